This design comes from an exercise in tuning for small area on the open sky130 flow, not from production work. The RTL was checked by simulation tests, not by an equivalence proof against the original design. Runs are listed by start time; runs that overlapped did not see each other's results, and the first one shown may already differ from the original design. Not every run is shown, and edits may drop behaviour that the tests do not exercise. The clock port is modelled as an ideal driver; clocking choices that lean on that would not hold on a real chip.

**flow/run.sh**
```bash
#!/bin/bash
# synth_recipe.tcl (not shown) runs the flow's synth.tcl, then flattens the netlist and writes it again
# the make line also repeats each setting of config.mk as NAME=value (left out here)
make -C /OpenROAD-flow-scripts/flow DESIGN_CONFIG=/design/flow/config.mk WORK_HOME=/design/flow/orfs CLKGATE_MAP_FILE= SYNTH_SCRIPT=/design/flow/synth_recipe.tcl finish
```
**flow/config.mk**
```make
export PLATFORM = sky130hd
export DESIGN_NAME = ea_engine
export DESIGN_NICKNAME = ea_engine
export VERILOG_FILES = /design/flow/design.v
export SDC_FILE = /design/flow/constraint.sdc
export NUM_CORES = 4
export LEC_CHECK = 0
export CAP_MARGIN = 20
export CORE_MARGIN = 2
export CORE_UTILIZATION = 40
export SLEW_MARGIN = 20
```
**flow/constraint.sdc**
```tcl
create_clock -name core_clock -period 12.0 [get_ports {clk}]
set_input_delay 2.4000 -clock core_clock [delete_from_list [all_inputs] [get_ports {clk}]]
set_output_delay 2.4000 -clock core_clock [all_outputs]
set_load 0.01 [all_outputs]
```
**flow/design.v**
```verilog
module ea_divider (
    input  wire        clk,
    input  wire        load,
    input  wire        mul,
    input  wire        div,
    input  wire        round,
    input  wire        down,
    input  wire        neg,
    input  wire [31:0] bus,
    output wire        fits,
    output wire        ovf,
    output wire [30:0] q
);
    reg [48:0] A;
    wire        b    = A[0] ^ neg;
    wire [15:0] m    = down ? bus[15:0] : 16'd25600;
    wire        c    = round ? A[0] : 1'b1;
    reg  [32:0] opb;
    reg         cin;
    always @(*) begin
        if (mul) begin
            opb = {1'b0, (b ? m : 16'd0), 16'd0};
            cin = 1'b0;
        end else if (down) begin
            opb = {~18'd25600, {15{c}}};
            cin = c;
        end else begin
            opb = ~{1'b0, bus};
            cin = c;
        end
    end
    wire [33:0] s = {1'b0, A[48:16]} + {1'b0, opb} + {33'd0, cin};
    assign fits = s[33];
    always @(posedge clk) begin
        if (load)
            A <= {1'b0, (neg ? 16'd25600 : 16'd0), bus};
        else if (mul)
            A <= {1'b0, s[32:16], A[31:1]};
        else if (div && !round)
            A <= {(fits ? s[31:0] : A[47:16]), A[15:0], fits};
    end
    wire [16:0] lo = {1'b0, A[15:0] ^ {16{neg}}} + {16'd0, fits ^ neg};
    wire [15:0] hi = {1'b0, A[30:16]} + {15'd0, lo[16]};
    assign q   = {hi[14:0], lo[15:0]};
    assign ovf = down ? hi[15] : ((lo[16] | lo[15]) ^ neg);
endmodule
module ea_engine (
    input  wire        clk,
    input  wire        rst,
    input  wire        req,
    input  wire        we,
    input  wire [1:0]  space,
    input  wire [7:0]  addr,
    input  wire [31:0] wdata,
    output reg  [31:0] rdata,
    output wire        busy
);
    localparam S_IDLE  = 3'd0;
    localparam S_ENC   = 3'd1;
    localparam S_DEC   = 3'd2;
    localparam S_UNPK  = 3'd3;
    localparam S_CSADD = 3'd4;
    localparam S_SLD   = 3'd5;
    localparam S_SMUL  = 3'd6;
    localparam S_SDIV  = 3'd7;
    reg [7:0]  cmd;
    reg [3:0]  err;
    reg        sticky;
    reg        rx_valid;
    reg        rx_ack;
    reg        cal_lock;
    reg [7:0]  fault_code;    
    reg [15:0] csacc;
    reg [7:0]  cs_in;
    reg [7:0]  tx_node;
    reg [7:0]  tx_obj;
    reg [4:0]  pay_len;
    reg [4:0]  tx_len;
    reg [12:0] tx_cs;         
    reg [7:0]  rx_len;
    reg [4:0]  rx_plen;       
    reg [12:0] rx_cscalc;     
    reg [15:0] rx_csrecv;
    reg [7:0]  fld_off;
    reg [15:0] raw16;
    reg [31:0] fld_w32;
    reg [31:0] phys;
    reg [31:0] cal_v;
    reg [31:0] cal_i;
    reg [7:0]  pay [0:15];
    reg [4:0]  tx0;           
    reg [7:0]  tx  [1:20];
    reg [7:0]  rx  [0:20];
    reg [2:0]  st;
    reg [5:0]  idx;
    assign busy = (st != S_IDLE);
    wire acc    = req && !busy;
    wire hw     = acc && we;
    wire hw_reg = hw && (space == 2'd0);
    wire hw_pay = hw && (space == 2'd1) && (addr[7:4] == 4'd0);
    wire hw_rx  = hw && (space == 2'd3) && (addr < 8'd21);
    wire cmd_go = hw_reg && (addr == 8'h00);
    wire [7:0] c = wdata[7:0];
    wire       down = cmd[1];             
    wire       ch   = cmd[0];             
    wire       neg  = phys[31] & ~down;   
    wire [5:0] n3   = {1'b0, pay_len} + 6'd3;
    reg  [1:0] isp;
    reg  [4:0] iad;
    always @(*) begin
        isp = 2'd0;
        iad = 5'h0F;
        case (st)
            S_ENC: begin
                if (idx < 6'd3) begin
                    isp = 2'd0;
                    iad = {3'b001, idx[1:0]};         
                end else begin
                    isp = 2'd1;
                    iad = idx[4:0] - 5'd3;
                end
            end
            S_DEC: begin
                isp = 2'd3;
                iad = idx[4:0];
            end
            S_UNPK: begin
                isp = 2'd3;
                iad = fld_off[4:0] + {4'd0, idx[0]};
            end
            S_CSADD: iad = 5'h04;
            S_SLD:   iad = down ? {4'b1001, ch} : 5'h11;
            S_SMUL:  iad = 5'h0F;
            S_SDIV:  iad = {4'b1001, ch};
            default: ;
        endcase
    end
    wire [1:0] rsp = busy ? isp : space;
    wire [7:0] rad = busy ? {3'b000, iad} : addr;
    reg [3:0] fault_kind;
    always @(*) begin
        case (fault_code)
            8'h00:   fault_kind = 4'd0;
            8'h03:   fault_kind = 4'd1;
            8'h04:   fault_kind = 4'd2;
            8'h05:   fault_kind = 4'd3;
            8'h07:   fault_kind = 4'd4;
            8'h08:   fault_kind = 4'd5;
            8'h09:   fault_kind = 4'd6;
            8'h0F:   fault_kind = 4'd7;
            8'h30:   fault_kind = 4'd8;
            8'h31:   fault_kind = 4'd9;
            default: fault_kind = 4'd10;
        endcase
    end
    always @(*) begin
        rdata = 32'h0;
        case (rsp)
            2'd0: begin
                case (rad)
                    8'h00: rdata = {24'h0, cmd};
                    8'h01: rdata = {24'h0, cal_lock, rx_ack, rx_valid, sticky, err};
                    8'h02: rdata = {16'h0, fault_code, 4'h0, fault_kind};
                    8'h03: rdata = {16'h0, csacc};
                    8'h04: rdata = {24'h0, cs_in};
                    8'h05: rdata = {24'h0, tx_node};
                    8'h06: rdata = {24'h0, tx_obj};
                    8'h07: rdata = {27'h0, pay_len};
                    8'h08: rdata = {27'h0, tx_len};
                    8'h09: rdata = {19'h0, tx_cs};
                    8'h0A: rdata = {24'h0, rx_len};
                    8'h0B: rdata = {27'h0, rx_plen};
                    8'h0C: rdata = {19'h0, rx_cscalc};
                    8'h0D: rdata = {16'h0, rx_csrecv};
                    8'h0E: rdata = {24'h0, fld_off};
                    8'h0F: rdata = {16'h0, raw16};
                    8'h10: rdata = fld_w32;
                    8'h11: rdata = phys;
                    8'h12: rdata = cal_v;
                    8'h13: rdata = cal_i;
                    default: rdata = 32'h0;
                endcase
            end
            2'd1: if (rad[7:4] == 4'd0) rdata = {24'h0, pay[rad[3:0]]};
            2'd2: begin
                if (rad == 8'd0)
                    rdata = {24'h0, tx0[4], 3'b111, tx0[3:0]};
                else if (rad < 8'd21)
                    rdata = {24'h0, tx[rad[4:0]]};
            end
            2'd3: if (rad < 8'd21) rdata = {24'h0, rx[rad[4:0]]};
        endcase
    end
    wire [7:0] rbyte = rdata[7:0];
    wire [15:0] cs_a   = (st == S_ENC) ? {3'b000, tx_cs} :
                         (st == S_DEC) ? {3'b000, rx_cscalc} : csacc;
    wire [15:0] cs_sum = cs_a + {8'h00, rbyte};
    wire        sc_mul   = (st == S_SMUL);
    wire        sc_load  = (st == S_SLD);
    wire        sc_div   = (st == S_SDIV);
    wire [5:0]  div_last = down ? 6'd31 : 6'd16;
    wire        sc_round = sc_div && (idx == div_last + 6'd1);
    wire        sc_first = sc_div && (idx == 6'd0);
    wire        sc_fits;
    wire        sc_ovf;
    wire [30:0] sc_q;
    ea_divider u_div (
        .clk   (clk),
        .load  (sc_load),
        .mul   (sc_mul),
        .div   (sc_div),
        .round (sc_round),
        .down  (down),
        .neg   (neg),
        .bus   (rdata),
        .fits  (sc_fits),
        .ovf   (sc_ovf),
        .q     (sc_q)
    );
    wire [7:0]  dec_s    = rx[2];
    wire [7:0]  dec_e    = rx[3];
    wire        dec_sff  = (dec_s == 8'hFF);
    wire        dec_e0   = (dec_e == 8'h00);
    wire [15:0] dec_recv = {rx_csrecv[7:0], rbyte};
    wire [3:0]  sd_nib   = (pay_len == 5'd0) ? 4'd0 : (pay_len[3:0] - 4'd1);
    wire pk16_go = cmd_go && (c == 8'h41);
    wire enc_go  = cmd_go && (c[7:1] == 7'b0010000) && (pay_len <= 5'd16);
    wire enc_body = (idx < n3);
    always @(posedge clk) begin
        if (hw_pay)
            pay[addr[3:0]] <= wdata[7:0];
        if (pk16_go) begin
            pay[0] <= raw16[15:8];
            pay[1] <= raw16[7:0];
        end
        if (hw_rx)
            rx[addr[4:0]] <= wdata[7:0];
        if (enc_go)
            tx0 <= {c[0], sd_nib};
        if (!rst && st == S_ENC)
            tx[idx[4:0]] <= enc_body ? rbyte :
                            (idx == n3) ? {3'b000, tx_cs[12:8]} : tx_cs[7:0];
    end
    always @(posedge clk) begin
        if (rst) begin
            cmd        <= 8'h00;
            err        <= 4'd0;
            sticky     <= 1'b0;
            rx_valid   <= 1'b0;
            rx_ack     <= 1'b0;
            cal_lock   <= 1'b0;
            fault_code <= 8'h00;
            csacc      <= 16'h0000;
            cs_in      <= 8'h00;
            tx_node    <= 8'h00;
            tx_obj     <= 8'h00;
            pay_len    <= 5'd0;
            tx_len     <= 5'd0;
            tx_cs      <= 13'h0000;
            rx_len     <= 8'h00;
            rx_plen    <= 5'd0;
            rx_cscalc  <= 13'h0000;
            rx_csrecv  <= 16'h0000;
            fld_off    <= 8'h00;
            raw16      <= 16'h0000;
            fld_w32    <= 32'h0;
            phys       <= 32'h0;
            cal_v      <= 32'h0;
            cal_i      <= 32'h0;
            st         <= S_IDLE;
            idx        <= 6'd0;
        end else begin
            if (hw_rx) begin
                rx_valid <= 1'b0;
                rx_ack   <= 1'b0;
            end
            if (hw_reg) begin
                case (addr)
                    8'h03: csacc   <= wdata[15:0];
                    8'h04: cs_in   <= wdata[7:0];
                    8'h05: tx_node <= wdata[7:0];
                    8'h06: tx_obj  <= wdata[7:0];
                    8'h07: pay_len <= wdata[4:0];
                    8'h0A: begin
                        rx_len   <= wdata[7:0];
                        rx_valid <= 1'b0;
                        rx_ack   <= 1'b0;
                    end
                    8'h0E: fld_off <= wdata[7:0];
                    8'h0F: raw16   <= wdata[15:0];
                    8'h11: phys    <= wdata;
                    8'h12: if (!cal_lock) cal_v <= wdata;
                    8'h13: if (!cal_lock) cal_i <= wdata;
                    default: ;
                endcase
            end
            if (cmd_go) begin
                cmd <= c;
                err <= 4'd0;
                idx <= 6'd0;
                case (c)
                    8'h00: ;
                    8'h01: sticky <= 1'b0;
                    8'h10: csacc <= 16'h0000;
                    8'h11: st <= S_CSADD;
                    8'h20, 8'h21: begin
                        if (pay_len > 5'd16) begin
                            tx_len <= 5'd0;
                            tx_cs  <= 13'h0000;
                            err    <= 4'd2;
                            sticky <= 1'b1;
                        end else begin
                            tx_len <= pay_len + 5'd5;
                            tx_cs  <= {5'd0, c[0], 3'b111, sd_nib};
                            idx    <= 6'd1;
                            st     <= S_ENC;
                        end
                    end
                    8'h30: begin
                        rx_valid   <= 1'b0;
                        rx_ack     <= 1'b0;
                        fault_code <= 8'h00;
                        rx_plen    <= 5'd0;
                        rx_cscalc  <= 13'h0000;
                        rx_csrecv  <= 16'h0000;
                        if (rx_len > 8'd21) begin
                            err    <= 4'd3;
                            sticky <= 1'b1;
                        end else if (rx_len < 8'd5) begin
                            err    <= 4'd4;
                            sticky <= 1'b1;
                        end else
                            st <= S_DEC;
                    end
                    8'h40: begin
                        if (rx_len > 8'd21) begin
                            err    <= 4'd3;
                            sticky <= 1'b1;
                        end else if ({1'b0, fld_off} + 9'd1 >= {1'b0, rx_len}) begin
                            err    <= 4'd7;
                            sticky <= 1'b1;
                        end else
                            st <= S_UNPK;
                    end
                    8'h41: pay_len <= 5'd2;
                    8'h42: begin
                        if (rx_len > 8'd21) begin
                            err    <= 4'd3;
                            sticky <= 1'b1;
                        end else if (rx_len != 8'd9) begin
                            err    <= 4'd7;
                            sticky <= 1'b1;
                        end else
                            fld_w32 <= {rx[6], rx[5], rx[4], rx[3]};
                    end
                    8'h50, 8'h51, 8'h52, 8'h53: begin
                        if (!cal_lock) begin
                            err    <= 4'd8;
                            sticky <= 1'b1;
                        end else
                            st <= S_SLD;
                    end
                    8'h60: begin
                        if (!cal_lock) begin
                            if (cal_v == 32'd0 || cal_i == 32'd0) begin
                                err    <= 4'd9;
                                sticky <= 1'b1;
                            end else
                                cal_lock <= 1'b1;
                        end
                    end
                    default: begin
                        err    <= 4'd1;
                        sticky <= 1'b1;
                    end
                endcase
            end
            case (st)
                S_CSADD: begin
                    csacc <= cs_sum;
                    st    <= S_IDLE;
                end
                S_ENC: begin
                    if (enc_body)
                        tx_cs <= cs_sum[12:0];
                    idx <= idx + 6'd1;
                    if (idx == n3 + 6'd1)
                        st <= S_IDLE;
                end
                S_DEC: begin
                    idx <= idx + 6'd1;
                    if (idx < {1'b0, rx_len[4:0]} - 6'd2)
                        rx_cscalc <= cs_sum[12:0];
                    else
                        rx_csrecv <= dec_recv;
                    if (idx == {1'b0, rx_len[4:0]} - 6'd1) begin
                        st <= S_IDLE;
                        if (dec_recv != {3'b000, rx_cscalc}) begin
                            err    <= 4'd5;
                            sticky <= 1'b1;
                        end else begin
                            rx_valid <= 1'b1;
                            rx_plen  <= rx_len[4:0] - 5'd5;
                            rx_ack   <= dec_sff && dec_e0;
                            if (dec_sff && !dec_e0) begin
                                fault_code <= dec_e;
                                err        <= 4'd6;
                                sticky     <= 1'b1;
                            end
                        end
                    end
                end
                S_UNPK: begin
                    raw16 <= {raw16[7:0], rbyte};
                    idx   <= idx + 6'd1;
                    if (idx[0])
                        st <= S_IDLE;
                end
                S_SLD: begin
                    st  <= S_SMUL;
                    idx <= 6'd0;
                end
                S_SMUL: begin
                    idx <= idx + 6'd1;
                    if (idx == 6'd31) begin
                        st  <= S_SDIV;
                        idx <= 6'd0;
                    end
                end
                S_SDIV: begin
                    idx <= idx + 6'd1;
                    if (sc_first && sc_fits) begin
                        err    <= 4'd10;
                        sticky <= 1'b1;
                        st     <= S_IDLE;
                    end
                    if (sc_round) begin
                        st <= S_IDLE;
                        if (sc_ovf) begin
                            err    <= 4'd10;
                            sticky <= 1'b1;
                        end else if (down)
                            phys  <= {1'b0, sc_q};
                        else
                            raw16 <= sc_q[15:0];
                    end
                end
                default: ;
            endcase
        end
    end
endmodule
```
==> results of run 1 <==
[layer usage]
| metal | up-vias | track usage, % | wire [um] |
|---|---|---|---|
| li1 | 16669 | - | - |
| met1 | 18777 | 42.8 | 72200 |
| met2 | 2304 | 46.4 | 76200 |
| met3 | 462 | 5.66 | 17700 |
| met4 | 0 | 13.7 | 9240 |
| met5 | - | 0 | 0 |
[metrics by stage]
step / cells / hold WS [ns]
global placement: 5887 / 0.435
floorplan: 4535 / 0.427
detailed placement: 5887 / 0.444
finish: 6063 / 0.449
CTS: 6060 / 0.450
global route: 6063 / 0.469
[final timing paths]
kind | from | endpoint | slack, ns
worst max-delay path | addr[3] | phys[17] | 0.72
worst min-delay path | tx_obj[6] | tx_obj[6] | 0.45
worst max register to register | idx[0] | phys[17] | 1.14
worst min register to register | tx_obj[6] | tx_obj[6] | 0.45
[state kept, by name (all words and copies together) (netlist names), 16 cells and up]
register / count
raw16: 16
rx: 192
u_div.A: 49
pay: 128
tx: 160
rx_csrecv: 16
csacc: 16
fld_w32: 32
cal_i: 32
phys: 32
cal_v: 32
[critical path: cells and delay by family]
family,cells,cell delay (ns)
compound gates,15,4.35
simple gates,12,2.26
buf+inv,5,1.54
fa+ha+maj,4,1.17
xor+xnor,1,0.13
[kinds of logic after synthesis]
| logic type | synth area share (%) |
|---|---|
| AOI/OAI and AO/OA | 17.7 |
| xor gates and xnor gates | 2.38 |
| adders and majority gates | 2.47 |
| buffers and inverters | 3.92 |
| DFF | 50.7 |
| muxes | 4.47 |
| other | 0.00871 |
| and+or+nand+nor | 18.4 |
[area by class of cell]
type / instances / share of cell area, %
flip-flops and latches: 824 / 44.5
multi-input cells: 3320 / 40.3
clock buffers: 123 / 5.16
repair buffers: 279 / 4.85
well taps: 1403 / 3.58
clock inverters: 50 / 1.12
inverters: 62 / 0.474
diodes: 2 / 0.0102
[Yosys cell counts, types with 13 or more instances]
cell,instances
a211oi_1,107
a21boi_0,13
a21o_1,48
a21oi_1,417
a221oi_1,27
a22oi_1,46
a311oi_1,37
a31oi_1,62
a32oi_1,16
and2_1,21
and3_1,64
buf_1,20
buf_2,66
buf_4,19
clkbuf_1,217
dfxtp_1,291
edfxtp_1,533
ha_1,80
inv_1,58
mux2i_1,144
mux4_2,13
nand2_1,850
nand2b_1,44
nand3_1,160
nand4_1,30
nor2_1,333
nor2b_1,25
nor3_1,68
nor3b_1,17
nor4_1,38
o211ai_1,21
o21ai_0,157
o21bai_1,15
o22ai_1,48
o31ai_1,15
or3_1,22
xnor2_1,83
xor2_1,34
==> results.json, run 1 <==
{
  "insertion_delay_ns": 0.71,
  "cp_max_fo": 41,
  "drt_wl_total_um": 175000,
  "cts_tree": "done",
  "start_util_pct": 40.3,
  "grt.overflow.total": 0,
  "post-route-util_pct": 45.9,
  "report.final.slew_viol_count": 0,
  "slew-limit-headroom_pct": 22.0,
  "worstPathRequired_ns": 12.59,
  "dpl_cell_area_um2": 46000,
  "nFillCells": 10179,
  "ioPinCount": 79,
  "clock-sinks": 824,
  "final.period_utilization_pct": 94.0,
  "multi_input_area_um2": 19800,
  "rsz0062_at_grt": "false",
  "fin_crit_ns": 11.28,
  "max-clock-path-buffers": 3,
  "grt_pass1_vias": 34972,
  "place_ws_ns": 0.137,
  "cts_setup_buffers": 0,
  "drc": 0,
  "grtUsageTotal_pct": 30.7,
  "fin_ws_ns": 0.718,
  "synth-warning-count": 2,
  "wire_per_inst_um": 28.9,
  "post_cts_resized": 0,
  "fmax_mhz": 88.6,
  "slowest_delay_ns": 0.62,
  "clkTransAtPathRegs_ns": 0.06,
  "hold_violations": 0,
  "start_kind": "input port",
  "synth_top_cell_area_share_pct": 37.2,
  "worst_clock_skew_ns": 0.0384,
  "synth_seq_cells": 824,
  "core-area_um2": 107000,
  "synth_area_per_cell_um2": 9.54,
  "status": "no timing/DRC/antenna violations",
  "ctsHoldBuffers": 0,
  "ff2ff_path_depth": 39,
  "worst_pin_slew_ns": 1.17,
  "synthFlopType": "edfxtp_1",
  "final_cell_mix": "nand2_1, edfxtp_1, a21oi_1",
  "die_x_um": 332,
  "seq_area_frac_synth_pct": 50.7,
  "final_net_count": 4709,
  "cp-end-kind": "flip-flop",
  "dieArea_um2": 110000,
  "hp-class": "reg2reg",
  "drtIter0Drc": 5419,
  "port_buffers": 78,
  "maxCapViolations": 0,
  "synth_cells": 4512,
  "antenna_found_initial": 6,
  "firstDrtPassIters": 8,
  "final_common_cell": "nand2_1",
  "drive_above_1_share_pct": 9.77,
  "root_buffer": "clkbuf_16",
  "setup_violations": 0,
  "drt-vias-per-instance": 6.30,
  "synth-edff-count": 533,
  "cts_htree_levels": 3,
  "slowest_stage": "o41a_1",
  "synth_cell_types": 112,
  "design_area_um2": 49100,
  "whs_path_depth": 2,
  "fp-row-count": 120,
  "route.vias.total": 38212,
  "synthArstFlopShare_pct": 0,
  "syn_to_final_growth_pct": 14.0,
  "routabilityCongestion": 0.985,
  "final.setup.tns_ns": 0,
  "dp_hpwl_um": 125000,
  "cts_buffers": 93,
  "synth_area_leaders": "edfxtp_1, dfxtp_1, nand2_1, a21oi_1, mux2i_1",
  "worstPathArrival_ns": 11.87,
  "ant_nets": 0,
  "ff_latch_area_um2": 21800,
  "dieHeight_um": 332,
  "yosysTopAreaCell": "edfxtp_1",
  "syn-cell-area_um2": 43000,
  "grt_max_degree": 95,
  "critPathKind": "in2reg",
  "grt_pass1_wl_um": 250000
}
Power of run 1 is not shown: the default activity estimate is doubtful for this run.
==> run 2, diff against run 1 <==
==> flow/design.v (replaced) <==
module ea_divider (
    input  wire [48:0] a,
    input  wire        load,
    input  wire        mul,
    input  wire        mzero,
    input  wire        down,
    input  wire        neg,
    input  wire [31:0] bus,
    input  wire        n_odd,
    output reg  [48:0] a_next,
    output wire        fits,
    output wire [15:0] raw,
    output wire        ovf
);
    wire        b   = a[0] & ~mzero;
    wire [32:0] opb = mul  ? {1'b0, (bus ^ {32{neg}}) & {32{b}}} :
                      down ? {~18'd25600, 15'h7FFF} : ~{1'b0, bus};
    wire        cin = mul ? (b & neg) : 1'b1;
    wire [33:0] s = {1'b0, a[48:16]} + {1'b0, opb} + {33'd0, cin};
    assign fits = s[33];
    always @(*) begin
        if (load)
            a_next = down ? {33'd12800, bus[15:0]} : {1'b0, bus, 16'd51200};
        else if (mul)
            a_next = {s, a[15:1]};
        else
            a_next = {(fits ? s[31:0] : a[47:16]), a[15:0], fits};
    end
    wire        tie = (a[48:17] == 32'd0) && !n_odd;
    wire [15:0] q   = {a[15:1], a[0] & ~tie};
    assign raw = neg ? (~q + 16'd1) : q;
    assign ovf = neg ? (q[15] && (q[14:0] != 15'd0)) : a[15];
endmodule
module ea_aoi222 (input wire a1, a2, b1, b2, c1, c2, output wire y);
    assign y = ~((a1 & a2) | (b1 & b2) | (c1 & c2));
endmodule
module ea_nand2 (input wire a, b, output wire y);
    assign y = ~(a & b);
endmodule
module ea_nand3 (input wire a, b, c, output wire y);
    assign y = ~(a & b & c);
endmodule
module ea_nand4 (input wire a, b, c, d, output wire y);
    assign y = ~(a & b & c & d);
endmodule
module ea_or2 (input wire a, b, output wire y);
    assign y = a | b;
endmodule
module ea_or3 (input wire a, b, c, output wire y);
    assign y = a | b | c;
endmodule
module ea_or4 (input wire a, b, c, d, output wire y);
    assign y = a | b | c | d;
endmodule
module ea_inv (input wire a, output wire y);
    assign y = ~a;
endmodule
module ea_rmux (
    input  wire [1:0]   rsp,
    input  wire [7:0]   rad,
    input  wire         w32_set,
    input  wire [7:0] r_cmd,
    input  wire [7:0] r_status,
    input  wire [3:0] r_kind,
    input  wire [7:0] r_fcode,
    input  wire [15:0] r_csacc,
    input  wire [7:0] r_csin,
    input  wire [7:0] r_node,
    input  wire [7:0] r_obj,
    input  wire [4:0] r_paylen,
    input  wire [4:0] r_txlen,
    input  wire [12:0] r_txcs,
    input  wire [7:0] r_rxlen,
    input  wire [4:0] r_rxplen,
    input  wire [12:0] r_cscalc,
    input  wire [15:0] r_csrecv,
    input  wire [7:0] r_fldoff,
    input  wire [15:0] r_raw16,
    input  wire [31:0] r_w32,
    input  wire [31:0] r_phys,
    input  wire [31:0] r_calv,
    input  wire [31:0] r_cali,
    input  wire [4:0]   tx0,
    input  wire [127:0] payf,
    input  wire [159:0] txf,
    input  wire [167:0] rxf,
    output wire [31:0]  rdata
);
    wire hi0 = (rad[7:5] == 3'd0);
    wire [20:0] rl;
    genvar k;
    generate for (k = 0; k < 21; k = k + 1) begin : g_rl
        assign rl[k] = hi0 && (rad[4:0] == k);
    end endgenerate
    wire [20:0] s0 = rl & {21{rsp == 2'd0}} & ~(21'd1 << 16 & {21{~w32_set}});
    wire [20:0] s1 = rl & {21{rsp == 2'd1}};
    wire [20:0] s2 = rl & {21{rsp == 2'd2}};
    wire [20:0] s3 = rl & {21{rsp == 2'd3}};
    wire n1;
    ea_aoi222 u_n1 (s0[0], r_cmd[0], s0[1], r_status[0], s0[2], r_kind[0], n1);
    wire n2;
    ea_aoi222 u_n2 (s0[3], r_csacc[0], s0[4], r_csin[0], s0[5], r_node[0], n2);
    wire n3;
    ea_aoi222 u_n3 (s0[6], r_obj[0], s0[7], r_paylen[0], s0[8], r_txlen[0], n3);
    wire n4;
    ea_aoi222 u_n4 (s0[9], r_txcs[0], s0[10], r_rxlen[0], s0[11], r_rxplen[0], n4);
    wire n5;
    ea_aoi222 u_n5 (s0[12], r_cscalc[0], s0[13], r_csrecv[0], s0[14], r_fldoff[0], n5);
    wire n6;
    ea_aoi222 u_n6 (s0[15], r_raw16[0], s0[16], r_w32[0], s0[17], r_phys[0], n6);
    wire n7;
    ea_aoi222 u_n7 (s0[18], r_calv[0], s0[19], r_cali[0], s1[0], payf[0], n7);
    wire n8;
    ea_aoi222 u_n8 (s1[1], payf[8], s1[2], payf[16], s1[3], payf[24], n8);
    wire n9;
    ea_aoi222 u_n9 (s1[4], payf[32], s1[5], payf[40], s1[6], payf[48], n9);
    wire n10;
    ea_aoi222 u_n10 (s1[7], payf[56], s1[8], payf[64], s1[9], payf[72], n10);
    wire n11;
    ea_aoi222 u_n11 (s1[10], payf[80], s1[11], payf[88], s1[12], payf[96], n11);
    wire n12;
    ea_aoi222 u_n12 (s1[13], payf[104], s1[14], payf[112], s1[15], payf[120], n12);
    wire n13;
    ea_aoi222 u_n13 (s2[0], tx0[0], s2[1], txf[0], s2[2], txf[8], n13);
    wire n14;
    ea_aoi222 u_n14 (s2[3], txf[16], s2[4], txf[24], s2[5], txf[32], n14);
    wire n15;
    ea_aoi222 u_n15 (s2[6], txf[40], s2[7], txf[48], s2[8], txf[56], n15);
    wire n16;
    ea_aoi222 u_n16 (s2[9], txf[64], s2[10], txf[72], s2[11], txf[80], n16);
    wire n17;
    ea_aoi222 u_n17 (s2[12], txf[88], s2[13], txf[96], s2[14], txf[104], n17);
    wire n18;
    ea_aoi222 u_n18 (s2[15], txf[112], s2[16], txf[120], s2[17], txf[128], n18);
    wire n19;
    ea_aoi222 u_n19 (s2[18], txf[136], s2[19], txf[144], s2[20], txf[152], n19);
    wire n20;
    ea_aoi222 u_n20 (s3[0], rxf[0], s3[1], rxf[8], s3[2], rxf[16], n20);
    wire n21;
    ea_aoi222 u_n21 (s3[3], rxf[24], s3[4], rxf[32], s3[5], rxf[40], n21);
    wire n22;
    ea_aoi222 u_n22 (s3[6], rxf[48], s3[7], rxf[56], s3[8], rxf[64], n22);
    wire n23;
    ea_aoi222 u_n23 (s3[9], rxf[72], s3[10], rxf[80], s3[11], rxf[88], n23);
    wire n24;
    ea_aoi222 u_n24 (s3[12], rxf[96], s3[13], rxf[104], s3[14], rxf[112], n24);
    wire n25;
    ea_aoi222 u_n25 (s3[15], rxf[120], s3[16], rxf[128], s3[17], rxf[136], n25);
    wire n26;
    ea_aoi222 u_n26 (s3[18], rxf[144], s3[19], rxf[152], s3[20], rxf[160], n26);
    wire n27;
    ea_nand4 u_n27 (n1, n2, n3, n4, n27);
    wire n28;
    ea_nand4 u_n28 (n5, n6, n7, n8, n28);
    wire n29;
    ea_nand4 u_n29 (n9, n10, n11, n12, n29);
    wire n30;
    ea_nand4 u_n30 (n13, n14, n15, n16, n30);
    wire n31;
    ea_nand4 u_n31 (n17, n18, n19, n20, n31);
    wire n32;
    ea_nand3 u_n32 (n21, n22, n23, n32);
    wire n33;
    ea_nand3 u_n33 (n24, n25, n26, n33);
    wire n34;
    ea_or4 u_n34 (n27, n28, n29, n30, n34);
    wire n35;
    ea_or3 u_n35 (n31, n32, n33, n35);
    wire n36;
    ea_or2 u_n36 (n34, n35, n36);
    assign rdata[0] = n36;
    wire n37;
    ea_aoi222 u_n37 (s0[0], r_cmd[1], s0[1], r_status[1], s0[2], r_kind[1], n37);
    wire n38;
    ea_aoi222 u_n38 (s0[3], r_csacc[1], s0[4], r_csin[1], s0[5], r_node[1], n38);
    wire n39;
    ea_aoi222 u_n39 (s0[6], r_obj[1], s0[7], r_paylen[1], s0[8], r_txlen[1], n39);
    wire n40;
    ea_aoi222 u_n40 (s0[9], r_txcs[1], s0[10], r_rxlen[1], s0[11], r_rxplen[1], n40);
    wire n41;
    ea_aoi222 u_n41 (s0[12], r_cscalc[1], s0[13], r_csrecv[1], s0[14], r_fldoff[1], n41);
    wire n42;
    ea_aoi222 u_n42 (s0[15], r_raw16[1], s0[16], r_w32[1], s0[17], r_phys[1], n42);
    wire n43;
    ea_aoi222 u_n43 (s0[18], r_calv[1], s0[19], r_cali[1], s1[0], payf[1], n43);
    wire n44;
    ea_aoi222 u_n44 (s1[1], payf[9], s1[2], payf[17], s1[3], payf[25], n44);
    wire n45;
    ea_aoi222 u_n45 (s1[4], payf[33], s1[5], payf[41], s1[6], payf[49], n45);
    wire n46;
    ea_aoi222 u_n46 (s1[7], payf[57], s1[8], payf[65], s1[9], payf[73], n46);
    wire n47;
    ea_aoi222 u_n47 (s1[10], payf[81], s1[11], payf[89], s1[12], payf[97], n47);
    wire n48;
    ea_aoi222 u_n48 (s1[13], payf[105], s1[14], payf[113], s1[15], payf[121], n48);
    wire n49;
    ea_aoi222 u_n49 (s2[0], tx0[1], s2[1], txf[1], s2[2], txf[9], n49);
    wire n50;
    ea_aoi222 u_n50 (s2[3], txf[17], s2[4], txf[25], s2[5], txf[33], n50);
    wire n51;
    ea_aoi222 u_n51 (s2[6], txf[41], s2[7], txf[49], s2[8], txf[57], n51);
    wire n52;
    ea_aoi222 u_n52 (s2[9], txf[65], s2[10], txf[73], s2[11], txf[81], n52);
    wire n53;
    ea_aoi222 u_n53 (s2[12], txf[89], s2[13], txf[97], s2[14], txf[105], n53);
    wire n54;
    ea_aoi222 u_n54 (s2[15], txf[113], s2[16], txf[121], s2[17], txf[129], n54);
    wire n55;
    ea_aoi222 u_n55 (s2[18], txf[137], s2[19], txf[145], s2[20], txf[153], n55);
    wire n56;
    ea_aoi222 u_n56 (s3[0], rxf[1], s3[1], rxf[9], s3[2], rxf[17], n56);
    wire n57;
    ea_aoi222 u_n57 (s3[3], rxf[25], s3[4], rxf[33], s3[5], rxf[41], n57);
    wire n58;
    ea_aoi222 u_n58 (s3[6], rxf[49], s3[7], rxf[57], s3[8], rxf[65], n58);
    wire n59;
    ea_aoi222 u_n59 (s3[9], rxf[73], s3[10], rxf[81], s3[11], rxf[89], n59);
    wire n60;
    ea_aoi222 u_n60 (s3[12], rxf[97], s3[13], rxf[105], s3[14], rxf[113], n60);
    wire n61;
    ea_aoi222 u_n61 (s3[15], rxf[121], s3[16], rxf[129], s3[17], rxf[137], n61);
    wire n62;
    ea_aoi222 u_n62 (s3[18], rxf[145], s3[19], rxf[153], s3[20], rxf[161], n62);
    wire n63;
    ea_nand4 u_n63 (n37, n38, n39, n40, n63);
    wire n64;
    ea_nand4 u_n64 (n41, n42, n43, n44, n64);
    wire n65;
    ea_nand4 u_n65 (n45, n46, n47, n48, n65);
    wire n66;
    ea_nand4 u_n66 (n49, n50, n51, n52, n66);
    wire n67;
    ea_nand4 u_n67 (n53, n54, n55, n56, n67);
    wire n68;
    ea_nand3 u_n68 (n57, n58, n59, n68);
    wire n69;
    ea_nand3 u_n69 (n60, n61, n62, n69);
    wire n70;
    ea_or4 u_n70 (n63, n64, n65, n66, n70);
    wire n71;
    ea_or3 u_n71 (n67, n68, n69, n71);
    wire n72;
    ea_or2 u_n72 (n70, n71, n72);
    assign rdata[1] = n72;
    wire n73;
    ea_aoi222 u_n73 (s0[0], r_cmd[2], s0[1], r_status[2], s0[2], r_kind[2], n73);
    wire n74;
    ea_aoi222 u_n74 (s0[3], r_csacc[2], s0[4], r_csin[2], s0[5], r_node[2], n74);
    wire n75;
    ea_aoi222 u_n75 (s0[6], r_obj[2], s0[7], r_paylen[2], s0[8], r_txlen[2], n75);
    wire n76;
    ea_aoi222 u_n76 (s0[9], r_txcs[2], s0[10], r_rxlen[2], s0[11], r_rxplen[2], n76);
    wire n77;
    ea_aoi222 u_n77 (s0[12], r_cscalc[2], s0[13], r_csrecv[2], s0[14], r_fldoff[2], n77);
    wire n78;
    ea_aoi222 u_n78 (s0[15], r_raw16[2], s0[16], r_w32[2], s0[17], r_phys[2], n78);
    wire n79;
    ea_aoi222 u_n79 (s0[18], r_calv[2], s0[19], r_cali[2], s1[0], payf[2], n79);
    wire n80;
    ea_aoi222 u_n80 (s1[1], payf[10], s1[2], payf[18], s1[3], payf[26], n80);
    wire n81;
    ea_aoi222 u_n81 (s1[4], payf[34], s1[5], payf[42], s1[6], payf[50], n81);
    wire n82;
    ea_aoi222 u_n82 (s1[7], payf[58], s1[8], payf[66], s1[9], payf[74], n82);
    wire n83;
    ea_aoi222 u_n83 (s1[10], payf[82], s1[11], payf[90], s1[12], payf[98], n83);
    wire n84;
    ea_aoi222 u_n84 (s1[13], payf[106], s1[14], payf[114], s1[15], payf[122], n84);
    wire n85;
    ea_aoi222 u_n85 (s2[0], tx0[2], s2[1], txf[2], s2[2], txf[10], n85);
    wire n86;
    ea_aoi222 u_n86 (s2[3], txf[18], s2[4], txf[26], s2[5], txf[34], n86);
    wire n87;
    ea_aoi222 u_n87 (s2[6], txf[42], s2[7], txf[50], s2[8], txf[58], n87);
    wire n88;
    ea_aoi222 u_n88 (s2[9], txf[66], s2[10], txf[74], s2[11], txf[82], n88);
    wire n89;
    ea_aoi222 u_n89 (s2[12], txf[90], s2[13], txf[98], s2[14], txf[106], n89);
    wire n90;
    ea_aoi222 u_n90 (s2[15], txf[114], s2[16], txf[122], s2[17], txf[130], n90);
    wire n91;
    ea_aoi222 u_n91 (s2[18], txf[138], s2[19], txf[146], s2[20], txf[154], n91);
    wire n92;
    ea_aoi222 u_n92 (s3[0], rxf[2], s3[1], rxf[10], s3[2], rxf[18], n92);
    wire n93;
    ea_aoi222 u_n93 (s3[3], rxf[26], s3[4], rxf[34], s3[5], rxf[42], n93);
    wire n94;
    ea_aoi222 u_n94 (s3[6], rxf[50], s3[7], rxf[58], s3[8], rxf[66], n94);
    wire n95;
    ea_aoi222 u_n95 (s3[9], rxf[74], s3[10], rxf[82], s3[11], rxf[90], n95);
    wire n96;
    ea_aoi222 u_n96 (s3[12], rxf[98], s3[13], rxf[106], s3[14], rxf[114], n96);
    wire n97;
    ea_aoi222 u_n97 (s3[15], rxf[122], s3[16], rxf[130], s3[17], rxf[138], n97);
    wire n98;
    ea_aoi222 u_n98 (s3[18], rxf[146], s3[19], rxf[154], s3[20], rxf[162], n98);
    wire n99;
    ea_nand4 u_n99 (n73, n74, n75, n76, n99);
    wire n100;
    ea_nand4 u_n100 (n77, n78, n79, n80, n100);
    wire n101;
    ea_nand4 u_n101 (n81, n82, n83, n84, n101);
    wire n102;
    ea_nand4 u_n102 (n85, n86, n87, n88, n102);
    wire n103;
    ea_nand4 u_n103 (n89, n90, n91, n92, n103);
    wire n104;
    ea_nand3 u_n104 (n93, n94, n95, n104);
    wire n105;
    ea_nand3 u_n105 (n96, n97, n98, n105);
    wire n106;
    ea_or4 u_n106 (n99, n100, n101, n102, n106);
    wire n107;
    ea_or3 u_n107 (n103, n104, n105, n107);
    wire n108;
    ea_or2 u_n108 (n106, n107, n108);
    assign rdata[2] = n108;
    wire n109;
    ea_aoi222 u_n109 (s0[0], r_cmd[3], s0[1], r_status[3], s0[2], r_kind[3], n109);
    wire n110;
    ea_aoi222 u_n110 (s0[3], r_csacc[3], s0[4], r_csin[3], s0[5], r_node[3], n110);
    wire n111;
    ea_aoi222 u_n111 (s0[6], r_obj[3], s0[7], r_paylen[3], s0[8], r_txlen[3], n111);
    wire n112;
    ea_aoi222 u_n112 (s0[9], r_txcs[3], s0[10], r_rxlen[3], s0[11], r_rxplen[3], n112);
    wire n113;
    ea_aoi222 u_n113 (s0[12], r_cscalc[3], s0[13], r_csrecv[3], s0[14], r_fldoff[3], n113);
    wire n114;
    ea_aoi222 u_n114 (s0[15], r_raw16[3], s0[16], r_w32[3], s0[17], r_phys[3], n114);
    wire n115;
    ea_aoi222 u_n115 (s0[18], r_calv[3], s0[19], r_cali[3], s1[0], payf[3], n115);
    wire n116;
    ea_aoi222 u_n116 (s1[1], payf[11], s1[2], payf[19], s1[3], payf[27], n116);
    wire n117;
    ea_aoi222 u_n117 (s1[4], payf[35], s1[5], payf[43], s1[6], payf[51], n117);
    wire n118;
    ea_aoi222 u_n118 (s1[7], payf[59], s1[8], payf[67], s1[9], payf[75], n118);
    wire n119;
    ea_aoi222 u_n119 (s1[10], payf[83], s1[11], payf[91], s1[12], payf[99], n119);
    wire n120;
    ea_aoi222 u_n120 (s1[13], payf[107], s1[14], payf[115], s1[15], payf[123], n120);
    wire n121;
    ea_aoi222 u_n121 (s2[0], tx0[3], s2[1], txf[3], s2[2], txf[11], n121);
    wire n122;
    ea_aoi222 u_n122 (s2[3], txf[19], s2[4], txf[27], s2[5], txf[35], n122);
    wire n123;
    ea_aoi222 u_n123 (s2[6], txf[43], s2[7], txf[51], s2[8], txf[59], n123);
    wire n124;
    ea_aoi222 u_n124 (s2[9], txf[67], s2[10], txf[75], s2[11], txf[83], n124);
    wire n125;
    ea_aoi222 u_n125 (s2[12], txf[91], s2[13], txf[99], s2[14], txf[107], n125);
    wire n126;
    ea_aoi222 u_n126 (s2[15], txf[115], s2[16], txf[123], s2[17], txf[131], n126);
    wire n127;
    ea_aoi222 u_n127 (s2[18], txf[139], s2[19], txf[147], s2[20], txf[155], n127);
    wire n128;
    ea_aoi222 u_n128 (s3[0], rxf[3], s3[1], rxf[11], s3[2], rxf[19], n128);
    wire n129;
    ea_aoi222 u_n129 (s3[3], rxf[27], s3[4], rxf[35], s3[5], rxf[43], n129);
    wire n130;
    ea_aoi222 u_n130 (s3[6], rxf[51], s3[7], rxf[59], s3[8], rxf[67], n130);
    wire n131;
    ea_aoi222 u_n131 (s3[9], rxf[75], s3[10], rxf[83], s3[11], rxf[91], n131);
    wire n132;
    ea_aoi222 u_n132 (s3[12], rxf[99], s3[13], rxf[107], s3[14], rxf[115], n132);
    wire n133;
    ea_aoi222 u_n133 (s3[15], rxf[123], s3[16], rxf[131], s3[17], rxf[139], n133);
    wire n134;
    ea_aoi222 u_n134 (s3[18], rxf[147], s3[19], rxf[155], s3[20], rxf[163], n134);
    wire n135;
    ea_nand4 u_n135 (n109, n110, n111, n112, n135);
    wire n136;
    ea_nand4 u_n136 (n113, n114, n115, n116, n136);
    wire n137;
    ea_nand4 u_n137 (n117, n118, n119, n120, n137);
    wire n138;
    ea_nand4 u_n138 (n121, n122, n123, n124, n138);
    wire n139;
    ea_nand4 u_n139 (n125, n126, n127, n128, n139);
    wire n140;
    ea_nand3 u_n140 (n129, n130, n131, n140);
    wire n141;
    ea_nand3 u_n141 (n132, n133, n134, n141);
    wire n142;
    ea_or4 u_n142 (n135, n136, n137, n138, n142);
    wire n143;
    ea_or3 u_n143 (n139, n140, n141, n143);
    wire n144;
    ea_or2 u_n144 (n142, n143, n144);
    assign rdata[3] = n144;
    wire n145;
    ea_aoi222 u_n145 (s0[0], r_cmd[4], s0[1], r_status[4], s0[3], r_csacc[4], n145);
    wire n146;
    ea_aoi222 u_n146 (s0[4], r_csin[4], s0[5], r_node[4], s0[6], r_obj[4], n146);
    wire n147;
    ea_aoi222 u_n147 (s0[7], r_paylen[4], s0[8], r_txlen[4], s0[9], r_txcs[4], n147);
    wire n148;
    ea_aoi222 u_n148 (s0[10], r_rxlen[4], s0[11], r_rxplen[4], s0[12], r_cscalc[4], n148);
    wire n149;
    ea_aoi222 u_n149 (s0[13], r_csrecv[4], s0[14], r_fldoff[4], s0[15], r_raw16[4], n149);
    wire n150;
    ea_aoi222 u_n150 (s0[16], r_w32[4], s0[17], r_phys[4], s0[18], r_calv[4], n150);
    wire n151;
    ea_aoi222 u_n151 (s0[19], r_cali[4], s1[0], payf[4], s1[1], payf[12], n151);
    wire n152;
    ea_aoi222 u_n152 (s1[2], payf[20], s1[3], payf[28], s1[4], payf[36], n152);
    wire n153;
    ea_aoi222 u_n153 (s1[5], payf[44], s1[6], payf[52], s1[7], payf[60], n153);
    wire n154;
    ea_aoi222 u_n154 (s1[8], payf[68], s1[9], payf[76], s1[10], payf[84], n154);
    wire n155;
    ea_aoi222 u_n155 (s1[11], payf[92], s1[12], payf[100], s1[13], payf[108], n155);
    wire n156;
    ea_aoi222 u_n156 (s1[14], payf[116], s1[15], payf[124], s2[1], txf[4], n156);
    wire n157;
    ea_aoi222 u_n157 (s2[2], txf[12], s2[3], txf[20], s2[4], txf[28], n157);
    wire n158;
    ea_aoi222 u_n158 (s2[5], txf[36], s2[6], txf[44], s2[7], txf[52], n158);
    wire n159;
    ea_aoi222 u_n159 (s2[8], txf[60], s2[9], txf[68], s2[10], txf[76], n159);
    wire n160;
    ea_aoi222 u_n160 (s2[11], txf[84], s2[12], txf[92], s2[13], txf[100], n160);
    wire n161;
    ea_aoi222 u_n161 (s2[14], txf[108], s2[15], txf[116], s2[16], txf[124], n161);
    wire n162;
    ea_aoi222 u_n162 (s2[17], txf[132], s2[18], txf[140], s2[19], txf[148], n162);
    wire n163;
    ea_aoi222 u_n163 (s2[20], txf[156], s3[0], rxf[4], s3[1], rxf[12], n163);
    wire n164;
    ea_aoi222 u_n164 (s3[2], rxf[20], s3[3], rxf[28], s3[4], rxf[36], n164);
    wire n165;
    ea_aoi222 u_n165 (s3[5], rxf[44], s3[6], rxf[52], s3[7], rxf[60], n165);
    wire n166;
    ea_aoi222 u_n166 (s3[8], rxf[68], s3[9], rxf[76], s3[10], rxf[84], n166);
    wire n167;
    ea_aoi222 u_n167 (s3[11], rxf[92], s3[12], rxf[100], s3[13], rxf[108], n167);
    wire n168;
    ea_aoi222 u_n168 (s3[14], rxf[116], s3[15], rxf[124], s3[16], rxf[132], n168);
    wire n169;
    ea_aoi222 u_n169 (s3[17], rxf[140], s3[18], rxf[148], s3[19], rxf[156], n169);
    wire n170;
    ea_nand2 u_n170 (s3[20], rxf[164], n170);
    wire n171;
    ea_nand4 u_n171 (n145, n146, n147, n148, n171);
    wire n172;
    ea_nand4 u_n172 (n149, n150, n151, n152, n172);
    wire n173;
    ea_nand4 u_n173 (n153, n154, n155, n156, n173);
    wire n174;
    ea_nand4 u_n174 (n157, n158, n159, n160, n174);
    wire n175;
    ea_nand4 u_n175 (n161, n162, n163, n164, n175);
    wire n176;
    ea_nand3 u_n176 (n165, n166, n167, n176);
    wire n177;
    ea_nand3 u_n177 (n168, n169, n170, n177);
    wire n178;
    ea_or4 u_n178 (s2[0], n171, n172, n173, n178);
    wire n179;
    ea_or4 u_n179 (n174, n175, n176, n177, n179);
    wire n180;
    ea_or2 u_n180 (n178, n179, n180);
    assign rdata[4] = n180;
    wire n181;
    ea_aoi222 u_n181 (s0[0], r_cmd[5], s0[1], r_status[5], s0[3], r_csacc[5], n181);
    wire n182;
    ea_aoi222 u_n182 (s0[4], r_csin[5], s0[5], r_node[5], s0[6], r_obj[5], n182);
    wire n183;
    ea_aoi222 u_n183 (s0[9], r_txcs[5], s0[10], r_rxlen[5], s0[12], r_cscalc[5], n183);
    wire n184;
    ea_aoi222 u_n184 (s0[13], r_csrecv[5], s0[14], r_fldoff[5], s0[15], r_raw16[5], n184);
    wire n185;
    ea_aoi222 u_n185 (s0[16], r_w32[5], s0[17], r_phys[5], s0[18], r_calv[5], n185);
    wire n186;
    ea_aoi222 u_n186 (s0[19], r_cali[5], s1[0], payf[5], s1[1], payf[13], n186);
    wire n187;
    ea_aoi222 u_n187 (s1[2], payf[21], s1[3], payf[29], s1[4], payf[37], n187);
    wire n188;
    ea_aoi222 u_n188 (s1[5], payf[45], s1[6], payf[53], s1[7], payf[61], n188);
    wire n189;
    ea_aoi222 u_n189 (s1[8], payf[69], s1[9], payf[77], s1[10], payf[85], n189);
    wire n190;
    ea_aoi222 u_n190 (s1[11], payf[93], s1[12], payf[101], s1[13], payf[109], n190);
    wire n191;
    ea_aoi222 u_n191 (s1[14], payf[117], s1[15], payf[125], s2[1], txf[5], n191);
    wire n192;
    ea_aoi222 u_n192 (s2[2], txf[13], s2[3], txf[21], s2[4], txf[29], n192);
    wire n193;
    ea_aoi222 u_n193 (s2[5], txf[37], s2[6], txf[45], s2[7], txf[53], n193);
    wire n194;
    ea_aoi222 u_n194 (s2[8], txf[61], s2[9], txf[69], s2[10], txf[77], n194);
    wire n195;
    ea_aoi222 u_n195 (s2[11], txf[85], s2[12], txf[93], s2[13], txf[101], n195);
    wire n196;
    ea_aoi222 u_n196 (s2[14], txf[109], s2[15], txf[117], s2[16], txf[125], n196);
    wire n197;
    ea_aoi222 u_n197 (s2[17], txf[133], s2[18], txf[141], s2[19], txf[149], n197);
    wire n198;
    ea_aoi222 u_n198 (s2[20], txf[157], s3[0], rxf[5], s3[1], rxf[13], n198);
    wire n199;
    ea_aoi222 u_n199 (s3[2], rxf[21], s3[3], rxf[29], s3[4], rxf[37], n199);
    wire n200;
    ea_aoi222 u_n200 (s3[5], rxf[45], s3[6], rxf[53], s3[7], rxf[61], n200);
    wire n201;
    ea_aoi222 u_n201 (s3[8], rxf[69], s3[9], rxf[77], s3[10], rxf[85], n201);
    wire n202;
    ea_aoi222 u_n202 (s3[11], rxf[93], s3[12], rxf[101], s3[13], rxf[109], n202);
    wire n203;
    ea_aoi222 u_n203 (s3[14], rxf[117], s3[15], rxf[125], s3[16], rxf[133], n203);
    wire n204;
    ea_aoi222 u_n204 (s3[17], rxf[141], s3[18], rxf[149], s3[19], rxf[157], n204);
    wire n205;
    ea_nand2 u_n205 (s3[20], rxf[165], n205);
    wire n206;
    ea_nand4 u_n206 (n181, n182, n183, n184, n206);
    wire n207;
    ea_nand4 u_n207 (n185, n186, n187, n188, n207);
    wire n208;
    ea_nand4 u_n208 (n189, n190, n191, n192, n208);
    wire n209;
    ea_nand4 u_n209 (n193, n194, n195, n196, n209);
    wire n210;
    ea_nand3 u_n210 (n197, n198, n199, n210);
    wire n211;
    ea_nand3 u_n211 (n200, n201, n202, n211);
    wire n212;
    ea_nand3 u_n212 (n203, n204, n205, n212);
    wire n213;
    ea_or4 u_n213 (s2[0], n206, n207, n208, n213);
    wire n214;
    ea_or4 u_n214 (n209, n210, n211, n212, n214);
    wire n215;
    ea_or2 u_n215 (n213, n214, n215);
    assign rdata[5] = n215;
    wire n216;
    ea_aoi222 u_n216 (s0[0], r_cmd[6], s0[1], r_status[6], s0[3], r_csacc[6], n216);
    wire n217;
    ea_aoi222 u_n217 (s0[4], r_csin[6], s0[5], r_node[6], s0[6], r_obj[6], n217);
    wire n218;
    ea_aoi222 u_n218 (s0[9], r_txcs[6], s0[10], r_rxlen[6], s0[12], r_cscalc[6], n218);
    wire n219;
    ea_aoi222 u_n219 (s0[13], r_csrecv[6], s0[14], r_fldoff[6], s0[15], r_raw16[6], n219);
    wire n220;
    ea_aoi222 u_n220 (s0[16], r_w32[6], s0[17], r_phys[6], s0[18], r_calv[6], n220);
    wire n221;
    ea_aoi222 u_n221 (s0[19], r_cali[6], s1[0], payf[6], s1[1], payf[14], n221);
    wire n222;
    ea_aoi222 u_n222 (s1[2], payf[22], s1[3], payf[30], s1[4], payf[38], n222);
    wire n223;
    ea_aoi222 u_n223 (s1[5], payf[46], s1[6], payf[54], s1[7], payf[62], n223);
    wire n224;
    ea_aoi222 u_n224 (s1[8], payf[70], s1[9], payf[78], s1[10], payf[86], n224);
    wire n225;
    ea_aoi222 u_n225 (s1[11], payf[94], s1[12], payf[102], s1[13], payf[110], n225);
    wire n226;
    ea_aoi222 u_n226 (s1[14], payf[118], s1[15], payf[126], s2[1], txf[6], n226);
    wire n227;
    ea_aoi222 u_n227 (s2[2], txf[14], s2[3], txf[22], s2[4], txf[30], n227);
    wire n228;
    ea_aoi222 u_n228 (s2[5], txf[38], s2[6], txf[46], s2[7], txf[54], n228);
    wire n229;
    ea_aoi222 u_n229 (s2[8], txf[62], s2[9], txf[70], s2[10], txf[78], n229);
    wire n230;
    ea_aoi222 u_n230 (s2[11], txf[86], s2[12], txf[94], s2[13], txf[102], n230);
    wire n231;
    ea_aoi222 u_n231 (s2[14], txf[110], s2[15], txf[118], s2[16], txf[126], n231);
    wire n232;
    ea_aoi222 u_n232 (s2[17], txf[134], s2[18], txf[142], s2[19], txf[150], n232);
    wire n233;
    ea_aoi222 u_n233 (s2[20], txf[158], s3[0], rxf[6], s3[1], rxf[14], n233);
    wire n234;
    ea_aoi222 u_n234 (s3[2], rxf[22], s3[3], rxf[30], s3[4], rxf[38], n234);
    wire n235;
    ea_aoi222 u_n235 (s3[5], rxf[46], s3[6], rxf[54], s3[7], rxf[62], n235);
    wire n236;
    ea_aoi222 u_n236 (s3[8], rxf[70], s3[9], rxf[78], s3[10], rxf[86], n236);
    wire n237;
    ea_aoi222 u_n237 (s3[11], rxf[94], s3[12], rxf[102], s3[13], rxf[110], n237);
    wire n238;
    ea_aoi222 u_n238 (s3[14], rxf[118], s3[15], rxf[126], s3[16], rxf[134], n238);
    wire n239;
    ea_aoi222 u_n239 (s3[17], rxf[142], s3[18], rxf[150], s3[19], rxf[158], n239);
    wire n240;
    ea_nand2 u_n240 (s3[20], rxf[166], n240);
    wire n241;
    ea_nand4 u_n241 (n216, n217, n218, n219, n241);
    wire n242;
    ea_nand4 u_n242 (n220, n221, n222, n223, n242);
    wire n243;
    ea_nand4 u_n243 (n224, n225, n226, n227, n243);
    wire n244;
    ea_nand4 u_n244 (n228, n229, n230, n231, n244);
    wire n245;
    ea_nand3 u_n245 (n232, n233, n234, n245);
    wire n246;
    ea_nand3 u_n246 (n235, n236, n237, n246);
    wire n247;
    ea_nand3 u_n247 (n238, n239, n240, n247);
    wire n248;
    ea_or4 u_n248 (s2[0], n241, n242, n243, n248);
    wire n249;
    ea_or4 u_n249 (n244, n245, n246, n247, n249);
    wire n250;
    ea_or2 u_n250 (n248, n249, n250);
    assign rdata[6] = n250;
    wire n251;
    ea_aoi222 u_n251 (s0[0], r_cmd[7], s0[1], r_status[7], s0[3], r_csacc[7], n251);
    wire n252;
    ea_aoi222 u_n252 (s0[4], r_csin[7], s0[5], r_node[7], s0[6], r_obj[7], n252);
    wire n253;
    ea_aoi222 u_n253 (s0[9], r_txcs[7], s0[10], r_rxlen[7], s0[12], r_cscalc[7], n253);
    wire n254;
    ea_aoi222 u_n254 (s0[13], r_csrecv[7], s0[14], r_fldoff[7], s0[15], r_raw16[7], n254);
    wire n255;
    ea_aoi222 u_n255 (s0[16], r_w32[7], s0[17], r_phys[7], s0[18], r_calv[7], n255);
    wire n256;
    ea_aoi222 u_n256 (s0[19], r_cali[7], s1[0], payf[7], s1[1], payf[15], n256);
    wire n257;
    ea_aoi222 u_n257 (s1[2], payf[23], s1[3], payf[31], s1[4], payf[39], n257);
    wire n258;
    ea_aoi222 u_n258 (s1[5], payf[47], s1[6], payf[55], s1[7], payf[63], n258);
    wire n259;
    ea_aoi222 u_n259 (s1[8], payf[71], s1[9], payf[79], s1[10], payf[87], n259);
    wire n260;
    ea_aoi222 u_n260 (s1[11], payf[95], s1[12], payf[103], s1[13], payf[111], n260);
    wire n261;
    ea_aoi222 u_n261 (s1[14], payf[119], s1[15], payf[127], s2[0], tx0[4], n261);
    wire n262;
    ea_aoi222 u_n262 (s2[1], txf[7], s2[2], txf[15], s2[3], txf[23], n262);
    wire n263;
    ea_aoi222 u_n263 (s2[4], txf[31], s2[5], txf[39], s2[6], txf[47], n263);
    wire n264;
    ea_aoi222 u_n264 (s2[7], txf[55], s2[8], txf[63], s2[9], txf[71], n264);
    wire n265;
    ea_aoi222 u_n265 (s2[10], txf[79], s2[11], txf[87], s2[12], txf[95], n265);
    wire n266;
    ea_aoi222 u_n266 (s2[13], txf[103], s2[14], txf[111], s2[15], txf[119], n266);
    wire n267;
    ea_aoi222 u_n267 (s2[16], txf[127], s2[17], txf[135], s2[18], txf[143], n267);
    wire n268;
    ea_aoi222 u_n268 (s2[19], txf[151], s2[20], txf[159], s3[0], rxf[7], n268);
    wire n269;
    ea_aoi222 u_n269 (s3[1], rxf[15], s3[2], rxf[23], s3[3], rxf[31], n269);
    wire n270;
    ea_aoi222 u_n270 (s3[4], rxf[39], s3[5], rxf[47], s3[6], rxf[55], n270);
    wire n271;
    ea_aoi222 u_n271 (s3[7], rxf[63], s3[8], rxf[71], s3[9], rxf[79], n271);
    wire n272;
    ea_aoi222 u_n272 (s3[10], rxf[87], s3[11], rxf[95], s3[12], rxf[103], n272);
    wire n273;
    ea_aoi222 u_n273 (s3[13], rxf[111], s3[14], rxf[119], s3[15], rxf[127], n273);
    wire n274;
    ea_aoi222 u_n274 (s3[16], rxf[135], s3[17], rxf[143], s3[18], rxf[151], n274);
    wire n275;
    ea_nand2 u_n275 (s3[19], rxf[159], n275);
    wire n276;
    ea_nand2 u_n276 (s3[20], rxf[167], n276);
    wire n277;
    ea_nand4 u_n277 (n251, n252, n253, n254, n277);
    wire n278;
    ea_nand4 u_n278 (n255, n256, n257, n258, n278);
    wire n279;
    ea_nand4 u_n279 (n259, n260, n261, n262, n279);
    wire n280;
    ea_nand4 u_n280 (n263, n264, n265, n266, n280);
    wire n281;
    ea_nand4 u_n281 (n267, n268, n269, n270, n281);
    wire n282;
    ea_nand3 u_n282 (n271, n272, n273, n282);
    wire n283;
    ea_nand3 u_n283 (n274, n275, n276, n283);
    wire n284;
    ea_or4 u_n284 (n277, n278, n279, n280, n284);
    wire n285;
    ea_or3 u_n285 (n281, n282, n283, n285);
    wire n286;
    ea_or2 u_n286 (n284, n285, n286);
    assign rdata[7] = n286;
    wire n287;
    ea_aoi222 u_n287 (s0[2], r_fcode[0], s0[3], r_csacc[8], s0[9], r_txcs[8], n287);
    wire n288;
    ea_aoi222 u_n288 (s0[12], r_cscalc[8], s0[13], r_csrecv[8], s0[15], r_raw16[8], n288);
    wire n289;
    ea_aoi222 u_n289 (s0[16], r_w32[8], s0[17], r_phys[8], s0[18], r_calv[8], n289);
    wire n290;
    ea_nand2 u_n290 (s0[19], r_cali[8], n290);
    wire n291;
    ea_nand4 u_n291 (n287, n288, n289, n290, n291);
    assign rdata[8] = n291;
    wire n292;
    ea_aoi222 u_n292 (s0[2], r_fcode[1], s0[3], r_csacc[9], s0[9], r_txcs[9], n292);
    wire n293;
    ea_aoi222 u_n293 (s0[12], r_cscalc[9], s0[13], r_csrecv[9], s0[15], r_raw16[9], n293);
    wire n294;
    ea_aoi222 u_n294 (s0[16], r_w32[9], s0[17], r_phys[9], s0[18], r_calv[9], n294);
    wire n295;
    ea_nand2 u_n295 (s0[19], r_cali[9], n295);
    wire n296;
    ea_nand4 u_n296 (n292, n293, n294, n295, n296);
    assign rdata[9] = n296;
    wire n297;
    ea_aoi222 u_n297 (s0[2], r_fcode[2], s0[3], r_csacc[10], s0[9], r_txcs[10], n297);
    wire n298;
    ea_aoi222 u_n298 (s0[12], r_cscalc[10], s0[13], r_csrecv[10], s0[15], r_raw16[10], n298);
    wire n299;
    ea_aoi222 u_n299 (s0[16], r_w32[10], s0[17], r_phys[10], s0[18], r_calv[10], n299);
    wire n300;
    ea_nand2 u_n300 (s0[19], r_cali[10], n300);
    wire n301;
    ea_nand4 u_n301 (n297, n298, n299, n300, n301);
    assign rdata[10] = n301;
    wire n302;
    ea_aoi222 u_n302 (s0[2], r_fcode[3], s0[3], r_csacc[11], s0[9], r_txcs[11], n302);
    wire n303;
    ea_aoi222 u_n303 (s0[12], r_cscalc[11], s0[13], r_csrecv[11], s0[15], r_raw16[11], n303);
    wire n304;
    ea_aoi222 u_n304 (s0[16], r_w32[11], s0[17], r_phys[11], s0[18], r_calv[11], n304);
    wire n305;
    ea_nand2 u_n305 (s0[19], r_cali[11], n305);
    wire n306;
    ea_nand4 u_n306 (n302, n303, n304, n305, n306);
    assign rdata[11] = n306;
    wire n307;
    ea_aoi222 u_n307 (s0[2], r_fcode[4], s0[3], r_csacc[12], s0[9], r_txcs[12], n307);
    wire n308;
    ea_aoi222 u_n308 (s0[12], r_cscalc[12], s0[13], r_csrecv[12], s0[15], r_raw16[12], n308);
    wire n309;
    ea_aoi222 u_n309 (s0[16], r_w32[12], s0[17], r_phys[12], s0[18], r_calv[12], n309);
    wire n310;
    ea_nand2 u_n310 (s0[19], r_cali[12], n310);
    wire n311;
    ea_nand4 u_n311 (n307, n308, n309, n310, n311);
    assign rdata[12] = n311;
    wire n312;
    ea_aoi222 u_n312 (s0[2], r_fcode[5], s0[3], r_csacc[13], s0[13], r_csrecv[13], n312);
    wire n313;
    ea_aoi222 u_n313 (s0[15], r_raw16[13], s0[16], r_w32[13], s0[17], r_phys[13], n313);
    wire n314;
    ea_nand2 u_n314 (s0[18], r_calv[13], n314);
    wire n315;
    ea_nand2 u_n315 (s0[19], r_cali[13], n315);
    wire n316;
    ea_nand4 u_n316 (n312, n313, n314, n315, n316);
    assign rdata[13] = n316;
    wire n317;
    ea_aoi222 u_n317 (s0[2], r_fcode[6], s0[3], r_csacc[14], s0[13], r_csrecv[14], n317);
    wire n318;
    ea_aoi222 u_n318 (s0[15], r_raw16[14], s0[16], r_w32[14], s0[17], r_phys[14], n318);
    wire n319;
    ea_nand2 u_n319 (s0[18], r_calv[14], n319);
    wire n320;
    ea_nand2 u_n320 (s0[19], r_cali[14], n320);
    wire n321;
    ea_nand4 u_n321 (n317, n318, n319, n320, n321);
    assign rdata[14] = n321;
    wire n322;
    ea_aoi222 u_n322 (s0[2], r_fcode[7], s0[3], r_csacc[15], s0[13], r_csrecv[15], n322);
    wire n323;
    ea_aoi222 u_n323 (s0[15], r_raw16[15], s0[16], r_w32[15], s0[17], r_phys[15], n323);
    wire n324;
    ea_nand2 u_n324 (s0[18], r_calv[15], n324);
    wire n325;
    ea_nand2 u_n325 (s0[19], r_cali[15], n325);
    wire n326;
    ea_nand4 u_n326 (n322, n323, n324, n325, n326);
    assign rdata[15] = n326;
    wire n327;
    ea_aoi222 u_n327 (s0[16], r_w32[16], s0[17], r_phys[16], s0[18], r_calv[16], n327);
    wire n328;
    ea_nand2 u_n328 (s0[19], r_cali[16], n328);
    wire n329;
    ea_nand2 u_n329 (n327, n328, n329);
    assign rdata[16] = n329;
    wire n330;
    ea_aoi222 u_n330 (s0[16], r_w32[17], s0[17], r_phys[17], s0[18], r_calv[17], n330);
    wire n331;
    ea_nand2 u_n331 (s0[19], r_cali[17], n331);
    wire n332;
    ea_nand2 u_n332 (n330, n331, n332);
    assign rdata[17] = n332;
    wire n333;
    ea_aoi222 u_n333 (s0[16], r_w32[18], s0[17], r_phys[18], s0[18], r_calv[18], n333);
    wire n334;
    ea_nand2 u_n334 (s0[19], r_cali[18], n334);
    wire n335;
    ea_nand2 u_n335 (n333, n334, n335);
    assign rdata[18] = n335;
    wire n336;
    ea_aoi222 u_n336 (s0[16], r_w32[19], s0[17], r_phys[19], s0[18], r_calv[19], n336);
    wire n337;
    ea_nand2 u_n337 (s0[19], r_cali[19], n337);
    wire n338;
    ea_nand2 u_n338 (n336, n337, n338);
    assign rdata[19] = n338;
    wire n339;
    ea_aoi222 u_n339 (s0[16], r_w32[20], s0[17], r_phys[20], s0[18], r_calv[20], n339);
    wire n340;
    ea_nand2 u_n340 (s0[19], r_cali[20], n340);
    wire n341;
    ea_nand2 u_n341 (n339, n340, n341);
    assign rdata[20] = n341;
    wire n342;
    ea_aoi222 u_n342 (s0[16], r_w32[21], s0[17], r_phys[21], s0[18], r_calv[21], n342);
    wire n343;
    ea_nand2 u_n343 (s0[19], r_cali[21], n343);
    wire n344;
    ea_nand2 u_n344 (n342, n343, n344);
    assign rdata[21] = n344;
    wire n345;
    ea_aoi222 u_n345 (s0[16], r_w32[22], s0[17], r_phys[22], s0[18], r_calv[22], n345);
    wire n346;
    ea_nand2 u_n346 (s0[19], r_cali[22], n346);
    wire n347;
    ea_nand2 u_n347 (n345, n346, n347);
    assign rdata[22] = n347;
    wire n348;
    ea_aoi222 u_n348 (s0[16], r_w32[23], s0[17], r_phys[23], s0[18], r_calv[23], n348);
    wire n349;
    ea_nand2 u_n349 (s0[19], r_cali[23], n349);
    wire n350;
    ea_nand2 u_n350 (n348, n349, n350);
    assign rdata[23] = n350;
    wire n351;
    ea_aoi222 u_n351 (s0[16], r_w32[24], s0[17], r_phys[24], s0[18], r_calv[24], n351);
    wire n352;
    ea_nand2 u_n352 (s0[19], r_cali[24], n352);
    wire n353;
    ea_nand2 u_n353 (n351, n352, n353);
    assign rdata[24] = n353;
    wire n354;
    ea_aoi222 u_n354 (s0[16], r_w32[25], s0[17], r_phys[25], s0[18], r_calv[25], n354);
    wire n355;
    ea_nand2 u_n355 (s0[19], r_cali[25], n355);
    wire n356;
    ea_nand2 u_n356 (n354, n355, n356);
    assign rdata[25] = n356;
    wire n357;
    ea_aoi222 u_n357 (s0[16], r_w32[26], s0[17], r_phys[26], s0[18], r_calv[26], n357);
    wire n358;
    ea_nand2 u_n358 (s0[19], r_cali[26], n358);
    wire n359;
    ea_nand2 u_n359 (n357, n358, n359);
    assign rdata[26] = n359;
    wire n360;
    ea_aoi222 u_n360 (s0[16], r_w32[27], s0[17], r_phys[27], s0[18], r_calv[27], n360);
    wire n361;
    ea_nand2 u_n361 (s0[19], r_cali[27], n361);
    wire n362;
    ea_nand2 u_n362 (n360, n361, n362);
    assign rdata[27] = n362;
    wire n363;
    ea_aoi222 u_n363 (s0[16], r_w32[28], s0[17], r_phys[28], s0[18], r_calv[28], n363);
    wire n364;
    ea_nand2 u_n364 (s0[19], r_cali[28], n364);
    wire n365;
    ea_nand2 u_n365 (n363, n364, n365);
    assign rdata[28] = n365;
    wire n366;
    ea_aoi222 u_n366 (s0[16], r_w32[29], s0[17], r_phys[29], s0[18], r_calv[29], n366);
    wire n367;
    ea_nand2 u_n367 (s0[19], r_cali[29], n367);
    wire n368;
    ea_nand2 u_n368 (n366, n367, n368);
    assign rdata[29] = n368;
    wire n369;
    ea_aoi222 u_n369 (s0[16], r_w32[30], s0[17], r_phys[30], s0[18], r_calv[30], n369);
    wire n370;
    ea_nand2 u_n370 (s0[19], r_cali[30], n370);
    wire n371;
    ea_nand2 u_n371 (n369, n370, n371);
    assign rdata[30] = n371;
    wire n372;
    ea_aoi222 u_n372 (s0[16], r_w32[31], s0[17], r_phys[31], s0[18], r_calv[31], n372);
    wire n373;
    ea_nand2 u_n373 (s0[19], r_cali[31], n373);
    wire n374;
    ea_nand2 u_n374 (n372, n373, n374);
    assign rdata[31] = n374;
endmodule
module ea_engine (
    input  wire        clk,
    input  wire        rst,
    input  wire        req,
    input  wire        we,
    input  wire [1:0]  space,
    input  wire [7:0]  addr,
    input  wire [31:0] wdata,
    output reg  [31:0] rdata,
    output wire        busy
);
    localparam S_IDLE  = 3'd0;
    localparam S_ENC   = 3'd1;
    localparam S_DEC   = 3'd2;
    localparam S_UNPK  = 3'd3;
    localparam S_CSADD = 3'd4;
    localparam S_SLD   = 3'd5;
    localparam S_SMUL  = 3'd6;
    localparam S_SDIV  = 3'd7;
    reg [7:0]  cmd;
    reg [3:0]  err;
    reg        sticky;
    reg        rx_valid;
    reg        rx_ack;
    reg        cal_lock;
    reg [7:0]  fault_code;    
    reg [15:0] csacc;
    reg [7:0]  cs_in;
    reg [7:0]  tx_node;
    reg [7:0]  tx_obj;
    reg [4:0]  pay_len;
    reg [4:0]  tx_len;
    reg [12:0] tx_cs;         
    reg [7:0]  rx_len;
    reg [4:0]  rx_plen;       
    reg [12:0] rx_cscalc;     
    reg [15:0] rx_csrecv;
    reg [7:0]  fld_off;
    reg [15:0] raw16;
    reg [31:0] fld_w32;       
    reg        w32_set;
    reg [31:0] phys;
    reg [31:0] cal_v;
    reg [31:0] cal_i;
    reg [7:0]  pay [0:15];
    reg [4:0]  tx0;           
    reg [7:0]  tx  [1:20];
    reg [7:0]  rx  [0:20];
    reg [2:0]  st;
    reg [5:0]  idx;
    reg [48:0] sc_a;
    assign busy = (st != S_IDLE);
    wire st_enc  = (st == S_ENC);
    wire st_dec  = (st == S_DEC);
    wire st_unpk = (st == S_UNPK);
    wire st_csad = (st == S_CSADD);
    wire st_sld  = (st == S_SLD);
    wire st_smul = (st == S_SMUL);
    wire st_sdiv = (st == S_SDIV);
    wire        hw     = req && !busy && !rst && we;
    wire        hw_reg = hw && (space == 2'd0) && (addr[7:5] == 3'd0);
    wire        hw_pay = hw && (space == 2'd1) && (addr[7:4] == 4'd0);
    wire        hw_rx  = hw && (space == 2'd3) && (addr < 8'd21);
    wire [19:0] hwr;
    genvar gi;
    generate
        for (gi = 0; gi < 20; gi = gi + 1) begin : g_hwr
            assign hwr[gi] = hw_reg && (addr[4:0] == gi);
        end
    endgenerate
    wire        cmd_go = hwr[0];
    wire [7:0]  c      = wdata[7:0];
    wire [31:0] wdm    = wdata & {32{~rst}};
    wire c_nop    = (c == 8'h00);
    wire c_clrerr = (c == 8'h01);
    wire c_csclr  = (c == 8'h10);
    wire c_csadd  = (c == 8'h11);
    wire c_enc    = (c[7:1] == 7'b0010000);
    wire c_dec    = (c == 8'h30);
    wire c_unpk   = (c == 8'h40);
    wire c_pk16   = (c == 8'h41);
    wire c_f32    = (c == 8'h42);
    wire c_scale  = (c[7:2] == 6'b010100);
    wire c_lock   = (c == 8'h60);
    wire c_legal  = c_nop | c_clrerr | c_csclr | c_csadd | c_enc | c_dec |
                    c_unpk | c_pk16 | c_f32 | c_scale | c_lock;
    wire rx_over  = (rx_len > 8'd21);
    wire enc_bad  = (pay_len > 5'd16);
    wire fld_bad  = ({1'b0, fld_off} + 9'd1 >= {1'b0, rx_len});
    wire lock_bad = (cal_v == 32'd0) || (cal_i == 32'd0);
    reg [3:0] go_err;
    always @(*) begin
        go_err = 4'd0;
        if (!c_legal)
            go_err = 4'd1;
        else if (c_enc && enc_bad)
            go_err = 4'd2;
        else if ((c_dec || c_unpk || c_f32) && rx_over)
            go_err = 4'd3;
        else if (c_dec && (rx_len < 8'd5))
            go_err = 4'd4;
        else if ((c_unpk && fld_bad) || (c_f32 && (rx_len != 8'd9)))
            go_err = 4'd7;
        else if (c_scale && !cal_lock)
            go_err = 4'd8;
        else if (c_lock && !cal_lock && lock_bad)
            go_err = 4'd9;
    end
    wire go_ok = (go_err == 4'd0);
    wire       down = cmd[1];             
    wire       ch   = cmd[0];             
    wire       neg  = phys[31] & ~down;   
    wire [5:0] n3   = {1'b0, pay_len} + 6'd3;
    reg  [1:0] isp;
    reg  [4:0] iad;
    always @(*) begin
        isp = 2'd0;
        iad = {4'b1001, ch};                           
        case (st)
            S_ENC: begin
                if (idx < 6'd3)
                    iad = {3'b001, idx[1:0]};          
                else begin
                    isp = 2'd1;
                    iad = idx[4:0] - 5'd3;
                end
            end
            S_DEC: begin
                isp = 2'd3;
                iad = idx[4:0];
            end
            S_UNPK: begin
                isp = 2'd3;
                iad = fld_off[4:0] + {4'd0, idx[0]};
            end
            S_CSADD: iad = 5'h04;
            S_SLD:   if (down) iad = 5'h0F;                
            S_SMUL:  if (!down) iad = 5'h11;               
            default: ;
        endcase
    end
    wire [1:0] rsp = busy ? isp : space;
    wire [7:0] rad = busy ? {3'b000, iad} : addr;
    reg [3:0] fault_kind;
    always @(*) begin
        case (fault_code)
            8'h00:   fault_kind = 4'd0;
            8'h03:   fault_kind = 4'd1;
            8'h04:   fault_kind = 4'd2;
            8'h05:   fault_kind = 4'd3;
            8'h07:   fault_kind = 4'd4;
            8'h08:   fault_kind = 4'd5;
            8'h09:   fault_kind = 4'd6;
            8'h0F:   fault_kind = 4'd7;
            8'h30:   fault_kind = 4'd8;
            8'h31:   fault_kind = 4'd9;
            default: fault_kind = 4'd10;
        endcase
    end
    wire [127:0] payf;
    wire [159:0] txf;
    wire [167:0] rxf;
    wire [31:0]  rd_w;
    generate
        for (gi = 0; gi < 16; gi = gi + 1) begin : g_payf
            assign payf[gi*8 +: 8] = pay[gi];
        end
        for (gi = 1; gi < 21; gi = gi + 1) begin : g_txf
            assign txf[(gi-1)*8 +: 8] = tx[gi];
        end
        for (gi = 0; gi < 21; gi = gi + 1) begin : g_rxf
            assign rxf[gi*8 +: 8] = rx[gi];
        end
    endgenerate
    ea_rmux u_rmux (
        .rsp      (rsp),
        .rad      (rad),
        .w32_set  (w32_set),
        .r_cmd    (cmd),
        .r_status ({cal_lock, rx_ack, rx_valid, sticky, err}),
        .r_kind   (fault_kind),
        .r_fcode  (fault_code),
        .r_csacc  (csacc),
        .r_csin   (cs_in),
        .r_node   (tx_node),
        .r_obj    (tx_obj),
        .r_paylen (pay_len),
        .r_txlen  (tx_len),
        .r_txcs   (tx_cs),
        .r_rxlen  (rx_len),
        .r_rxplen (rx_plen),
        .r_cscalc (rx_cscalc),
        .r_csrecv (rx_csrecv),
        .r_fldoff (fld_off),
        .r_raw16  (raw16),
        .r_w32    (fld_w32),
        .r_phys   (phys),
        .r_calv   (cal_v),
        .r_cali   (cal_i),
        .tx0      (tx0),
        .payf     (payf),
        .txf      (txf),
        .rxf      (rxf),
        .rdata    (rd_w)
    );
    always @(*) rdata = rd_w;
    wire [7:0] rbyte = rdata[7:0];
    wire [15:0] cs_a   = st_enc ? {3'b000, tx_cs} :
                         st_dec ? {3'b000, rx_cscalc} : csacc;
    wire [15:0] cs_sum = cs_a + {8'h00, rbyte};
    wire [5:0]  div_last = down ? 6'd31 : 6'd16;
    wire        mul_last = (idx[4:0] == (down ? 5'd15 : 5'd16));
    wire        sc_fin   = st_sdiv && (idx == div_last + 6'd1);
    wire        sc_first = st_sdiv && (idx == 6'd0);
    reg         sc_ovf0;      
    wire        sc_abort = st_sdiv && (idx == 6'd1) && sc_ovf0;
    wire [48:0] sc_a_next;
    wire        sc_fits;
    wire [15:0] sc_raw;
    wire        sc_ovf;
    ea_divider u_div (
        .a      (sc_a),
        .load   (st_sld),
        .mul    (st_smul),
        .mzero  (st_smul && idx[4]),
        .down   (down),
        .neg    (neg),
        .bus    (rdata),
        .n_odd  (ch ? cal_i[0] : cal_v[0]),
        .a_next (sc_a_next),
        .fits   (sc_fits),
        .raw    (sc_raw),
        .ovf    (sc_ovf)
    );
    wire [30:0] sc_phys = {sc_a[30:1], sc_a[0] & (sc_a[48:32] != 17'd0)};
    always @(posedge clk) begin
        sc_a    <= sc_a_next;
        sc_ovf0 <= sc_first && sc_fits;
    end
    wire sc_wr_raw  = sc_fin && !down && !sc_ovf;
    wire sc_wr_phys = sc_fin && down;
    wire [7:0]  dec_s    = rx[2];
    wire [7:0]  dec_e    = rx[3];
    wire        dec_sff  = (dec_s == 8'hFF);
    wire        dec_e0   = (dec_e == 8'h00);
    wire [15:0] dec_recv = {rx_csrecv[7:0], rbyte};
    wire        dec_sum  = st_dec && (idx < {1'b0, rx_len[4:0]} - 6'd2);
    wire        dec_fin  = st_dec && (idx == {1'b0, rx_len[4:0]} - 6'd1);
    wire        dec_csok = (dec_recv == {3'b000, rx_cscalc});
    wire        dec_ok   = dec_fin && dec_csok;
    wire        dec_flt  = dec_ok && dec_sff && !dec_e0;
    wire [3:0] sd_nib   = (pay_len == 5'd0) ? 4'd0 : (pay_len[3:0] - 4'd1);
    wire       enc_go   = cmd_go && c_enc;
    wire       enc_body = (idx < n3);
    wire       enc_fin  = st_enc && (idx == n3 + 6'd1);
    wire pk16_go = cmd_go && c_pk16;
    always @(posedge clk) begin
        if (hw_pay)
            pay[addr[3:0]] <= wdata[7:0];
        if (pk16_go) begin
            pay[0] <= raw16[15:8];
            pay[1] <= raw16[7:0];
        end
        if (hw_rx)
            rx[addr[4:0]] <= wdata[7:0];
        if (enc_go && !enc_bad)
            tx0 <= {c[0], sd_nib};
        if (!rst && st_enc)
            tx[idx[4:0]] <= enc_body ? rbyte :
                            (idx == n3) ? {3'b000, tx_cs[12:8]} : tx_cs[7:0];
    end
    always @(posedge clk) begin
        if (rst || cmd_go)  cmd     <= wdm[7:0];
        if (rst || hwr[4])  cs_in   <= wdm[7:0];
        if (rst || hwr[5])  tx_node <= wdm[7:0];
        if (rst || hwr[6])  tx_obj  <= wdm[7:0];
        if (rst || hwr[10]) rx_len  <= wdm[7:0];
        if (rst || hwr[14]) fld_off <= wdm[7:0];
        if (rst || (hwr[18] && !cal_lock)) cal_v <= wdm;
        if (rst || (hwr[19] && !cal_lock)) cal_i <= wdm;
    end
    wire csadd_run = st_csad && !rst;
    wire csclr_go  = cmd_go && c_csclr;
    always @(posedge clk) begin
        if (rst || hwr[3] || csclr_go || st_csad)
            csacc <= csadd_run ? cs_sum : (wdm[15:0] & {16{!csclr_go}});
        if (rst || hwr[7] || pk16_go)
            pay_len <= pk16_go ? 5'd2 : wdm[4:0];
        if (rst || hwr[15] || st_unpk || sc_wr_raw)
            raw16 <= rst ? 16'd0 :
                     st_unpk ? {raw16[7:0], rbyte} :
                     sc_wr_raw ? sc_raw : wdm[15:0];
        if (rst || hwr[17] || sc_wr_phys)
            phys <= (sc_wr_phys && !rst) ? {1'b0, sc_phys} : wdm;
        if (cmd_go && c_f32 && go_ok)
            fld_w32 <= {rx[6], rx[5], rx[4], rx[3]};
    end
    wire enc_cmd = cmd_go && c_enc;
    wire dec_cmd = cmd_go && c_dec;
    always @(posedge clk) begin
        if (rst || enc_cmd)
            tx_len <= (rst || enc_bad) ? 5'd0 : pay_len + 5'd5;
        if (rst || enc_cmd || (st_enc && enc_body))
            tx_cs <= rst ? 13'd0 :
                     st_enc ? cs_sum[12:0] :
                     enc_bad ? 13'd0 : {5'd0, c[0], 3'b111, sd_nib};
        if (rst || dec_cmd || dec_sum)
            rx_cscalc <= (st_dec && !rst) ? cs_sum[12:0] : 13'd0;
        if (rst || dec_cmd || (st_dec && !dec_sum))
            rx_csrecv <= (st_dec && !rst) ? dec_recv : 16'd0;
        if (rst || dec_cmd || dec_ok)
            rx_plen <= (dec_ok && !rst) ? (rx_len[4:0] - 5'd5) : 5'd0;
        if (rst || dec_cmd || dec_flt)
            fault_code <= (dec_flt && !rst) ? dec_e : 8'd0;
    end
    always @(posedge clk) begin
        if (rst) begin
            err      <= 4'd0;
            sticky   <= 1'b0;
            rx_valid <= 1'b0;
            rx_ack   <= 1'b0;
            cal_lock <= 1'b0;
            w32_set  <= 1'b0;
            st       <= S_IDLE;
            idx      <= 6'd0;
        end else begin
            if (hw_rx || hwr[10] || dec_cmd) begin
                rx_valid <= 1'b0;
                rx_ack   <= 1'b0;
            end
            if (cmd_go) begin
                err <= go_err;
                idx <= 6'd0;
                if (!go_ok)
                    sticky <= 1'b1;
                else if (c_clrerr)
                    sticky <= 1'b0;
                if (go_ok) begin
                    if (c_csadd) st <= S_CSADD;
                    if (c_enc) begin
                        st  <= S_ENC;
                        idx <= 6'd1;
                    end
                    if (c_dec)   st <= S_DEC;
                    if (c_unpk)  st <= S_UNPK;
                    if (c_scale) st <= S_SLD;
                    if (c_lock)  cal_lock <= 1'b1;
                    if (c_f32)   w32_set <= 1'b1;
                end
            end
            if (busy)
                idx <= idx + 6'd1;
            if (st_csad || enc_fin || (st_unpk && idx[0]))
                st <= S_IDLE;
            if (dec_fin) begin
                st <= S_IDLE;
                if (!dec_csok) begin
                    err    <= 4'd5;
                    sticky <= 1'b1;
                end else begin
                    rx_valid <= 1'b1;
                    rx_ack   <= dec_sff && dec_e0;
                    if (dec_flt) begin
                        err    <= 4'd6;
                        sticky <= 1'b1;
                    end
                end
            end
            if (st_sld)
                idx <= 6'd0;
            if (st_sld || st_smul)
                st <= S_SMUL;
            if (st_smul && mul_last) begin
                st  <= S_SDIV;
                idx <= 6'd0;
            end
            if (sc_abort || (sc_fin && !down && sc_ovf)) begin
                err    <= 4'd10;
                sticky <= 1'b1;
            end
            if (sc_abort || sc_fin)
                st <= S_IDLE;
        end
    end
endmodule
==> flow/config.mk (replaced) <==
export PLATFORM = sky130hd
export DESIGN_NAME = ea_engine
export DESIGN_NICKNAME = ea_engine
export VERILOG_FILES = /design/flow/design.v
export SDC_FILE = /design/flow/constraint.sdc
export NUM_CORES = 4
export LEC_CHECK = 0
export CAP_MARGIN = 15
export CORE_MARGIN = 2
export CORE_UTILIZATION = 60
export CTS_BUF_LIST = sky130_fd_sc_hd__clkbuf_16
export CTS_CLUSTER_DIAMETER = 80
export CTS_CLUSTER_SIZE = 20
export GPL_TIMING_DRIVEN = 0
export SETUP_SLACK_MARGIN = 0.2
export SLEW_MARGIN = 15
export SYNTH_HIERARCHICAL = 1
export SYNTH_MINIMUM_KEEP_SIZE = 0
==> run 2 against run 1 <==
Register-to-register slack gained 0.38 ns. Die area shrank 40%. Critical endpoint is now rdata[0]. Clock skew grew 0.017 ns. Sequential share of layout area grew 11 points. Clock-buffer cell count shrank 73. Flip-flop and latch count shrank 22. Area after synthesis shrank 11%. Worst setup slack gained 0.66 ns. Synthesized cell count shrank 32%.
==> results.json, run 2 <==
{
  "status": "no timing/DRC/antenna violations",
  "maxCapViolations": 0,
  "final.setup.tns_ns": 0,
  "synth_area_leaders": "edfxtp_1, a222oi_1, dfxtp_1, nand2_1, ha_1",
  "max-clock-path-buffers": 3,
  "cts_htree_levels": 2,
  "antenna_found_initial": 4,
  "ant_nets": 0,
  "insertion_delay_ns": 0.67,
  "ys_top_cells_by_count": "edfxtp_1, nand2_1, a222oi_1, nor2_1, o21ai_0",
  "dieHeight_um": 256,
  "root_buffer": "clkbuf_16",
  "synth-edff-count": 734,
  "grt_max_degree": 42,
  "synth.most_common_cell": "edfxtp_1",
  "grt_pass1_vias": 28432,
  "grt_pass1_wl_um": 195000,
  "syn_to_final_growth_pct": 9.80,
  "finalNonFillerCells": 4095,
  "drtIter0Drc": 6379,
  "port_buffers": 78,
  "synth_area_per_cell_um2": 12.4,
  "cp_max_fo": 10,
  "synthFlopType": "edfxtp_1",
  "routabilityCongestion": 1.06,
  "drt_wl_total_um": 136000,
  "firstDrtPassIters": 12,
  "hold_violations": 0,
  "synthArstFlopShare_pct": 0,
  "hp-class": "reg2reg",
  "ioPinCount": 79,
  "hold_slack_ns": 0.454,
  "worst_pin_slew_ns": 1.24,
  "synth_cells": 3075,
  "final_net_count": 3356,
  "cts_tree": "done",
  "worstPathRequired_ns": 9.60,
  "ctsHoldBuffers": 0,
  "post_cts_resized": 0,
  "place_inst": 4022,
  "grt.overflow.total": 0,
  "synth_top_cell_area_share_pct": 57.8,
  "rsz0062_at_grt": "false",
  "yosysTopAreaCell": "edfxtp_1",
  "largest_register_ffs": 168,
  "synth-warning-count": 8,
  "cts_setup_buffers": 0,
  "grtUsageTotal_pct": 40.6,
  "cts_buffers": 50,
  "fp-row-count": 92,
  "start_util_pct": 60.6,
  "wire_per_inst_um": 33.3,
  "syn-cell-area_um2": 38100,
  "drive_above_1_share_pct": 7.48,
  "synth_seq_cells": 802,
  "worst_clock_skew_ns": 0.0551,
  "dp_hpwl_um": 102000,
  "fin_crit_ns": 10.62,
  "start_kind": "input port",
  "critPathKind": "in2out",
  "final_common_cell": "edfxtp_1",
  "fmax_mhz": 94.2,
  "synth_cell_types": 93,
  "seq_area_frac_synth_pct": 61.4,
  "report.final.slew_viol_count": 0,
  "worstPathArrival_ns": 8.22,
  "dieArea_um2": 65600,
  "setup_violations": 0,
  "final_cell_mix": "edfxtp_1, nand2_1, a222oi_1",
  "die_x_um": 256,
  "final.period_utilization_pct": 88.5,
  "slew-limit-headroom_pct": 16.9,
  "nFillCells": 4768,
  "clock-sinks": 802,
  "dpl_cell_area_um2": 40400,
  "cp-end-kind": "primary output",
  "drt-vias-per-instance": 7.45,
  "core-area_um2": 63000,
  "route.vias.total": 30495,
  "drc": 0,
  "clkTransAtPathRegs_ns": 0.08,
  "design_area_um2": 41900
}
## run 2: changes by cell type after synthesis, sizes merged, moves of 42 or more
cell    change
a211oi     -84
a21oi     -286
a222oi    +233
a31oi      -42
clkbuf    -111
dfxtp     -223
edfxtp    +201
mux2i      -86
nand2     -575
nand3      -73
nor2      -140
nor3       +53
o22ai      -45
## run 2: critical path: stages
cell and delay [ns]:
clkdlybuf4s50_1 0.54, clkbuf_1 0.53, mux2i_1 0.17, nor3_1 0.18
a31oi_1 0.06, o211ai_1 0.29, clkbuf_1 0.46, nand4bb_1 0.50
nor3_1 1.02, a222oi_1 0.43, nand4_1 0.34, or4_1 0.21
or2_1 0.12, buf_4 0.34, clkdlybuf4s50_1 0.61
## run 2: per-layer routing
layer / global-route usage, % / wire, um / up-vias
met5: 0 / 8 / -
met1: 56.4 / 49500 / 14892
met4: 19.9 / 7850 / 2
met3: 11.5 / 20700 / 412
li1: - / - / 12632
met2: 59.0 / 58400 / 2557
## run 2: cell families (layout without fill, tap and decap cells)
logic type	after synthesis	count (layout)	synth area share (%)
AND/OR/NAND/NOR	1033	1033	13.9
XOR/XNOR	99	99	2.27
adder cells (fa/ha/maj)	82	82	2.75
multiplexers	63	63	1.67
AO/OA/AOI/OAI	763	763	15.2
flip-flops	802	802	61.4
buffers and inverters	233	405	2.82
other	0	2	0
## run 2: Yosys stat by module (local to each module, per instance)
module | cells inside | flip-flops and latches
ea_engine | 1936 | 802
ea_divider | 609 | 0
ea_rmux | 156 | 0
ea_aoi222 | 1 | 0
ea_or4 | 1 | 0
ea_nand4 | 1 | 0
ea_or2 | 1 | 0
ea_or3 | 1 | 0
ea_nand3 | 1 | 0
ea_nand2 | 1 | 0
## run 2: stage by stage
stage	util, %	setup WS (ns)
2_1_floorplan	-	3.53
3_3_place_gp	63.5	0.269
3_5_place_dp	64.1	1.31
4_1_cts	66.5	1.79
5_1_grt	66.5	1.35
6_report	66.5	1.38
## run 2: final cells by class
type / count / area [um2] / area share (%)
Buffer: 179 / 873 / 2.09
Clock buffer: 50 / 1250 / 2.99
Multi-Input combinational cell: 2040 / 13800 / 33.0
Sequential cell: 802 / 23400 / 55.9
Inverter: 54 / 203 / 0.484
Timing Repair Buffer: 101 / 1060 / 2.52
Clock inverter: 21 / 215 / 0.514
Antenna cell: 2 / 5.00 / 0.0120
Tap cell: 846 / 1060 / 2.53
## run 2: path summary, 6_finish.rpt
| kind | start | to | slack (ns) | cells after the start |
|---|---|---|---|---|
| max reg2reg | st[0] | sc_a[47] | 1.52 | 31 |
| max | addr[3] | rdata[0] | 1.38 | 15 |
| min | rx[6][7] | fld_w32[31] | 0.45 | 0 |
| min reg2reg | rx[6][7] | fld_w32[31] | 0.45 | 0 |
Power of run 2 is not shown: the default activity estimate is doubtful for this run.
==> run 3, diff against run 2 <==
--- a/flow/design.v
+++ b/flow/design.v
@@ -2,6 +2,7 @@
     input  wire [48:0] a,
     input  wire        load,
     input  wire        mul,
+    input  wire        acc,
     input  wire        mzero,
     input  wire        down,
     input  wire        neg,
@@ -9,20 +10,25 @@
     input  wire        n_odd,
     output reg  [48:0] a_next,
     output wire        fits,
+    output wire [15:0] sum,
     output wire [15:0] raw,
     output wire        ovf
 );
     wire        b   = a[0] & ~mzero;
     wire [32:0] opb = mul  ? {1'b0, (bus ^ {32{neg}}) & {32{b}}} :
+                      acc  ? {1'b0, bus} :
                       down ? {~18'd25600, 15'h7FFF} : ~{1'b0, bus};
-    wire        cin = mul ? (b & neg) : 1'b1;
+    wire        cin = mul ? (b & neg) : !acc;
     wire [33:0] s = {1'b0, a[48:16]} + {1'b0, opb} + {33'd0, cin};
     assign fits = s[33];
+    assign sum  = s[15:0];
     always @(*) begin
         if (load)
             a_next = down ? {33'd12800, bus[15:0]} : {1'b0, bus, 16'd51200};
         else if (mul)
             a_next = {s, a[15:1]};
+        else if (acc)
+            a_next = {s[32:0], a[16:1]};
         else
             a_next = {(fits ? s[31:0] : a[47:16]), a[15:0], fits};
     end
@@ -997,7 +1003,11 @@
         iad = {4'b1001, ch};                           
         case (st)
             S_ENC: begin
-                if (idx < 6'd3)
+                if (idx == 6'd0) begin
+                    isp = 2'd2;                        
+                    iad = 5'h00;
+                end
+                else if (idx < 6'd3)
                     iad = {3'b001, idx[1:0]};          
                 else begin
                     isp = 2'd1;
@@ -1012,7 +1022,7 @@
                 isp = 2'd3;
                 iad = fld_off[4:0] + {4'd0, idx[0]};
             end
-            S_CSADD: iad = 5'h04;
+            S_CSADD: iad = idx[0] ? 5'h04 : 5'h03;      
             S_SLD:   if (down) iad = 5'h0F;                
             S_SMUL:  if (!down) iad = 5'h11;               
             default: ;
@@ -1084,11 +1094,11 @@
     );
     always @(*) rdata = rd_w;
     wire [7:0] rbyte = rdata[7:0];
-    wire [15:0] cs_a   = st_enc ? {3'b000, tx_cs} :
-                         st_dec ? {3'b000, rx_cscalc} : csacc;
-    wire [15:0] cs_sum = cs_a + {8'h00, rbyte};
+    wire [15:0] cs_sum;
     wire [5:0]  div_last = down ? 6'd31 : 6'd16;
     wire        mul_last = (idx[4:0] == (down ? 5'd15 : 5'd16));
+    wire        cs_first = (st_enc || st_dec || st_csad) && (idx == 6'd0);
+    wire        cs_acc;
     wire        sc_fin   = st_sdiv && (idx == div_last + 6'd1);
     wire        sc_first = st_sdiv && (idx == 6'd0);
     reg         sc_ovf0;      
@@ -1099,8 +1109,9 @@
     wire        sc_ovf;
     ea_divider u_div (
         .a      (sc_a),
-        .load   (st_sld),
+        .load   (st_sld || cs_first),
         .mul    (st_smul),
+        .acc    (cs_acc),
         .mzero  (st_smul && idx[4]),
         .down   (down),
         .neg    (neg),
@@ -1108,6 +1119,7 @@
         .n_odd  (ch ? cal_i[0] : cal_v[0]),
         .a_next (sc_a_next),
         .fits   (sc_fits),
+        .sum    (cs_sum),
         .raw    (sc_raw),
         .ovf    (sc_ovf)
     );
@@ -1124,6 +1136,7 @@
     wire        dec_e0   = (dec_e == 8'h00);
     wire [15:0] dec_recv = {rx_csrecv[7:0], rbyte};
     wire        dec_sum  = st_dec && (idx < {1'b0, rx_len[4:0]} - 6'd2);
+    wire        dec_acc  = dec_sum && (idx != 6'd0);
     wire        dec_fin  = st_dec && (idx == {1'b0, rx_len[4:0]} - 6'd1);
     wire        dec_csok = (dec_recv == {3'b000, rx_cscalc});
     wire        dec_ok   = dec_fin && dec_csok;
@@ -1131,6 +1144,8 @@
     wire [3:0] sd_nib   = (pay_len == 5'd0) ? 4'd0 : (pay_len[3:0] - 4'd1);
     wire       enc_go   = cmd_go && c_enc;
     wire       enc_body = (idx < n3);
+    wire       enc_acc  = st_enc && enc_body && (idx != 6'd0);
+    assign     cs_acc   = enc_acc || dec_acc || (st_csad && idx[0]);
     wire       enc_fin  = st_enc && (idx == n3 + 6'd1);
     wire pk16_go = cmd_go && c_pk16;
     always @(posedge clk) begin
@@ -1144,7 +1159,7 @@
             rx[addr[4:0]] <= wdata[7:0];
         if (enc_go && !enc_bad)
             tx0 <= {c[0], sd_nib};
-        if (!rst && st_enc)
+        if (!rst && st_enc && (idx != 6'd0))
             tx[idx[4:0]] <= enc_body ? rbyte :
                             (idx == n3) ? {3'b000, tx_cs[12:8]} : tx_cs[7:0];
     end
@@ -1158,10 +1173,10 @@
         if (rst || (hwr[18] && !cal_lock)) cal_v <= wdm;
         if (rst || (hwr[19] && !cal_lock)) cal_i <= wdm;
     end
-    wire csadd_run = st_csad && !rst;
+    wire csadd_run = st_csad && idx[0] && !rst;
     wire csclr_go  = cmd_go && c_csclr;
     always @(posedge clk) begin
-        if (rst || hwr[3] || csclr_go || st_csad)
+        if (rst || hwr[3] || csclr_go || (st_csad && idx[0]))
             csacc <= csadd_run ? cs_sum : (wdm[15:0] & {16{!csclr_go}});
         if (rst || hwr[7] || pk16_go)
             pay_len <= pk16_go ? 5'd2 : wdm[4:0];
@@ -1179,11 +1194,9 @@
     always @(posedge clk) begin
         if (rst || enc_cmd)
             tx_len <= (rst || enc_bad) ? 5'd0 : pay_len + 5'd5;
-        if (rst || enc_cmd || (st_enc && enc_body))
-            tx_cs <= rst ? 13'd0 :
-                     st_enc ? cs_sum[12:0] :
-                     enc_bad ? 13'd0 : {5'd0, c[0], 3'b111, sd_nib};
-        if (rst || dec_cmd || dec_sum)
+        if (rst || enc_cmd || enc_acc)
+            tx_cs <= (enc_acc && !rst) ? cs_sum[12:0] : 13'd0;
+        if (rst || dec_cmd || dec_acc)
             rx_cscalc <= (st_dec && !rst) ? cs_sum[12:0] : 13'd0;
         if (rst || dec_cmd || (st_dec && !dec_sum))
             rx_csrecv <= (st_dec && !rst) ? dec_recv : 16'd0;
@@ -1216,10 +1229,7 @@
                     sticky <= 1'b0;
                 if (go_ok) begin
                     if (c_csadd) st <= S_CSADD;
-                    if (c_enc) begin
-                        st  <= S_ENC;
-                        idx <= 6'd1;
-                    end
+                    if (c_enc) st <= S_ENC;
                     if (c_dec)   st <= S_DEC;
                     if (c_unpk)  st <= S_UNPK;
                     if (c_scale) st <= S_SLD;
@@ -1229,7 +1239,7 @@
             end
             if (busy)
                 idx <= idx + 6'd1;
-            if (st_csad || enc_fin || (st_unpk && idx[0]))
+            if (((st_csad || st_unpk) && idx[0]) || enc_fin)
                 st <= S_IDLE;
             if (dec_fin) begin
                 st <= S_IDLE;
==> run 3 against run 2 <==
Die area fell by 1.1%. Hold slack better by 0.0068 ns. Core utilization increased by 0.18 points. Via count is 2.8% lower. Highest routed layer unchanged.
==> results.json, run 3 <==
{
  "status": "no timing/DRC/antenna violations",
  "clock-sinks": 802,
  "drt_wl_total_um": 133000,
  "start_kind": "input port",
  "r2r_start": "idx[0]",
  "final_net_count": 3270,
  "antenna_found_initial": 6,
  "ioPinCount": 79,
  "synth-warning-count": 8,
  "grt.overflow.total": 0,
  "place_inst": 3939,
  "maxCapViolations": 0,
  "fin_crit_ns": 11.65,
  "path_delay_family": "compound AO/OA/AOI/OAI gates",
  "report.final.slew_viol_count": 0,
  "ys_top_cells_by_count": "edfxtp_1, nand2_1, a222oi_1, nor2_1, a21oi_1",
  "max-clock-path-buffers": 3,
  "ff2ff_path_depth": 29,
  "route.vias.total": 29642,
  "r2r_end": "sc_a[42]",
  "cp_num_buf_inv": 6,
  "design_area_um2": 41300,
  "fp-row-count": 91,
  "final.setup.tns_ns": 0,
  "seq_area_frac_synth_pct": 62.1,
  "final_common_cell": "edfxtp_1",
  "dpl_cell_area_um2": 39800,
  "synth-edff-count": 734,
  "slowest_delay_ns": 1.09,
  "hold_violations": 0,
  "synthArstFlopShare_pct": 0,
  "synth_area_per_cell_um2": 12.6,
  "cp-end-kind": "flip-flop",
  "hp-class": "reg2reg",
  "multi_input_area_um2": 13300,
  "whs_endpoint": "fld_w32[28]",
  "worstHoldStart": "rx[6][4]",
  "critPathKind": "in2reg",
  "core-area_um2": 61900,
  "grt_max_degree": 41,
  "cts_htree_levels": 2,
  "syn-cell-area_um2": 37700,
  "cts_buffers": 50,
  "worst_clock_skew_ns": 0.0257,
  "routabilityCongestion": 1.02,
  "cp_max_fo": 10,
  "start_util_pct": 60.9,
  "rsz0062_at_grt": "false",
  "wire_per_inst_um": 33.2,
  "synth.most_common_cell": "edfxtp_1",
  "synth_area_leaders": "edfxtp_1, a222oi_1, dfxtp_1, nand2_1, ha_1",
  "slowest_stage": "a222oi_1",
  "ant_nets": 0,
  "synth_cell_types": 88,
  "drtIter0Drc": 6411,
  "grt_pass1_wl_um": 190000,
  "post-route-util_pct": 66.7,
  "synth_top_cell_area_share_pct": 58.5,
  "worstPathRequired_ns": 12.56,
  "r2r_slack_ns": 0.36,
  "worst_pin_slew_ns": 1.26,
  "largest_register_ffs": 168,
  "dp_hpwl_um": 99300,
  "synth_seq_cells": 802,
  "clkTransAtPathRegs_ns": 0.08,
  "yosysTopAreaCell": "edfxtp_1",
  "firstDrtPassIters": 13,
  "grtUsageTotal_pct": 40.9,
  "cts_setup_buffers": 0,
  "dieHeight_um": 255,
  "final.period_utilization_pct": 97.1,
  "fmax_mhz": 85.8,
  "whs_path_depth": 0,
  "slew-limit-headroom_pct": 15.1,
  "dieArea_um2": 64900,
  "grt_pass1_vias": 27321,
  "synthFlopType": "edfxtp_1",
  "setup_violations": 0,
  "drt-vias-per-instance": 7.39,
  "syn_to_final_growth_pct": 9.55,
  "die_x_um": 255,
  "ff_latch_area_um2": 23400,
  "root_buffer": "clkbuf_16",
  "insertion_delay_ns": 0.64,
  "synth_cells": 3003,
  "ctsHoldBuffers": 0,
  "post_cts_resized": 0,
  "drc": 0,
  "cts_tree": "done",
  "worstPathArrival_ns": 12.21,
  "final_cell_mix": "edfxtp_1, nand2_1, a222oi_1",
  "nFillCells": 4602,
  "port_buffers": 77,
  "finalNonFillerCells": 4011,
  "drive_above_1_share_pct": 7.51
}
-- run 3: cell types whose count changed in the layout (fill, tap and decap cells not counted), sizes merged, moves of 14 or more --
cell and delta:
a22oi -40, o21ai -41, nor2 -19, and2 +28, a21oi +24, nand2 -21
nand3 -17, xnor2 -14, mux2i -16, mux2 +14
-- run 3: logic make-up (layout without fill, tap and decap cells) --
family	after synthesis	count (layout)	synth area share (%)
buf+inv	232	400	2.78
fa+ha+maj	70	70	2.36
simple gates	1010	1010	14.1
other cells	0	3	0
flops	802	802	62.1
xor+xnor	94	94	2.18
mux	61	61	1.68
compound gates	734	734	14.8
-- run 3: worst max-delay path by stage --
stage,start,end,slack [ns],depth (start not counted)
finish,addr[3],sc_a[42],0.35,27
global route,addr[3],sc_a[42],0.42,27
CTS,addr[3],sc_a[48],1.08,27
detailed placement,addr[3],sc_a[48],0.44,27
global placement,addr[3],sc_a[48],-0.86,26
floorplan,addr[3],sc_a[37],3.39,25
-- run 3: layer usage --
layer | up-vias | track usage, % | part of all wire [%]
met1 | 14421 | 57.9 | 36
met2 | 2521 | 60.7 | 44
met3 | 359 | 10.9 | 15
li1 | 12339 | - | -
met4 | 2 | 15.7 | 4.7
met5 | - | 0 | 0.011
-- run 3: worst reg2reg max path: cells and delay by family (launching register included) --
kind	cells	cell delay (ns)
adders and majority gates	2	0.73
DFF	1	0.46
and+or+nand+nor	11	4.31
buffers and inverters	6	2.42
AOI/OAI and AO/OA	10	3.67
-- run 3: metrics by stage --
step	hold WS (ns)	worst slack, ns
2_1_floorplan	0.425	3.39
3_3_place_gp	0.443	-0.856
3_5_place_dp	0.436	0.439
4_1_cts	0.452	1.08
5_1_grt	0.456	0.418
6_report	0.461	0.351
-- run 3: modules after synthesis (local to each module, per instance) --
module / flip-flops and latches / cells / times used / area, um2
ea_aoi222: 0 / 1 / 238 / 10.0
ea_divider: 0 / 673 / 1 / 4190
ea_engine: 802 / 1800 / 1 / 29300
ea_nand2: 0 / 1 / 48 / 3.75
ea_nand3: 0 / 1 / 18 / 5.00
ea_nand4: 0 / 1 / 46 / 6.26
ea_or2: 0 / 1 / 8 / 6.26
ea_or3: 0 / 1 / 5 / 6.26
ea_or4: 0 / 1 / 11 / 7.51
ea_rmux: 0 / 156 / 1 / 1080
-- run 3: final cells by class --
| type | instances | share of cell area, % |
|---|---|---|
| clock buffer | 50 | 3.03 |
| timing repair buffer | 99 | 2.44 |
| buffer | 184 | 2.11 |
| antenna | 3 | 0.0182 |
| inverter | 48 | 0.436 |
| clock inverter | 19 | 0.488 |
| sequential | 802 | 56.7 |
| multi-input combinational | 1969 | 32.3 |
| tap | 837 | 2.54 |
Power of run 3 is not shown: the default activity estimate is doubtful for this run.
==> run 4, diff against run 3 <==
==> flow/flow/run.sh (new file) <==
#!/bin/bash
# The standard layout (standard.sh: the standard synthesis and ORFS
# flow) with three ORFS options set through the environment:
#  - the buffers ABC inserted are removed at floorplan (REMOVE_ABC_BUFFERS),
#  - ports buffered with the smallest buffer cell,
#  - CTS without dummy balancing loads.
# The whole output goes to standard.log in this folder.
set -uo pipefail
export BUFFER_PORTS_ARGS="-buffer_cell sky130_fd_sc_hd__buf_1"
export CTS_ARGS="-sink_clustering_enable -repair_clock_nets -sink_clustering_size 20 -sink_clustering_max_diameter 80 -buf_list sky130_fd_sc_hd__clkbuf_16 -dont_use_dummy_load"
export REMOVE_ABC_BUFFERS=1
bash standard.sh > standard.log 2>&1
==> flow/standard.sh (new file) <==
#!/bin/bash
# synth_recipe.tcl (not shown) runs the flow's synth.tcl, then flattens the netlist and writes it again
# the make line also repeats each setting of config.mk as NAME=value (left out here)
make -C /OpenROAD-flow-scripts/flow DESIGN_CONFIG=/design/flow/config.mk WORK_HOME=/design/flow/orfs CLKGATE_MAP_FILE= SYNTH_SCRIPT=/design/flow/synth_recipe.tcl "${@:-finish}"
removed: flow/run.sh
==> run 4 against run 3 <==
Critical path type is now reg2reg. Sequential share of layout area rose by 1.4 points. Flip-flop and latch count is the same. Register-to-register slack improved by 0.67 ns. Cell count shrank 4.4%. Critical endpoint is now sc_a[46].
==> results.json, run 4 <==
{
  "status": "no timing/DRC/antenna violations",
  "post_cts_resized": 0,
  "slowest_delay_ns": 0.95,
  "firstDrtPassIters": 8,
  "synth_cell_types": 88,
  "port_buffers": 78,
  "whs_endpoint": "fld_w32[11]",
  "wire_per_inst_um": 32.6,
  "syn_to_final_growth_pct": 6.98,
  "r2r_start": "idx[2]",
  "synth-edff-count": 734,
  "seq_area_frac_synth_pct": 62.1,
  "grt_max_degree": 50,
  "ctsHoldBuffers": 0,
  "r2r_slack_ns": 1.03,
  "setup_violations": 0,
  "drt-vias-per-instance": 7.46,
  "start_util_pct": 60.9,
  "grtUsageTotal_pct": 38.3,
  "whs_path_depth": 0,
  "drive_above_1_share_pct": 7.31,
  "cp_common_cell": "o21ai_0",
  "drtIter0Drc": 5781,
  "cts_buffers": 49,
  "maxCapViolations": 0,
  "grt_pass1_vias": 26301,
  "nFillCells": 4766,
  "drc": 0,
  "worstPathRequired_ns": 12.44,
  "ff_latch_area_um2": 23400,
  "worst_clock_skew_ns": 0.0902,
  "synthArstFlopShare_pct": 0,
  "worstPathArrival_ns": 11.41,
  "synth_cells": 3003,
  "insertion_delay_ns": 0.65,
  "r2r_end": "sc_a[46]",
  "path_delay_family": "simple AND/OR/NAND/NOR gates",
  "rsz0062_at_grt": "false",
  "critPathKind": "reg2reg",
  "cts_htree_levels": 2,
  "synth_area_per_cell_um2": 12.6,
  "drt_wl_total_um": 125000,
  "cp.depth": 26,
  "clock-sinks": 802,
  "synth_seq_cells": 802,
  "synthFlopType": "edfxtp_1",
  "cts_tree": "done",
  "core-area_um2": 61900,
  "final_cell_mix": "edfxtp_1, nand2_1, a222oi_1",
  "cts_setup_buffers": 0,
  "fmax_mhz": 91.1,
  "dp_hpwl_um": 90700,
  "cp_max_fo": 20,
  "synth_top_cell_area_share_pct": 58.5,
  "ys_top_cells_by_count": "edfxtp_1, nand2_1, a222oi_1, nor2_1, a21oi_1",
  "synth.most_common_cell": "edfxtp_1",
  "final_net_count": 3115,
  "worst_pin_slew_ns": 1.23,
  "route.vias.total": 28595,
  "multi_input_area_um2": 13400,
  "largest_register_ffs": 168,
  "ff2ff_path_depth": 26,
  "fin_crit_ns": 10.97,
  "slew-limit-headroom_pct": 17.3,
  "ant_nets": 0,
  "final_common_cell": "edfxtp_1",
  "post-route-util_pct": 65.1,
  "root_buffer": "clkbuf_16",
  "grt_pass1_wl_um": 179000,
  "antenna_found_initial": 4,
  "dieHeight_um": 255,
  "final.period_utilization_pct": 91.4,
  "slowest_stage": "a222oi_1",
  "ioPinCount": 79,
  "worstHoldStart": "rx[4][3]",
  "synth-warning-count": 8,
  "synth_area_leaders": "edfxtp_1, a222oi_1, dfxtp_1, nand2_1, ha_1",
  "yosysTopAreaCell": "edfxtp_1",
  "report.final.slew_viol_count": 0,
  "dieArea_um2": 64900,
  "grt.overflow.total": 0,
  "start_kind": "flip-flop",
  "hold_violations": 0,
  "syn-cell-area_um2": 37700,
  "cp-end-kind": "flip-flop",
  "routabilityCongestion": 1.02,
  "clkTransAtPathRegs_ns": 0.09,
  "cp_num_buf_inv": 2,
  "max-clock-path-buffers": 3,
  "die_x_um": 255,
  "hp-class": "reg2reg",
  "fp-row-count": 91
}
-- run 4: cell counts after synthesis --
No cell type changed its count.
-- run 4: layout make-up --
cell class / instances / area share (%)
Sequential cell: 802 / 58.0
Multi-Input combinational cell: 1969 / 33.3
Clock buffer: 49 / 3.04
Timing Repair Buffer: 129 / 2.62
Tap cell: 837 / 2.60
Inverter: 48 / 0.447
Antenna cell: 1 / 0.00620
-- run 4: routing by layer --
layer  GRT usage [%]  share of wire, %  vias up
met1            54.1                37    14143
met5               0             0.010        -
met4            11.1               3.3        2
met2            58.6                45     2171
li1                -                 -    12023
met3            10.4                15      256
-- run 4: how the worst max path moves through the flow --
stage                    end  slack [ns]    start
floorplan           sc_a[48]        2.00  addr[3]
global placement    sc_a[48]       -3.84  addr[3]
detailed placement  sc_a[46]        1.10  addr[2]
CTS                 sc_a[46]        1.62   idx[2]
global route        sc_a[45]        0.84   idx[2]
finish              sc_a[46]        1.03   idx[2]
-- run 4: Yosys stat by module (local to each module, per instance) --
module,cells,flip-flops and latches,copies in the design,area (um2)
ea_engine,1800,802,1,29300
ea_divider,673,0,1,4190
ea_rmux,156,0,1,1080
ea_aoi222,1,0,238,10.0
ea_or4,1,0,11,7.51
ea_nand4,1,0,46,6.26
ea_or2,1,0,8,6.26
ea_or3,1,0,5,6.26
ea_nand3,1,0,18,5.00
ea_nand2,1,0,48,3.75
-- run 4: cells by family (layout without fill, tap and decap cells) --
| kind of cell | count (synthesis) | count (layout) | share of synthesized area [%] |
|---|---|---|---|
| other | 0 | 1 | 0 |
| buffers and inverters | 232 | 226 | 2.78 |
| muxes | 61 | 61 | 1.68 |
| DFF | 802 | 802 | 62.1 |
| xor gates and xnor gates | 94 | 94 | 2.18 |
| AOI/OAI and AO/OA | 734 | 734 | 14.8 |
| adders and majority gates | 70 | 70 | 2.36 |
| and+or+nand+nor | 1010 | 1010 | 14.1 |
-- run 4: worst reg2reg max path: stages, from the launching register on --
cell and delay (ns):
dfxtp_1 0.92, or3_1 0.35, nor2_1 0.08, and2_1 0.29
or4_1 0.55, inv_1 0.21, a221oi_1 0.14, o31ai_1 0.40
or3b_2 0.88, nor3_1 0.42, a222oi_1 0.95, nand4_1 0.34
or4_1 0.73, or2_1 0.59, o21ai_0 0.42, fa_1 0.30
inv_1 0.07, fa_1 0.42, a211oi_1 0.24, o21ai_0 0.23
o21a_1 0.25, a221o_1 0.34, a211oi_1 0.69, nor3_1 0.18
o21ai_0 0.29, xor2_1 0.32, o311ai_0 0.15
-- run 4: through the flow --
| step | setup slack (ns) | area (um2) | instances | TNS (ns) | hold WS [ns] |
|---|---|---|---|---|---|
| 2_1_floorplan | 2.00 | 36800 | 2819 | 0 | 0.425 |
| 3_3_place_gp | -3.84 | 38200 | 3734 | -90.05 | 0.442 |
| 3_5_place_dp | 1.10 | 39100 | 3785 | 0 | 0.436 |
| 4_1_cts | 1.62 | 40300 | 3834 | 0 | 0.454 |
| 5_1_grt | 0.843 | 40300 | 3834 | 0 | 0.462 |
| 6_report | 1.03 | 40300 | 3835 | 0 | 0.457 |
Power of run 4 is not shown: the default activity estimate is doubtful for this run.
==> run 5, diff against run 4 <==
==> flow/flow/run.sh (replaced) <==
#!/bin/bash
# The standard layout (standard.sh: the standard synthesis and ORFS
# flow) with four ORFS options set through the environment:
#  - the buffers ABC inserted are removed at floorplan (REMOVE_ABC_BUFFERS),
#  - ports buffered with the smallest buffer cell,
#  - CTS without dummy balancing loads,
#  - after CTS, flow/post_cts.tcl (POST_CTS_TCL hook): power recovery
#    (downsizing off the critical paths), then slew/cap repair again.
# The whole output goes to standard.log in this folder.
set -uo pipefail
export BUFFER_PORTS_ARGS="-buffer_cell sky130_fd_sc_hd__buf_1"
export CTS_ARGS="-sink_clustering_enable -repair_clock_nets -sink_clustering_size 20 -sink_clustering_max_diameter 80 -buf_list sky130_fd_sc_hd__clkbuf_16 -dont_use_dummy_load"
export REMOVE_ABC_BUFFERS=1
export POST_CTS_TCL="$PWD/flow/post_cts.tcl"
bash standard.sh > standard.log 2>&1
==> flow/flow/post_cts.tcl (new file) <==
# Sourced at the end of ORFS's CTS step (POST_CTS_TCL): downsize gates off
# the critical paths (repair_timing's power recovery), then repair slew and
# capacitance again and legalize the placement.
log_cmd repair_timing -recover_power 100 -setup_margin 0.2 -verbose
log_cmd estimate_parasitics -placement
log_cmd repair_design -slew_margin 15 -cap_margin 15 -verbose
log_cmd detailed_placement
check_placement -verbose
log_cmd estimate_parasitics -placement
report_design_area
==> run 5 against run 4 <==
Still clean. Synthesized cell count unchanged. Die area did not move. Clock skew increased by 0.0062 ns. Highest routed layer is now met4.
==> results.json, run 5 <==
{
  "ff2ff_path_depth": 26,
  "firstDrtPassIters": 14,
  "drc": 0,
  "start_kind": "flip-flop",
  "cp_common_cell": "o21ai_0",
  "fp-row-count": 91,
  "antenna_found_initial": 2,
  "grt_max_degree": 50,
  "yosysTopAreaCell": "edfxtp_1",
  "grt.overflow.total": 0,
  "slowest_delay_ns": 0.91,
  "antenna_cells": 0,
  "synthFlopType": "edfxtp_1",
  "die_x_um": 255,
  "start_util_pct": 60.9,
  "nFillCells": 4800,
  "r2r_start": "idx[2]",
  "drt_wl_total_um": 126000,
  "grt_pass1_vias": 26340,
  "report.final.slew_viol_count": 0,
  "drive_above_1_share_pct": 6.58,
  "synth_area_per_cell_um2": 12.6,
  "synth_cells": 3003,
  "wire_per_inst_um": 32.6,
  "fmax_mhz": 91.9,
  "cp-end-kind": "flip-flop",
  "worst_clock_skew_ns": 0.0965,
  "synth_seq_cells": 802,
  "syn-cell-area_um2": 37700,
  "synth_top_cell_area_share_pct": 58.5,
  "synth_area_leaders": "edfxtp_1, a222oi_1, dfxtp_1, nand2_1, ha_1",
  "critPathKind": "reg2reg",
  "drt-vias-per-instance": 7.41,
  "rsz0062_at_grt": "false",
  "cp_max_fo": 20,
  "synth_cell_types": 88,
  "core-area_um2": 61900,
  "ys_top_cells_by_count": "edfxtp_1, nand2_1, a222oi_1, nor2_1, a21oi_1",
  "routabilityCongestion": 1.02,
  "worstPathArrival_ns": 11.30,
  "route.vias.total": 28494,
  "ant_nets": 0,
  "largest_register_ffs": 168,
  "startpoint": "idx[2]",
  "fin_crit_ns": 10.88,
  "final_cell_mix": "edfxtp_1, nand2_1, a222oi_1",
  "cts_tree": "done",
  "final_net_count": 3128,
  "hold_violations": 0,
  "status": "no timing/DRC/antenna violations",
  "worstPathRequired_ns": 12.42,
  "r2r_end": "sc_a[46]",
  "synth.most_common_cell": "edfxtp_1",
  "hp-class": "reg2reg",
  "insertion_delay_ns": 0.65,
  "seq_area_frac_synth_pct": 62.1,
  "synth-warning-count": 8,
  "worst_pin_slew_ns": 1.38,
  "hold_slack_ns": 0.457,
  "clkTransAtPathRegs_ns": 0.09,
  "final.period_utilization_pct": 90.7,
  "grt_pass1_wl_um": 180000,
  "synthArstFlopShare_pct": 0,
  "maxCapViolations": 0,
  "slew-limit-headroom_pct": 8.32,
  "drtIter0Drc": 5488,
  "final_common_cell": "edfxtp_1",
  "dieArea_um2": 64900,
  "port_buffers": 78,
  "setup_violations": 0,
  "synth-edff-count": 734,
  "slowest_stage": "a222oi_1",
  "dp_hpwl_um": 90700,
  "r2r_slack_ns": 1.12,
  "grtUsageTotal_pct": 38.4,
  "clock-sinks": 802,
  "crit_end": "sc_a[46]",
  "dieHeight_um": 255,
  "syn_to_final_growth_pct": 6.72,
  "ioPinCount": 79
}
run 5: kinds of logic (layout without fill, tap and decap cells):
kind of cell    count (synthesis)  count (layout)  synth area share (%)
xor+xnor                       94              94                  2.18
flops                         802             802                  62.1
buf+inv                       232             239                  2.78
simple gates                 1010            1010                  14.1
fa+ha+maj                      70              70                  2.36
mux                            61              61                  1.68
compound gates                734             734                  14.8
run 5: metrics by stage:
step	std cells	instance area, um2	worst slack, ns	setup TNS (ns)	utilization, %
5_1_grt	3847	40200	0.843	0	65.0
3_3_place_gp	3734	38200	-3.84	-90.05	61.6
2_1_floorplan	2819	36800	2.00	0	-
3_5_place_dp	3785	39100	1.10	0	63.1
6_report	3847	40200	1.12	0	65.0
run 5: modules after synthesis (local to each module, per instance), a selection:
module	area, um2	flip-flops and latches	times used	cells
ea_engine	29300	802	1	1800
ea_divider	4190	0	1	673
ea_aoi222	10.0	0	238	1
ea_or2	6.26	0	8	1
ea_or3	6.26	0	5	1
ea_nand3	5.00	0	18	1
run 5: critical path, delay by kind of cell, from the launching register on:
| family | cells | cell delay (ns) |
|---|---|---|
| DFF | 1 | 0.90 |
| and+or+nand+nor | 10 | 4.31 |
| AOI/OAI and AO/OA | 11 | 4.04 |
| buffers and inverters | 2 | 0.29 |
| xor gates and xnor gates | 1 | 0.32 |
| adders and majority gates | 2 | 0.74 |
run 5: routing by layer:
metal	part of all wire, %	vias up	track usage [%]	wire length [um]
met4	3.4	0	10.9	4300
met2	45	2092	58.8	56200
li1	-	12023	-	-
met3	14	275	10.2	17600
met1	38	14104	54.3	47500
met5	0	-	0	0
run 5: layout make-up:
| class | count | area [um2] | area share (%) |
|---|---|---|---|
| Tap cell | 837 | 1050 | 2.60 |
| Multi-Input combinational cell | 1969 | 13400 | 33.2 |
| Sequential cell | 802 | 23400 | 58.2 |
| Timing Repair Buffer | 142 | 1010 | 2.52 |
| Inverter | 48 | 180 | 0.448 |
| Clock buffer | 49 | 1230 | 3.05 |
run 5: how the worst min path moves through the flow:
stage	start	endpoint	slack [ns]	depth (start not counted)
2_1_floorplan	rx[4][7]	fld_w32[15]	0.43	0
3_3_place_gp	rx[4][0]	fld_w32[8]	0.44	0
3_5_place_dp	rx[4][3]	fld_w32[11]	0.44	0
5_1_grt	rx[4][3]	fld_w32[11]	0.46	0
6_report	rx[4][3]	fld_w32[11]	0.46	0
Power of run 5 is not shown: the default activity estimate is doubtful for this run.
==> run 6, diff against run 5 <==
==> flow/flow/run.sh (replaced) <==
#!/bin/bash
# The standard layout (standard.sh: the standard synthesis and ORFS
# flow) with three ORFS options set through the environment:
#  - the buffers ABC inserted are removed at floorplan (REMOVE_ABC_BUFFERS),
#  - ports buffered with the smallest buffer cell,
#  - CTS without dummy balancing loads.
# The whole output goes to standard.log in this folder.
set -uo pipefail
export BUFFER_PORTS_ARGS="-buffer_cell sky130_fd_sc_hd__buf_1"
export CTS_ARGS="-sink_clustering_enable -repair_clock_nets -sink_clustering_size 24 -sink_clustering_max_diameter 80 -buf_list sky130_fd_sc_hd__clkbuf_16 -dont_use_dummy_load"
export REMOVE_ABC_BUFFERS=1
bash standard.sh > standard.log 2>&1
--- a/flow/config.mk
+++ b/flow/config.mk
@@ -7,10 +7,10 @@
 export LEC_CHECK = 0
 export CAP_MARGIN = 15
 export CORE_MARGIN = 2
-export CORE_UTILIZATION = 60
+export CORE_UTILIZATION = 70
 export CTS_BUF_LIST = sky130_fd_sc_hd__clkbuf_16
 export CTS_CLUSTER_DIAMETER = 80
-export CTS_CLUSTER_SIZE = 20
+export CTS_CLUSTER_SIZE = 24
 export GPL_TIMING_DRIVEN = 0
 export SETUP_SLACK_MARGIN = 0.2
 export SLEW_MARGIN = 15
removed: flow/flow/post_cts.tcl
==> run 6 against run 5 <==
Still clean. Synthesized cell count unchanged. Clock skew down 0.026 ns. Non-clock buffer count decreased by 18.
==> results.json, run 6 <==
{
  "slew-limit-headroom_pct": 16.9,
  "final_common_cell": "edfxtp_1",
  "cts_tree": "done",
  "r2r_start": "idx[4]",
  "ys_top_cells_by_count": "edfxtp_1, nand2_1, a222oi_1, nor2_1, a21oi_1",
  "synth_area_leaders": "edfxtp_1, a222oi_1, dfxtp_1, nand2_1, ha_1",
  "synth_area_per_cell_um2": 12.6,
  "nFillCells": 3415,
  "fmax_mhz": 92.1,
  "start_kind": "input port",
  "slowest_stage": "or4_1",
  "grtUsageTotal_pct": 43.3,
  "port_buffers": 78,
  "final.period_utilization_pct": 90.5,
  "place_ws_ns": 1.11,
  "post-route-util_pct": 74.6,
  "worstPathArrival_ns": 11.29,
  "core-area_um2": 53500,
  "setup_violations": 0,
  "cp-end-kind": "flip-flop",
  "clock-sinks": 802,
  "fin_ws_ns": 1.14,
  "wire_per_inst_um": 33.3,
  "drive_above_1_share_pct": 6.90,
  "grt_max_degree": 50,
  "synth_seq_cells": 802,
  "crit_end": "sc_a[46]",
  "r2r_slack_ns": 1.19,
  "post_cts_resized": 0,
  "start_util_pct": 70.5,
  "synth_cell_types": 88,
  "synth-warning-count": 8,
  "synth_cells": 3003,
  "fp-row-count": 85,
  "seq_area_frac_synth_pct": 62.1,
  "clkTransAtPathRegs_ns": 0.10,
  "cts_setup_buffers": 0,
  "critPathKind": "in2reg",
  "hold_violations": 0,
  "hp-class": "reg2reg",
  "maxCapViolations": 0,
  "drtIter0Drc": 6890,
  "cp_common_cell": "o21ai_0",
  "r2r_end": "sc_a[46]",
  "status": "no timing/DRC/antenna violations",
  "finalNonFillerCells": 3683,
  "largest_register_ffs": 168,
  "final_cell_mix": "edfxtp_1, nand2_1, a222oi_1",
  "drc": 0,
  "ff2ff_path_depth": 26,
  "cp_cell_sequence": "buf_1 > a22oi_1 > o22ai_1 > a211o_1 > or4_1 > nor3_4 > buf_8 > a222oi_1 > nand4_1 > or4_1 > or2_1 > o21ai_0 > fa_1 > inv_1 > fa_1 > a211oi_1 > o21ai_0 > o21a_1 > a221o_1 > a211oi_1 > nor3_1 > o21ai_0 > xor2_1 > o311ai_0",
  "route.vias.total": 29332,
  "die_x_um": 236,
  "cp_max_fo": 19,
  "max-clock-path-buffers": 3,
  "synth-edff-count": 734,
  "synth.most_common_cell": "edfxtp_1",
  "cts_htree_levels": 2,
  "ioPinCount": 79,
  "worst_pin_slew_ns": 1.25,
  "rsz0062_at_grt": "false",
  "yosysTopAreaCell": "edfxtp_1",
  "ant_nets": 0,
  "syn_to_final_growth_pct": 5.86,
  "cts_buffers": 42,
  "startpoint": "addr[2]",
  "insertion_delay_ns": 0.63,
  "dp_hpwl_um": 87700,
  "synthArstFlopShare_pct": 0,
  "grt_pass1_wl_um": 177000,
  "place_inst": 3638,
  "grt_pass1_vias": 26788,
  "grt.overflow.total": 0,
  "report.final.slew_viol_count": 0,
  "slowest_delay_ns": 0.76,
  "ctsHoldBuffers": 0,
  "routabilityCongestion": 1.04,
  "worstPathRequired_ns": 12.43,
  "synth_top_cell_area_share_pct": 58.5,
  "syn-cell-area_um2": 37700,
  "firstDrtPassIters": 15,
  "dieArea_um2": 55700,
  "final_net_count": 3103,
  "worst_clock_skew_ns": 0.0701,
  "antenna_found_initial": 5,
  "dieHeight_um": 236,
  "drt_wl_total_um": 123000,
  "root_buffer": "clkbuf_16",
  "synthFlopType": "edfxtp_1",
  "fin_crit_ns": 10.86,
  "drt-vias-per-instance": 7.96,
  "hold_slack_ns": 0.462
}
[run 6: cell counts after synthesis]
Identical to the previous run, type by type.
[run 6: Yosys stat by module (local to each module, per instance), a selection]
module      copies in the design  cell area (um2)  flip-flops and latches  cells
ea_nand2                      48             3.75                       0      1
ea_or4                        11             7.51                       0      1
ea_engine                      1            29300                     802   1800
ea_divider                     1             4190                       0    673
ea_or2                         8             6.26                       0      1
ea_rmux                        1             1080                       0    156
ea_aoi222                    238             10.0                       0      1
[run 6: per-stage QoR]
step / area (um2) / TNS [ns]
3_5_place_dp: 38800 / 0
5_1_grt: 39900 / 0
3_3_place_gp: 38000 / -72.54
4_1_cts: 39900 / 0
6_report: 39900 / 0
2_1_floorplan: 36800 / 0
[run 6: worst min-delay path by stage]
stage / start / endpoint / cells past startpoint
floorplan: rx[4][7] / fld_w32[15] / 0
global placement: rx[5][6] / fld_w32[22] / 0
detailed placement: rx[6][4] / fld_w32[28] / 0
CTS: rx[6][4] / fld_w32[28] / 0
global route: rx[6][4] / fld_w32[28] / 0
finish: rx[6][4] / fld_w32[28] / 0
[run 6: final cells by class]
| class | count | area (um2) | area share (%) |
|---|---|---|---|
| tap | 696 | 871 | 2.18 |
| inverter | 48 | 180 | 0.451 |
| timing repair buffer | 124 | 986 | 2.47 |
| antenna | 2 | 5.00 | 0.0125 |
| sequential | 802 | 23400 | 58.6 |
| multi-input combinational | 1969 | 13400 | 33.6 |
| clock buffer | 42 | 1050 | 2.63 |
[run 6: metal layers]
metal / wire length, um / part of all wire, % / up-vias / track usage [%]
met2: 53600 / 44 / 2830 / 64.0
li1: - / - / 11992 / -
met1: 42100 / 34 / 14073 / 60.0
met5: 11 / 0.0090 / - / 0
met3: 20600 / 17 / 435 / 13.6
met4: 6260 / 5.1 / 2 / 18.0
[run 6: kinds of logic after synthesis]
group	count (synthesis)	synth area share (%)
buffers and inverters	232	2.78
XOR/XNOR	94	2.18
flip-flops	802	62.1
adder cells (fa/ha/maj)	70	2.36
multiplexers	61	1.68
AO/OA/AOI/OAI	734	14.8
AND/OR/NAND/NOR	1010	14.1
[run 6: critical path, delay by kind of cell]
family | cells | cell delay [ns]
xor+xnor | 1 | 0.44
buf+inv | 3 | 0.91
compound gates | 12 | 4.10
simple gates | 6 | 2.62
fa+ha+maj | 2 | 0.77
Power of run 6 is not shown: the default activity estimate is doubtful for this run.
==> run 7, diff against run 6 <==
==> flow/flow/run.sh (replaced) <==
#!/bin/bash
# The standard layout (standard.sh: the standard synthesis and ORFS
# flow) with four ORFS options set through the environment:
#  - the buffers ABC inserted are removed at floorplan (REMOVE_ABC_BUFFERS),
#  - ports buffered with the smallest buffer cell,
#  - CTS without dummy balancing loads,
#  - after CTS, flow/post_cts.tcl (POST_CTS_TCL hook): power recovery
#    (downsizing off the critical paths), then slew/cap repair again.
# The whole output goes to standard.log in this folder.
set -uo pipefail
export BUFFER_PORTS_ARGS="-buffer_cell sky130_fd_sc_hd__buf_1"
export CTS_ARGS="-sink_clustering_enable -repair_clock_nets -sink_clustering_size 22 -sink_clustering_max_diameter 80 -buf_list sky130_fd_sc_hd__clkbuf_16 -dont_use_dummy_load"
export REMOVE_ABC_BUFFERS=1
export POST_CTS_TCL="$PWD/flow/post_cts.tcl"
bash standard.sh > standard.log 2>&1
==> flow/flow/post_cts.tcl (new file) <==
# Sourced at the end of ORFS's CTS step (POST_CTS_TCL): downsize gates off
# the critical paths (repair_timing's power recovery), then repair slew and
# capacitance again and legalize the placement.
log_cmd repair_timing -recover_power 100 -setup_margin 0.2 -verbose
log_cmd estimate_parasitics -placement
log_cmd repair_design -slew_margin 12 -cap_margin 12 -verbose
log_cmd detailed_placement
check_placement -verbose
log_cmd estimate_parasitics -placement
report_design_area
==> flow/config.mk (replaced) <==
export PLATFORM = sky130hd
export DESIGN_NAME = ea_engine
export DESIGN_NICKNAME = ea_engine
export VERILOG_FILES = /design/flow/design.v
export SDC_FILE = /design/flow/constraint.sdc
export NUM_CORES = 4
export LEC_CHECK = 0
export CAP_MARGIN = 12
export CORE_MARGIN = 2
export CORE_UTILIZATION = 70
export CTS_BUF_LIST = sky130_fd_sc_hd__clkbuf_16
export CTS_CLUSTER_DIAMETER = 80
export CTS_CLUSTER_SIZE = 22
export GPL_TIMING_DRIVEN = 0
export SETUP_SLACK_MARGIN = 0.2
export SLEW_MARGIN = 12
export SYNTH_HIERARCHICAL = 1
export SYNTH_MINIMUM_KEEP_SIZE = 0
==> run 7 against run 6 <==
Clock skew up 0.0052 ns. Fmax fell by 1.6%. Cell count is 0.49% higher. Global-route usage is 0.10 points higher. First-iteration DRC count is 2.4% lower. Non-clock buffer count rose by 9. Synthesized cell count unchanged.
==> results.json, run 7 <==
{
  "rsz0062_at_grt": "false",
  "grt_max_degree": 65,
  "core-area_um2": 53500,
  "place_ws_ns": 1.09,
  "final_cell_mix": "edfxtp_1, nand2_1, a222oi_1",
  "synth_seq_cells": 802,
  "drive_above_1_share_pct": 6.24,
  "hold_violations": 0,
  "final_common_cell": "edfxtp_1",
  "port_buffers": 78,
  "fp-row-count": 85,
  "antenna_found_initial": 6,
  "start_util_pct": 70.5,
  "die_x_um": 236,
  "synthArstFlopShare_pct": 0,
  "firstDrtPassIters": 11,
  "status": "no timing/DRC/antenna violations",
  "wire_per_inst_um": 33.2,
  "syn_to_final_growth_pct": 5.80,
  "synth_comb_area_leader": "compound AO/OA/AOI/OAI gates",
  "syn-cell-area_um2": 37700,
  "hp-class": "reg2reg",
  "worstPathRequired_ns": 12.41,
  "grt.overflow.total": 0,
  "synthFlopType": "edfxtp_1",
  "synth.most_common_cell": "edfxtp_1",
  "post-route-util_pct": 74.6,
  "start_kind": "flip-flop",
  "grt_pass1_wl_um": 177000,
  "ioPinCount": 79,
  "synth_xor_area_share_pct": 2.18,
  "synth_cells": 3003,
  "grt_pass1_vias": 27155,
  "route.vias.total": 29445,
  "final.setup.tns_ns": 0,
  "synth_area_leaders": "edfxtp_1, a222oi_1, dfxtp_1, nand2_1, ha_1",
  "drt-vias-per-instance": 7.96,
  "place_inst": 3632,
  "ys_top_cells_by_count": "edfxtp_1, nand2_1, a222oi_1, nor2_1, a21oi_1",
  "yosysTopAreaCell": "edfxtp_1",
  "report.final.slew_viol_count": 0,
  "r2r_slack_ns": 0.96,
  "finalNonFillerCells": 3701,
  "worst_pin_slew_ns": 1.42,
  "synth-edff-count": 734,
  "cp-end-kind": "flip-flop",
  "synth_cell_types": 88,
  "fmax_mhz": 90.6,
  "worst_clock_skew_ns": 0.0753,
  "cp_max_fo": 20,
  "grtUsageTotal_pct": 43.4,
  "final.period_utilization_pct": 92.0,
  "cts_tree": "done",
  "synth_simple_gate_area_share_pct": 14.1,
  "drtIter0Drc": 6723,
  "fin_ws_ns": 0.964,
  "dieArea_um2": 55700,
  "synth_top_cell_area_share_pct": 58.5,
  "routabilityCongestion": 1.04,
  "largest_register_ffs": 168,
  "worstPathArrival_ns": 11.44,
  "synth_area_per_cell_um2": 12.6,
  "setup_violations": 0,
  "slew-limit-headroom_pct": 5.00,
  "synth-warning-count": 8,
  "seq_area_frac_synth_pct": 62.1,
  "clock-sinks": 802,
  "synthAdderAreaFrac_pct": 2.36,
  "dp_hpwl_um": 87200,
  "critPathKind": "reg2reg",
  "synth_compound_area_share_pct": 14.8,
  "drc": 0,
  "ant_nets": 0,
  "clkTransAtPathRegs_ns": 0.09,
  "synth_mux_area_share_pct": 1.68,
  "maxCapViolations": 0,
  "dieHeight_um": 236,
  "fin_crit_ns": 11.04,
  "final_net_count": 3114,
  "drt_wl_total_um": 123000,
  "insertion_delay_ns": 0.64
}
==> run 7: cell families (layout without fill, tap and decap cells) <==
| logic type | count (synthesis) | after routing |
|---|---|---|
| fa+ha+maj | 70 | 70 |
| mux | 61 | 61 |
| buf+inv | 232 | 225 |
| simple gates | 1010 | 1010 |
| flops | 802 | 802 |
| xor+xnor | 94 | 94 |
| other cells | 0 | 9 |
| compound gates | 734 | 734 |
==> run 7: stage by stage <==
step / area, um2 / hold slack, ns
final: 39900 / 0.454
after global routing: 39900 / 0.472
after detailed placement: 38700 / 0.440
after global placement: 38000 / 0.438
after floorplan: 36800 / 0.425
==> run 7: metal layers <==
metal	part of all wire, %	vias to the layer above	GRT usage (%)
met5	0.024	-	0
met4	5.3	4	18.5
met3	17	498	14.1
met2	44	2965	64.5
met1	34	13970	59.3
li1	-	12008	-
==> run 7: worst paths after layout <==
kind                       to  cells after the start  startpoint
setup / recovery     sc_a[42]                     27      idx[2]
hold / removal    fld_w32[19]                      0    rx[5][3]
setup reg to reg     sc_a[42]                     27      idx[2]
hold reg to reg   fld_w32[19]                      0    rx[5][3]
==> run 7: modules after synthesis (local to each module, per instance) <==
module / times used / cell area (um2) / flops+latches / cells
ea_nand2: 48 / 3.75 / 0 / 1
ea_divider: 1 / 4190 / 0 / 673
ea_nand4: 46 / 6.26 / 0 / 1
ea_or4: 11 / 7.51 / 0 / 1
ea_engine: 1 / 29300 / 802 / 1800
ea_or2: 8 / 6.26 / 0 / 1
ea_aoi222: 238 / 10.0 / 0 / 1
ea_nand3: 18 / 5.00 / 0 / 1
ea_or3: 5 / 6.26 / 0 / 1
ea_rmux: 1 / 1080 / 0 / 156
==> run 7: area by class of cell <==
class                           instances  area [um2]
Sequential cell                       802       23400
Multi-Input combinational cell       1969       13400
Inverter                               48         180
Tap cell                              696         871
Fill cell                            3456       13600
Clock buffer                           44        1100
Timing Repair Buffer                  133         930
Antenna cell                            9        22.5
==> run 7: critical path: stages (launching register included) <==
cell	delay (ns)
dfxtp_1	0.92
or3_1	0.35
nor2_1	0.09
and2_1	0.28
or4_1	0.53
or2_2	0.36
o221ai_2	0.56
clkbuf_1	0.57
or4_1	0.75
nor3_4	0.24
buf_8	0.26
a222oi_1	0.56
nand4_1	0.25
or4_1	0.71
or2_1	0.58
o21ai_0	0.37
fa_1	0.32
inv_1	0.08
fa_1	0.43
a211oi_1	0.27
o21ai_0	0.24
o21a_1	0.25
a221o_1	0.34
a211oi_1	0.50
o21ai_0	0.23
xnor2_1	0.43
o21ai_0	0.15
a2bb2oi_1	0.15
Power of run 7 is not shown: the default activity estimate is doubtful for this run.
==> run 8, diff against run 7 <==
--- a/flow/flow/post_cts.tcl
+++ b/flow/flow/post_cts.tcl
@@ -3,7 +3,7 @@
 # capacitance again and legalize the placement.
 log_cmd repair_timing -recover_power 100 -setup_margin 0.2 -verbose
 log_cmd estimate_parasitics -placement
-log_cmd repair_design -slew_margin 12 -cap_margin 12 -verbose
+log_cmd repair_design -slew_margin 15 -cap_margin 15 -verbose
 log_cmd detailed_placement
 check_placement -verbose
 log_cmd estimate_parasitics -placement
--- a/flow/config.mk
+++ b/flow/config.mk
@@ -5,7 +5,7 @@
 export SDC_FILE = /design/flow/constraint.sdc
 export NUM_CORES = 4
 export LEC_CHECK = 0
-export CAP_MARGIN = 12
+export CAP_MARGIN = 15
 export CORE_MARGIN = 2
 export CORE_UTILIZATION = 70
 export CTS_BUF_LIST = sky130_fd_sc_hd__clkbuf_16
@@ -13,6 +13,6 @@
 export CTS_CLUSTER_SIZE = 22
 export GPL_TIMING_DRIVEN = 0
 export SETUP_SLACK_MARGIN = 0.2
-export SLEW_MARGIN = 12
+export SLEW_MARGIN = 15
 export SYNTH_HIERARCHICAL = 1
 export SYNTH_MINIMUM_KEEP_SIZE = 0
==> run 8 against run 7 <==
Flip-flop and latch count did not move. Cell count barely moved. Fmax fell by 0.57%. Sequential share of layout area hardly changed. Synthesized cell count unchanged. Core utilization barely moved. Global-route usage is 0.72 points higher. First-iteration DRC count is 0.40% higher. Clock skew is 0.0029 ns higher. Die area stayed put. Via count increased by 0.30%. Routed wire length rose by 0.97%. Critical endpoint is now sc_a[46]. Highest routed layer unchanged.
==> results.json, run 8 <==
{
  "synth.most_common_cell": "edfxtp_1",
  "synth_comb_area_leader": "compound AO/OA/AOI/OAI gates",
  "grt.overflow.total": 0,
  "r2r_start": "idx[4]",
  "cp_max_fo": 19,
  "fin_crit_ns": 11.10,
  "yosysTopAreaCell": "edfxtp_1",
  "hp-class": "reg2reg",
  "final.period_utilization_pct": 92.5,
  "synth-warning-count": 8,
  "route.vias.total": 29534,
  "rsz0062_at_grt": "false",
  "r2r_end": "sc_a[46]",
  "ys_top_cells_by_count": "edfxtp_1, nand2_1, a222oi_1, nor2_1, a21oi_1",
  "worstPathArrival_ns": 11.51,
  "syn_to_final_growth_pct": 5.84,
  "insertion_delay_ns": 0.64,
  "final_common_cell": "edfxtp_1",
  "port_buffers": 78,
  "r2r_slack_ns": 0.90,
  "firstDrtPassIters": 14,
  "critPathKind": "reg2reg",
  "startpoint": "idx[4]",
  "drc": 0,
  "design_area_um2": 39900,
  "start_util_pct": 70.5,
  "syn-cell-area_um2": 37700,
  "die_x_um": 236,
  "finalNonFillerCells": 3702,
  "wire_per_inst_um": 33.5,
  "drtIter0Drc": 6750,
  "synth_xor_area_share_pct": 2.18,
  "worst_pin_slew_ns": 1.40,
  "core-area_um2": 53500,
  "worst_clock_skew_ns": 0.0782,
  "hold_violations": 0,
  "synth_simple_gate_area_share_pct": 14.1,
  "grt_max_degree": 50,
  "final_net_count": 3121,
  "drive_above_1_share_pct": 6.43,
  "whs_endpoint": "fld_w32[19]",
  "ioPinCount": 79,
  "dp_hpwl_um": 87700,
  "synth_mux_area_share_pct": 1.68,
  "dpl_cell_area_um2": 38800,
  "final.setup.tns_ns": 0,
  "dieHeight_um": 236,
  "maxCapViolations": 0,
  "report.final.slew_viol_count": 0,
  "synth-edff-count": 734,
  "final_cell_mix": "edfxtp_1, nand2_1, a222oi_1",
  "synth_seq_cells": 802,
  "grt_pass1_vias": 27128,
  "seq_area_frac_synth_pct": 62.1,
  "routabilityCongestion": 1.04,
  "synth_cell_types": 88,
  "clkTransAtPathRegs_ns": 0.09,
  "status": "no timing/DRC/antenna violations",
  "ant_nets": 0,
  "drt-vias-per-instance": 7.98,
  "place_inst": 3638,
  "cp-end-kind": "flip-flop",
  "antenna_found_initial": 5,
  "slew-limit-headroom_pct": 6.36,
  "dieArea_um2": 55700,
  "synth_compound_area_share_pct": 14.8,
  "fmax_mhz": 90.1,
  "synth_area_leaders": "edfxtp_1, a222oi_1, dfxtp_1, nand2_1, ha_1",
  "synth_cells": 3003,
  "ff2ff_path_depth": 27,
  "whs_path_depth": 0,
  "synthAdderAreaFrac_pct": 2.36,
  "worstHoldStart": "rx[5][3]",
  "synthFlopType": "edfxtp_1",
  "clock-sinks": 802,
  "setup_violations": 0,
  "grtUsageTotal_pct": 44.1,
  "synthArstFlopShare_pct": 0,
  "grt_pass1_wl_um": 180000,
  "start_kind": "flip-flop",
  "worstPathRequired_ns": 12.41,
  "synth_top_cell_area_share_pct": 58.5,
  "drt_wl_total_um": 124000,
  "cts_tree": "done",
  "largest_register_ffs": 168,
  "synth_area_per_cell_um2": 12.6,
  "fp-row-count": 85
}
run 8: cell counts after synthesis:
No cell type changed its count.
run 8: kinds of logic after synthesis:
logic type / count (synthesis)
muxes: 61
xor gates and xnor gates: 94
adders and majority gates: 70
buffers and inverters: 232
AOI/OAI and AO/OA: 734
and+or+nand+nor: 1010
DFF: 802
run 8: how the worst max path moves through the flow:
stage               endpoint  slack [ns]  depth (start not counted)
global placement    sc_a[48]       -3.28                         22
floorplan           sc_a[48]        2.00                         21
finish              sc_a[46]        0.90                         27
global route        sc_a[46]        0.91                         27
detailed placement  sc_a[42]        1.11                         24
run 8: per-module statistics from Yosys, one instance, submodules excluded:
module,cells inside,copies in the design,cell area [um2],flops+latches
ea_or3,1,5,6.26,0
ea_aoi222,1,238,10.0,0
ea_or4,1,11,7.51,0
ea_divider,673,1,4190,0
ea_engine,1800,1,29300,802
ea_nand4,1,46,6.26,0
ea_nand2,1,48,3.75,0
ea_nand3,1,18,5.00,0
ea_or2,1,8,6.26,0
ea_rmux,156,1,1080,0
run 8: critical path, cell delays in order (launching register included):
cell and delay (ns):
dfxtp_1 0.93, or3_1 0.33, nor2_1 0.08, and2_1 0.30
or4_1 0.57, or2_2 0.37, o221ai_1 0.97, buf_6 0.27
or4_1 0.66, nor3_4 0.25, buf_8 0.27, a222oi_1 0.55
nand4_1 0.27, or4_1 0.71, or2_1 0.57, o21ai_0 0.39
fa_1 0.33, inv_1 0.08, fa_1 0.43, a211oi_1 0.25
o21ai_0 0.24, o21a_1 0.25, a221o_1 0.34, a211oi_1 0.52
nor3_1 0.09, o21ai_0 0.23, xor2_1 0.43, o311ai_0 0.18
run 8: layout make-up:
class / instances / area [um2]
clock buffers: 45 / 1130
well taps: 696 / 871
inverters: 48 / 180
flip-flops and latches: 802 / 23400
multi-input cells: 1969 / 13400
diodes: 3 / 7.51
repair buffers: 139 / 942
fillers: 3423 / 13600
run 8: metrics by stage:
stage	setup slack (ns)	hold slack [ns]	util [%]
2_1_floorplan	2.00	0.425	-
3_5_place_dp	1.11	0.440	72.6
6_report	0.900	0.458	74.6
5_1_grt	0.913	0.471	74.6
3_3_place_gp	-3.28	0.438	71.0
run 8: routing by layer:
metal  global-route usage, %  vias to the layer above  wire length (um)
met5                       0                        -                13
met4                    19.6                        2              6620
met3                    14.3                      454             21100
met2                    65.6                     2911             54200
met1                    60.0                    14145             42200
li1                        -                    12022                 -
Power of run 8 is not shown: the default activity estimate is doubtful for this run.

separate check: timing with driven ports:
Ports are ideal in the flow. The routed layouts listed here were re-timed in OpenROAD.
Step 1 (the two cells are an assumption about what drives the block):
set clk [get_ports {clk}]
set_driving_cell -lib_cell sky130_fd_sc_hd__clkbuf_16 $clk
set_driving_cell -lib_cell sky130_fd_sc_hd__buf_2 [delete_from_list [all_inputs] $clk]
Step 2 also shifts input and output timing later by t, the mid clock arrival at the registers, as if the neighbouring blocks saw the same clock.
Slacks: no drivers / after step 1 / after step 2; pairs: no drivers / after step 1.
run | shift t [ns] | setup slack, ns | pins driven straight from the clock port
run 1 | 0.768 | 0.718 / 0.735 / -0.033 | 1
run 2 | 0.704 | 1.380 / 1.339 / 0.830 | 1
run 3 | 0.701 | 0.351 / 0.362 / -0.310 | 1
run 4 | 0.670 | 1.029 / 1.029 / 0.581 | 1
run 5 | 0.671 | 1.117 / 1.117 / 0.597 | 1
run 6 | 0.651 | 1.141 / 1.173 / 0.522 | 1
run 7 | 0.657 | 0.964 / 0.964 / 0.483 | 1
run 8 | 0.661 | 0.900 / 0.900 / 0.384 | 1
Met with ideal ports but missed after step 2: setup timing in run 1 and run 3. For run 1, which loses most, drivers alone change the setup slack by +0.017 ns; drivers and shift together by -0.751 ns.
